Background: an optimization exercise with open tools, aiming at small area, a short achievable clock period and few clock cycles. Do not read the settings as production practice.
Where RTL was checked, it was by simulation tests only, not by an equivalence proof against the original.
The runs stand in the order in which they began. Some may have run side by side, so a run need not build on the results above it, and the first need not be the original design.
Some runs may be left out. An edit can pass the tests and still lose a function that they never use.
No functional check of the RTL was part of runs 3 to 6, 10 to 15 and 17.

===== flow/run.sh =====
#!/bin/bash
# synth_recipe.tcl (not shown) runs the flow's synth.tcl, then flattens the netlist and writes it again
# the make line also repeats each setting of config.mk as NAME=value (left out here)
make -C /OpenROAD-flow-scripts/flow DESIGN_CONFIG=/design/flow/config.mk WORK_HOME=/design/flow/orfs CLKGATE_MAP_FILE= SYNTH_SCRIPT=/design/flow/synth_recipe.tcl finish

===== flow/config.mk =====
export PLATFORM = sky130hd
export DESIGN_NAME = toy_lic_tce
export DESIGN_NICKNAME = toy_lic_tce
export VERILOG_FILES = /design/flow/design.v
export SDC_FILE = /design/flow/constraint.sdc
export NUM_CORES = 4
export LEC_CHECK = 0
export CAP_MARGIN = 20
export CORE_MARGIN = 2
export CORE_UTILIZATION = 40
export SLEW_MARGIN = 20

===== flow/constraint.sdc =====
create_clock -name core_clock -period 60.0 [get_ports {clk}]
set_input_delay 12.0000 -clock core_clock [delete_from_list [all_inputs] [get_ports {clk}]]
set_output_delay 12.0000 -clock core_clock [all_outputs]
set_load 0.01 [all_outputs]

===== flow/design.v =====
module toy_lic_tce (
    input  wire        clk,
    input  wire        rst,           
    input  wire        lic_ready,     
    input  wire        cmd_valid,
    output wire        cmd_ready,
    input  wire [31:0] cmd_word,
    input  wire [31:0] cmd_arg,
    output reg         done,
    output reg  [3:0]  status,
    output reg  [31:0] res,
    output reg         fault,
    output reg  [1:0]  cal_state,
    output wire        bus_req,
    output wire        bus_we,
    output wire [1:0]  bus_space,
    output wire [15:0] bus_addr,
    output wire [31:0] bus_wdata,
    input  wire        bus_ack,
    input  wire [31:0] bus_rdata
);
    localparam [1:0] SP_MMIO = 2'd0, SP_PORT = 2'd1, SP_LOG = 2'd2;
    localparam [15:0] OFF_LVT  = 16'h0320;
    localparam [15:0] OFF_TICR = 16'h0380;
    localparam [15:0] OFF_TCCR = 16'h0390;
    localparam [15:0] OFF_TDCR = 16'h03E0;
    localparam [15:0] PORT_CH2    = 16'h0042;
    localparam [15:0] PORT_CMD    = 16'h0043;
    localparam [15:0] PORT_SYSCTL = 16'h0061;
    localparam [7:0]  TIMER_VECTOR = 8'h30;
    localparam [7:0]  CAL_VECTOR   = 8'h31;
    localparam [3:0] ST_OK = 4'd0, ST_ILLEGAL = 4'd1, ST_NOT_READY = 4'd2,
                     ST_UNCAL = 4'd3, ST_SEQ = 4'd4, ST_CAL_FAILED = 4'd5,
                     ST_RANGE = 4'd6;
    localparam [1:0] UNCAL = 2'd0, CAL_OK = 2'd1, CAL_FAILED = 2'd2;
    localparam [4:0]
        S_IDLE      = 5'd0,
        S_C_LVT     = 5'd1,
        S_C_TDCR    = 5'd2,
        S_C_TICR    = 5'd3,
        S_C_RDSC    = 5'd4,
        S_C_WRSC    = 5'd5,
        S_C_MODE    = 5'd6,
        S_C_CNTLO   = 5'd7,
        S_C_CNTHI   = 5'd8,
        S_C_POLL    = 5'd9,
        S_C_RDCUR   = 5'd10,
        S_C_STOP    = 5'd11,
        S_C_RDSC2   = 5'd12,
        S_C_WRSC2   = 5'd13,
        S_C_LOG     = 5'd14,
        S_T_STOP    = 5'd15,
        S_T_SEL     = 5'd16,
        S_T_TDCR    = 5'd17,
        S_T_LVT     = 5'd18,
        S_T_TICR    = 5'd19,
        S_T_LOG     = 5'd20,
        S_P_STOP    = 5'd21;
    reg [4:0]  state;
    reg [31:0] interval;
    reg        periodic;
    reg [31:0] ticks;        
    reg [7:0]  sysctl;       
    reg [63:0] raw_ticks;
    assign cmd_ready = (state == S_IDLE);
    wire is_cal   = (cmd_word == 32'h9000_0000);
    wire is_start = (cmd_word[31:1] == 31'h5000_0000);    
    wire is_stop  = (cmd_word == 32'hB000_0000);
    wire legal    = is_cal | is_start | is_stop;
    reg [3:0] refuse_code;
    always @(*) begin
        if (!legal)                            refuse_code = ST_ILLEGAL;
        else if (!lic_ready)                   refuse_code = ST_NOT_READY;
        else if (is_cal && cal_state != UNCAL) refuse_code = ST_SEQ;
        else if (is_start && cal_state != CAL_OK) refuse_code = ST_UNCAL;
        else                                   refuse_code = ST_OK;
    end
    wire [63:0] product = {32'd0, interval} * {32'd0, ticks};
    wire [63:0] raw_next = product / 64'd1000;
    reg [2:0]  div_sel;
    reg [31:0] count;
    reg        out_of_range;
    integer k;
    always @(*) begin
        out_of_range = (raw_ticks[63:39] != 25'd0);
        div_sel = 3'd0;
        for (k = 1; k <= 7; k = k + 1)
            if (raw_ticks[31 + k]) div_sel = k[2:0];
        case (div_sel)
            3'd0: count = raw_ticks[31:0];
            3'd1: count = raw_ticks[32:1];
            3'd2: count = raw_ticks[33:2];
            3'd3: count = raw_ticks[34:3];
            3'd4: count = raw_ticks[35:4];
            3'd5: count = raw_ticks[36:5];
            3'd6: count = raw_ticks[37:6];
            default: count = raw_ticks[38:7];
        endcase
        if (count == 32'd0) count = 32'd1;
    end
    reg [3:0] div_enc;
    always @(*) begin
        case (div_sel)
            3'd0: div_enc = 4'hB;
            3'd1: div_enc = 4'h0;
            3'd2: div_enc = 4'h1;
            3'd3: div_enc = 4'h2;
            3'd4: div_enc = 4'h3;
            3'd5: div_enc = 4'h8;
            3'd6: div_enc = 4'h9;
            default: div_enc = 4'hA;
        endcase
    end
    reg        b_req, b_we;
    reg [1:0]  b_space;
    reg [15:0] b_addr;
    reg [31:0] b_wdata;
    always @(*) begin
        b_req = 1'b1; b_we = 1'b1; b_space = SP_MMIO; b_addr = 16'd0; b_wdata = 32'd0;
        case (state)
            S_C_LVT:   begin b_addr = OFF_LVT;  b_wdata = {24'd0, CAL_VECTOR}; end
            S_C_TDCR:  begin b_addr = OFF_TDCR; b_wdata = 32'h0000_000B; end
            S_C_TICR:  begin b_addr = OFF_TICR; b_wdata = 32'hFFFF_FFFF; end
            S_C_RDSC:  begin b_space = SP_PORT; b_we = 1'b0; b_addr = PORT_SYSCTL; end
            S_C_WRSC:  begin b_space = SP_PORT; b_addr = PORT_SYSCTL;
                             b_wdata = {24'd0, (sysctl & 8'hFD) | 8'h01}; end
            S_C_MODE:  begin b_space = SP_PORT; b_addr = PORT_CMD; b_wdata = 32'h0000_00B0; end
            S_C_CNTLO: begin b_space = SP_PORT; b_addr = PORT_CH2; b_wdata = 32'h0000_009C; end
            S_C_CNTHI: begin b_space = SP_PORT; b_addr = PORT_CH2; b_wdata = 32'h0000_002E; end
            S_C_POLL:  begin b_space = SP_PORT; b_we = 1'b0; b_addr = PORT_SYSCTL; end
            S_C_RDCUR: begin b_we = 1'b0; b_addr = OFF_TCCR; end
            S_C_STOP:  begin b_addr = OFF_TICR; b_wdata = 32'd0; end
            S_C_RDSC2: begin b_space = SP_PORT; b_we = 1'b0; b_addr = PORT_SYSCTL; end
            S_C_WRSC2: begin b_space = SP_PORT; b_addr = PORT_SYSCTL;
                             b_wdata = {24'd0, sysctl & 8'hFE}; end
            S_C_LOG:   begin b_space = SP_LOG; b_addr = 16'd1; b_wdata = 32'd0; end
            S_T_STOP:  begin b_addr = OFF_TICR; b_wdata = 32'd0; end
            S_T_TDCR:  begin b_addr = OFF_TDCR; b_wdata = {28'd0, div_enc}; end
            S_T_LVT:   begin b_addr = OFF_LVT;
                             b_wdata = {14'd0, periodic, 9'd0, TIMER_VECTOR}; end
            S_T_TICR:  begin b_addr = OFF_TICR; b_wdata = count; end
            S_T_LOG:   begin b_space = SP_LOG; b_addr = 16'd2; b_wdata = interval; end
            S_P_STOP:  begin b_addr = OFF_TICR; b_wdata = 32'd0; end
            default:   begin b_req = 1'b0; b_we = 1'b0; end
        endcase
    end
    assign bus_req   = b_req;
    assign bus_we    = b_we;
    assign bus_space = b_space;
    assign bus_addr  = b_addr;
    assign bus_wdata = b_wdata;
    always @(posedge clk) begin
        if (rst) begin
            state     <= S_IDLE;
            done      <= 1'b0;
            status    <= ST_OK;
            res       <= 32'd0;
            fault     <= 1'b0;
            cal_state <= UNCAL;
            ticks     <= 32'd0;
            interval  <= 32'd0;
            periodic  <= 1'b0;
            sysctl    <= 8'd0;
            raw_ticks <= 64'd0;
        end else begin
            done <= 1'b0;
            case (state)
                S_IDLE: begin
                    if (cmd_valid) begin
                        if (refuse_code != ST_OK) begin
                            status <= refuse_code;
                            fault  <= 1'b1;
                            done   <= 1'b1;
                        end else if (is_cal) begin
                            state <= S_C_LVT;
                        end else if (is_start) begin
                            interval <= cmd_arg;
                            periodic <= cmd_word[0];
                            state    <= S_T_STOP;
                        end else begin
                            state <= S_P_STOP;
                        end
                    end
                end
                S_C_LVT:   if (bus_ack) state <= S_C_TDCR;
                S_C_TDCR:  if (bus_ack) state <= S_C_TICR;
                S_C_TICR:  if (bus_ack) state <= S_C_RDSC;
                S_C_RDSC:  if (bus_ack) begin sysctl <= bus_rdata[7:0]; state <= S_C_WRSC; end
                S_C_WRSC:  if (bus_ack) state <= S_C_MODE;
                S_C_MODE:  if (bus_ack) state <= S_C_CNTLO;
                S_C_CNTLO: if (bus_ack) state <= S_C_CNTHI;
                S_C_CNTHI: if (bus_ack) state <= S_C_POLL;
                S_C_POLL:  if (bus_ack && bus_rdata[5]) state <= S_C_RDCUR;
                S_C_RDCUR: if (bus_ack) begin ticks <= 32'hFFFF_FFFF - bus_rdata; state <= S_C_STOP; end
                S_C_STOP:  if (bus_ack) state <= S_C_RDSC2;
                S_C_RDSC2: if (bus_ack) begin sysctl <= bus_rdata[7:0]; state <= S_C_WRSC2; end
                S_C_WRSC2: if (bus_ack) begin
                    if (ticks == 32'd0) begin
                        cal_state <= CAL_FAILED;
                        state     <= S_C_LOG;
                    end else begin
                        cal_state <= CAL_OK;
                        res       <= ticks;
                        status    <= ST_OK;
                        done      <= 1'b1;
                        state     <= S_IDLE;
                    end
                end
                S_C_LOG: if (bus_ack) begin
                    status <= ST_CAL_FAILED;
                    done   <= 1'b1;
                    state  <= S_IDLE;
                end
                S_T_STOP: begin
                    raw_ticks <= raw_next;
                    if (bus_ack) state <= S_T_SEL;
                end
                S_T_SEL:  state <= out_of_range ? S_T_LOG : S_T_TDCR;
                S_T_TDCR: if (bus_ack) state <= S_T_LVT;
                S_T_LVT:  if (bus_ack) state <= S_T_TICR;
                S_T_TICR: if (bus_ack) begin
                    status <= ST_OK;
                    done   <= 1'b1;
                    state  <= S_IDLE;
                end
                S_T_LOG: if (bus_ack) begin
                    status <= ST_RANGE;
                    done   <= 1'b1;
                    state  <= S_IDLE;
                end
                S_P_STOP: if (bus_ack) begin
                    status <= ST_OK;
                    done   <= 1'b1;
                    state  <= S_IDLE;
                end
                default: state <= S_IDLE;
            endcase
        end
    end
endmodule

==> reports/qor.yml, run 1 <==
max_freq_ghz: 0.01861
maxCapViolCount: 0
syn_area_um2: 63910
synth_edf_count: 0
die_h_um: 403.7
top_layer_used: "met5"
relSlewSlack_pct: 17.44
grt_max_degree: 71
holdBufCountCts: 0
critPathBufInv: 7
grt_overflow_total: 0
grt_pass1_wl_um: 358500
hold_viol_final: 0
path_class: "flop to flop"
cts_buffers: 17
firstDrtPassIters: 6
synth-main-ff-cell: "dfxtp_1"
cts.sinks: 171
worstPathMaxFanout: 32
rows: 146
core_um2: 158600
drtIter0Drc: 5438
dp_hpwl_um: 175400
initial_core_util_pct: 40.30
drc: 0
port-buffer-count: 184
min_period_ns: 53.75
ys_seq_elements: 171
cp-start-kind: "flop"
slew_viol_final: 0
path_common_cell: "fa_1"
syn_avg_cell_area_um2: 8.048
most-common-layout-cells: "1043 x nand2_1, 942 x inv_1, 896 x fa_1"
setup_violations: 0
area_delta_synth_final_pct: 5.187
viasPerCell: 5.998
crit_family: "compound AO/OA/AOI/OAI gates"
synth_seq_area_share_pct: 5.357
ioPinCount: 194
met3_length_um: 19030
clk_pin_slew_ns: 0.09
drive_gt1_share_pct: 8.721
period_share_pct: 89.58
grt_pass1_vias: 58990
nFillCells: 16070
crit_path_max_incr_delay_ns: 0.87
chipWidth_um: 403.7
postSynthCellCount: 7940
cts_root_buf: "clkbuf_16"
gp_congestion: 0.9737
post_drt_wl_per_cell_um: 23.38
h-tree-depth: 4
finalSetupTns_ns: 0
fin_skew_ns: 0.03300
fp.dieArea_um2: 163000
clock_path_buffers: 2
cts_tree: "done"
cts_resized: 0
status: "no timing/DRC/antenna violations"
arrival_ns: 54.16
nNetsFinal: 9048
rsz0062_at_grt: "no"
cts_setup_buffers: 0
clock_latency_ns: 0.59
synthArstFlopShare_pct: 0
grt_use_total_pct: 28.17
worst_pin_slew_ns: 1.230
synth_warnings: 1
ant_nets: 0
wirelength_um: 230800
final_common_cell: "nand2_1"
vias: 59210
antenna_found_initial: 2
met1_length_um: 99640
critPathSlowestCell: "a311oi_2"
endpoint_kind: "flop"
critPathRequiredTime_ns: 60.41
yosysUniqueCellTypes: 207
min_path_type: "flop to flop"
dr_wl_met2_um: 105400
metal layers:
| metal | up-vias | global-route usage (%) |
|---|---|---|
| met5 | - | 0.4758 |
| met4 | 2 | 8.039 |
| met3 | 388 | 5.713 |
| met2 | 2535 | 44.83 |
| met1 | 29660 | 38.59 |
| li1 | 26620 | - |
through the flow:
| stage | utilization, % | setup WS, ns | instances | hold WS [ns] | instance area [µm²] |
|---|---|---|---|---|---|
| final | 42.39 | 6.252 | 9872 | 0.4551 | 67220 |
| after global routing | 42.39 | 2.801 | 9869 | 0.4824 | 67210 |
| after CTS | 42.39 | 6.963 | 9869 | 0.4571 | 67210 |
| after detailed placement | 42.01 | 7.178 | 9837 | 0.4458 | 66620 |
| after global placement | 41.99 | 8.507 | 9836 | 0.4425 | 66590 |
| after floorplan | - | 16.93 | 7948 | 0.4360 | 63940 |
cells by family after synthesis:
logic type                 Yosys count  share of synthesized area [%]
and+or+nand+nor                   2957                          23.23
AOI/OAI and AO/OA                 1763                          21.16
buffers and inverters             1443                          10.02
adders and majority gates         1170                          33.41
xor gates and xnor gates           266                          3.996
DFF                                171                          5.357
muxes                              169                          2.825
other                                1                       0.005868
final cells by class:
| type | count | area (µm²) | area share (%) |
|---|---|---|---|
| inverters | 945 | 3547 | 5.277 |
| repair buffers | 315 | 2830 | 4.210 |
| diodes | 3 | 7.507 | 0.01117 |
| clock inverters | 14 | 150.1 | 0.2234 |
| well taps | 2072 | 2592 | 3.857 |
| flip-flops and latches | 171 | 3426 | 5.096 |
| clock buffers | 18 | 439.2 | 0.6533 |
| multi-input cells | 6334 | 54230 | 80.67 |
registers in the layout, indices dropped and copies added (netlist names):
register	count
raw_ticks	55
interval	32
res	32
ticks	32
sysctl	7
state	5
status	3
cal_state	2
done	1
fault	1
periodic	1
worst paths after layout:
path	from	slack (ns)	cells after the start	to
worst max-delay path	interval[18]	6.25	150	raw_ticks[0]
worst min-delay path	res[12]	0.46	2	res[12]
worst max register to register	interval[18]	6.25	150	raw_ticks[0]
worst min register to register	res[12]	0.46	2	res[12]
cells in the mapped netlist (69+ instances only):
library cell  instances  area share (%)
nand2_1            1044             6.1
inv_1               942             5.5
fa_1                896              28
nor2_1              558             3.3
and2_1              532             5.2
a21oi_1             418             3.3
clkbuf_1            321             1.9
ha_1                267             5.2
o21ai_0             191             1.5
xnor2_1             177             2.4
dfxtp_1             171             5.4
nor3_1              159             1.2
nand3_1             146             1.1
mux2i_1             129             2.0
a211oi_1            104             1.2
nand4_1              93            0.91
buf_6                76             1.3
a31oi_1              72            0.70
xor2_1               69            0.95
tightest hold or removal path, delay by kind of cell, from the launching register on:
kind | cells | cell delay, ns
AO/OA/AOI/OAI | 1 | 0.05
flip-flops | 1 | 0.31
AND/OR/NAND/NOR | 1 | 0.05
Testbench counts, summed over its fixed seeds: cycles 28,492.
Power of run 1 is not shown: the default activity estimate is doubtful for this run.
==> run 2, diff against run 1 <==
==> flow/design.v (replaced) <==
module toy_lic_tce (
    input  wire        clk,
    input  wire        rst,           
    input  wire        lic_ready,     
    input  wire        cmd_valid,
    output wire        cmd_ready,
    input  wire [31:0] cmd_word,
    input  wire [31:0] cmd_arg,
    output reg         done,
    output reg  [3:0]  status,
    output reg  [31:0] res,
    output reg         fault,
    output reg  [1:0]  cal_state,
    output wire        bus_req,
    output wire        bus_we,
    output wire [1:0]  bus_space,
    output wire [15:0] bus_addr,
    output wire [31:0] bus_wdata,
    input  wire        bus_ack,
    input  wire [31:0] bus_rdata
);
    localparam [1:0] SP_MMIO = 2'd0, SP_PORT = 2'd1, SP_LOG = 2'd2;
    localparam [3:0] ST_OK = 4'd0, ST_ILLEGAL = 4'd1, ST_NOT_READY = 4'd2,
                     ST_UNCAL = 4'd3, ST_SEQ = 4'd4, ST_CAL_FAILED = 4'd5,
                     ST_RANGE = 4'd6;
    localparam [1:0] UNCAL = 2'd0, CAL_OK = 2'd1, CAL_FAILED = 2'd2;
    localparam [4:0]
        S_IDLE  = 5'd0,
        S_C_LVT = 5'd1,  S_C_TDCR = 5'd2,  S_C_TICR = 5'd3,  S_C_RDSC = 5'd4,
        S_C_WRSC = 5'd5, S_C_MODE = 5'd6,  S_C_CNTLO = 5'd7, S_C_CNTHI = 5'd8,
        S_C_POLL = 5'd9, S_C_RDCUR = 5'd10, S_C_DIV = 5'd11, S_C_STOP = 5'd12,
        S_C_RDSC2 = 5'd13, S_C_WRSC2 = 5'd14, S_C_LOG = 5'd15,
        S_T_STOP = 5'd16, S_T_WAIT = 5'd17, S_T_SEL = 5'd18, S_T_LVT = 5'd19,
        S_T_TICR = 5'd20, S_P_STOP = 5'd21;
    reg [4:0]  state;
    reg        rdy;
    reg        b_req, b_we;
    reg [1:0]  b_space;
    reg [9:0]  b_addr;
    reg [31:0] b_wdata;
    reg [31:0] iv;           
    reg        periodic;
    reg [25:0] tq;           
    reg [6:0]  tr;           
    reg [41:0] acc;          
    reg        ovf;          
    reg [6:0]  rem;
    reg [2:0]  dig;          
    reg        first;        
    reg        fin;          
    assign cmd_ready = rdy;
    assign bus_req   = b_req;
    assign bus_we    = b_we;
    assign bus_space = b_space;
    assign bus_addr  = {6'd0, b_addr};
    assign bus_wdata = b_wdata;
    wire is_cal   = (cmd_word == 32'h9000_0000);
    wire is_start = (cmd_word[31:1] == 31'h5000_0000);    
    wire is_stop  = (cmd_word == 32'hB000_0000);
    wire legal    = is_cal | is_start | is_stop;
    reg [3:0] refuse_code;
    always @(*) begin
        if (!legal)                            refuse_code = ST_ILLEGAL;
        else if (!lic_ready)                   refuse_code = ST_NOT_READY;
        else if (is_cal && cal_state != UNCAL) refuse_code = ST_SEQ;
        else if (is_start && cal_state != CAL_OK) refuse_code = ST_UNCAL;
        else                                   refuse_code = ST_OK;
    end
    reg [2:0] lead;      
    integer i;
    always @(*) begin
        lead = 3'd0;
        for (i = 1; i < 8; i = i + 1)
            if (iv[4*i +: 4] != 4'd0) lead = i[2:0];
    end
    wire        run  = ((state == S_T_STOP) | (state == S_T_WAIT) | (state == S_C_DIV)) & ~fin;
    wire [2:0]  d    = first ? lead : dig;
    wire [3:0]  a    = iv[4*d +: 4];
    wire        last = (d == 3'd0);
    wire [11:0] x0 = {1'b0, rem, 4'd0} + tr * a;
    wire        q4 = (x0 >= 12'd2000);
    wire [11:0] x1 = q4 ? x0 - 12'd2000 : x0;
    wire        q3 = (x1 >= 12'd1000);
    wire [11:0] x2 = q3 ? x1 - 12'd1000 : x1;
    wire        q2 = (x2 >= 12'd500);
    wire [11:0] x3 = q2 ? x2 - 12'd500 : x2;
    wire        q1 = (x3 >= 12'd250);
    wire [11:0] x4 = q1 ? x3 - 12'd250 : x3;
    wire        q0 = (x4 >= 12'd125);
    wire [11:0] x5 = q0 ? x4 - 12'd125 : x4;
    wire [46:0] acc_sum = {1'b0, acc, 4'd0} + tq * a + {q4, q3, q2, q1, q0};
    wire [41:0] acc_n   = run ? acc_sum[41:0] : acc;
    wire        ovf_n   = run ? (ovf | (acc_sum[46:42] != 5'd0)) : ovf;
    function [3:0] sel_of;       
        input [41:0] q;
        input        o;
        integer n;
        begin
            sel_of = 4'd0;
            for (n = 1; n <= 7; n = n + 1)
                if (q[34 + n]) sel_of[2:0] = n[2:0];
            sel_of[3] = o;
        end
    endfunction
    function [3:0] enc_of;
        input [2:0] k;
        begin
            case (k)
                3'd0: enc_of = 4'hB;
                3'd1: enc_of = 4'h0;
                3'd2: enc_of = 4'h1;
                3'd3: enc_of = 4'h2;
                3'd4: enc_of = 4'h3;
                3'd5: enc_of = 4'h8;
                3'd6: enc_of = 4'h9;
                default: enc_of = 4'hA;
            endcase
        end
    endfunction
    wire [3:0] sel_n  = sel_of(acc_n, ovf_n);
    wire [3:0] sel_q  = sel_of(acc, ovf);
    wire       ready_n = fin | (run & last);      
    reg [31:0] count;
    always @(*) begin
        case (sel_q[2:0])
            3'd0: count = acc[34:3];
            3'd1: count = acc[35:4];
            3'd2: count = acc[36:5];
            3'd3: count = acc[37:6];
            3'd4: count = acc[38:7];
            3'd5: count = acc[39:8];
            3'd6: count = acc[40:9];
            default: count = acc[41:10];
        endcase
        if (acc[41:3] == 39'd0) count[0] = 1'b1;
    end
    wire tzero = (res == 32'd0);
    task go;         
        input [4:0] s;
        input       we;
        input [1:0] sp;
        input [9:0] ad;
        begin
            state <= s; b_req <= 1'b1; b_we <= we; b_space <= sp; b_addr <= ad;
        end
    endtask
    task finish;
        input [3:0] st;
        begin
            state <= S_IDLE; b_req <= 1'b0; rdy <= 1'b1; done <= 1'b1; status <= st;
        end
    endtask
    always @(posedge clk) begin
        if (state == S_IDLE) begin
            iv       <= cmd_arg;
            periodic <= cmd_word[0];
        end else if (state == S_C_RDCUR && bus_ack) begin
            iv       <= ~bus_rdata;
        end
        if (state == S_IDLE || state == S_C_RDCUR) begin
            acc <= 42'd0; ovf <= 1'b0; rem <= 7'd0; first <= 1'b1; fin <= 1'b0;
        end else if (run) begin
            acc <= acc_sum[41:0];
            ovf <= ovf_n;
            rem <= x5[6:0];
            dig <= d - 3'd1;
            first <= 1'b0;
            fin <= last;
        end
        if (state == S_C_LVT) begin
            tq <= 26'd0; tr <= 7'd1;
        end else if (state == S_C_DIV && fin) begin
            tq <= acc[25:0]; tr <= rem;
        end
        if (rst) begin
            state     <= S_IDLE;
            rdy       <= 1'b1;
            done      <= 1'b0;
            status    <= ST_OK;
            res       <= 32'd0;
            fault     <= 1'b0;
            cal_state <= UNCAL;
            b_req     <= 1'b0;
        end else begin
            done <= 1'b0;
            case (state)
                S_IDLE: begin
                    if (cmd_valid) begin
                        if (refuse_code != ST_OK) begin
                            status <= refuse_code;
                            fault  <= 1'b1;
                            done   <= 1'b1;
                        end else begin
                            rdy <= 1'b0;
                            if (is_cal) begin
                                go(S_C_LVT, 1'b1, SP_MMIO, 10'h320);
                                b_wdata <= 32'h31;
                            end else begin
                                go(is_start ? S_T_STOP : S_P_STOP, 1'b1, SP_MMIO, 10'h380);
                                b_wdata <= 32'd0;
                            end
                        end
                    end
                end
                S_C_LVT:  if (bus_ack) begin go(S_C_TDCR, 1'b1, SP_MMIO, 10'h3E0); b_wdata <= 32'hB; end
                S_C_TDCR: if (bus_ack) begin go(S_C_TICR, 1'b1, SP_MMIO, 10'h380); b_wdata <= 32'hFFFF_FFFF; end
                S_C_TICR: if (bus_ack) go(S_C_RDSC, 1'b0, SP_PORT, 10'h061);
                S_C_RDSC: if (bus_ack) begin
                    go(S_C_WRSC, 1'b1, SP_PORT, 10'h061);
                    b_wdata <= {24'd0, (bus_rdata[7:0] & 8'hFD) | 8'h01};
                end
                S_C_WRSC:  if (bus_ack) begin go(S_C_MODE, 1'b1, SP_PORT, 10'h043); b_wdata <= 32'hB0; end
                S_C_MODE:  if (bus_ack) begin go(S_C_CNTLO, 1'b1, SP_PORT, 10'h042); b_wdata <= 32'h9C; end
                S_C_CNTLO: if (bus_ack) begin go(S_C_CNTHI, 1'b1, SP_PORT, 10'h042); b_wdata <= 32'h2E; end
                S_C_CNTHI: if (bus_ack) go(S_C_POLL, 1'b0, SP_PORT, 10'h061);
                S_C_POLL:  if (bus_ack && bus_rdata[5]) go(S_C_RDCUR, 1'b0, SP_MMIO, 10'h390);
                S_C_RDCUR: if (bus_ack) begin
                    res   <= ~bus_rdata;
                    state <= S_C_DIV;
                    b_req <= 1'b0;
                end
                S_C_DIV: if (fin) begin go(S_C_STOP, 1'b1, SP_MMIO, 10'h380); b_wdata <= 32'd0; end
                S_C_STOP:  if (bus_ack) go(S_C_RDSC2, 1'b0, SP_PORT, 10'h061);
                S_C_RDSC2: if (bus_ack) begin
                    go(S_C_WRSC2, 1'b1, SP_PORT, 10'h061);
                    b_wdata <= {24'd0, bus_rdata[7:0] & 8'hFE};
                end
                S_C_WRSC2: if (bus_ack) begin
                    if (tzero) begin
                        cal_state <= CAL_FAILED;
                        go(S_C_LOG, 1'b1, SP_LOG, 10'd1);
                        b_wdata <= 32'd0;
                    end else begin
                        cal_state <= CAL_OK;
                        finish(ST_OK);
                    end
                end
                S_C_LOG: if (bus_ack) finish(ST_CAL_FAILED);
                S_T_STOP, S_T_WAIT: if (bus_ack || state == S_T_WAIT) begin
                    if (ready_n) begin
                        if (sel_n[3]) begin
                            go(S_T_SEL, 1'b1, SP_LOG, 10'd2);
                            b_wdata <= iv;
                        end else begin
                            go(S_T_SEL, 1'b1, SP_MMIO, 10'h3E0);
                            b_wdata <= {28'd0, enc_of(sel_n[2:0])};
                        end
                    end else begin
                        state <= S_T_WAIT;
                        b_req <= 1'b0;
                    end
                end
                S_T_SEL: if (bus_ack) begin
                    if (b_space == SP_LOG) finish(ST_RANGE);
                    else begin
                        go(S_T_LVT, 1'b1, SP_MMIO, 10'h320);
                        b_wdata <= {14'd0, periodic, 17'h30};
                    end
                end
                S_T_LVT: if (bus_ack) begin
                    go(S_T_TICR, 1'b1, SP_MMIO, 10'h380);
                    b_wdata <= count;
                end
                S_T_TICR: if (bus_ack) finish(ST_OK);
                S_P_STOP: if (bus_ack) finish(ST_OK);
                default: begin state <= S_IDLE; rdy <= 1'b1; b_req <= 1'b0; end
            endcase
        end
    end
endmodule
==> run 2 against run 1 <==
  * Synthesized area is 71% lower
  * Final area fell by 68%
  * Highest routed layer is now met4
  * Worst setup slack improved by 36 ns
  * Critical path type unchanged
  * Clock skew down 0.0047 ns
==> reports/qor.yml, run 2 <==
status: "no timing/DRC/antenna violations"
worst_pin_slew_ns: 1.023
multi_input_area_um2: 12450
postSynthCellCount: 2279
synth_top_area_share_pct: 14.09
max_freq_ghz: 0.05720
ys_seq_elements: 209
grt_pass1_vias: 17240
post_drt_wl_per_cell_um: 20.46
slew_viol_final: 0
synth_most_common_cell: "nand2_1"
clk_pin_slew_ns: 0.06
yosysUniqueCellTypes: 103
synth_edf_count: 78
h-tree-depth: 1
clock_path_buffers: 3
cp-start-kind: "flop"
holdBufCountCts: 0
regMostFlops: "acc"
cts.sinks: 209
antenna_found_initial: 0
syn_area_um2: 18610
cts_setup_buffers: 0
nFillCells: 4560
cts_root_buf: "clkbuf_16"
min_from: "rem[3]"
maxCapViolCount: 0
drtIter0Drc: 1517
ioPinCount: 194
crit_path_max_incr_delay_ns: 0.77
die_h_um: 219.7
regArea_um2: 4965
grt_max_degree: 69
rsz0062_at_grt: "no"
arrival_ns: 17.87
final_core_util_pct: 46.81
cts_tree: "done"
cts_resized: 0
worstHoldEndpoint: "tr[3]"
viasPerCell: 5.890
drc: 0
endpoint_kind: "flop"
fp.dieArea_um2: 48260
rows: 79
min_path_type: "flop to flop"
wirelength_um: 61140
synth_commonest_cells: "302 x nand2_1, 230 x a21oi_1, 201 x nor2_1"
clock_latency_ns: 0.58
initial_core_util_pct: 40.23
chipWidth_um: 219.7
grt_pass1_wl_um: 96740
finalSetupTns_ns: 0
synth_warnings: 1
setup_violations: 0
area_delta_synth_final_pct: 16.37
syn_avg_cell_area_um2: 8.165
grt_overflow_total: 0
synth_seq_area_share_pct: 26.68
critPathSlowestCell: "o31ai_1"
path_common_cell: "ha_1"
synthArstFlopShare_pct: 0
gp_congestion: 0.9344
regToRegSetupSlack_ns: 42.52
port-buffer-count: 184
grt_use_total_pct: 25.23
period_share_pct: 29.14
fin_skew_ns: 0.02829
yosysTopAreaCell: "dfxtp_1"
drive_gt1_share_pct: 5.922
ant_nets: 0
cts_buffers: 25
hold_viol_final: 0
hold_path_depth: 2
rr_worst_depth: 66
firstDrtPassIters: 5
dp_hpwl_um: 44930
critPathRequiredTime_ns: 60.39
largest_reg_flops: 42
synth-main-ff-cell: "dfxtp_1"
most-common-layout-cells: "301 x nand2_1, 229 x a21oi_1, 198 x nor2_1"
diodes: 0
final_common_cell: "nand2_1"
vias: 17600
reg2reg_to: "b_wdata[3]"
core_um2: 46260
min_period_ns: 17.48
r2r-start: "iv[24]"
synth.area.top_cells: "dfxtp_1 14%, edfxtp_1 13%, fa_1 10%"
path_class: "flop to flop"
worstPathMaxFanout: 33
relSlewSlack_pct: 31.83
nNetsFinal: 2648
[run 2: metrics by stage]
stage          std cells  hold WS, ns  setup WS, ns  area [µm²]
3_3_place_gp        2942       0.4360         43.28       20870
6_report            2988       0.4501         42.52       21660
5_1_grt             2988       0.4833         41.15       21660
2_1_floorplan       2287       0.4319         44.46       18640
4_1_cts             2988       0.4504         42.60       21660
3_5_place_dp        2942       0.4417         42.68       20870
[run 2: worst max-delay path: cells and delay by family (launching register included)]
kind / cells / cell delay, ns
multiplexers: 3 / 0.79
XOR/XNOR: 4 / 1.17
adder cells (fa/ha/maj): 12 / 4.07
buffers and inverters: 5 / 0.60
AND/OR/NAND/NOR: 16 / 3.10
AO/OA/AOI/OAI: 26 / 7.05
flip-flops: 1 / 0.44
[run 2: final cells by class]
class | instances | area share [%]
Multi-Input combinational cell | 1745 | 57.51
Tap cell | 607 | 3.507
Inverter | 166 | 2.877
Clock inverter | 13 | 0.4044
Timing Repair Buffer | 215 | 9.556
Sequential cell | 209 | 22.93
Clock buffer | 33 | 3.218
[run 2: metal layers]
layer  up-vias  global-route usage [%]  part of all wire (%)
met5         -                       0                     0
met4         0                   8.658                   3.2
met1      8526                   32.98                    43
met2       722                   42.07                    47
li1       8228                       -                     -
met3       123                   4.348                   7.2
[run 2: how the worst max path moves through the flow]
stage               slack, ns  cells past startpoint          to   startpoint
floorplan               44.46                      9  b_wdata[0]  cmd_word[1]
global placement        43.28                     66  b_wdata[3]       iv[24]
detailed placement      42.68                     66  b_wdata[3]       iv[12]
CTS                     42.60                     66  b_wdata[3]       iv[12]
global route            41.15                     67  b_wdata[3]       iv[12]
finish                  42.52                     66  b_wdata[3]       iv[24]
[run 2: kinds of logic (layout without fill, tap and decap cells)]
kind of cell    after synthesis  after routing  share of synthesized area [%]
fa+ha+maj                   187            187                          16.30
xor+xnor                     67             67                          3.234
simple gates                773            773                          19.05
compound gates              628            628                          23.17
buf+inv                     333            427                          6.925
mux                          81             81                          4.619
flops                       209            209                          26.68
other cells                   1              9                        0.02015
Testbench counts for the RTL of run 2, summed over its fixed seeds: cycles 29,897.
Power of run 2 is not shown: the default activity estimate is doubtful for this run.
==> run 3, diff against run 2 <==
==> flow/design.v (replaced) <==
module toy_lic_tce (
    input  wire        clk,
    input  wire        rst,           
    input  wire        lic_ready,     
    input  wire        cmd_valid,
    output wire        cmd_ready,
    input  wire [31:0] cmd_word,
    input  wire [31:0] cmd_arg,
    output reg         done,
    output reg  [3:0]  status,
    output reg  [31:0] res,
    output reg         fault,
    output reg  [1:0]  cal_state,
    output wire        bus_req,
    output wire        bus_we,
    output wire [1:0]  bus_space,
    output wire [15:0] bus_addr,
    output wire [31:0] bus_wdata,
    input  wire        bus_ack,
    input  wire [31:0] bus_rdata
);
    localparam integer D  = 4;               
    localparam integer ND = (32 + D - 1) / D;
    localparam [1:0] SP_MMIO = 2'd0, SP_PORT = 2'd1, SP_LOG = 2'd2;
    localparam [3:0] ST_OK = 4'd0, ST_ILLEGAL = 4'd1, ST_NOT_READY = 4'd2,
                     ST_UNCAL = 4'd3, ST_SEQ = 4'd4, ST_CAL_FAILED = 4'd5,
                     ST_RANGE = 4'd6;
    localparam [1:0] UNCAL = 2'd0, CAL_OK = 2'd1, CAL_FAILED = 2'd2;
    localparam [4:0]
        S_IDLE  = 5'd0,
        S_C_LVT = 5'd1,  S_C_TDCR = 5'd2,  S_C_TICR = 5'd3,  S_C_RDSC = 5'd4,
        S_C_WRSC = 5'd5, S_C_MODE = 5'd6,  S_C_CNTLO = 5'd7, S_C_CNTHI = 5'd8,
        S_C_POLL = 5'd9, S_C_RDCUR = 5'd10, S_C_DIV = 5'd11, S_C_STOP = 5'd12,
        S_C_RDSC2 = 5'd13, S_C_WRSC2 = 5'd14, S_C_LOG = 5'd15,
        S_T_STOP = 5'd16, S_T_WSEL = 5'd17, S_T_SEL = 5'd18, S_T_LVT = 5'd19,
        S_T_WCNT = 5'd20, S_T_TICR = 5'd21, S_P_STOP = 5'd22;
    reg [4:0]  state;
    reg        rdy;
    reg        b_req, b_we;
    reg [1:0]  b_space;
    reg [9:0]  b_addr;
    reg        w_iv, w_cnt, w_c;     
    reg [7:0]  cw;                   
    reg        cw17;
    reg        zr;                   
    reg [31:0] iv;           
    reg        periodic;
    reg [25:0] tq;           
    reg [6:0]  tr;           
    reg [41:0] acc;          
    reg        ovf;          
    reg [6:0]  rem;
    reg [2:0]  dig;          
    reg        first;        
    reg        fin;          
    assign cmd_ready = rdy;
    assign bus_req   = b_req;
    assign bus_we    = b_we;
    assign bus_space = b_space;
    assign bus_addr  = {6'd0, b_addr};
    assign bus_wdata = ({32{w_iv}} & iv) |
                       ({32{w_cnt}} & {acc[34:4], acc[3] | zr}) |
                       ({32{w_c}} & {14'd0, cw17, 9'd0, cw});
    wire is_cal   = (cmd_word == 32'h9000_0000);
    wire is_start = (cmd_word[31:1] == 31'h5000_0000);    
    wire is_stop  = (cmd_word == 32'hB000_0000);
    wire legal    = is_cal | is_start | is_stop;
    reg [3:0] refuse_code;
    always @(*) begin
        if (!legal)                            refuse_code = ST_ILLEGAL;
        else if (!lic_ready)                   refuse_code = ST_NOT_READY;
        else if (is_cal && cal_state != UNCAL) refuse_code = ST_SEQ;
        else if (is_start && cal_state != CAL_OK) refuse_code = ST_UNCAL;
        else                                   refuse_code = ST_OK;
    end
    function [5:0] nbits;        
        input [31:0] v;
        integer n;
        begin
            nbits = 6'd0;
            for (n = 0; n < 32; n = n + 1)
                if (v[n]) nbits = n[5:0] + 6'd1;
        end
    endfunction
    reg [2:0] lead;
    integer li;
    always @(*) begin
        lead = 3'd0;
        for (li = 1; li < ND; li = li + 1)
            if (iv[D*li +: D] != {D{1'b0}}) lead = li[2:0];
    end
    wire [D-1:0] top = iv[D*lead +: D];
    wire [5:0] n_iv  = (top[3] ? 6'd4 : top[2] ? 6'd3 : top[1] ? 6'd2 : top[0] ? 6'd1 : 6'd0) +
                       {1'b0, lead, 2'b00};
    wire [5:0] n_res = nbits(res);
    wire [6:0] n_sum = {1'b0, n_iv} + {1'b0, n_res};
    wire       fit_sz = (n_sum <= 7'd41);      
    wire       big_sz = (n_sum >= 7'd51);      
    wire        run  = ((state == S_T_STOP) | (state == S_T_WSEL) | (state == S_T_SEL) |
                        (state == S_T_LVT) | (state == S_T_WCNT) | (state == S_C_DIV)) & ~fin;
    wire [2:0]  d    = first ? lead : dig;
    wire [D-1:0] a   = iv[D*d +: D];
    wire        last = (d == 3'd0);
    wire [D+7:0] x0 = {1'b0, rem, {D{1'b0}}} + tr * a;
    wire [D+7:0] xs [0:D+1];
    wire [D:0]   qd;
    assign xs[0] = x0;
    genvar g;
    generate
        for (g = 0; g <= D; g = g + 1) begin : rs
            wire [D+7:0] c = 125 << (D - g);
            assign qd[D - g]  = (xs[g] >= c);
            assign xs[g + 1]  = qd[D - g] ? xs[g] - c : xs[g];
        end
    endgenerate
    wire [42+D:0] acc_sum = {1'b0, acc, {D{1'b0}}} + tq * a + qd;
    wire [3:0] sel_q;            
    assign sel_q[3] = ovf;
    assign sel_q[2:0] = acc[41] ? 3'd7 : acc[40] ? 3'd6 : acc[39] ? 3'd5 :
                        acc[38] ? 3'd4 : acc[37] ? 3'd3 : acc[36] ? 3'd2 :
                        acc[35] ? 3'd1 : 3'd0;
    wire       fits  = (acc[41:35] == 7'd0);
    function [3:0] enc_of;
        input [2:0] k;
        begin
            case (k)
                3'd0: enc_of = 4'hB;
                3'd1: enc_of = 4'h0;
                3'd2: enc_of = 4'h1;
                3'd3: enc_of = 4'h2;
                3'd4: enc_of = 4'h3;
                3'd5: enc_of = 4'h8;
                3'd6: enc_of = 4'h9;
                default: enc_of = 4'hA;
            endcase
        end
    endfunction
    wire        cnt_ok = fin & fits;
    wire tzero = (res == 32'd0);
    task go;         
        input [4:0] s;
        input       we;
        input [1:0] sp;
        input [9:0] ad;
        begin
            state <= s; b_req <= 1'b1; b_we <= we; b_space <= sp; b_addr <= ad;
        end
    endtask
    task finish;
        input [3:0] st;
        begin
            state <= S_IDLE; b_req <= 1'b0; rdy <= 1'b1; done <= 1'b1; status <= st;
        end
    endtask
    task go_sel;     
        input       lg;
        input [2:0] k;
        begin
            if (lg) begin
                go(S_T_SEL, 1'b1, SP_LOG, 10'd2);
                w_iv <= 1'b1;
            end else begin
                go(S_T_SEL, 1'b1, SP_MMIO, 10'h3E0);
                w_c <= 1'b1;
                cw  <= {4'd0, enc_of(k)};
            end
        end
    endtask
    task go_cnt;     
        begin
            go(S_T_TICR, 1'b1, SP_MMIO, 10'h380);
            w_c   <= 1'b0;
            w_cnt <= 1'b1;
            zr    <= (acc[34:3] == 32'd0);
        end
    endtask
    always @(posedge clk) begin
        if (state == S_IDLE) begin
            iv       <= cmd_arg;
            periodic <= cmd_word[0];
            cw       <= 8'h31;
            cw17     <= 1'b0;
        end else if (bus_ack) begin
            case (state)
                S_C_TDCR:  iv <= 32'hFFFF_FFFF;
                S_C_RDSC:  iv <= {24'd0, (bus_rdata[7:0] & 8'hFD) | 8'h01};
                S_C_RDCUR: iv <= ~bus_rdata;
                S_C_RDSC2: iv <= {24'd0, bus_rdata[7:0] & 8'hFE};
                default: ;
            endcase
        end
        if (state == S_IDLE || state == S_C_RDCUR) begin
            acc <= 42'd0; ovf <= 1'b0; rem <= 7'd0; first <= 1'b1; fin <= 1'b0;
        end else if (run) begin
            acc <= acc_sum[41:0];
            ovf <= ovf | (acc_sum[42+D:42] != 0);
            rem <= xs[D+1][6:0];
            dig <= d - 3'd1;
            first <= 1'b0;
            fin <= last;
        end else if (fin && !fits && state != S_T_WSEL && state != S_T_STOP) begin
            acc <= acc >> 1;         
        end
        if (state == S_C_LVT) begin
            tq <= 26'd0; tr <= 7'd1;
        end else if (state == S_C_DIV && fin) begin
            tq <= acc[25:0]; tr <= rem;
        end
        if (rst) begin
            state     <= S_IDLE;
            rdy       <= 1'b1;
            done      <= 1'b0;
            status    <= ST_OK;
            res       <= 32'd0;
            fault     <= 1'b0;
            cal_state <= UNCAL;
            b_req     <= 1'b0;
        end else begin
            done <= 1'b0;
            case (state)
                S_IDLE: begin
                    if (cmd_valid) begin
                        if (refuse_code != ST_OK) begin
                            status <= refuse_code;
                            fault  <= 1'b1;
                            done   <= 1'b1;
                        end else begin
                            rdy <= 1'b0;
                            w_iv  <= 1'b0;
                            w_cnt <= 1'b0;
                            w_c   <= is_cal;
                            if (is_cal)
                                go(S_C_LVT, 1'b1, SP_MMIO, 10'h320);
                            else
                                go(is_start ? S_T_STOP : S_P_STOP, 1'b1, SP_MMIO, 10'h380);
                        end
                    end
                end
                S_C_LVT:  if (bus_ack) begin go(S_C_TDCR, 1'b1, SP_MMIO, 10'h3E0); cw <= 8'h0B; end
                S_C_TDCR: if (bus_ack) begin go(S_C_TICR, 1'b1, SP_MMIO, 10'h380); w_c <= 1'b0; w_iv <= 1'b1; end
                S_C_TICR: if (bus_ack) go(S_C_RDSC, 1'b0, SP_PORT, 10'h061);
                S_C_RDSC:  if (bus_ack) go(S_C_WRSC, 1'b1, SP_PORT, 10'h061);
                S_C_WRSC:  if (bus_ack) begin go(S_C_MODE, 1'b1, SP_PORT, 10'h043); w_iv <= 1'b0; w_c <= 1'b1; cw <= 8'hB0; end
                S_C_MODE:  if (bus_ack) begin go(S_C_CNTLO, 1'b1, SP_PORT, 10'h042); cw <= 8'h9C; end
                S_C_CNTLO: if (bus_ack) begin go(S_C_CNTHI, 1'b1, SP_PORT, 10'h042); cw <= 8'h2E; end
                S_C_CNTHI: if (bus_ack) go(S_C_POLL, 1'b0, SP_PORT, 10'h061);
                S_C_POLL:  if (bus_ack && bus_rdata[5]) go(S_C_RDCUR, 1'b0, SP_MMIO, 10'h390);
                S_C_RDCUR: if (bus_ack) begin
                    res   <= ~bus_rdata;
                    state <= S_C_DIV;
                    b_req <= 1'b0;
                end
                S_C_DIV: if (fin) begin go(S_C_STOP, 1'b1, SP_MMIO, 10'h380); w_c <= 1'b0; end
                S_C_STOP:  if (bus_ack) go(S_C_RDSC2, 1'b0, SP_PORT, 10'h061);
                S_C_RDSC2: if (bus_ack) begin go(S_C_WRSC2, 1'b1, SP_PORT, 10'h061); w_iv <= 1'b1; end
                S_C_WRSC2: if (bus_ack) begin
                    if (tzero) begin
                        cal_state <= CAL_FAILED;
                        go(S_C_LOG, 1'b1, SP_LOG, 10'd1);
                        w_iv <= 1'b0;
                    end else begin
                        cal_state <= CAL_OK;
                        finish(ST_OK);
                    end
                end
                S_C_LOG: if (bus_ack) finish(ST_CAL_FAILED);
                S_T_STOP: if (bus_ack) begin
                    if (fin)        go_sel(sel_q[3], sel_q[2:0]);
                    else if (fit_sz) go_sel(1'b0, 3'd0);
                    else if (big_sz) go_sel(1'b1, 3'd0);
                    else begin
                        state <= S_T_WSEL;
                        b_req <= 1'b0;
                    end
                end
                S_T_WSEL: if (fin) go_sel(sel_q[3], sel_q[2:0]);
                S_T_SEL: if (bus_ack) begin
                    if (b_space == SP_LOG) finish(ST_RANGE);
                    else begin
                        go(S_T_LVT, 1'b1, SP_MMIO, 10'h320);
                        cw <= 8'h30; cw17 <= periodic;
                    end
                end
                S_T_LVT: if (bus_ack) begin
                    if (cnt_ok) go_cnt;
                    else begin
                        state <= S_T_WCNT;
                        b_req <= 1'b0;
                    end
                end
                S_T_WCNT: if (cnt_ok) go_cnt;
                S_T_TICR: if (bus_ack) finish(ST_OK);
                S_P_STOP: if (bus_ack) finish(ST_OK);
                default: begin state <= S_IDLE; rdy <= 1'b1; b_req <= 1'b0; end
            endcase
        end
    end
endmodule
==> run 3 against run 2 <==
  * Critical path depth decreased by 5
  * Final area fell by 4.9%
  * Die area down 5.0%
  * Register-to-register slack better by 0.33 ns
  * Critical path type unchanged
==> reports/qor.yml, run 3 <==
fin_skew_ns: 0.01687
path_common_cell: "o21ai_0"
top_regs: "acc (42), iv (32), res (32)"
synth_most_common_cell: "nand2_1"
arrival_ns: 17.50
port-buffer-count: 184
nNetsFinal: 2664
synth-main-ff-cell: "dfxtp_1"
cts_resized: 0
max_freq_ghz: 0.05829
synth.area.top_cells: "dfxtp_1 16%, fa_1 11%, edfxtp_1 8.5%"
drc: 0
status: "no timing/DRC/antenna violations"
hold_path_depth: 2
most-common-layout-cells: "310 x nand2_1, 226 x a21oi_1, 207 x nor2_1"
dp_hpwl_um: 48110
h-tree-depth: 4
clock_latency_ns: 0.47
initial_core_util_pct: 40.72
ioPinCount: 194
syn_avg_cell_area_um2: 7.796
ant_nets: 0
finalSetupTns_ns: 0
min_period_ns: 17.16
die_h_um: 214.1
area_delta_synth_final_pct: 16.66
wirelength_um: 63110
grt_pass1_vias: 17070
firstDrtPassIters: 6
min_path_type: "flop to flop"
ys_seq_elements: 190
yosysTopAreaCell: "dfxtp_1"
clk_pin_slew_ns: 0.09
cts.sinks: 190
critPathBufInv: 6
yosysUniqueCellTypes: 102
synth_top_area_share_pct: 15.87
largest_reg_flops: 42
rows: 76
syn_area_um2: 17660
crit_path_max_incr_delay_ns: 0.70
crit_family: "compound AO/OA/AOI/OAI gates"
cts_root_buf: "clkbuf_16"
grt_pass1_wl_um: 99640
holdBufCountCts: 0
period_share_pct: 28.59
synth_warnings: 1
synth_edf_count: 50
antenna_found_initial: 1
hold_viol_final: 0
cp-start-kind: "flop"
multi_input_area_um2: 12300
grt_use_total_pct: 27.35
drtIter0Drc: 1701
relSlewSlack_pct: 29.77
clock_path_buffers: 2
nFillCells: 4316
grt_overflow_total: 0
postSynthCellCount: 2265
regArea_um2: 4304
synthArstFlopShare_pct: 0
post_drt_wl_per_cell_um: 21.26
vias: 17590
cts_setup_buffers: 0
viasPerCell: 5.927
fp.dieArea_um2: 45840
core_um2: 43360
gp_congestion: 0.9791
chipWidth_um: 214.1
final_common_cell: "nand2_1"
slew_viol_final: 0
synth_seq_area_share_pct: 24.38
path_class: "flop to flop"
worst_pin_slew_ns: 1.051
regMostFlops: "acc"
rsz0062_at_grt: "no"
cts_buffers: 17
critPathSlowestCell: "a2111oi_0"
grt_max_degree: 65
worstPathMaxFanout: 22
critPathRequiredTime_ns: 60.34
diodes: 0
rr_worst_depth: 61
setup_violations: 0
synth_commonest_cells: "310 x nand2_1, 226 x a21oi_1, 211 x nor2_1"
cts_tree: "done"
maxCapViolCount: 0
cp.depth: 61
drive_gt1_share_pct: 4.952
endpoint_kind: "flop"
run 3: worst min-delay path, delay by kind of cell (launching register included):
family / cells / cell delay [ns]
DFF: 1 / 0.31
AOI/OAI and AO/OA: 1 / 0.05
and+or+nand+nor: 1 / 0.05
run 3: per-layer routing:
layer | vias to the layer above | GRT usage, % | part of all wire [%]
met4 | 2 | 8.241 | 2.3
met1 | 8500 | 36.09 | 43
li1 | 8238 | - | -
met5 | - | 0 | 0.011
met3 | 89 | 4.950 | 7.4
met2 | 761 | 45.57 | 48
run 3: stage by stage:
stage               hold slack [ns]  setup WS [ns]  cells  utilization [%]  instance area (µm²)
floorplan                    0.4274          44.86   2273                -                17690
global placement             0.4449          43.37   2934            46.02                19950
detailed placement           0.4525          42.92   2935            46.05                19970
CTS                          0.4630          42.88   2967            47.47                20580
global route                 0.4789          41.21   2968            47.50                20600
finish                       0.4558          42.84   2968            47.50                20600
run 3: kinds of logic after synthesis:
| group | after synthesis | synth area share [%] |
|---|---|---|
| flops | 190 | 24.38 |
| other cells | 1 | 0.02124 |
| buf+inv | 292 | 6.420 |
| compound gates | 652 | 24.16 |
| xor+xnor | 55 | 2.834 |
| fa+ha+maj | 195 | 17.84 |
| simple gates | 856 | 22.70 |
| mux | 24 | 1.644 |
run 3: cell type report:
class                           count  share of cell area [%]
Tap cell                          585                   3.553
Inverter                          160                   2.916
Sequential cell                   190                   20.90
Clock inverter                     13                  0.6742
Multi-Input combinational cell   1791                   59.72
Timing Repair Buffer              210                   9.937
Clock buffer                       19                   2.308
run 3: path summary, 6_finish.rpt:
kind	to	startpoint	slack (ns)
max	ovf	iv[24]	42.84
min	status[1]	status[1]	0.46
max reg2reg	ovf	iv[24]	42.84
min reg2reg	status[1]	status[1]	0.46
Power of run 3 is not shown: the default activity estimate is doubtful for this run.
==> run 4, diff against run 3 <==
--- a/flow/design.v
+++ b/flow/design.v
@@ -87,18 +87,18 @@
     always @(*) begin
         lead = 3'd0;
         for (li = 1; li < ND; li = li + 1)
-            if (iv[D*li +: D] != {D{1'b0}}) lead = li[2:0];
+            if (cmd_arg[D*li +: D] != {D{1'b0}}) lead = li[2:0];
     end
-    wire [D-1:0] top = iv[D*lead +: D];
-    wire [5:0] n_iv  = (top[3] ? 6'd4 : top[2] ? 6'd3 : top[1] ? 6'd2 : top[0] ? 6'd1 : 6'd0) +
-                       {1'b0, lead, 2'b00};
+    wire [5:0] n_iv  = (a[3] ? 6'd4 : a[2] ? 6'd3 : a[1] ? 6'd2 : a[0] ? 6'd1 : 6'd0) +
+                       {1'b0, dig, 2'b00};
     wire [5:0] n_res = nbits(res);
     wire [6:0] n_sum = {1'b0, n_iv} + {1'b0, n_res};
-    wire       fit_sz = (n_sum <= 7'd41);      
-    wire       big_sz = (n_sum >= 7'd51);      
+    reg        fit_r, big_r;
+    wire       fit_sz = first ? (n_sum <= 7'd41) : fit_r;     
+    wire       big_sz = first ? (n_sum >= 7'd51) : big_r;     
     wire        run  = ((state == S_T_STOP) | (state == S_T_WSEL) | (state == S_T_SEL) |
                         (state == S_T_LVT) | (state == S_T_WCNT) | (state == S_C_DIV)) & ~fin;
-    wire [2:0]  d    = first ? lead : dig;
+    wire [2:0]  d    = dig;
     wire [D-1:0] a   = iv[D*d +: D];
     wire        last = (d == 3'd0);
     wire [D+7:0] x0 = {1'b0, rem, {D{1'b0}}} + tr * a;
@@ -191,6 +191,7 @@
         end
         if (state == S_IDLE || state == S_C_RDCUR) begin
             acc <= 42'd0; ovf <= 1'b0; rem <= 7'd0; first <= 1'b1; fin <= 1'b0;
+            dig <= (state == S_IDLE) ? lead : 3'd7;
         end else if (run) begin
             acc <= acc_sum[41:0];
             ovf <= ovf | (acc_sum[42+D:42] != 0);
@@ -198,6 +199,10 @@
             dig <= d - 3'd1;
             first <= 1'b0;
             fin <= last;
+            if (first) begin
+                fit_r <= (n_sum <= 7'd41);
+                big_r <= (n_sum >= 7'd51);
+            end
         end else if (fin && !fits && state != S_T_WSEL && state != S_T_STOP) begin
             acc <= acc >> 1;         
         end
==> run 4 against run 3 <==
  * Global-route usage shrank 2.4 points
  * Still clean
  * Final cell count decreased by 1.9%
  * Maximum frequency increased by 11%
==> reports/qor.yml, run 4 <==
yosysUniqueCellTypes: 93
initial_core_util_pct: 40.65
r2r-start: "dig[0]"
wirelength_um: 56320
min_path_type: "flop to flop"
relSlewSlack_pct: 30.57
synth_top_area_share_pct: 15.93
endpoint_kind: "flop"
fp.dieArea_um2: 45670
synth_commonest_cells: "322 x nand2_1, 203 x a21oi_1, 186 x nor2_1"
synth_warnings: 1
drc: 0
setup_violations: 0
vias: 17120
die_h_um: 213.7
worst_pin_slew_ns: 1.041
max_freq_ghz: 0.06491
cts_setup_buffers: 0
setup_slack_ns: 44.59
drive_gt1_share_pct: 4.815
chipWidth_um: 213.7
status: "no timing/DRC/antenna violations"
clock_latency_ns: 0.47
regArea_um2: 4365
syn_avg_cell_area_um2: 7.905
postSynthCellCount: 2225
period_share_pct: 25.68
synth.area.top_cells: "dfxtp_1 16%, fa_1 11%, edfxtp_1 8.9%"
ys_seq_elements: 192
cts_resized: 0
cts_buffers: 17
worstHoldEndpoint: "tr[1]"
area_delta_synth_final_pct: 15.88
worstPathMaxFanout: 11
ant_nets: 0
yosysTopAreaCell: "dfxtp_1"
clock_path_buffers: 2
gp_congestion: 0.9350
min_from: "rem[1]"
core_um2: 43270
holdBufCountCts: 0
rows: 76
synth_seq_area_share_pct: 24.81
ioPinCount: 194
grt_overflow_total: 0
arrival_ns: 15.52
final_common_cell: "nand2_1"
dp_hpwl_um: 42070
grt_use_met3_pct: 4.921
hold_path_depth: 2
grt_pass1_vias: 16440
slew_viol_final: 0
largest_reg_flops: 42
path_class: "primary input to flop"
rr_worst_depth: 53
grt_util_met1_pct: 34.15
hold_viol_final: 0
syn_area_um2: 17590
regToRegSetupSlack_ns: 44.77
diodes: 0
synth_edf_count: 52
most-common-layout-cells: "322 x nand2_1, 203 x a21oi_1, 183 x clkdlybuf4s50_1"
reg2reg_to: "ovf"
grt_pass1_wl_um: 89930
post_drt_wl_per_cell_um: 19.35
dp_slack_ns: 43.78
dp_cells: 2877
clk_pin_slew_ns: 0.08
maxCapViolCount: 0
grt_max_degree: 65
synthArstFlopShare_pct: 0
regMostFlops: "acc"
synth_most_common_cell: "nand2_1"
grtUsageMet2_pct: 39.57
multi_input_area_um2: 12120
nNetsFinal: 2607
grt-busiest-layer: "met2"
post_layout_nonfiller_instances: 2911
synth-main-ff-cell: "dfxtp_1"
viasPerCell: 5.882
cts_root_buf: "clkbuf_16"
cp-start-kind: "primary input"
h-tree-depth: 4
rsz0062_at_grt: "no"
nFillCells: 4317
min_period_ns: 15.41
holdWs_ns: 0.4523
cts.sinks: 192
grt_use_total_pct: 24.93
finalSetupTns_ns: 0
drtIter0Drc: 1677
firstDrtPassIters: 5
antenna_found_initial: 0
cts_tree: "done"
fin_skew_ns: 0.02140
critPathRequiredTime_ns: 60.11
top_regs: "acc (42), iv (32), res (32)"
port-buffer-count: 184
-- run 4: cell count changes after synthesis, sizes merged, moves of 7 or more --
| cell | change |
|---|---|
| xor2 | +10 |
| inv | -13 |
| xnor2 | -14 |
| clkbuf | +9 |
| a211oi | +15 |
| nand2 | +12 |
| nor2 | -25 |
| nor3 | -9 |
| nand3 | -7 |
| buf | +9 |
| a21oi | -24 |
| o21ai | -25 |
-- run 4: critical path, stage by stage --
cell	delay, ns
clkdlybuf4s50_1	0.46
or4_1	0.11
nor4_1	0.05
nand4_1	0.18
nor3_1	0.10
buf_4	0.19
a211oi_1	0.40
nor2_1	0.07
nor2_1	0.09
a31oi_1	0.05
o31ai_1	0.23
buf_4	0.19
o21ai_0	0.11
a211o_1	0.32
or3_1	0.42
a311oi_2	0.54
-- run 4: final cells by class --
| cell class | instances | area share [%] |
|---|---|---|
| clock buffer | 18 | 2.105 |
| multi-input combinational | 1747 | 59.45 |
| timing repair buffer | 211 | 10.08 |
| sequential | 192 | 21.42 |
| clock inverter | 14 | 0.7059 |
| tap | 585 | 3.591 |
| inverter | 144 | 2.652 |
-- run 4: routing by layer --
metal	up-vias	routed length, µm
met5	-	0
met4	0	1398
met3	95	3928
met2	617	25700
met1	8297	25290
li1	8114	-
-- run 4: worst max-delay path by stage --
stage	to	slack (ns)	startpoint
2_1_floorplan	b_addr[0]	44.81	cmd_word[7]
3_5_place_dp	b_addr[0]	43.78	cmd_word[9]
4_1_cts	b_addr[0]	44.29	cmd_word[9]
3_3_place_gp	b_addr[5]	43.95	cmd_word[8]
6_report	b_addr[4]	44.59	cmd_word[9]
5_1_grt	ovf	43.53	dig[0]
-- run 4: stage by stage --
stage / area (µm²) / utilization (%)
detailed placement: 19770 / 45.70
finish: 20380 / 47.11
CTS: 20340 / 47.02
floorplan: 17620 / -
global route: 20380 / 47.11
global placement: 19770 / 45.70
-- run 4: cells by family (layout without fill, tap and decap cells) --
kind of cell	Yosys count	count (layout)	share of synthesized area, %
xor+xnor	51	51	2.539
simple gates	813	813	21.25
other cells	1	9	0.02132
mux	28	28	2.219
flops	192	192	24.81
compound gates	652	652	24.68
fa+ha+maj	194	194	17.84
buf+inv	294	387	6.644
Power of run 4 is not shown: the default activity estimate is doubtful for this run.
==> run 5, diff against run 4 <==
--- a/flow/design.v
+++ b/flow/design.v
@@ -102,17 +102,14 @@
     wire [D-1:0] a   = iv[D*d +: D];
     wire        last = (d == 3'd0);
     wire [D+7:0] x0 = {1'b0, rem, {D{1'b0}}} + tr * a;
-    wire [D+7:0] xs [0:D+1];
-    wire [D:0]   qd;
-    assign xs[0] = x0;
-    genvar g;
-    generate
-        for (g = 0; g <= D; g = g + 1) begin : rs
-            wire [D+7:0] c = 125 << (D - g);
-            assign qd[D - g]  = (xs[g] >= c);
-            assign xs[g + 1]  = qd[D - g] ? xs[g] - c : xs[g];
-        end
-    endgenerate
+    reg  [D:0]   qd;
+    integer qi;
+    always @(*) begin
+        qd = 0;
+        for (qi = 1; qi < 2 << D; qi = qi + 1)
+            if (x0 >= 125 * qi) qd = qi[D:0];
+    end
+    wire [6:0]   rem_n = x0[6:0] + {qd, 1'b0} + qd;
     wire [42+D:0] acc_sum = {1'b0, acc, {D{1'b0}}} + tq * a + qd;
     wire [3:0] sel_q;            
     assign sel_q[3] = ovf;
@@ -195,7 +192,7 @@
         end else if (run) begin
             acc <= acc_sum[41:0];
             ovf <= ovf | (acc_sum[42+D:42] != 0);
-            rem <= xs[D+1][6:0];
+            rem <= rem_n;
             dig <= d - 3'd1;
             first <= 1'b0;
             fin <= last;
==> flow/flow/run.sh (new file) <==
#!/bin/bash
# Own layout flow: the standard ORFS flow (standard.sh), with the ports
# buffered by buf_2 cells instead of the default delay buffers, and the
# timing repair after CTS and global routing aimed at a setup slack margin
# (the clock period and constraints are the design's; only the repair
# effort changes). Each tool's full output goes to a log in this folder.
set -euo pipefail
MARGIN=${MARGIN:-44}
bash standard.sh "SETUP_SLACK_MARGIN=$MARGIN" \
    "BUFFER_PORTS_ARGS=-buffer_cell sky130_fd_sc_hd__buf_2" finish > standard_finish.log 2>&1
==> flow/standard.sh (new file) <==
#!/bin/bash
# synth_recipe.tcl (not shown) runs the flow's synth.tcl, then flattens the netlist and writes it again
# the make line also repeats each setting of config.mk as NAME=value (left out here)
make -C /OpenROAD-flow-scripts/flow DESIGN_CONFIG=/design/flow/config.mk WORK_HOME=/design/flow/orfs CLKGATE_MAP_FILE= SYNTH_SCRIPT=/design/flow/synth_recipe.tcl "${@:-finish}"
removed: flow/run.sh
==> run 5 against run 4 <==
  * Still clean on timing, DRC and antenna
  * Worst setup slack improved by 0.50 ns
  * Flip-flop and latch count is the same
  * Die area fell by 0.85%
  * Via count decreased by 2.0%
  * Maximum frequency is 3.3% higher
  * Synthesized cell count shrank 2.2%
  * Largest cell class unchanged
==> reports/qor.yml, run 5 <==
largest_reg_flops: 42
worstPathMaxFanout: 11
synthArstFlopShare_pct: 0
synth-main-ff-cell: "dfxtp_1"
grtUsageMet2_pct: 40.42
critPathSlowestCell: "nor4b_2"
maxCapViolCount: 0
dp_hpwl_um: 42590
slew_viol_final: 0
finalSetupTns_ns: 0
wirelength_um: 56740
rr_worst_depth: 31
core_um2: 43080
grt_pass1_wl_um: 90450
synth_edf_count: 52
synth.area.top_cells: "dfxtp_1 16%, fa_1 11%, edfxtp_1 9.0%"
initial_core_util_pct: 40.48
ioPinCount: 194
setup_violations: 0
drive_gt1_share_pct: 12.80
drtIter0Drc: 1515
synth_warnings: 1
cts_resized: 0
antenna_found_initial: 2
h-tree-depth: 4
gp_congestion: 0.9248
min_period_ns: 14.91
crit_path_max_incr_delay_ns: 0.90
cts_root_buf: "clkbuf_16"
viasPerCell: 5.852
clk_pin_slew_ns: 0.08
most-common-layout-cells: "302 x nand2_1, 187 x a21oi_1, 185 x nor2_1"
clock_latency_ns: 0.46
path_class: "primary input to flop"
vias: 16780
cts_buffers: 17
area_delta_synth_final_pct: 10.89
nNetsFinal: 2572
grt_max_degree: 65
cp-start-kind: "primary input"
final_common_cell: "nand2_1"
hold_viol_final: 0
crit_family: "simple AND/OR/NAND/NOR gates"
grt_use_total_pct: 25.38
critPathBufInv: 1
clock_path_buffers: 2
ys_seq_elements: 192
period_share_pct: 24.85
nFillCells: 4308
synth_top_area_share_pct: 16.07
post_drt_wl_per_cell_um: 19.79
cts.sinks: 192
hold_path_depth: 2
synth_most_common_cell: "nand2_1"
regToRegSetupSlack_ns: 48.66
worst_pin_slew_ns: 1.116
top_regs: "acc (42), iv (32), res (32)"
die_h_um: 212.8
grt_overflow_total: 0
cts_setup_buffers: 0
min_from: "cw[6]"
setup_slack_ns: 45.09
endpoint_kind: "flop"
firstDrtPassIters: 8
syn_area_um2: 17440
fin_skew_ns: 0.01762
dp_slack_ns: 44.65
postSynthCellCount: 2176
yosysTopAreaCell: "dfxtp_1"
arrival_ns: 15.20
port-buffer-count: 184
regMostFlops: "acc"
syn_avg_cell_area_um2: 8.014
synth_seq_area_share_pct: 25.03
drc: 0
max_freq_ghz: 0.06707
dp_cells: 2832
holdBufCountCts: 0
reg2reg_to: "acc[34]"
grt_use_met3_pct: 4.559
r2r-start: "dig[0]"
chipWidth_um: 212.8
min_path_type: "flop to flop"
rsz0062_at_grt: "no"
post_layout_nonfiller_instances: 2867
rows: 76
path_cells: "buf_2 -> nor4b_1 -> nand4_1 -> a2111oi_0 -> a41oi_1 -> nor4b_2 -> nand3b_1 -> a2111oi_2 -> a311oi_1"
ant_nets: 0
fp.dieArea_um2: 45280
yosysUniqueCellTypes: 91
critPathRequiredTime_ns: 60.29
cts_tree: "done"
relSlewSlack_pct: 25.42
grt_util_met1_pct: 34.67
worstHoldEndpoint: "cw[6]"
grt_pass1_vias: 16320
synth_commonest_cells: "303 x nand2_1, 189 x nor2_1, 187 x a21oi_1"
status: "no timing/DRC/antenna violations"
diodes: 0
grt-busiest-layer: "met2"
## run 5: cell count changes in the layout (fill, tap and decap cells not counted), sizes merged, moves of 13 or more
cell	before	now
nand2	322	303
a21oi	204	188
nor2b	13	47
buf	28	214
and2	60	23
clkdlybuf4s50	183	0
nor3	52	39
a211oi	76	57
o21a	12	44
## run 5: how the worst max path moves through the flow
stage | start | end | slack [ns] | depth (start not counted)
finish | cmd_word[23] | state[1] | 45.09 | 9
CTS | cmd_word[23] | state[1] | 45.13 | 9
detailed placement | cmd_word[23] | state[1] | 44.65 | 9
floorplan | bus_ack | iv[0] | 45.46 | 6
global route | cmd_word[23] | state[1] | 44.78 | 9
global placement | cmd_word[23] | state[1] | 44.73 | 9
## run 5: logic make-up (layout without fill, tap and decap cells)
logic type,Yosys count,after routing,share of synthesized area [%]
muxes,29,29,2.246
other,1,9,0.02150
xor gates and xnor gates,44,44,2.210
and+or+nand+nor,762,762,20.16
DFF,192,192,25.03
buffers and inverters,295,393,6.917
AOI/OAI and AO/OA,650,650,24.56
adders and majority gates,203,203,18.86
## run 5: tightest hold or removal path: stages, from the launching register on
cell and delay (ns):
dfxtp_1 0.32, nand2_1 0.06, nor2_1 0.03
## run 5: layout make-up
class                   instances  area, µm²  share of cell area (%)
multi-input cells            1697      11940                   61.75
flip-flops and latches        192       4364                   22.57
repair buffers                214       1161                   6.005
well taps                     585      732.0                   3.785
inverters                     147      551.8                   2.853
clock buffers                  17      425.4                   2.200
clock inverters                15      162.7                  0.8412
## run 5: metrics by stage
step,instance area [µm²],hold slack [ns],utilization [%]
after floorplan,17470,0.4090,-
final,19340,0.4444,44.89
after detailed placement,18710,0.4306,43.44
after global placement,18710,0.4240,43.44
after CTS,19300,0.4415,44.80
after global routing,19340,0.4721,44.89
## run 5: metal layers
metal  share of wire (%)  up-vias  routed length (µm)
met1                  44     8008               24870
met2                  45      733               25660
met4                 2.9        4                1653
met3                 8.0      123                4522
met5               0.048        -                  27
li1                    -     7910                   -
Power of run 5 is not shown: the default activity estimate is doubtful for this run.
==> run 6, diff against run 5 <==
--- a/flow/design.v
+++ b/flow/design.v
@@ -134,50 +134,65 @@
     endfunction
     wire        cnt_ok = fin & fits;
     wire tzero = (res == 32'd0);
-    task go;         
-        input [4:0] s;
-        input       we;
-        input [1:0] sp;
-        input [9:0] ad;
-        begin
-            state <= s; b_req <= 1'b1; b_we <= we; b_space <= sp; b_addr <= ad;
-        end
-    endtask
-    task finish;
-        input [3:0] st;
-        begin
-            state <= S_IDLE; b_req <= 1'b0; rdy <= 1'b1; done <= 1'b1; status <= st;
-        end
-    endtask
-    task go_sel;     
-        input       lg;
-        input [2:0] k;
-        begin
-            if (lg) begin
-                go(S_T_SEL, 1'b1, SP_LOG, 10'd2);
-                w_iv <= 1'b1;
-            end else begin
-                go(S_T_SEL, 1'b1, SP_MMIO, 10'h3E0);
-                w_c <= 1'b1;
-                cw  <= {4'd0, enc_of(k)};
-            end
-        end
-    endtask
-    task go_cnt;     
-        begin
-            go(S_T_TICR, 1'b1, SP_MMIO, 10'h380);
-            w_c   <= 1'b0;
-            w_cnt <= 1'b1;
-            zr    <= (acc[34:3] == 32'd0);
-        end
-    endtask
+    reg [4:0] nx_state;
+    reg       nx_req, nx_we, nx_fin;
+    reg [1:0] nx_space;
+    reg [9:0] nx_addr;
+    reg [3:0] nx_status;
+    always @(*) begin
+        nx_state = state; nx_req = 1'b1; nx_we = 1'b1; nx_space = SP_MMIO; nx_addr = 10'h380;
+        nx_fin = 1'b0; nx_status = ST_OK;
+        case (state)
+            S_C_LVT:   begin nx_state = S_C_TDCR;  nx_addr = 10'h3E0; end
+            S_C_TDCR:  begin nx_state = S_C_TICR;  nx_addr = 10'h380; end
+            S_C_TICR:  begin nx_state = S_C_RDSC;  nx_we = 1'b0; nx_space = SP_PORT; nx_addr = 10'h061; end
+            S_C_RDSC:  begin nx_state = S_C_WRSC;  nx_space = SP_PORT; nx_addr = 10'h061; end
+            S_C_WRSC:  begin nx_state = S_C_MODE;  nx_space = SP_PORT; nx_addr = 10'h043; end
+            S_C_MODE:  begin nx_state = S_C_CNTLO; nx_space = SP_PORT; nx_addr = 10'h042; end
+            S_C_CNTLO: begin nx_state = S_C_CNTHI; nx_space = SP_PORT; nx_addr = 10'h042; end
+            S_C_CNTHI: begin nx_state = S_C_POLL;  nx_we = 1'b0; nx_space = SP_PORT; nx_addr = 10'h061; end
+            S_C_POLL:  begin nx_state = S_C_RDCUR; nx_we = 1'b0; nx_addr = 10'h390; end
+            S_C_RDCUR: begin nx_state = S_C_DIV;   nx_req = 1'b0; end
+            S_C_DIV:   begin nx_state = S_C_STOP;  nx_req = fin; end
+            S_C_STOP:  begin nx_state = S_C_RDSC2; nx_we = 1'b0; nx_space = SP_PORT; nx_addr = 10'h061; end
+            S_C_RDSC2: begin nx_state = S_C_WRSC2; nx_space = SP_PORT; nx_addr = 10'h061; end
+            S_C_WRSC2: begin
+                if (tzero) begin nx_state = S_C_LOG; nx_space = SP_LOG; nx_addr = 10'd1; end
+                else begin nx_state = S_IDLE; nx_req = 1'b0; nx_fin = 1'b1; end
+            end
+            S_C_LOG:   begin nx_state = S_IDLE; nx_req = 1'b0; nx_fin = 1'b1; nx_status = ST_CAL_FAILED; end
+            S_T_STOP, S_T_WSEL: begin
+                nx_state = S_T_SEL; nx_addr = 10'h3E0;
+                if (fin) begin
+                    if (sel_q[3]) begin nx_space = SP_LOG; nx_addr = 10'd2; end
+                end else if (big_sz) begin
+                    nx_space = SP_LOG; nx_addr = 10'd2;
+                end else if (!fit_sz) begin
+                    nx_state = S_T_WSEL; nx_req = 1'b0;
+                end
+            end
+            S_T_SEL: begin
+                if (b_space == SP_LOG) begin
+                    nx_state = S_IDLE; nx_req = 1'b0; nx_fin = 1'b1; nx_status = ST_RANGE;
+                end else begin
+                    nx_state = S_T_LVT; nx_addr = 10'h320;
+                end
+            end
+            S_T_LVT, S_T_WCNT: begin
+                nx_state = cnt_ok ? S_T_TICR : S_T_WCNT; nx_req = cnt_ok;
+            end
+            default: begin nx_state = S_IDLE; nx_req = 1'b0; nx_fin = 1'b1; end   
+        endcase
+    end
+    wire ack  = b_req & bus_ack;
+    wire step = (ack & ~((state == S_C_POLL) & ~bus_rdata[5])) |
+                (~b_req & (state != S_IDLE) & nx_req);
+    wire [2:0] k_sel = fin ? sel_q[2:0] : 3'd0;
     always @(posedge clk) begin
         if (state == S_IDLE) begin
             iv       <= cmd_arg;
             periodic <= cmd_word[0];
-            cw       <= 8'h31;
-            cw17     <= 1'b0;
-        end else if (bus_ack) begin
+        end else if (ack) begin
             case (state)
                 S_C_TDCR:  iv <= 32'hFFFF_FFFF;
                 S_C_RDSC:  iv <= {24'd0, (bus_rdata[7:0] & 8'hFD) | 8'h01};
@@ -208,93 +223,72 @@
         end else if (state == S_C_DIV && fin) begin
             tq <= acc[25:0]; tr <= rem;
         end
+        if (state == S_IDLE) begin
+            w_iv <= 1'b0; w_cnt <= 1'b0; w_c <= ~cmd_word[29];     
+            cw <= 8'h31; cw17 <= 1'b0;
+        end else if (step) begin
+            case (state)
+                S_C_LVT:   cw <= 8'h0B;
+                S_C_TDCR:  begin w_c <= 1'b0; w_iv <= 1'b1; end
+                S_C_WRSC:  begin w_iv <= 1'b0; w_c <= 1'b1; cw <= 8'hB0; end
+                S_C_MODE:  cw <= 8'h9C;
+                S_C_CNTLO: cw <= 8'h2E;
+                S_C_DIV:   w_c <= 1'b0;
+                S_C_RDSC2: w_iv <= 1'b1;
+                S_C_WRSC2: w_iv <= 1'b0;
+                S_T_STOP, S_T_WSEL: begin
+                    if (nx_space == SP_LOG) w_iv <= 1'b1;
+                    else if (nx_req) begin w_c <= 1'b1; cw <= {4'd0, enc_of(k_sel)}; end
+                end
+                S_T_SEL:   begin cw <= 8'h30; cw17 <= periodic; end
+                S_T_LVT, S_T_WCNT: begin
+                    w_c <= 1'b0; w_cnt <= 1'b1; zr <= (acc[34:3] == 32'd0);
+                end
+                default: ;
+            endcase
+        end
+        if (state == S_IDLE) begin
+            b_we    <= 1'b1;
+            b_space <= SP_MMIO;
+            b_addr  <= cmd_word[29] ? 10'h380 : 10'h320;
+        end else if (step) begin
+            b_we    <= nx_we;
+            b_space <= nx_space;
+            b_addr  <= nx_addr;
+        end
         if (rst) begin
             state     <= S_IDLE;
             rdy       <= 1'b1;
+            b_req     <= 1'b0;
             done      <= 1'b0;
             status    <= ST_OK;
             res       <= 32'd0;
             fault     <= 1'b0;
             cal_state <= UNCAL;
-            b_req     <= 1'b0;
+        end else if (state == S_IDLE) begin
+            done <= 1'b0;
+            if (cmd_valid) begin
+                status <= refuse_code;
+                if (refuse_code != ST_OK) begin
+                    fault <= 1'b1;
+                    done  <= 1'b1;
+                end else begin
+                    rdy   <= 1'b0;
+                    b_req <= 1'b1;
+                    state <= cmd_word[29] ? (cmd_word[28] ? S_P_STOP : S_T_STOP) : S_C_LVT;
+                end
+            end
         end else begin
             done <= 1'b0;
-            case (state)
-                S_IDLE: begin
-                    if (cmd_valid) begin
-                        if (refuse_code != ST_OK) begin
-                            status <= refuse_code;
-                            fault  <= 1'b1;
-                            done   <= 1'b1;
-                        end else begin
-                            rdy <= 1'b0;
-                            w_iv  <= 1'b0;
-                            w_cnt <= 1'b0;
-                            w_c   <= is_cal;
-                            if (is_cal)
-                                go(S_C_LVT, 1'b1, SP_MMIO, 10'h320);
-                            else
-                                go(is_start ? S_T_STOP : S_P_STOP, 1'b1, SP_MMIO, 10'h380);
-                        end
-                    end
-                end
-                S_C_LVT:  if (bus_ack) begin go(S_C_TDCR, 1'b1, SP_MMIO, 10'h3E0); cw <= 8'h0B; end
-                S_C_TDCR: if (bus_ack) begin go(S_C_TICR, 1'b1, SP_MMIO, 10'h380); w_c <= 1'b0; w_iv <= 1'b1; end
-                S_C_TICR: if (bus_ack) go(S_C_RDSC, 1'b0, SP_PORT, 10'h061);
-                S_C_RDSC:  if (bus_ack) go(S_C_WRSC, 1'b1, SP_PORT, 10'h061);
-                S_C_WRSC:  if (bus_ack) begin go(S_C_MODE, 1'b1, SP_PORT, 10'h043); w_iv <= 1'b0; w_c <= 1'b1; cw <= 8'hB0; end
-                S_C_MODE:  if (bus_ack) begin go(S_C_CNTLO, 1'b1, SP_PORT, 10'h042); cw <= 8'h9C; end
-                S_C_CNTLO: if (bus_ack) begin go(S_C_CNTHI, 1'b1, SP_PORT, 10'h042); cw <= 8'h2E; end
-                S_C_CNTHI: if (bus_ack) go(S_C_POLL, 1'b0, SP_PORT, 10'h061);
-                S_C_POLL:  if (bus_ack && bus_rdata[5]) go(S_C_RDCUR, 1'b0, SP_MMIO, 10'h390);
-                S_C_RDCUR: if (bus_ack) begin
-                    res   <= ~bus_rdata;
-                    state <= S_C_DIV;
-                    b_req <= 1'b0;
-                end
-                S_C_DIV: if (fin) begin go(S_C_STOP, 1'b1, SP_MMIO, 10'h380); w_c <= 1'b0; end
-                S_C_STOP:  if (bus_ack) go(S_C_RDSC2, 1'b0, SP_PORT, 10'h061);
-                S_C_RDSC2: if (bus_ack) begin go(S_C_WRSC2, 1'b1, SP_PORT, 10'h061); w_iv <= 1'b1; end
-                S_C_WRSC2: if (bus_ack) begin
-                    if (tzero) begin
-                        cal_state <= CAL_FAILED;
-                        go(S_C_LOG, 1'b1, SP_LOG, 10'd1);
-                        w_iv <= 1'b0;
-                    end else begin
-                        cal_state <= CAL_OK;
-                        finish(ST_OK);
-                    end
-                end
-                S_C_LOG: if (bus_ack) finish(ST_CAL_FAILED);
-                S_T_STOP: if (bus_ack) begin
-                    if (fin)        go_sel(sel_q[3], sel_q[2:0]);
-                    else if (fit_sz) go_sel(1'b0, 3'd0);
-                    else if (big_sz) go_sel(1'b1, 3'd0);
-                    else begin
-                        state <= S_T_WSEL;
-                        b_req <= 1'b0;
-                    end
-                end
-                S_T_WSEL: if (fin) go_sel(sel_q[3], sel_q[2:0]);
-                S_T_SEL: if (bus_ack) begin
-                    if (b_space == SP_LOG) finish(ST_RANGE);
-                    else begin
-                        go(S_T_LVT, 1'b1, SP_MMIO, 10'h320);
-                        cw <= 8'h30; cw17 <= periodic;
-                    end
-                end
-                S_T_LVT: if (bus_ack) begin
-                    if (cnt_ok) go_cnt;
-                    else begin
-                        state <= S_T_WCNT;
-                        b_req <= 1'b0;
-                    end
-                end
-                S_T_WCNT: if (cnt_ok) go_cnt;
-                S_T_TICR: if (bus_ack) finish(ST_OK);
-                S_P_STOP: if (bus_ack) finish(ST_OK);
-                default: begin state <= S_IDLE; rdy <= 1'b1; b_req <= 1'b0; end
-            endcase
+            if (step) begin
+                state  <= nx_state;
+                b_req  <= nx_req;
+                rdy    <= nx_fin;
+                done   <= nx_fin;
+                if (nx_fin) status <= nx_status;
+                if (state == S_C_RDCUR) res <= ~bus_rdata;
+                if (state == S_C_WRSC2) cal_state <= tzero ? CAL_FAILED : CAL_OK;
+            end
         end
     end
 endmodule
--- a/flow/flow/run.sh
+++ b/flow/flow/run.sh
@@ -5,6 +5,6 @@
 # (the clock period and constraints are the design's; only the repair
 # effort changes). Each tool's full output goes to a log in this folder.
 set -euo pipefail
-MARGIN=${MARGIN:-44}
+MARGIN=47
 bash standard.sh "SETUP_SLACK_MARGIN=$MARGIN" \
     "BUFFER_PORTS_ARGS=-buffer_cell sky130_fd_sc_hd__buf_2" finish > standard_finish.log 2>&1
==> run 6 against run 5 <==
  * Clock-buffer cell count rose by 2
  * Critical path type is now flop to output pin
  * Final cell count fell by 3.2%
  * Sequential share of layout area fell by 0.96 points
  * Via count fell by 2.8%
  * Global-route usage rose by 1.3 points
  * First-iteration DRC count fell by 0.13%
  * Non-clock buffer count rose by 62
  * Routed wire length rose by 3.1%
  * Maximum frequency rose by 8.7%
  * Synthesized area fell by 3.8%
  * Register-to-register slack improved by 0.26 ns
==> reports/qor.yml, run 6 <==
r2r-start: "dig[0]"
yosysUniqueCellTypes: 84
grt_use_total_pct: 26.70
grt_pass1_wl_um: 91570
period_share_pct: 22.86
grt_pass1_vias: 16400
vias: 16310
grt_overflow_total: 0
synth_most_common_cell: "nand2_1"
cts_tree: "done"
core_um2: 41670
min_from: "fault"
crit_path_max_incr_delay_ns: 0.51
rows: 75
synth_warnings: 1
wirelength_um: 58500
min_path_type: "flop to flop"
synth_top_area_share_pct: 17.18
drc: 0
rsz0062_at_grt: "yes"
gp_congestion: 0.9543
drive_gt1_share_pct: 21.81
cts_root_buf: "clkbuf_16"
fp.dieArea_um2: 43610
syn_avg_cell_area_um2: 8.162
max_freq_ghz: 0.07291
die_h_um: 208.8
fin_skew_ns: 0.01412
finalSetupTns_ns: 0
synth-main-ff-cell: "dfxtp_1"
antenna_found_initial: 0
nFillCells: 4025
status: "no timing/DRC/antenna violations"
min_period_ns: 13.72
top_regs: "acc (42), iv (32), res (32)"
post_drt_wl_per_cell_um: 21.07
initial_core_util_pct: 40.28
chipWidth_um: 208.8
most-common-layout-cells: "261 x nand2_1, 174 x nor2_1, 161 x a21oi_1"
dp_hpwl_um: 41540
holdBufCountCts: 0
grt_max_degree: 66
path_class: "flop to output pin"
cts_buffers: 17
syn_area_um2: 16780
h-tree-depth: 4
clock_path_buffers: 2
cp-start-kind: "flop"
cts.sinks: 191
cp-startpoint: "w_c"
firstDrtPassIters: 6
ys_seq_elements: 191
arrival_ns: 1.72
postSynthCellCount: 2056
synth.area.top_cells: "dfxtp_1 17%, fa_1 12%, edfxtp_1 8.4%"
area_delta_synth_final_pct: 21.98
diodes: 0
drtIter0Drc: 1513
final_common_cell: "nand2_1"
viasPerCell: 5.876
endpoint_kind: "output pin"
nNetsFinal: 2527
regMostFlops: "acc"
slew_viol_final: 0
synthArstFlopShare_pct: 0
critPathRequiredTime_ns: 48.00
yosysTopAreaCell: "dfxtp_1"
port-buffer-count: 184
worst_pin_slew_ns: 1.041
hold_viol_final: 0
path_cells: "buf_6 -> a222oi_1 -> inv_1 -> buf_2"
synth_commonest_cells: "265 x nand2_1, 190 x nor2_1, 166 x a21oi_1"
ioPinCount: 194
synth_seq_area_share_pct: 25.59
worstPathMaxFanout: 5
critPathSlowestCell: "edfxtp_1"
largest_reg_flops: 42
ant_nets: 0
regArea_um2: 4424
synth_edf_count: 47
clock_latency_ns: 0.46
setup_violations: 0
multi_input_area_um2: 12110
relSlewSlack_pct: 30.60
clk_pin_slew_ns: 0.08
maxCapViolCount: 0
## run 6: changes by cell type in the layout (fill, tap and decap cells not counted), moves of 33 or more
cell,change
nand2_1,-41
dfxtp_1,-36
buf_6,+51
o21a_1,-35
buf_4,+33
buf_2,-38
## run 6: metal layers
metal	part of all wire, %	vias to the layer above	GRT usage, %
met5	0	-	0
met4	4.7	0	13.77
met3	7.7	130	5.050
met2	48	736	45.09
met1	40	7866	32.46
li1	-	7580	-
## run 6: area by class of cell
| class | count | area share (%) |
|---|---|---|
| well taps | 539 | 3.295 |
| inverters | 139 | 2.549 |
| clock buffers | 19 | 2.115 |
| clock inverters | 13 | 0.6235 |
| repair buffers | 276 | 10.67 |
| multi-input cells | 1599 | 59.14 |
| flip-flops and latches | 191 | 21.61 |
## run 6: worst max-delay path: cells and delay by family, from the launching register on
family / cells / cell delay, ns
buffers and inverters: 3 / 0.42
AO/OA/AOI/OAI: 1 / 0.33
flip-flops: 1 / 0.51
## run 6: path summary, 6_finish.rpt
kind / endpoint / slack (ns) / cells after the start
max reg2reg: acc[38] / 48.92 / 33
min reg2reg: fault / 0.47 / 2
max: bus_wdata[1] / 46.28 / 4
min: fault / 0.47 / 2
## run 6: cells by family after synthesis
family	count (synthesis)	share of synthesized area, %
muxes	42	3.109
buffers and inverters	275	6.487
xor gates and xnor gates	52	2.714
other	1	0.02235
adders and majority gates	202	19.53
DFF	191	25.59
AOI/OAI and AO/OA	549	21.24
and+or+nand+nor	744	21.30
## run 6: timing repair
| item | in CTS | in global routing |
|---|---|---|
| setup endpoints to repair | 168 | 91 |
| setup buffers | 50 | 10 |
| cloned | 11 | 0 |
| pin swaps | 54 | 43 |
| resized for setup | 200 | 73 |
## run 6: through the flow
| stage | util (%) | area (µm²) | cells | setup WS, ns | hold WS [ns] |
|---|---|---|---|---|---|
| after floorplan | - | 16990 | 2064 | 46.32 | 0.4178 |
| after global placement | 43.65 | 18180 | 2673 | 45.69 | 0.4430 |
| after detailed placement | 43.65 | 18180 | 2673 | 45.60 | 0.4394 |
| after CTS | 48.14 | 20060 | 2766 | 46.29 | 0.4521 |
| after global routing | 49.13 | 20470 | 2776 | 46.22 | 0.4800 |
| final | 49.13 | 20470 | 2776 | 46.28 | 0.4652 |
Power of run 6 is not shown: the default activity estimate is doubtful for this run.
==> run 7, diff against run 6 <==
--- a/flow/design.v
+++ b/flow/design.v
@@ -110,7 +110,41 @@
             if (x0 >= 125 * qi) qd = qi[D:0];
     end
     wire [6:0]   rem_n = x0[6:0] + {qd, 1'b0} + qd;
-    wire [42+D:0] acc_sum = {1'b0, acc, {D{1'b0}}} + tq * a + qd;
+    localparam integer AW = 43 + D;
+    wire [AW-1:0] pr [0:D+1];
+    genvar gi;
+    generate
+        for (gi = 0; gi < D; gi = gi + 1) begin : pp_row
+            assign pr[gi] = {{(AW-26){1'b0}}, tq & {26{a[gi]}}} << gi;
+        end
+    endgenerate
+    assign pr[D]     = {1'b0, acc, {D{1'b0}}};
+    assign pr[D + 1] = {{(AW-D-1){1'b0}}, qd};
+    wire [AW-1:0] s1 = pr[0] ^ pr[1] ^ pr[2];
+    wire [AW-1:0] c1 = ((pr[0] & pr[1]) | (pr[0] & pr[2]) | (pr[1] & pr[2])) << 1;
+    wire [AW-1:0] s2 = pr[3] ^ pr[4] ^ pr[5];
+    wire [AW-1:0] c2 = ((pr[3] & pr[4]) | (pr[3] & pr[5]) | (pr[4] & pr[5])) << 1;
+    wire [AW-1:0] s3 = s1 ^ c1 ^ s2;
+    wire [AW-1:0] c3 = ((s1 & c1) | (s1 & s2) | (c1 & s2)) << 1;
+    wire [AW-1:0] s4 = s3 ^ c3 ^ c2;
+    wire [AW-1:0] c4 = ((s3 & c3) | (s3 & c2) | (c3 & c2)) << 1;
+    reg  [AW-1:0] acc_sum, bk_g, bk_p;
+    integer bl, bi;
+    always @(*) begin
+        bk_g = s4 & c4;
+        bk_p = s4 ^ c4;
+        for (bl = 0; (1 << bl) < AW; bl = bl + 1)                
+            for (bi = (2 << bl) - 1; bi < AW; bi = bi + (2 << bl)) begin
+                bk_g[bi] = bk_g[bi] | (bk_p[bi] & bk_g[bi - (1 << bl)]);
+                bk_p[bi] = bk_p[bi] & bk_p[bi - (1 << bl)];
+            end
+        for (bl = 4; bl >= 0; bl = bl - 1)                        
+            for (bi = 3 * (1 << bl) - 1; bi < AW; bi = bi + (2 << bl)) begin
+                bk_g[bi] = bk_g[bi] | (bk_p[bi] & bk_g[bi - (1 << bl)]);
+                bk_p[bi] = bk_p[bi] & bk_p[bi - (1 << bl)];
+            end
+        acc_sum = (s4 ^ c4) ^ {bk_g[AW-2:0], 1'b0};
+    end
     wire [3:0] sel_q;            
     assign sel_q[3] = ovf;
     assign sel_q[2:0] = acc[41] ? 3'd7 : acc[40] ? 3'd6 : acc[39] ? 3'd5 :
==> run 7 against run 6 <==
  * Critical path depth did not move
  * Worst setup slack improved by 0.16 ns
  * Register-to-register slack got worse by 0.39 ns
  * Synthesized cell count decreased by 9.6%
  * Flip-flop and latch count unchanged
  * Die area decreased by 3.5%
  * Final cell count is 8.8% lower
  * Clock skew is 0.0072 ns higher
  * Hold slack improved by 0.0098 ns
  * Maximum frequency rose by 1.2%
  * Highest routed layer unchanged
==> reports/qor.yml, run 7 <==
status: "no timing/DRC/antenna violations"
hold_viol_final: 0
synth_most_common_cell: "nand2_1"
nNetsFinal: 2318
grt_pass1_vias: 14600
viasPerCell: 5.824
grt_max_degree: 65
syn_avg_cell_area_um2: 8.706
drc: 0
ant_nets: 0
final_common_cell: "buf_2"
yosysUniqueCellTypes: 89
max_freq_ghz: 0.07377
top_regs: "acc (42), iv (32), res (32)"
synth.area.top_cells: "dfxtp_1 18%, fa_1 14%, edfxtp_1 8.7%"
fp.dieArea_um2: 42060
firstDrtPassIters: 5
syn_area_um2: 16180
synthArstFlopShare_pct: 0
clock_path_buffers: 2
h-tree-depth: 4
drive_gt1_share_pct: 18.97
maxCapViolCount: 0
dp_hpwl_um: 37410
critPathRequiredTime_ns: 48.00
most-common-layout-cells: "175 x buf_2, 169 x nand2_1, 156 x nor2_1"
chipWidth_um: 205.1
vias: 14750
worst_pin_slew_ns: 1.083
cts_tree: "done"
path_class: "flop to output pin"
ioPinCount: 194
setup_violations: 0
min_period_ns: 13.56
grt_use_total_pct: 24.37
synth-xor-area-share_pct: 1.949
cp-start-kind: "flop"
rows: 73
cts_root_buf: "clkbuf_16"
yosysTopAreaCell: "dfxtp_1"
area_delta_synth_final_pct: 15.87
post_drt_wl_per_cell_um: 20.03
drtIter0Drc: 1249
synth_commonest_cells: "169 x nand2_1, 160 x nor2_1, 144 x dfxtp_1"
cts.sinks: 191
rsz0062_at_grt: "yes"
regMostFlops: "acc"
antenna_found_initial: 0
synthAdderAreaFrac_pct: 22.52
synth_seq_area_share_pct: 26.55
grt_pass1_wl_um: 80860
gp_congestion: 0.8849
wirelength_um: 50730
largest_reg_flops: 42
endpoint_kind: "output pin"
synth_top_area_share_pct: 17.82
relSlewSlack_pct: 27.28
clk_pin_slew_ns: 0.08
fin_skew_ns: 0.02132
slew_viol_final: 0
finalSetupTns_ns: 0
diodes: 0
min_path_type: "flop to flop"
ys_seq_elements: 191
period_share_pct: 22.59
cts_buffers: 17
synth_compound_area_share_pct: 20.77
grt_overflow_total: 0
synth_comb_area_leader: "adder cells"
core_um2: 39820
arrival_ns: 1.56
initial_core_util_pct: 40.62
synth-main-ff-cell: "dfxtp_1"
die_h_um: 205.1
synthMuxAreaShare_pct: 2.630
port-buffer-count: 184
synth_warnings: 1
synth_edf_count: 47
synth-simple-area-share_pct: 19.86
postSynthCellCount: 1858
worstPathMaxFanout: 8
clock_latency_ns: 0.46
==> run 7: layer usage <==
layer | GRT usage [%] | part of all wire, % | vias up
met5 | 0 | 0 | -
met4 | 6.244 | 1.9 | 0
met3 | 3.516 | 6.7 | 63
met2 | 40.66 | 48 | 566
met1 | 33.10 | 43 | 7226
li1 | - | - | 6896
==> run 7: kinds of logic (layout without fill, tap and decap cells) <==
group,Yosys count,after routing
adders and majority gates,223,223
and+or+nand+nor,648,648
buffers and inverters,229,369
xor gates and xnor gates,36,36
other,1,9
muxes,31,31
AOI/OAI and AO/OA,499,501
DFF,191,191
==> run 7: repair_timing <==
item                                    CTS  global route
cloned                                    2             0
gates resized for setup                  82            34
endpoints found under the setup margin  115           101
hold buffers                              0             0
pin swaps                                14            15
setup buffers                            14            12
==> run 7: critical path, stage by stage (launching register included) <==
cell	delay, ns
edfxtp_1	0.38
buf_6	0.16
a222oi_1	0.34
inv_1	0.07
buf_2	0.15
==> run 7: area by class of cell <==
cell class / count / area (µm²)
fill: 3919 / 21080
multi-input combinational: 1448 / 11250
sequential: 191 / 4409
timing repair buffer: 234 / 1383
tap: 525 / 656.9
clock buffer: 17 / 425.4
inverter: 103 / 386.6
clock inverter: 15 / 230.2
==> run 7: per-stage QoR <==
stage | std cells | utilization, % | worst slack [ns] | hold slack (ns) | area [µm²]
after floorplan | 1866 | - | 46.58 | 0.4374 | 16270
after global placement | 2473 | 44.02 | 46.15 | 0.4522 | 17530
after detailed placement | 2473 | 44.02 | 46.09 | 0.4644 | 17530
after CTS | 2521 | 46.53 | 46.41 | 0.4752 | 18530
after global routing | 2533 | 47.07 | 46.35 | 0.4983 | 18740
final | 2533 | 47.07 | 46.44 | 0.4750 | 18740
==> run 7: path summary, 6_finish.rpt <==
path          start            to  cells after the start  slack (ns)
min           cw[3]         cw[3]                      2        0.47
max reg2reg  dig[0]           ovf                     39       48.53
max             w_c  bus_wdata[1]                      4       46.44
min reg2reg   cw[3]         cw[3]                      2        0.47
Testbench counts for the RTL of run 7, summed over its fixed seeds: cycles 28,106.
Power of run 7 is not shown: the default activity estimate is doubtful for this run.
==> run 8, diff against run 7 <==
--- a/flow/flow/run.sh
+++ b/flow/flow/run.sh
@@ -5,6 +5,6 @@
 # (the clock period and constraints are the design's; only the repair
 # effort changes). Each tool's full output goes to a log in this folder.
 set -euo pipefail
-MARGIN=47
+MARGIN=45.5
 bash standard.sh "SETUP_SLACK_MARGIN=$MARGIN" \
     "BUFFER_PORTS_ARGS=-buffer_cell sky130_fd_sc_hd__buf_2" finish > standard_finish.log 2>&1
==> run 8 against run 7 <==
  * Highest routed layer unchanged
  * Non-clock buffer count is 25 lower
  * First-iteration DRC count is 9.8% higher
  * Maximum frequency is 2.2% lower
  * Worst setup slack worse by 0.30 ns
  * Still clean on timing, DRC and antenna
  * Hold slack worse by 0.0083 ns
  * Sequential share of layout area is 0.19 points higher
==> reports/qor.yml, run 8 <==
status: "no timing/DRC/antenna violations"
met1_length_um: 21440
fin_skew_ns: 0.01826
path_class: "flop to output pin"
grt_overflow_total: 0
worst_pin_slew_ns: 0.9955
antenna_found_initial: 0
multi_input_area_um2: 11040
endpoint_kind: "output pin"
setup_violations: 0
met3_length_um: 3442
min_period_ns: 13.86
synth_commonest_cells: "169 x nand2_1, 160 x nor2_1, 144 x dfxtp_1"
grt_use_total_pct: 23.92
firstDrtPassIters: 6
clk_pin_slew_ns: 0.08
vias: 14640
regToRegSetupSlack_ns: 48.11
cp-endpoint: "bus_wdata[1]"
cp-start-kind: "flop"
finalSetupTns_ns: 0
drc: 0
h-tree-depth: 4
period_share_pct: 23.09
ys_seq_elements: 191
ant_nets: 0
gp_congestion: 0.9055
reg2reg_to: "ovf"
wirelength_um: 49390
path_cells: "a222oi_1 -> inv_1 -> buf_2"
worstPathMaxFanout: 8
synth_edf_count: 47
core_um2: 39820
min_path_type: "flop to flop"
cts_buffers: 17
cts.sinks: 191
cp-startpoint: "w_c"
grt_pass1_vias: 14460
cts_root_buf: "clkbuf_16"
top_layer_used: "met4"
dp_hpwl_um: 37330
post_drt_wl_per_cell_um: 19.71
yosysUniqueCellTypes: 89
top_regs: "acc (42), iv (32), res (32)"
dr_wl_met2_um: 23520
synth_most_common_cell: "nand2_1"
synth_warnings: 1
rr_worst_depth: 36
chipWidth_um: 205.1
synth-main-ff-cell: "dfxtp_1"
largest_reg_flops: 42
drive_gt1_share_pct: 14.59
cts_resized: 0
port-buffer-count: 184
critPathSlowestCell: "a222oi_1"
rsz0062_at_grt: "no"
post_layout_nonfiller_instances: 2506
dp_cells: 2474
maxCapViolCount: 0
yosysTopAreaCell: "dfxtp_1"
ioPinCount: 194
most-common-layout-cells: "184 x buf_2, 169 x nand2_1, 158 x nor2_1"
nFillCells: 4002
nNetsFinal: 2291
rows: 73
diodes: 0
drtIter0Drc: 1371
final_common_cell: "buf_2"
clock_latency_ns: 0.47
hold_viol_final: 0
holdBufCountCts: 0
postSynthCellCount: 1858
relSlewSlack_pct: 33.16
synth_seq_area_share_pct: 26.55
cts_setup_buffers: 0
fp.dieArea_um2: 42060
grt_max_degree: 65
die_h_um: 205.1
area_delta_synth_final_pct: 12.02
synth_top_area_share_pct: 17.82
synthArstFlopShare_pct: 0
arrival_ns: 1.86
cts_tree: "done"
max_freq_ghz: 0.07217
synth.area.top_cells: "dfxtp_1 18%, fa_1 14%, edfxtp_1 8.7%"
syn_area_um2: 16180
regArea_um2: 4297
crit_path_max_incr_delay_ns: 0.60
viasPerCell: 5.840
slew_viol_final: 0
grt_pass1_wl_um: 79630
r2r-start: "dig[0]"
regMostFlops: "acc"
initial_core_util_pct: 40.62
critPathRequiredTime_ns: 48.00
clock_path_buffers: 2
syn_avg_cell_area_um2: 8.706
-- run 8: cell count changes in the layout (fill, tap and decap cells not counted), moves of 6 or more --
| cell | before | now |
|---|---|---|
| dfxtp_1 | 98 | 142 |
| dfxtp_4 | 23 | 0 |
| dfxtp_2 | 23 | 2 |
| buf_4 | 45 | 25 |
| buf_6 | 11 | 0 |
| buf_2 | 175 | 184 |
| nor4_1 | 29 | 35 |
-- run 8: logic make-up (layout without fill, tap and decap cells) --
group | count (synthesis) | after routing | synth area share, %
simple gates | 648 | 648 | 19.86
flops | 191 | 191 | 26.55
mux | 31 | 31 | 2.630
other cells | 1 | 9 | 0.02318
buf+inv | 229 | 344 | 5.693
fa+ha+maj | 223 | 223 | 22.52
compound gates | 499 | 499 | 20.77
xor+xnor | 36 | 36 | 1.949
-- run 8: worst min path at each step --
stage            from  endpoint  slack [ns]  depth (start not counted)
3_5_place_dp    cw[1]     cw[1]        0.46                          2
2_1_floorplan   cw[7]     cw[7]        0.44                          2
4_1_cts         cw[2]     cw[2]        0.47                          2
6_report       rem[2]     tr[2]        0.47                          2
3_3_place_gp    cw[2]     cw[2]        0.45                          2
5_1_grt         cw[1]     cw[1]        0.49                          2
-- run 8: per-layer routing --
metal	vias to the layer above	GRT usage, %
met5	-	0
met4	0	6.706
met3	59	3.500
met2	605	39.27
met1	7131	32.78
li1	6840	-
-- run 8: stage by stage --
step                setup WS, ns  area, µm²  util [%]  hold WS [ns]
global route               46.08      18120     45.50        0.4875
floorplan                  45.79      16210         -        0.4374
global placement           46.18      17490     43.92        0.4485
finish                     46.14      18120     45.50        0.4667
detailed placement         46.18      17490     43.92        0.4572
CTS                        45.78      18120     45.49        0.4710
-- run 8: cell type report --
type	instances	area share, %
clock buffer	17	2.348
clock inverter	15	1.112
inverter	103	2.134
multi-input combinational	1446	60.95
sequential	191	23.71
tap	525	3.625
timing repair buffer	209	6.118
-- run 8: worst max-delay path: cells and delay by family (launching register included) --
| family | cells | cell delay, ns |
|---|---|---|
| compound gates | 1 | 0.60 |
| flops | 1 | 0.58 |
| buf+inv | 2 | 0.22 |
Power of run 8 is not shown: the default activity estimate is doubtful for this run.
==> run 9, diff against run 8 <==
--- a/flow/config.mk
+++ b/flow/config.mk
@@ -5,6 +5,7 @@
 export SDC_FILE = /design/flow/constraint.sdc
 export NUM_CORES = 4
 export LEC_CHECK = 0
+export ABC_AREA = 1
 export CAP_MARGIN = 20
 export CORE_MARGIN = 2
 export CORE_UTILIZATION = 40
==> run 9 against run 8 <==
  * Critical path depth is the same
  * Non-clock buffer count shrank 9
  * Still clean
  * Synthesized cell count grew 18%
==> reports/qor.yml, run 9 <==
status: "no timing/DRC/antenna violations"
crit_family: "buffers and inverters"
synth-main-ff-cell: "dfxtp_1"
most-common-layout-cells: "413 x nand2_1, 315 x inv_1, 292 x nor2_1"
ys_seq_elements: 191
vias: 15520
critPathBufInv: 2
fin_skew_ns: 0.01460
chipWidth_um: 205.1
path_class: "flop to output pin"
relSlewSlack_pct: 31.35
grt_use_total_pct: 25.13
die_h_um: 205.1
area_delta_synth_final_pct: 12.19
crit_path_max_incr_delay_ns: 0.61
grt_pass1_wl_um: 82250
clock_latency_ns: 0.47
synth_most_common_cell: "nand2_1"
cts_buffers: 17
critPathRequiredTime_ns: 48.00
grt_overflow_total: 0
dp_hpwl_um: 41010
post_drt_wl_per_cell_um: 18.11
firstDrtPassIters: 6
syn_area_um2: 16170
finalSetupTns_ns: 0
synth_commonest_cells: "413 x nand2_1, 315 x inv_1, 294 x nor2_1"
worstPathMaxFanout: 18
viasPerCell: 5.396
port-buffer-count: 184
synth_edf_count: 47
synth.area.top_cells: "dfxtp_1 18%, fa_1 14%, nand2_1 9.6%"
endpoint_kind: "output pin"
synthArstFlopShare_pct: 0
drive_gt1_share_pct: 12.93
period_share_pct: 23.93
max_freq_ghz: 0.06965
ioPinCount: 194
clock_path_buffers: 2
diodes: 0
fp.dieArea_um2: 42050
grtUsageMet2_pct: 41.61
synth_warnings: 1
regMostFlops: "acc"
grt_use_met3_pct: 4.391
holdBufCountCts: 0
rsz0062_at_grt: "no"
grt-busiest-layer: "met2"
min_path_type: "flop to flop"
min_period_ns: 14.36
core_um2: 39820
drtIter0Drc: 1304
arrival_ns: 2.36
synth_seq_area_share_pct: 26.56
ant_nets: 0
postSynthCellCount: 2196
cts_tree: "done"
critPathSlowestCell: "dfxtp_1"
maxCapViolCount: 0
final_common_cell: "nand2_1"
grt_max_degree: 53
yosysUniqueCellTypes: 64
h-tree-depth: 4
wirelength_um: 52080
slew_viol_final: 0
largest_reg_flops: 42
grt_util_met1_pct: 33.89
antenna_found_initial: 0
yosysTopAreaCell: "dfxtp_1"
syn_avg_cell_area_um2: 7.363
gp_congestion: 0.9401
worst_pin_slew_ns: 1.029
drc: 0
cts.sinks: 191
final_core_util_pct: 45.55
cp-start-kind: "flop"
rows: 73
top_regs: "acc (42), iv (32), res (32)"
nNetsFinal: 2661
setup_violations: 0
path_cells: "inv_1 -> o21ai_0 -> buf_2"
synth_top_area_share_pct: 17.83
cts_root_buf: "clkbuf_16"
hold_viol_final: 0
initial_core_util_pct: 40.60
grt_pass1_vias: 15190
clk_pin_slew_ns: 0.08
-- run 9: layout make-up --
class | count | area [µm²]
Fill cell | 4152 | 21680
Multi-Input combinational cell | 1598 | 10280
Sequential cell | 191 | 4295
Inverter | 330 | 1239
Timing Repair Buffer | 200 | 1041
Tap cell | 525 | 656.9
Clock buffer | 17 | 425.4
Clock inverter | 15 | 201.4
-- run 9: what timing repair did --
action / 4_1_cts / 5_1_grt
setup buffers: 0 / 0
gates resized for setup: 0 / 2
setup endpoints to repair: 0 / 2
-- run 9: worst paths after layout --
kind         depth (start not counted)  slack, ns             to    from
max reg2reg                         53      49.02            ovf  dig[0]
min reg2reg                          2       0.45          fault   fault
min                                  2       0.45          fault   fault
max                                  3      45.64  bus_wdata[16]    w_iv
-- run 9: worst register-to-register path, delay by kind of cell, from the launching register on --
kind | cells | cell delay, ns
AO/OA/AOI/OAI | 11 | 2.27
adder cells (fa/ha/maj) | 10 | 3.44
AND/OR/NAND/NOR | 22 | 2.61
flip-flops | 1 | 0.74
XOR/XNOR | 1 | 0.37
buffers and inverters | 9 | 1.44
-- run 9: stage by stage --
step | hold slack, ns | cell area, µm² | setup WS, ns | cells
floorplan | 0.4243 | 16200 | 46.20 | 2204
global placement | 0.4372 | 17510 | 45.86 | 2844
detailed placement | 0.4472 | 17510 | 45.75 | 2844
CTS | 0.4602 | 18140 | 45.63 | 2876
global route | 0.4767 | 18140 | 45.52 | 2876
finish | 0.4538 | 18140 | 45.64 | 2876
-- run 9: cell families (layout without fill, tap and decap cells) --
group	Yosys count	count (layout)	share of synthesized area, %
simple gates	895	895	23.74
other cells	1	9	0.02319
fa+ha+maj	222	222	22.47
buf+inv	415	562	10.14
xor+xnor	29	29	1.571
flops	191	191	26.56
compound gates	443	443	15.50
-- run 9: per-layer routing --
layer / part of all wire (%) / vias to the layer above
li1: - / 7436
met2: 47 / 604
met1: 44 / 7425
met5: 0 / -
met3: 7.3 / 54
met4: 2.1 / 0
Power of run 9 is not shown: the default activity estimate is doubtful for this run.
==> run 10, diff against run 9 <==
--- a/flow/design.v
+++ b/flow/design.v
@@ -50,7 +50,7 @@
     reg [41:0] acc;          
     reg        ovf;          
     reg [6:0]  rem;
-    reg [2:0]  dig;          
+    reg [ND-1:0] dig;        
     reg        first;        
     reg        fin;          
     assign cmd_ready = rdy;
@@ -82,15 +82,20 @@
                 if (v[n]) nbits = n[5:0] + 6'd1;
         end
     endfunction
-    reg [2:0] lead;
+    reg [ND-1:0] lead;       
+    reg          nz_above;
     integer li;
     always @(*) begin
-        lead = 3'd0;
-        for (li = 1; li < ND; li = li + 1)
-            if (cmd_arg[D*li +: D] != {D{1'b0}}) lead = li[2:0];
+        nz_above = 1'b0;
+        for (li = ND - 1; li >= 0; li = li - 1) begin
+            lead[li] = (li == 0) ? ~nz_above : ~nz_above & (cmd_arg[D*li +: D] != {D{1'b0}});
+            nz_above = nz_above | (cmd_arg[D*li +: D] != {D{1'b0}});
+        end
     end
+    wire [2:0] dig_b = {|dig[7:4], dig[7] | dig[6] | dig[3] | dig[2],
+                        dig[7] | dig[5] | dig[3] | dig[1]};
     wire [5:0] n_iv  = (a[3] ? 6'd4 : a[2] ? 6'd3 : a[1] ? 6'd2 : a[0] ? 6'd1 : 6'd0) +
-                       {1'b0, dig, 2'b00};
+                       {1'b0, dig_b, 2'b00};
     wire [5:0] n_res = nbits(res);
     wire [6:0] n_sum = {1'b0, n_iv} + {1'b0, n_res};
     reg        fit_r, big_r;
@@ -98,18 +103,19 @@
     wire       big_sz = first ? (n_sum >= 7'd51) : big_r;     
     wire        run  = ((state == S_T_STOP) | (state == S_T_WSEL) | (state == S_T_SEL) |
                         (state == S_T_LVT) | (state == S_T_WCNT) | (state == S_C_DIV)) & ~fin;
-    wire [2:0]  d    = dig;
-    wire [D-1:0] a   = iv[D*d +: D];
-    wire        last = (d == 3'd0);
-    wire [D+7:0] x0 = {1'b0, rem, {D{1'b0}}} + tr * a;
-    reg  [D:0]   qd;
-    integer qi;
+    reg  [D-1:0] a;
+    integer ai;
     always @(*) begin
-        qd = 0;
-        for (qi = 1; qi < 2 << D; qi = qi + 1)
-            if (x0 >= 125 * qi) qd = qi[D:0];
+        a = {D{1'b0}};
+        for (ai = 0; ai < ND; ai = ai + 1)
+            a = a | (iv[D*ai +: D] & {D{dig[ai]}});
     end
-    wire [6:0]   rem_n = x0[6:0] + {qd, 1'b0} + qd;
+    wire        last = dig[0];
+    wire [D+7:0] x0 = {1'b0, rem, {D{1'b0}}} + tr * a;
+    wire [D:0]   q_e = x0[D+7:7];
+    wire [7:0]   r_e = {1'b0, x0[6:0]} + {q_e, 1'b0} + q_e;
+    wire         q_c = (r_e >= 8'd125);
+    wire [6:0]   rem_n = q_c ? r_e[6:0] + 7'd3 : r_e[6:0];
     localparam integer AW = 43 + D;
     wire [AW-1:0] pr [0:D+1];
     genvar gi;
@@ -119,15 +125,15 @@
         end
     endgenerate
     assign pr[D]     = {1'b0, acc, {D{1'b0}}};
-    assign pr[D + 1] = {{(AW-D-1){1'b0}}, qd};
+    assign pr[D + 1] = {{(AW-D-1){1'b0}}, q_e};
     wire [AW-1:0] s1 = pr[0] ^ pr[1] ^ pr[2];
     wire [AW-1:0] c1 = ((pr[0] & pr[1]) | (pr[0] & pr[2]) | (pr[1] & pr[2])) << 1;
-    wire [AW-1:0] s2 = pr[3] ^ pr[4] ^ pr[5];
-    wire [AW-1:0] c2 = ((pr[3] & pr[4]) | (pr[3] & pr[5]) | (pr[4] & pr[5])) << 1;
-    wire [AW-1:0] s3 = s1 ^ c1 ^ s2;
-    wire [AW-1:0] c3 = ((s1 & c1) | (s1 & s2) | (c1 & s2)) << 1;
-    wire [AW-1:0] s4 = s3 ^ c3 ^ c2;
-    wire [AW-1:0] c4 = ((s3 & c3) | (s3 & c2) | (c3 & c2)) << 1;
+    wire [AW-1:0] s2 = s1 ^ c1 ^ pr[3];
+    wire [AW-1:0] c2 = ((s1 & c1) | (s1 & pr[3]) | (c1 & pr[3])) << 1;
+    wire [AW-1:0] s3 = s2 ^ c2 ^ pr[4];
+    wire [AW-1:0] c3 = ((s2 & c2) | (s2 & pr[4]) | (c2 & pr[4])) << 1;
+    wire [AW-1:0] s4 = s3 ^ c3 ^ pr[5];
+    wire [AW-1:0] c4 = (((s3 & c3) | (s3 & pr[5]) | (c3 & pr[5])) << 1) | q_c;
     reg  [AW-1:0] acc_sum, bk_g, bk_p;
     integer bl, bi;
     always @(*) begin
@@ -166,7 +172,16 @@
             endcase
         end
     endfunction
-    wire        cnt_ok = fin & fits;
+    wire        lastnow = run & last;
+    wire        rdy_f   = fin | lastnow;
+    wire [41:0] acc_f   = fin ? acc : acc_sum[41:0];
+    wire        ovf_f   = fin ? ovf : (ovf | (acc_sum[42+D:42] != 0));
+    wire [3:0]  sel_f;
+    assign sel_f[3] = ovf_f;
+    assign sel_f[2:0] = acc_f[41] ? 3'd7 : acc_f[40] ? 3'd6 : acc_f[39] ? 3'd5 :
+                        acc_f[38] ? 3'd4 : acc_f[37] ? 3'd3 : acc_f[36] ? 3'd2 :
+                        acc_f[35] ? 3'd1 : 3'd0;
+    wire        cnt_ok  = fin ? fits : (lastnow & fit_sz);
     wire tzero = (res == 32'd0);
     reg [4:0] nx_state;
     reg       nx_req, nx_we, nx_fin;
@@ -197,8 +212,8 @@
             S_C_LOG:   begin nx_state = S_IDLE; nx_req = 1'b0; nx_fin = 1'b1; nx_status = ST_CAL_FAILED; end
             S_T_STOP, S_T_WSEL: begin
                 nx_state = S_T_SEL; nx_addr = 10'h3E0;
-                if (fin) begin
-                    if (sel_q[3]) begin nx_space = SP_LOG; nx_addr = 10'd2; end
+                if (rdy_f) begin
+                    if (sel_f[3]) begin nx_space = SP_LOG; nx_addr = 10'd2; end
                 end else if (big_sz) begin
                     nx_space = SP_LOG; nx_addr = 10'd2;
                 end else if (!fit_sz) begin
@@ -221,7 +236,7 @@
     wire ack  = b_req & bus_ack;
     wire step = (ack & ~((state == S_C_POLL) & ~bus_rdata[5])) |
                 (~b_req & (state != S_IDLE) & nx_req);
-    wire [2:0] k_sel = fin ? sel_q[2:0] : 3'd0;
+    wire [2:0] k_sel = rdy_f ? sel_f[2:0] : 3'd0;
     always @(posedge clk) begin
         if (state == S_IDLE) begin
             iv       <= cmd_arg;
@@ -237,12 +252,12 @@
         end
         if (state == S_IDLE || state == S_C_RDCUR) begin
             acc <= 42'd0; ovf <= 1'b0; rem <= 7'd0; first <= 1'b1; fin <= 1'b0;
-            dig <= (state == S_IDLE) ? lead : 3'd7;
+            dig <= (state == S_IDLE) ? lead : 8'h80;
         end else if (run) begin
             acc <= acc_sum[41:0];
             ovf <= ovf | (acc_sum[42+D:42] != 0);
             rem <= rem_n;
-            dig <= d - 3'd1;
+            dig <= dig >> 1;
             first <= 1'b0;
             fin <= last;
             if (first) begin
@@ -276,7 +291,7 @@
                 end
                 S_T_SEL:   begin cw <= 8'h30; cw17 <= periodic; end
                 S_T_LVT, S_T_WCNT: begin
-                    w_c <= 1'b0; w_cnt <= 1'b1; zr <= (acc[34:3] == 32'd0);
+                    w_c <= 1'b0; w_cnt <= 1'b1; zr <= (acc_f[34:3] == 32'd0);
                 end
                 default: ;
             endcase
--- a/flow/config.mk
+++ b/flow/config.mk
@@ -5,7 +5,6 @@
 export SDC_FILE = /design/flow/constraint.sdc
 export NUM_CORES = 4
 export LEC_CHECK = 0
-export ABC_AREA = 1
 export CAP_MARGIN = 20
 export CORE_MARGIN = 2
 export CORE_UTILIZATION = 40
==> run 10 against run 9 <==
  * Hold slack gained 0.0036 ns
  * Maximum frequency increased by 2.7%
  * Sequential share of layout area fell by 0.065 points
  * Final cell count down 7.3%
  * Flip-flop and latch count rose by 5
  * Register-to-register slack got worse by 1.8 ns
  * Non-clock buffer count rose by 13
==> reports/qor.yml, run 10 <==
nNetsFinal: 2441
crit_path_max_incr_delay_ns: 0.53
critPathBufInv: 3
synth.area.top_cells: "dfxtp_1 17%, fa_1 13%, edfxtp_1 9.3%"
arrival_ns: 1.98
critPathRequiredTime_ns: 48.00
max_freq_ghz: 0.07151
ioPinCount: 194
yosysTopAreaCell: "dfxtp_1"
fin_skew_ns: 0.01291
synth_edf_count: 52
min_path_type: "flop to flop"
r2r-start: "dig[6]"
drc: 0
cp-startpoint: "w_cnt"
cp-start-kind: "flop"
holdBufCountCts: 0
synth_commonest_cells: "225 x inv_1, 209 x nand2_1, 144 x dfxtp_1"
crit_family: "compound AO/OA/AOI/OAI gates"
dp_hpwl_um: 38430
area_delta_synth_final_pct: 12.04
drtIter0Drc: 1343
viasPerCell: 5.591
clk_pin_slew_ns: 0.08
status: "no timing/DRC/antenna violations"
synth_top_area_share_pct: 17.16
synthArstFlopShare_pct: 0
worstPathMaxFanout: 21
cts_setup_buffers: 0
regMostFlops: "acc"
grt_overflow_total: 0
port-buffer-count: 184
ys_seq_elements: 196
final_common_cell: "inv_1"
path_cells: "buf_4 -> a222oi_1 -> inv_1 -> buf_2"
die_h_um: 208.9
largest_reg_flops: 42
yosysUniqueCellTypes: 80
most-common-layout-cells: "225 x inv_1, 209 x nand2_1, 184 x buf_2"
synth_most_common_cell: "inv_1"
antenna_found_initial: 0
hold_viol_final: 0
initial_core_util_pct: 40.32
grt_pass1_vias: 14820
rows: 75
h-tree-depth: 4
core_um2: 41670
period_share_pct: 23.31
final_cell_area_um2: 18820
maxCapViolCount: 0
regArea_um2: 4444
regToRegSetupSlack_ns: 47.25
reg2reg_to: "cw[3]"
firstDrtPassIters: 7
diodes: 0
gp_congestion: 0.9238
grt_pass1_wl_um: 81390
finalSetupTns_ns: 0
ant_nets: 0
cts_buffers: 17
critPathSlowestCell: "a222oi_1"
min_period_ns: 13.98
synth_seq_area_share_pct: 26.46
cp.depth: 4
relSlewSlack_pct: 25.01
clock_latency_ns: 0.47
clock_path_buffers: 2
top_regs: "acc (42), iv (32), res (32)"
placed_area_um2: 18210
cp-endpoint: "bus_wdata[2]"
vias: 14910
chipWidth_um: 208.9
drive_gt1_share_pct: 14.43
worst_pin_slew_ns: 1.122
synth_warnings: 1
grt_use_total_pct: 23.38
synth-main-ff-cell: "dfxtp_1"
cts_tree: "done"
multi_input_area_um2: 11100
wirelength_um: 50380
postSynthCellCount: 1984
syn_avg_cell_area_um2: 8.466
nFillCells: 4196
rsz0062_at_grt: "no"
setup_violations: 0
cts_resized: 0
rr_worst_depth: 44
slew_viol_final: 0
post_drt_wl_per_cell_um: 18.89
grt_max_degree: 74
syn_area_um2: 16800
cts.sinks: 196
endpoint_kind: "output pin"
fp.dieArea_um2: 43650
path_class: "flop to output pin"
cts_root_buf: "clkbuf_16"
run 10: layout make-up:
type	instances	area share (%)
Multi-Input combinational cell	1461	58.97
Timing Repair Buffer	213	6.070
Clock buffer	17	2.260
Tap cell	539	3.583
Sequential cell	196	23.61
Inverter	226	4.507
Clock inverter	15	0.9972
run 10: logic make-up after synthesis:
kind of cell / after synthesis / synth area share (%)
flip-flops: 196 / 26.46
AND/OR/NAND/NOR: 680 / 20.43
other: 1 / 0.02232
AO/OA/AOI/OAI: 440 / 17.32
multiplexers: 60 / 3.821
buffers and inverters: 335 / 7.776
XOR/XNOR: 47 / 2.451
adder cells (fa/ha/maj): 225 / 21.72
run 10: per-layer routing:
metal	GRT usage, %	wire [µm]	vias up
li1	-	-	7090
met1	31.02	21940	7211
met2	39.45	24250	529
met3	3.427	2909	82
met4	7.094	1282	0
met5	0	0	-
run 10: worst min-delay path by stage:
stage | start | endpoint | slack (ns) | depth (start not counted)
after floorplan | rem[3] | tr[3] | 0.43 | 2
after global placement | rem[3] | tr[3] | 0.44 | 2
after detailed placement | rem[3] | tr[3] | 0.45 | 2
after CTS | rem[3] | tr[3] | 0.46 | 2
after global routing | rem[3] | tr[3] | 0.49 | 2
final | rem[3] | tr[3] | 0.46 | 2
run 10: tightest hold or removal path: cells and delay by family (launching register included):
family / cells / cell delay [ns]
flip-flops: 1 / 0.32
AND/OR/NAND/NOR: 1 / 0.05
AO/OA/AOI/OAI: 1 / 0.05
run 10: per-stage QoR:
stage / setup slack [ns] / std cells / utilization, % / hold slack [ns]
3_3_place_gp: 45.75 / 2634 / 43.67 / 0.4399
5_1_grt: 45.90 / 2667 / 45.17 / 0.4911
6_report: 46.02 / 2667 / 45.17 / 0.4574
2_1_floorplan: 45.94 / 1992 / - / 0.4319
4_1_cts: 45.91 / 2667 / 45.17 / 0.4624
3_5_place_dp: 45.66 / 2635 / 43.70 / 0.4458
Power of run 10 is not shown: the default activity estimate is doubtful for this run.
==> run 11, diff against run 10 <==
--- a/flow/design.v
+++ b/flow/design.v
@@ -241,7 +241,7 @@
         if (state == S_IDLE) begin
             iv       <= cmd_arg;
             periodic <= cmd_word[0];
-        end else if (ack) begin
+        end else begin
             case (state)
                 S_C_TDCR:  iv <= 32'hFFFF_FFFF;
                 S_C_RDSC:  iv <= {24'd0, (bus_rdata[7:0] & 8'hFD) | 8'h01};
@@ -329,13 +329,13 @@
             end
         end else begin
             done <= 1'b0;
+            if (state == S_C_RDCUR) res <= ~bus_rdata;
             if (step) begin
                 state  <= nx_state;
                 b_req  <= nx_req;
                 rdy    <= nx_fin;
                 done   <= nx_fin;
                 if (nx_fin) status <= nx_status;
-                if (state == S_C_RDCUR) res <= ~bus_rdata;
                 if (state == S_C_WRSC2) cal_state <= tzero ? CAL_FAILED : CAL_OK;
             end
         end
==> run 11 against run 10 <==
  * Hold slack gained 0.0016 ns
  * Non-clock buffer count decreased by 9
  * Routed wire length shrank 3.0%
  * Highest routed layer unchanged
  * Core utilization up 0.48 points
  * First-iteration DRC count decreased by 22%
  * Final cell count decreased by 1.5%
  * Register-to-register slack gained 0.92 ns
  * Largest cell class unchanged
  * Sequential share of layout area grew 0.74 points
==> reports/qor.yml, run 11 <==
firstDrtPassIters: 6
ys_seq_elements: 196
nNetsFinal: 2415
min_period_ns: 13.80
synth-simple-area-share_pct: 20.15
yosysUniqueCellTypes: 80
grt_pass1_wl_um: 78750
syn_avg_cell_area_um2: 8.314
top_regs: "acc (42), iv (32), res (32)"
dp_hpwl_um: 37150
rsz0062_at_grt: "no"
synthArstFlopShare_pct: 0
viasPerCell: 5.582
ant_nets: 0
initial_core_util_pct: 40.80
cts_buffers: 17
setup_slack_ns: 46.20
chipWidth_um: 206.0
crit_path_max_incr_delay_ns: 0.58
critPathBufInv: 2
synth_edf_count: 52
cts_resized: 0
synth_comb_area_leader: "adder cells"
postSynthCellCount: 1963
clk_pin_slew_ns: 0.08
fin_skew_ns: 0.01185
synthAdderAreaFrac_pct: 22.36
drive_gt1_share_pct: 12.51
cts_setup_buffers: 0
cts.sinks: 196
most-common-layout-cells: "222 x nand2_1, 221 x inv_1, 184 x buf_2"
critPathSlowestCell: "a222oi_1"
ioPinCount: 194
status: "no timing/DRC/antenna violations"
synth_top_area_share_pct: 17.66
syn_area_um2: 16320
synth-main-ff-cell: "dfxtp_1"
regMostFlops: "acc"
path_class: "flop to output pin"
min_path_type: "flop to flop"
drtIter0Drc: 1054
synth_commonest_cells: "222 x nand2_1, 221 x inv_1, 182 x nor2_1"
fp.dieArea_um2: 42430
worstPathMaxFanout: 33
synth_seq_area_share_pct: 27.23
arrival_ns: 1.80
dp_slack_ns: 45.56
worst_pin_slew_ns: 1.014
clock_path_buffers: 2
diodes: 0
holdBufCountCts: 0
drc: 0
h-tree-depth: 4
setup_violations: 0
rows: 73
synthMuxAreaShare_pct: 1.786
critPathRequiredTime_ns: 48.00
port-buffer-count: 184
endpoint_kind: "output pin"
cts_tree: "done"
max_freq_ghz: 0.07249
synth_compound_area_share_pct: 17.88
grt_overflow_total: 0
grt_max_degree: 62
maxCapViolCount: 0
grt_pass1_vias: 14520
cts_root_buf: "clkbuf_16"
synth_warnings: 1
hold_viol_final: 0
largest_reg_flops: 42
finalSetupTns_ns: 0
gp_congestion: 0.9214
grt_use_total_pct: 23.62
vias: 14660
final_common_cell: "nand2_1"
post_drt_wl_per_cell_um: 18.59
die_h_um: 206.0
synth-xor-area-share_pct: 2.683
relSlewSlack_pct: 32.23
yosysTopAreaCell: "dfxtp_1"
area_delta_synth_final_pct: 11.90
slew_viol_final: 0
wirelength_um: 48850
core_um2: 40010
crit_family: "compound AO/OA/AOI/OAI gates"
clock_latency_ns: 0.46
period_share_pct: 22.99
synth_most_common_cell: "nand2_1"
cp-start-kind: "flop"
path_cells: "a222oi_1 -> inv_1 -> buf_2"
synth.area.top_cells: "dfxtp_1 18%, fa_1 14%, edfxtp_1 9.6%"
antenna_found_initial: 0
-- run 11: area by class of cell --
class | instances | area, µm²
fill | 3996 | 21740
multi-input combinational | 1449 | 10670
sequential | 196 | 4447
timing repair buffer | 204 | 1071
inverter | 221 | 829.5
tap | 525 | 656.9
clock buffer | 17 | 425.4
clock inverter | 15 | 160.2
-- run 11: worst paths after layout --
check / start / endpoint / slack, ns / depth (start not counted)
max: w_cnt / bus_wdata[1] / 46.20 / 3
max reg2reg: dig[0] / cw[3] / 48.17 / 50
min reg2reg: rem[5] / tr[5] / 0.46 / 2
min: rem[5] / tr[5] / 0.46 / 2
-- run 11: worst reg2reg max path, delay by kind of cell, from the launching register on --
kind                       cells  cell delay (ns)
xor gates and xnor gates       3             0.68
adders and majority gates     11             3.99
and+or+nand+nor               10             1.77
buffers and inverters          6             0.80
AOI/OAI and AO/OA             19             3.78
muxes                          1             0.10
DFF                            1             0.55
-- run 11: routing by layer --
layer / share of wire [%] / GRT usage (%) / vias up / wire length (µm)
li1: - / - / 6952 / -
met1: 44 / 31.62 / 7120 / 21540
met2: 47 / 39.30 / 519 / 23170
met3: 6.1 / 3.500 / 73 / 2956
met4: 2.4 / 7.321 / 0 / 1187
met5: 0 / 0 / - / 0
-- run 11: logic make-up (layout without fill, tap and decap cells) --
| logic type | after synthesis | after routing |
|---|---|---|
| adders and majority gates | 225 | 225 |
| AOI/OAI and AO/OA | 447 | 447 |
| buffers and inverters | 326 | 457 |
| and+or+nand+nor | 689 | 689 |
| DFF | 196 | 196 |
| xor gates and xnor gates | 50 | 50 |
| muxes | 29 | 29 |
| other | 1 | 9 |
-- run 11: stage by stage --
stage | hold WS, ns | util [%] | cell area (µm²) | instances
after floorplan | 0.4319 | - | 16350 | 1971
after global placement | 0.4448 | 44.15 | 17660 | 2595
after detailed placement | 0.4528 | 44.15 | 17660 | 2595
after CTS | 0.4599 | 45.62 | 18250 | 2627
after global routing | 0.4899 | 45.65 | 18260 | 2627
final | 0.4591 | 45.65 | 18260 | 2627
Power of run 11 is not shown: the default activity estimate is doubtful for this run.
==> run 12, diff against run 11 <==
--- a/flow/design.v
+++ b/flow/design.v
@@ -50,7 +50,7 @@
     reg [41:0] acc;          
     reg        ovf;          
     reg [6:0]  rem;
-    reg [ND-1:0] dig;        
+    reg [2:0]  dig;          
     reg        first;        
     reg        fin;          
     assign cmd_ready = rdy;
@@ -82,20 +82,15 @@
                 if (v[n]) nbits = n[5:0] + 6'd1;
         end
     endfunction
-    reg [ND-1:0] lead;       
-    reg          nz_above;
+    reg [2:0] lead;
     integer li;
     always @(*) begin
-        nz_above = 1'b0;
-        for (li = ND - 1; li >= 0; li = li - 1) begin
-            lead[li] = (li == 0) ? ~nz_above : ~nz_above & (cmd_arg[D*li +: D] != {D{1'b0}});
-            nz_above = nz_above | (cmd_arg[D*li +: D] != {D{1'b0}});
-        end
+        lead = 3'd0;
+        for (li = 1; li < ND; li = li + 1)
+            if (cmd_arg[D*li +: D] != {D{1'b0}}) lead = li[2:0];
     end
-    wire [2:0] dig_b = {|dig[7:4], dig[7] | dig[6] | dig[3] | dig[2],
-                        dig[7] | dig[5] | dig[3] | dig[1]};
     wire [5:0] n_iv  = (a[3] ? 6'd4 : a[2] ? 6'd3 : a[1] ? 6'd2 : a[0] ? 6'd1 : 6'd0) +
-                       {1'b0, dig_b, 2'b00};
+                       {1'b0, dig, 2'b00};
     wire [5:0] n_res = nbits(res);
     wire [6:0] n_sum = {1'b0, n_iv} + {1'b0, n_res};
     reg        fit_r, big_r;
@@ -103,14 +98,9 @@
     wire       big_sz = first ? (n_sum >= 7'd51) : big_r;     
     wire        run  = ((state == S_T_STOP) | (state == S_T_WSEL) | (state == S_T_SEL) |
                         (state == S_T_LVT) | (state == S_T_WCNT) | (state == S_C_DIV)) & ~fin;
-    reg  [D-1:0] a;
-    integer ai;
-    always @(*) begin
-        a = {D{1'b0}};
-        for (ai = 0; ai < ND; ai = ai + 1)
-            a = a | (iv[D*ai +: D] & {D{dig[ai]}});
-    end
-    wire        last = dig[0];
+    wire [2:0]  d    = dig;
+    wire [D-1:0] a   = iv[D*d +: D];
+    wire        last = (d == 3'd0);
     wire [D+7:0] x0 = {1'b0, rem, {D{1'b0}}} + tr * a;
     wire [D:0]   q_e = x0[D+7:7];
     wire [7:0]   r_e = {1'b0, x0[6:0]} + {q_e, 1'b0} + q_e;
@@ -241,7 +231,7 @@
         if (state == S_IDLE) begin
             iv       <= cmd_arg;
             periodic <= cmd_word[0];
-        end else begin
+        end else if (ack) begin
             case (state)
                 S_C_TDCR:  iv <= 32'hFFFF_FFFF;
                 S_C_RDSC:  iv <= {24'd0, (bus_rdata[7:0] & 8'hFD) | 8'h01};
@@ -252,12 +242,12 @@
         end
         if (state == S_IDLE || state == S_C_RDCUR) begin
             acc <= 42'd0; ovf <= 1'b0; rem <= 7'd0; first <= 1'b1; fin <= 1'b0;
-            dig <= (state == S_IDLE) ? lead : 8'h80;
+            dig <= (state == S_IDLE) ? lead : 3'd7;
         end else if (run) begin
             acc <= acc_sum[41:0];
             ovf <= ovf | (acc_sum[42+D:42] != 0);
             rem <= rem_n;
-            dig <= dig >> 1;
+            dig <= d - 3'd1;
             first <= 1'b0;
             fin <= last;
             if (first) begin
@@ -329,13 +319,13 @@
             end
         end else begin
             done <= 1'b0;
-            if (state == S_C_RDCUR) res <= ~bus_rdata;
             if (step) begin
                 state  <= nx_state;
                 b_req  <= nx_req;
                 rdy    <= nx_fin;
                 done   <= nx_fin;
                 if (nx_fin) status <= nx_status;
+                if (state == S_C_RDCUR) res <= ~bus_rdata;
                 if (state == S_C_WRSC2) cal_state <= tzero ? CAL_FAILED : CAL_OK;
             end
         end
==> run 12 against run 11 <==
  * Synthesized area shrank 1.7%
  * Maximum frequency shrank 0.89%
  * Critical path depth grew 3
  * Clock skew grew 0.0047 ns
  * Hold slack lost 0.0045 ns
  * Critical path type is now primary input to flop
  * Critical endpoint is now state[0]
  * Highest routed layer unchanged
==> reports/qor.yml, run 12 <==
status: "no timing/DRC/antenna violations"
synth-xor-area-share_pct: 2.784
clk_pin_slew_ns: 0.09
min_from: "rem[5]"
syn_area_um2: 16040
largest_reg_flops: 42
vias: 14370
grt-busiest-layer: "met2"
rows: 73
ant_nets: 0
drive_gt1_share_pct: 14.94
postSynthCellCount: 1865
ys_seq_elements: 191
grt_pass1_vias: 14080
synth_most_common_cell: "nand2_1"
synth_comb_area_leader: "adder cells"
crit_path_max_incr_delay_ns: 0.85
grt_util_met1_pct: 31.85
post_drt_wl_per_cell_um: 19.29
regToRegSetupSlack_ns: 46.82
diodes: 0
drtIter0Drc: 1243
fp.dieArea_um2: 41730
holdWs_ns: 0.4546
rsz0062_at_grt: "no"
regArea_um2: 4294
synthMuxAreaShare_pct: 1.622
multi_input_area_um2: 10880
cts_setup_buffers: 0
grt_use_total_pct: 23.53
synth_compound_area_share_pct: 19.65
synth_seq_area_share_pct: 26.76
cts_resized: 0
fin_skew_ns: 0.01655
grt_pass1_wl_um: 77480
maxCapViolCount: 0
grtUsageMet2_pct: 38.85
synth.area.top_cells: "dfxtp_1 18%, fa_1 14%, ha_1 9.0%"
ioPinCount: 194
hold_viol_final: 0
synth-main-ff-cell: "dfxtp_1"
clock_path_buffers: 2
slew_viol_final: 0
yosysTopAreaCell: "dfxtp_1"
grt_use_met3_pct: 3.683
core_um2: 39640
path_cells: "buf_2 -> o311ai_0 -> o311ai_2 -> a21oi_1 -> nor4_1 -> a211oi_1"
r2r-start: "dig[0]"
worstPathMaxFanout: 12
final_cell_area_um2: 18040
area_delta_synth_final_pct: 12.41
synth_warnings: 1
cts_root_buf: "clkbuf_16"
holdBufCountCts: 0
max_freq_ghz: 0.07184
synth_top_area_share_pct: 17.97
yosysUniqueCellTypes: 77
chipWidth_um: 204.3
grt_overflow_total: 0
dp_hpwl_um: 36290
period_share_pct: 23.20
cts_tree: "done"
grt_max_degree: 65
finalSetupTns_ns: 0
synthAdderAreaFrac_pct: 22.90
synthArstFlopShare_pct: 0
initial_core_util_pct: 40.47
endpoint_kind: "flop"
viasPerCell: 5.687
worst_pin_slew_ns: 1.067
path_class: "primary input to flop"
synth-simple-area-share_pct: 20.25
nNetsFinal: 2317
final_common_cell: "nand2_1"
synth_edf_count: 47
wirelength_um: 48740
placed_area_um2: 17430
die_h_um: 204.3
port-buffer-count: 184
top_regs: "acc (42), iv (32), res (32)"
cp-start-kind: "primary input"
critPathRequiredTime_ns: 60.36
synth_commonest_cells: "193 x nand2_1, 175 x nor2_1, 163 x a21oi_1"
drc: 0
relSlewSlack_pct: 28.66
gp_congestion: 0.9216
min_period_ns: 13.92
cp-startpoint: "bus_rdata[5]"
arrival_ns: 14.28
min_path_type: "flop to flop"
h-tree-depth: 4
critPathSlowestCell: "a21oi_1"
nFillCells: 3964
regMostFlops: "acc"
cts.sinks: 191
most-common-layout-cells: "193 x nand2_1, 184 x buf_2, 172 x nor2_1"
clock_latency_ns: 0.45
firstDrtPassIters: 5
antenna_found_initial: 0
cts_buffers: 17
setup_violations: 0
syn_avg_cell_area_um2: 8.603
==> run 12: routing by layer <==
| metal | routed length (µm) | vias up |
|---|---|---|
| met5 | 0 | - |
| met4 | 1058 | 0 |
| met3 | 3205 | 62 |
| met2 | 23090 | 522 |
| met1 | 21380 | 7036 |
| li1 | - | 6752 |
==> run 12: path summary, 6_finish.rpt <==
check | endpoint | cells after the start
setup / recovery | state[0] | 6
hold reg to reg | tr[5] | 2
setup reg to reg | cw[4] | 47
hold / removal | tr[5] | 2
==> run 12: cells by family (layout without fill, tap and decap cells) <==
| kind of cell | count (synthesis) | in the layout |
|---|---|---|
| buffers and inverters | 240 | 369 |
| muxes | 16 | 16 |
| DFF | 191 | 191 |
| adders and majority gates | 227 | 227 |
| xor gates and xnor gates | 51 | 51 |
| AOI/OAI and AO/OA | 470 | 470 |
| and+or+nand+nor | 669 | 669 |
| other | 1 | 9 |
==> run 12: per-stage QoR <==
step	setup slack (ns)	std cells	util [%]
after floorplan	45.69	1873	-
after global placement	45.70	2495	43.96
after detailed placement	45.68	2495	43.96
after CTS	46.13	2527	45.50
after global routing	45.84	2527	45.50
final	46.08	2527	45.50
==> run 12: critical path: cells and delay by family <==
kind                   cells  cell delay [ns]
buffers and inverters      1             0.13
AND/OR/NAND/NOR            1             0.14
AO/OA/AOI/OAI              4             2.01
==> run 12: area by class of cell <==
| cell class | instances | share of cell area (%) |
|---|---|---|
| Clock buffer | 17 | 2.359 |
| Clock inverter | 15 | 1.013 |
| Inverter | 126 | 2.622 |
| Multi-Input combinational cell | 1442 | 60.33 |
| Sequential cell | 191 | 23.81 |
| Tap cell | 525 | 3.642 |
| Timing Repair Buffer | 211 | 6.230 |
Power of run 12 is not shown: the default activity estimate is doubtful for this run.
==> run 13, diff against run 12 <==
--- a/flow/design.v
+++ b/flow/design.v
@@ -231,7 +231,7 @@
         if (state == S_IDLE) begin
             iv       <= cmd_arg;
             periodic <= cmd_word[0];
-        end else if (ack) begin
+        end else begin
             case (state)
                 S_C_TDCR:  iv <= 32'hFFFF_FFFF;
                 S_C_RDSC:  iv <= {24'd0, (bus_rdata[7:0] & 8'hFD) | 8'h01};
@@ -319,13 +319,13 @@
             end
         end else begin
             done <= 1'b0;
+            if (state == S_C_RDCUR) res <= ~bus_rdata;
             if (step) begin
                 state  <= nx_state;
                 b_req  <= nx_req;
                 rdy    <= nx_fin;
                 done   <= nx_fin;
                 if (nx_fin) status <= nx_status;
-                if (state == S_C_RDCUR) res <= ~bus_rdata;
                 if (state == S_C_WRSC2) cal_state <= tzero ? CAL_FAILED : CAL_OK;
             end
         end
==> run 13 against run 12 <==
  * Still clean on timing, DRC and antenna
  * Non-clock buffer count fell by 2
  * Maximum frequency grew 1.2%
  * Clock-buffer cell count unchanged
  * Sequential share of layout area is 0.054 points higher
  * Flip-flop and latch count did not move
  * Final area fell by 0.17%
  * Critical path depth is 3 lower
  * Critical endpoint is now bus_wdata[2]
  * Largest cell class unchanged
==> reports/qor.yml, run 13 <==
h-tree-depth: 4
dp_hpwl_um: 37380
die_h_um: 203.5
cts_setup_buffers: 0
yosysTopAreaCell: "dfxtp_1"
synth_comb_area_leader: "adder cells"
cts_resized: 0
synth_seq_area_share_pct: 26.97
r2r-start: "dig[0]"
regMostFlops: "acc"
worstPathMaxFanout: 33
clock_latency_ns: 0.46
cts_buffers: 17
final_cell_area_um2: 18010
grt_pass1_vias: 14230
clock_path_buffers: 2
grt_overflow_total: 0
critPathSlowestCell: "a222oi_1"
period_share_pct: 22.93
clk_pin_slew_ns: 0.09
synth_most_common_cell: "nor2_1"
post_drt_wl_per_cell_um: 19.14
ant_nets: 0
largest_reg_flops: 42
viasPerCell: 5.563
slew_viol_final: 0
maxCapViolCount: 0
cts.sinks: 191
hold_path_depth: 2
cts_tree: "done"
synth-xor-area-share_pct: 2.750
min_period_ns: 13.76
setup_violations: 0
grt-busiest-layer: "met2"
min_from: "rem[2]"
ys_seq_elements: 191
hold_viol_final: 0
gp_congestion: 0.9325
rr_worst_depth: 44
worstHoldEndpoint: "tr[2]"
regToRegSetupSlack_ns: 47.23
max_freq_ghz: 0.07269
drive_gt1_share_pct: 13.97
drc: 0
synth_compound_area_share_pct: 18.01
synth.area.top_cells: "dfxtp_1 18%, fa_1 14%, ha_1 9.1%"
worst_pin_slew_ns: 1.017
holdBufCountCts: 0
top_regs: "acc (42), iv (32), res (32)"
synth_commonest_cells: "196 x nor2_1, 186 x a21oi_1, 181 x nand2_1"
postSynthCellCount: 1866
arrival_ns: 1.76
port-buffer-count: 184
cts_root_buf: "clkbuf_16"
synthAdderAreaFrac_pct: 23.07
wirelength_um: 48420
most-common-layout-cells: "195 x nor2_1, 185 x a21oi_1, 184 x buf_2"
chipWidth_um: 203.5
synthMuxAreaShare_pct: 2.153
dp_cells: 2497
synth_top_area_share_pct: 18.10
min_path_type: "flop to flop"
reg2reg_to: "cw[4]"
area_delta_synth_final_pct: 13.08
ioPinCount: 194
rows: 73
endpoint_kind: "output pin"
path_class: "flop to output pin"
status: "no timing/DRC/antenna violations"
synthArstFlopShare_pct: 0
firstDrtPassIters: 8
syn_avg_cell_area_um2: 8.533
grt_use_total_pct: 23.52
grt_max_degree: 50
antenna_found_initial: 0
fin_skew_ns: 0.01782
grt_pass1_wl_um: 77270
grtUsageMet2_pct: 38.93
path_cells: "a222oi_1 -> inv_1 -> buf_2"
synth_edf_count: 47
synth_warnings: 1
initial_core_util_pct: 40.26
critPathRequiredTime_ns: 48.00
yosysUniqueCellTypes: 79
grt_use_met3_pct: 4.618
grt_util_met1_pct: 30.97
vias: 14080
placed_area_um2: 17320
rsz0062_at_grt: "no"
syn_area_um2: 15920
fp.dieArea_um2: 41420
finalSetupTns_ns: 0
post_layout_nonfiller_instances: 2530
cp-start-kind: "flop"
drtIter0Drc: 1097
crit_path_max_incr_delay_ns: 0.55
nNetsFinal: 2320
core_um2: 39550
synth-simple-area-share_pct: 21.15
final_common_cell: "nor2_1"
relSlewSlack_pct: 31.70
diodes: 0
synth-main-ff-cell: "dfxtp_1"
==> run 13: cell types whose count changed in the layout (fill, tap and decap cells not counted), sizes merged, moves of 10 or more <==
cell / delta
a221oi: +14
nor2: +21
a21oi: +23
a22oi: +11
o21ai: -36
o21bai: +10
nand3: +12
nand2: -11
a211oi: -44
==> run 13: final cells by class <==
type	instances	area, µm²
fillers	3880	21540
multi-input cells	1446	10790
flip-flops and latches	191	4297
repair buffers	209	1129
well taps	525	656.9
inverters	127	476.7
clock buffers	17	425.4
clock inverters	15	232.7
==> run 13: worst max-delay path, delay by kind of cell (launching register included) <==
family,cells,cell delay [ns]
flops,1,0.52
buf+inv,2,0.23
compound gates,1,0.55
==> run 13: logic make-up (layout without fill, tap and decap cells) <==
family                     count (synthesis)  after routing
and+or+nand+nor                          695            695
muxes                                     24             24
xor gates and xnor gates                  50             50
other                                      1              9
AOI/OAI and AO/OA                        441            441
adders and majority gates                227            227
DFF                                      191            191
buffers and inverters                    237            368
==> run 13: per-stage QoR <==
| step | worst slack [ns] | hold WS, ns | util, % |
|---|---|---|---|
| 2_1_floorplan | 46.25 | 0.4319 | - |
| 3_3_place_gp | 45.80 | 0.4461 | 43.79 |
| 3_5_place_dp | 45.78 | 0.4518 | 43.79 |
| 4_1_cts | 45.76 | 0.4635 | 45.45 |
| 5_1_grt | 46.04 | 0.4820 | 45.53 |
| 6_report | 46.24 | 0.4606 | 45.53 |
==> run 13: routing by layer <==
metal  routed length (µm)  vias up  share of wire [%]
li1                     -     6738                  -
met1                20870     6744                 43
met2                22740      526                 47
met3                 3495       67                7.2
met4                 1321        0                2.7
met5                    0        -                  0
==> run 13: worst max path at each step <==
| stage | cells after the start | slack [ns] | start | endpoint |
|---|---|---|---|---|
| finish | 3 | 46.24 | w_cnt | bus_wdata[2] |
| global route | 10 | 46.04 | cmd_word[23] | state[2] |
| CTS | 3 | 45.76 | w_cnt | bus_wdata[0] |
| detailed placement | 10 | 45.78 | cmd_word[22] | state[2] |
| global placement | 10 | 45.80 | cmd_word[22] | state[2] |
| floorplan | 9 | 46.25 | cmd_word[1] | state[2] |
Power of run 13 is not shown: the default activity estimate is doubtful for this run.
==> run 14, diff against run 13 <==
--- a/flow/design.v
+++ b/flow/design.v
@@ -28,13 +28,16 @@
     localparam [1:0] UNCAL = 2'd0, CAL_OK = 2'd1, CAL_FAILED = 2'd2;
     localparam [4:0]
         S_IDLE  = 5'd0,
-        S_C_LVT = 5'd1,  S_C_TDCR = 5'd2,  S_C_TICR = 5'd3,  S_C_RDSC = 5'd4,
+        S_FIRST = 5'd1,  S_C_TDCR = 5'd2,  S_C_TICR = 5'd3,  S_C_RDSC = 5'd4,
         S_C_WRSC = 5'd5, S_C_MODE = 5'd6,  S_C_CNTLO = 5'd7, S_C_CNTHI = 5'd8,
         S_C_POLL = 5'd9, S_C_RDCUR = 5'd10, S_C_DIV = 5'd11, S_C_STOP = 5'd12,
         S_C_RDSC2 = 5'd13, S_C_WRSC2 = 5'd14, S_C_LOG = 5'd15,
-        S_T_STOP = 5'd16, S_T_WSEL = 5'd17, S_T_SEL = 5'd18, S_T_LVT = 5'd19,
-        S_T_WCNT = 5'd20, S_T_TICR = 5'd21, S_P_STOP = 5'd22;
+        S_T_WSEL = 5'd17, S_T_SEL = 5'd18, S_T_LVT = 5'd19,
+        S_T_WCNT = 5'd20, S_T_TICR = 5'd21;
     reg [4:0]  state;
+    reg [1:0]  kind;         
+    wire       k_cal   = ~kind[1];
+    wire       k_start = kind[1] & ~kind[0];
     reg        rdy;
     reg        b_req, b_we;
     reg [1:0]  b_space;
@@ -61,10 +64,16 @@
     assign bus_wdata = ({32{w_iv}} & iv) |
                        ({32{w_cnt}} & {acc[34:4], acc[3] | zr}) |
                        ({32{w_c}} & {14'd0, cw17, 9'd0, cw});
-    wire is_cal   = (cmd_word == 32'h9000_0000);
-    wire is_start = (cmd_word[31:1] == 31'h5000_0000);    
-    wire is_stop  = (cmd_word == 32'hB000_0000);
-    wire legal    = is_cal | is_start | is_stop;
+    wire mid_z    = ~|cmd_word[27:1];
+    wire top9     = (cmd_word[31:28] == 4'h9);
+    wire topA     = (cmd_word[31:28] == 4'hA);
+    wire topB     = (cmd_word[31:28] == 4'hB);
+    wire is_cal   = mid_z & top9 & ~cmd_word[0];
+    wire is_start = mid_z & topA;
+    wire legal    = mid_z & (topA | ((top9 | topB) & ~cmd_word[0]));
+    wire go_ok    = mid_z & lic_ready &
+                    ((topA & (cal_state == CAL_OK)) | (topB & ~cmd_word[0]) |
+                     (top9 & ~cmd_word[0] & (cal_state == UNCAL)));
     reg [3:0] refuse_code;
     always @(*) begin
         if (!legal)                            refuse_code = ST_ILLEGAL;
@@ -96,7 +105,7 @@
     reg        fit_r, big_r;
     wire       fit_sz = first ? (n_sum <= 7'd41) : fit_r;     
     wire       big_sz = first ? (n_sum >= 7'd51) : big_r;     
-    wire        run  = ((state == S_T_STOP) | (state == S_T_WSEL) | (state == S_T_SEL) |
+    wire        run  = (((state == S_FIRST) & k_start) | (state == S_T_WSEL) | (state == S_T_SEL) |
                         (state == S_T_LVT) | (state == S_T_WCNT) | (state == S_C_DIV)) & ~fin;
     wire [2:0]  d    = dig;
     wire [D-1:0] a   = iv[D*d +: D];
@@ -182,7 +191,6 @@
         nx_state = state; nx_req = 1'b1; nx_we = 1'b1; nx_space = SP_MMIO; nx_addr = 10'h380;
         nx_fin = 1'b0; nx_status = ST_OK;
         case (state)
-            S_C_LVT:   begin nx_state = S_C_TDCR;  nx_addr = 10'h3E0; end
             S_C_TDCR:  begin nx_state = S_C_TICR;  nx_addr = 10'h380; end
             S_C_TICR:  begin nx_state = S_C_RDSC;  nx_we = 1'b0; nx_space = SP_PORT; nx_addr = 10'h061; end
             S_C_RDSC:  begin nx_state = S_C_WRSC;  nx_space = SP_PORT; nx_addr = 10'h061; end
@@ -190,7 +198,11 @@
             S_C_MODE:  begin nx_state = S_C_CNTLO; nx_space = SP_PORT; nx_addr = 10'h042; end
             S_C_CNTLO: begin nx_state = S_C_CNTHI; nx_space = SP_PORT; nx_addr = 10'h042; end
             S_C_CNTHI: begin nx_state = S_C_POLL;  nx_we = 1'b0; nx_space = SP_PORT; nx_addr = 10'h061; end
-            S_C_POLL:  begin nx_state = S_C_RDCUR; nx_we = 1'b0; nx_addr = 10'h390; end
+            S_C_POLL:  begin    
+                nx_we = 1'b0;
+                if (bus_rdata[5]) begin nx_state = S_C_RDCUR; nx_addr = 10'h390; end
+                else begin nx_space = SP_PORT; nx_addr = 10'h061; end
+            end
             S_C_RDCUR: begin nx_state = S_C_DIV;   nx_req = 1'b0; end
             S_C_DIV:   begin nx_state = S_C_STOP;  nx_req = fin; end
             S_C_STOP:  begin nx_state = S_C_RDSC2; nx_we = 1'b0; nx_space = SP_PORT; nx_addr = 10'h061; end
@@ -200,9 +212,13 @@
                 else begin nx_state = S_IDLE; nx_req = 1'b0; nx_fin = 1'b1; end
             end
             S_C_LOG:   begin nx_state = S_IDLE; nx_req = 1'b0; nx_fin = 1'b1; nx_status = ST_CAL_FAILED; end
-            S_T_STOP, S_T_WSEL: begin
+            S_FIRST, S_T_WSEL: begin
                 nx_state = S_T_SEL; nx_addr = 10'h3E0;
-                if (rdy_f) begin
+                if (state == S_FIRST && k_cal) begin
+                    nx_state = S_C_TDCR;                
+                end else if (state == S_FIRST && !k_start) begin
+                    nx_state = S_IDLE; nx_req = 1'b0; nx_fin = 1'b1;      
+                end else if (rdy_f) begin
                     if (sel_f[3]) begin nx_space = SP_LOG; nx_addr = 10'd2; end
                 end else if (big_sz) begin
                     nx_space = SP_LOG; nx_addr = 10'd2;
@@ -224,13 +240,14 @@
         endcase
     end
     wire ack  = b_req & bus_ack;
-    wire step = (ack & ~((state == S_C_POLL) & ~bus_rdata[5])) |
-                (~b_req & (state != S_IDLE) & nx_req);
+    wire step = ack |
+                (~b_req & ~rdy & nx_req);
     wire [2:0] k_sel = rdy_f ? sel_f[2:0] : 3'd0;
     always @(posedge clk) begin
-        if (state == S_IDLE) begin
+        if (rdy) begin
             iv       <= cmd_arg;
             periodic <= cmd_word[0];
+            kind     <= cmd_word[29:28];
         end else begin
             case (state)
                 S_C_TDCR:  iv <= 32'hFFFF_FFFF;
@@ -240,9 +257,9 @@
                 default: ;
             endcase
         end
-        if (state == S_IDLE || state == S_C_RDCUR) begin
+        if (rdy || state == S_C_RDCUR) begin
             acc <= 42'd0; ovf <= 1'b0; rem <= 7'd0; first <= 1'b1; fin <= 1'b0;
-            dig <= (state == S_IDLE) ? lead : 3'd7;
+            dig <= rdy ? lead : 3'd7;
         end else if (run) begin
             acc <= acc_sum[41:0];
             ovf <= ovf | (acc_sum[42+D:42] != 0);
@@ -254,20 +271,19 @@
                 fit_r <= (n_sum <= 7'd41);
                 big_r <= (n_sum >= 7'd51);
             end
-        end else if (fin && !fits && state != S_T_WSEL && state != S_T_STOP) begin
+        end else if (fin && !fits && state != S_T_WSEL && state != S_FIRST) begin
             acc <= acc >> 1;         
         end
-        if (state == S_C_LVT) begin
+        if (state == S_C_TDCR) begin
             tq <= 26'd0; tr <= 7'd1;
         end else if (state == S_C_DIV && fin) begin
             tq <= acc[25:0]; tr <= rem;
         end
-        if (state == S_IDLE) begin
+        if (rdy) begin
             w_iv <= 1'b0; w_cnt <= 1'b0; w_c <= ~cmd_word[29];     
             cw <= 8'h31; cw17 <= 1'b0;
         end else if (step) begin
             case (state)
-                S_C_LVT:   cw <= 8'h0B;
                 S_C_TDCR:  begin w_c <= 1'b0; w_iv <= 1'b1; end
                 S_C_WRSC:  begin w_iv <= 1'b0; w_c <= 1'b1; cw <= 8'hB0; end
                 S_C_MODE:  cw <= 8'h9C;
@@ -275,8 +291,10 @@
                 S_C_DIV:   w_c <= 1'b0;
                 S_C_RDSC2: w_iv <= 1'b1;
                 S_C_WRSC2: w_iv <= 1'b0;
-                S_T_STOP, S_T_WSEL: begin
-                    if (nx_space == SP_LOG) w_iv <= 1'b1;
+                S_FIRST, S_T_WSEL: begin
+                    if (state == S_FIRST && k_cal) cw <= 8'h0B;
+                    else if (state == S_FIRST && !k_start) ;
+                    else if (nx_space == SP_LOG) w_iv <= 1'b1;
                     else if (nx_req) begin w_c <= 1'b1; cw <= {4'd0, enc_of(k_sel)}; end
                 end
                 S_T_SEL:   begin cw <= 8'h30; cw17 <= periodic; end
@@ -286,7 +304,7 @@
                 default: ;
             endcase
         end
-        if (state == S_IDLE) begin
+        if (rdy) begin
             b_we    <= 1'b1;
             b_space <= SP_MMIO;
             b_addr  <= cmd_word[29] ? 10'h380 : 10'h320;
@@ -304,17 +322,17 @@
             res       <= 32'd0;
             fault     <= 1'b0;
             cal_state <= UNCAL;
-        end else if (state == S_IDLE) begin
+        end else if (rdy) begin
+            state <= S_FIRST;
             done <= 1'b0;
             if (cmd_valid) begin
                 status <= refuse_code;
-                if (refuse_code != ST_OK) begin
+                if (!go_ok) begin
                     fault <= 1'b1;
                     done  <= 1'b1;
                 end else begin
                     rdy   <= 1'b0;
                     b_req <= 1'b1;
-                    state <= cmd_word[29] ? (cmd_word[28] ? S_P_STOP : S_T_STOP) : S_C_LVT;
                 end
             end
         end else begin
==> run 14 against run 13 <==
  * Critical endpoint is now bus_wdata[0]
  * Final area is 2.6% higher
  * Clock skew fell by 0.0024 ns
  * Largest cell class unchanged
  * Flip-flop and latch count grew 2
  * First-iteration DRC count down 6.9%
==> reports/qor.yml, run 14 <==
status: "no timing/DRC/antenna violations"
synth-main-ff-cell: "dfxtp_1"
hold_viol_final: 0
max_freq_ghz: 0.07245
ys_seq_elements: 193
nFillCells: 4016
firstDrtPassIters: 6
ant_nets: 0
die_h_um: 207.1
fp.dieArea_um2: 42900
crit_family: "flip-flops"
grt_overflow_total: 0
syn_avg_cell_area_um2: 8.704
final_cell_area_um2: 18470
grt_use_total_pct: 22.56
path_class: "flop to output pin"
min_path_type: "flop to flop"
top_regs: "acc (42), iv (32), res (32)"
finalSetupTns_ns: 0
post_drt_wl_per_cell_um: 18.95
final_common_cell: "buf_2"
worst_pin_slew_ns: 1.113
vias: 14450
regToRegSetupSlack_ns: 47.33
cts.sinks: 193
synth.area.top_cells: "dfxtp_1 17%, fa_1 13%, edfxtp_1 8.9%"
synth_top_area_share_pct: 17.47
antenna_found_initial: 3
relSlewSlack_pct: 25.53
synth_warnings: 1
synth_edf_count: 49
critPathBufInv: 1
min_from: "cw[2]"
crit_path_max_incr_delay_ns: 0.81
yosysUniqueCellTypes: 83
chipWidth_um: 207.1
gp_congestion: 0.9359
h-tree-depth: 4
clock_path_buffers: 2
cts_tree: "done"
diodes: 0
r2r-start: "dig[0]"
grt_pass1_wl_um: 77740
drc: 0
wirelength_um: 48370
maxCapViolCount: 0
largest_reg_flops: 42
endpoint_kind: "output pin"
cp-start-kind: "flop"
reg2reg_to: "zr"
cts_root_buf: "clkbuf_16"
cts_setup_buffers: 0
final_core_util_pct: 45.33
dp_hpwl_um: 36560
synth_commonest_cells: "178 x nand2_1, 178 x nor2_1, 147 x nor2b_1"
arrival_ns: 1.80
min_period_ns: 13.80
yosysTopAreaCell: "dfxtp_1"
hold_path_depth: 2
cts_resized: 0
slew_viol_final: 0
critPathRequiredTime_ns: 48.00
clock_latency_ns: 0.47
rsz0062_at_grt: "no"
placed_area_um2: 17860
synthArstFlopShare_pct: 0
synth_seq_area_share_pct: 26.38
fin_skew_ns: 0.01542
initial_core_util_pct: 40.51
drtIter0Drc: 1021
most-common-layout-cells: "184 x buf_2, 178 x nand2_1, 176 x nor2_1"
worstHoldEndpoint: "cw[2]"
postSynthCellCount: 1896
port-buffer-count: 184
drive_gt1_share_pct: 14.06
holdBufCountCts: 0
cts_buffers: 17
critPathSlowestCell: "dfxtp_2"
viasPerCell: 5.663
worstPathMaxFanout: 33
core_um2: 40740
rr_worst_depth: 45
setup_violations: 0
regMostFlops: "acc"
clk_pin_slew_ns: 0.08
path_cells: "a22oi_1 -> nand2_1 -> buf_2"
ioPinCount: 194
period_share_pct: 23.00
nNetsFinal: 2335
grt_max_degree: 81
area_delta_synth_final_pct: 11.90
rows: 74
grt_pass1_vias: 14130
syn_area_um2: 16500
==> run 14: how the worst max path moves through the flow <==
stage               depth (start not counted)          from      endpoint
finish                                      3          w_iv  bus_wdata[0]
global route                                3          w_iv  bus_wdata[0]
CTS                                         3          w_iv  bus_wdata[0]
detailed placement                          9  cmd_word[30]           rdy
global placement                            9  cmd_word[30]           rdy
floorplan                                   8  cmd_word[30]           rdy
==> run 14: metal layers <==
metal	track usage [%]	share of wire, %	wire, µm	vias up
met5	0	0	0	-
met4	7.931	2.7	1282	0
met3	3.745	5.8	2818	73
met2	36.55	47	22600	449
met1	30.45	45	21670	7030
li1	-	-	-	6900
==> run 14: final cells by class <==
type,instances,area [µm²],area share [%]
inverter,126,473.0,2.561
clock buffer,17,425.4,2.304
sequential,193,4360,23.61
timing repair buffer,207,1097,5.942
clock inverter,15,183.9,0.9959
multi-input combinational,1462,11260,60.98
tap,532,665.6,3.604
==> run 14: kinds of logic after synthesis <==
group | synth area share (%)
fa+ha+maj | 22.26
compound gates | 18.67
mux | 3.063
other cells | 0.02272
flops | 26.38
xor+xnor | 2.547
simple gates | 21.08
buf+inv | 5.974
==> run 14: tightest hold or removal path: cells and delay by family, from the launching register on <==
| family | cells | cell delay, ns |
|---|---|---|
| mux | 1 | 0.06 |
| flops | 1 | 0.32 |
| simple gates | 1 | 0.05 |
==> run 14: through the flow <==
stage	std cells	hold slack (ns)	setup slack (ns)
after floorplan	1904	0.4375	46.46
after global placement	2519	0.4548	46.09
after detailed placement	2520	0.4592	46.08
after CTS	2552	0.4730	46.16
after global routing	2552	0.4930	46.13
final	2552	0.4710	46.20
Power of run 14 is not shown: the default activity estimate is doubtful for this run.
==> run 15, diff against run 14 <==
--- a/flow/design.v
+++ b/flow/design.v
@@ -28,16 +28,13 @@
     localparam [1:0] UNCAL = 2'd0, CAL_OK = 2'd1, CAL_FAILED = 2'd2;
     localparam [4:0]
         S_IDLE  = 5'd0,
-        S_FIRST = 5'd1,  S_C_TDCR = 5'd2,  S_C_TICR = 5'd3,  S_C_RDSC = 5'd4,
+        S_C_LVT = 5'd1,  S_C_TDCR = 5'd2,  S_C_TICR = 5'd3,  S_C_RDSC = 5'd4,
         S_C_WRSC = 5'd5, S_C_MODE = 5'd6,  S_C_CNTLO = 5'd7, S_C_CNTHI = 5'd8,
         S_C_POLL = 5'd9, S_C_RDCUR = 5'd10, S_C_DIV = 5'd11, S_C_STOP = 5'd12,
         S_C_RDSC2 = 5'd13, S_C_WRSC2 = 5'd14, S_C_LOG = 5'd15,
-        S_T_WSEL = 5'd17, S_T_SEL = 5'd18, S_T_LVT = 5'd19,
-        S_T_WCNT = 5'd20, S_T_TICR = 5'd21;
+        S_T_STOP = 5'd16, S_T_WSEL = 5'd17, S_T_SEL = 5'd18, S_T_LVT = 5'd19,
+        S_T_WCNT = 5'd20, S_T_TICR = 5'd21, S_P_STOP = 5'd22;
     reg [4:0]  state;
-    reg [1:0]  kind;         
-    wire       k_cal   = ~kind[1];
-    wire       k_start = kind[1] & ~kind[0];
     reg        rdy;
     reg        b_req, b_we;
     reg [1:0]  b_space;
@@ -105,7 +102,7 @@
     reg        fit_r, big_r;
     wire       fit_sz = first ? (n_sum <= 7'd41) : fit_r;     
     wire       big_sz = first ? (n_sum >= 7'd51) : big_r;     
-    wire        run  = (((state == S_FIRST) & k_start) | (state == S_T_WSEL) | (state == S_T_SEL) |
+    wire        run  = ((state == S_T_STOP) | (state == S_T_WSEL) | (state == S_T_SEL) |
                         (state == S_T_LVT) | (state == S_T_WCNT) | (state == S_C_DIV)) & ~fin;
     wire [2:0]  d    = dig;
     wire [D-1:0] a   = iv[D*d +: D];
@@ -191,6 +188,7 @@
         nx_state = state; nx_req = 1'b1; nx_we = 1'b1; nx_space = SP_MMIO; nx_addr = 10'h380;
         nx_fin = 1'b0; nx_status = ST_OK;
         case (state)
+            S_C_LVT:   begin nx_state = S_C_TDCR;  nx_addr = 10'h3E0; end
             S_C_TDCR:  begin nx_state = S_C_TICR;  nx_addr = 10'h380; end
             S_C_TICR:  begin nx_state = S_C_RDSC;  nx_we = 1'b0; nx_space = SP_PORT; nx_addr = 10'h061; end
             S_C_RDSC:  begin nx_state = S_C_WRSC;  nx_space = SP_PORT; nx_addr = 10'h061; end
@@ -212,13 +210,9 @@
                 else begin nx_state = S_IDLE; nx_req = 1'b0; nx_fin = 1'b1; end
             end
             S_C_LOG:   begin nx_state = S_IDLE; nx_req = 1'b0; nx_fin = 1'b1; nx_status = ST_CAL_FAILED; end
-            S_FIRST, S_T_WSEL: begin
+            S_T_STOP, S_T_WSEL: begin
                 nx_state = S_T_SEL; nx_addr = 10'h3E0;
-                if (state == S_FIRST && k_cal) begin
-                    nx_state = S_C_TDCR;                
-                end else if (state == S_FIRST && !k_start) begin
-                    nx_state = S_IDLE; nx_req = 1'b0; nx_fin = 1'b1;      
-                end else if (rdy_f) begin
+                if (rdy_f) begin
                     if (sel_f[3]) begin nx_space = SP_LOG; nx_addr = 10'd2; end
                 end else if (big_sz) begin
                     nx_space = SP_LOG; nx_addr = 10'd2;
@@ -241,13 +235,12 @@
     end
     wire ack  = b_req & bus_ack;
     wire step = ack |
-                (~b_req & ~rdy & nx_req);
+                (~b_req & (state != S_IDLE) & nx_req);
     wire [2:0] k_sel = rdy_f ? sel_f[2:0] : 3'd0;
     always @(posedge clk) begin
-        if (rdy) begin
+        if (state == S_IDLE) begin
             iv       <= cmd_arg;
             periodic <= cmd_word[0];
-            kind     <= cmd_word[29:28];
         end else begin
             case (state)
                 S_C_TDCR:  iv <= 32'hFFFF_FFFF;
@@ -257,9 +250,9 @@
                 default: ;
             endcase
         end
-        if (rdy || state == S_C_RDCUR) begin
+        if (state == S_IDLE || state == S_C_RDCUR) begin
             acc <= 42'd0; ovf <= 1'b0; rem <= 7'd0; first <= 1'b1; fin <= 1'b0;
-            dig <= rdy ? lead : 3'd7;
+            dig <= (state == S_IDLE) ? lead : 3'd7;
         end else if (run) begin
             acc <= acc_sum[41:0];
             ovf <= ovf | (acc_sum[42+D:42] != 0);
@@ -271,19 +264,20 @@
                 fit_r <= (n_sum <= 7'd41);
                 big_r <= (n_sum >= 7'd51);
             end
-        end else if (fin && !fits && state != S_T_WSEL && state != S_FIRST) begin
+        end else if (fin && !fits && state != S_T_WSEL && state != S_T_STOP) begin
             acc <= acc >> 1;         
         end
-        if (state == S_C_TDCR) begin
+        if (state == S_C_LVT) begin
             tq <= 26'd0; tr <= 7'd1;
         end else if (state == S_C_DIV && fin) begin
             tq <= acc[25:0]; tr <= rem;
         end
-        if (rdy) begin
+        if (state == S_IDLE) begin
             w_iv <= 1'b0; w_cnt <= 1'b0; w_c <= ~cmd_word[29];     
             cw <= 8'h31; cw17 <= 1'b0;
         end else if (step) begin
             case (state)
+                S_C_LVT:   cw <= 8'h0B;
                 S_C_TDCR:  begin w_c <= 1'b0; w_iv <= 1'b1; end
                 S_C_WRSC:  begin w_iv <= 1'b0; w_c <= 1'b1; cw <= 8'hB0; end
                 S_C_MODE:  cw <= 8'h9C;
@@ -291,10 +285,8 @@
                 S_C_DIV:   w_c <= 1'b0;
                 S_C_RDSC2: w_iv <= 1'b1;
                 S_C_WRSC2: w_iv <= 1'b0;
-                S_FIRST, S_T_WSEL: begin
-                    if (state == S_FIRST && k_cal) cw <= 8'h0B;
-                    else if (state == S_FIRST && !k_start) ;
-                    else if (nx_space == SP_LOG) w_iv <= 1'b1;
+                S_T_STOP, S_T_WSEL: begin
+                    if (nx_space == SP_LOG) w_iv <= 1'b1;
                     else if (nx_req) begin w_c <= 1'b1; cw <= {4'd0, enc_of(k_sel)}; end
                 end
                 S_T_SEL:   begin cw <= 8'h30; cw17 <= periodic; end
@@ -304,7 +296,7 @@
                 default: ;
             endcase
         end
-        if (rdy) begin
+        if (state == S_IDLE) begin
             b_we    <= 1'b1;
             b_space <= SP_MMIO;
             b_addr  <= cmd_word[29] ? 10'h380 : 10'h320;
@@ -322,8 +314,7 @@
             res       <= 32'd0;
             fault     <= 1'b0;
             cal_state <= UNCAL;
-        end else if (rdy) begin
-            state <= S_FIRST;
+        end else if (state == S_IDLE) begin
             done <= 1'b0;
             if (cmd_valid) begin
                 status <= refuse_code;
@@ -333,6 +324,7 @@
                 end else begin
                     rdy   <= 1'b0;
                     b_req <= 1'b1;
+                    state <= cmd_word[29] ? (cmd_word[28] ? S_P_STOP : S_T_STOP) : S_C_LVT;
                 end
             end
         end else begin
==> run 15 against run 14 <==
  * First-iteration DRC count grew 6.4%
  * Die area shrank 3.3%
  * Clock skew grew 0.0010 ns
  * Maximum frequency grew 0.54%
  * Critical path depth is the same
  * Final area shrank 2.8%
==> reports/qor.yml, run 15 <==
postSynthCellCount: 1846
diodes: 0
synth_compound_area_share_pct: 17.30
hold_path_depth: 2
cts.sinks: 191
regToRegSetupSlack_ns: 46.44
grt_util_met1_pct: 30.91
cp-start-kind: "flop"
endpoint_kind: "output pin"
antenna_found_initial: 0
synth_top_area_share_pct: 18.07
finalSetupTns_ns: 0
viasPerCell: 5.604
relSlewSlack_pct: 29.54
yosysTopAreaCell: "dfxtp_1"
grt_max_degree: 62
grt-busiest-layer: "met2"
synth-simple-area-share_pct: 20.99
critPathSlowestCell: "dfxtp_2"
cts_root_buf: "clkbuf_16"
grtUsageMet2_pct: 38.91
synth_edf_count: 47
nNetsFinal: 2301
largest_reg_flops: 42
port-buffer-count: 184
min_from: "fault"
cts_setup_buffers: 0
yosysUniqueCellTypes: 91
status: "no timing/DRC/antenna violations"
synth.area.top_cells: "dfxtp_1 18%, fa_1 14%, ha_1 9.1%"
worstPathMaxFanout: 33
dp_hpwl_um: 36010
critPathRequiredTime_ns: 48.00
path_cells: "o21ai_0 -> nand2_1 -> buf_2"
clock_latency_ns: 0.45
rows: 73
cts_buffers: 17
grt_pass1_wl_um: 76670
drc: 0
holdBufCountCts: 0
ioPinCount: 194
cts_tree: "done"
rsz0062_at_grt: "no"
initial_core_util_pct: 40.34
final_common_cell: "nor2_1"
synth-main-ff-cell: "dfxtp_1"
most-common-layout-cells: "190 x nor2_1, 187 x a21oi_1, 184 x buf_2"
arrival_ns: 1.73
grt_use_total_pct: 23.13
worstHoldEndpoint: "fault"
clk_pin_slew_ns: 0.08
setup_slack_ns: 46.27
min_path_type: "flop to flop"
min_period_ns: 13.73
drtIter0Drc: 1086
synth_warnings: 1
syn_avg_cell_area_um2: 8.642
gp_congestion: 0.9130
ys_seq_elements: 191
regMostFlops: "acc"
dp_slack_ns: 45.91
worst_pin_slew_ns: 1.047
reg2reg_to: "cw[3]"
syn_area_um2: 15950
grt_pass1_vias: 14190
chipWidth_um: 203.7
crit_path_max_incr_delay_ns: 0.73
grt_overflow_total: 0
synth_seq_area_share_pct: 26.92
setup_violations: 0
die_h_um: 203.7
core_um2: 39550
max_freq_ghz: 0.07284
period_share_pct: 22.88
synthArstFlopShare_pct: 0
nFillCells: 3886
synthAdderAreaFrac_pct: 23.03
grt_use_met3_pct: 3.579
maxCapViolCount: 0
clock_path_buffers: 2
synth_most_common_cell: "nor2_1"
drive_gt1_share_pct: 14.55
hold_viol_final: 0
path_class: "flop to output pin"
fp.dieArea_um2: 41500
slew_viol_final: 0
synth_commonest_cells: "191 x nor2_1, 189 x a21oi_1, 180 x nand2_1"
r2r-start: "dig[0]"
fin_skew_ns: 0.01647
synthMuxAreaShare_pct: 3.168
wirelength_um: 47340
post_drt_wl_per_cell_um: 18.85
top_regs: "acc (42), iv (32), res (32)"
vias: 14070
area_delta_synth_final_pct: 12.57
synth-xor-area-share_pct: 2.800
firstDrtPassIters: 7
h-tree-depth: 4
rr_worst_depth: 50
ant_nets: 0
synth_comb_area_leader: "adder cells"
cts_resized: 0
run 15: worst max path at each step:
stage                        end         start  cells after the start  slack [ns]
detailed placement      state[3]   cmd_word[4]                     10       45.91
finish              bus_wdata[0]         w_cnt                      3       46.27
global placement        state[3]   cmd_word[3]                     10       45.97
global route               cw[3]        dig[0]                     50       45.60
CTS                 bus_wdata[0]         w_cnt                      3       45.84
floorplan               state[4]  cmd_word[29]                     10       46.27
run 15: cells by family after synthesis:
group                    count (synthesis)
AND/OR/NAND/NOR                        676
AO/OA/AOI/OAI                          429
buffers and inverters                  231
adder cells (fa/ha/maj)                227
flip-flops                             191
XOR/XNOR                                51
multiplexers                            40
other                                    1
run 15: worst max-delay path, delay by kind of cell (launching register included):
| kind | cells | cell delay (ns) |
|---|---|---|
| flip-flops | 1 | 0.73 |
| AND/OR/NAND/NOR | 1 | 0.13 |
| buffers and inverters | 1 | 0.15 |
| AO/OA/AOI/OAI | 1 | 0.28 |
run 15: routing by layer:
metal | up-vias | part of all wire, %
met4 | 0 | 1.8
met3 | 61 | 5.6
li1 | 6664 | -
met2 | 462 | 48
met1 | 6884 | 45
met5 | - | 0
run 15: metrics by stage:
stage | std cells | util (%) | area [µm²] | hold slack, ns
after floorplan | 1854 | - | 15980 | 0.4319
after global placement | 2479 | 43.81 | 17330 | 0.4357
after detailed placement | 2479 | 43.83 | 17330 | 0.4474
after CTS | 2511 | 45.39 | 17950 | 0.4587
after global routing | 2511 | 45.41 | 17960 | 0.4880
final | 2511 | 45.41 | 17960 | 0.4560
run 15: cell type report:
| type | instances | area, µm² | area share [%] |
|---|---|---|---|
| timing repair buffer | 204 | 1071 | 5.964 |
| clock inverter | 15 | 190.2 | 1.059 |
| tap | 525 | 656.9 | 3.658 |
| inverter | 127 | 476.7 | 2.654 |
| multi-input combinational | 1432 | 10840 | 60.37 |
| clock buffer | 17 | 425.4 | 2.369 |
| sequential | 191 | 4297 | 23.92 |
Power of run 15 is not shown: the default activity estimate is doubtful for this run.
==> run 16, diff against run 15 <==
--- a/flow/design.v
+++ b/flow/design.v
@@ -19,7 +19,7 @@
     input  wire        bus_ack,
     input  wire [31:0] bus_rdata
 );
-    localparam integer D  = 4;               
+    localparam integer D  = 3;               
     localparam integer ND = (32 + D - 1) / D;
     localparam [1:0] SP_MMIO = 2'd0, SP_PORT = 2'd1, SP_LOG = 2'd2;
     localparam [3:0] ST_OK = 4'd0, ST_ILLEGAL = 4'd1, ST_NOT_READY = 4'd2,
@@ -50,7 +50,7 @@
     reg [41:0] acc;          
     reg        ovf;          
     reg [6:0]  rem;
-    reg [2:0]  dig;          
+    reg [3:0]  dig;          
     reg        first;        
     reg        fin;          
     assign cmd_ready = rdy;
@@ -88,15 +88,15 @@
                 if (v[n]) nbits = n[5:0] + 6'd1;
         end
     endfunction
-    reg [2:0] lead;
+    reg [3:0] lead;
+    wire [D*ND-1:0] argp = cmd_arg;
     integer li;
     always @(*) begin
-        lead = 3'd0;
+        lead = 4'd0;
         for (li = 1; li < ND; li = li + 1)
-            if (cmd_arg[D*li +: D] != {D{1'b0}}) lead = li[2:0];
+            if (argp[D*li +: D] != {D{1'b0}}) lead = li[3:0];
     end
-    wire [5:0] n_iv  = (a[3] ? 6'd4 : a[2] ? 6'd3 : a[1] ? 6'd2 : a[0] ? 6'd1 : 6'd0) +
-                       {1'b0, dig, 2'b00};
+    wire [5:0] n_iv  = (a[2] ? 6'd3 : a[1] ? 6'd2 : a[0] ? 6'd1 : 6'd0) + dig * 6'd3;
     wire [5:0] n_res = nbits(res);
     wire [6:0] n_sum = {1'b0, n_iv} + {1'b0, n_res};
     reg        fit_r, big_r;
@@ -104,9 +104,10 @@
     wire       big_sz = first ? (n_sum >= 7'd51) : big_r;     
     wire        run  = ((state == S_T_STOP) | (state == S_T_WSEL) | (state == S_T_SEL) |
                         (state == S_T_LVT) | (state == S_T_WCNT) | (state == S_C_DIV)) & ~fin;
-    wire [2:0]  d    = dig;
-    wire [D-1:0] a   = iv[D*d +: D];
-    wire        last = (d == 3'd0);
+    wire [3:0]  d    = dig;
+    wire [D*ND-1:0] ivp = iv;
+    wire [D-1:0] a   = ivp[D*d +: D];
+    wire        last = (d == 4'd0);
     wire [D+7:0] x0 = {1'b0, rem, {D{1'b0}}} + tr * a;
     wire [D:0]   q_e = x0[D+7:7];
     wire [7:0]   r_e = {1'b0, x0[6:0]} + {q_e, 1'b0} + q_e;
@@ -126,10 +127,8 @@
     wire [AW-1:0] c1 = ((pr[0] & pr[1]) | (pr[0] & pr[2]) | (pr[1] & pr[2])) << 1;
     wire [AW-1:0] s2 = s1 ^ c1 ^ pr[3];
     wire [AW-1:0] c2 = ((s1 & c1) | (s1 & pr[3]) | (c1 & pr[3])) << 1;
-    wire [AW-1:0] s3 = s2 ^ c2 ^ pr[4];
-    wire [AW-1:0] c3 = ((s2 & c2) | (s2 & pr[4]) | (c2 & pr[4])) << 1;
-    wire [AW-1:0] s4 = s3 ^ c3 ^ pr[5];
-    wire [AW-1:0] c4 = (((s3 & c3) | (s3 & pr[5]) | (c3 & pr[5])) << 1) | q_c;
+    wire [AW-1:0] s4 = s2 ^ c2 ^ pr[4];
+    wire [AW-1:0] c4 = (((s2 & c2) | (s2 & pr[4]) | (c2 & pr[4])) << 1) | q_c;
     reg  [AW-1:0] acc_sum, bk_g, bk_p;
     integer bl, bi;
     always @(*) begin
@@ -252,12 +251,12 @@
         end
         if (state == S_IDLE || state == S_C_RDCUR) begin
             acc <= 42'd0; ovf <= 1'b0; rem <= 7'd0; first <= 1'b1; fin <= 1'b0;
-            dig <= (state == S_IDLE) ? lead : 3'd7;
+            dig <= (state == S_IDLE) ? lead : ND - 1;
         end else if (run) begin
             acc <= acc_sum[41:0];
             ovf <= ovf | (acc_sum[42+D:42] != 0);
             rem <= rem_n;
-            dig <= d - 3'd1;
+            dig <= d - 4'd1;
             first <= 1'b0;
             fin <= last;
             if (first) begin
==> run 16 against run 15 <==
  * Critical path type unchanged
  * Synthesized area down 5.3%
  * Critical endpoint is now bus_wdata[5]
  * Hold slack worse by 0.0012 ns
  * Final cell count down 3.3%
  * Sequential share of layout area up 1.4 points
==> reports/qor.yml, run 16 <==
slew_viol_final: 0
synth_top_area_share_pct: 19.09
cts.sinks: 192
die_h_um: 198.3
drc: 0
cts_tree: "done"
yosysTopAreaCell: "dfxtp_1"
ioPinCount: 194
clk_pin_slew_ns: 0.08
min_path_type: "flop to flop"
final_common_cell: "nand2_1"
worstPathMaxFanout: 33
post_drt_wl_per_cell_um: 18.52
synth_edf_count: 48
min_period_ns: 13.78
clock_latency_ns: 0.46
top_regs: "acc (42), iv (32), res (32)"
core_um2: 37400
syn_avg_cell_area_um2: 8.528
ys_seq_elements: 192
grt_max_degree: 63
worst_pin_slew_ns: 1.075
syn_area_um2: 15100
ant_nets: 0
post_layout_nonfiller_instances: 2428
multi_input_area_um2: 10020
chipWidth_um: 198.3
path_class: "flop to output pin"
fp.dieArea_um2: 39330
relSlewSlack_pct: 28.33
final_core_util_pct: 45.72
drtIter0Drc: 1188
cts_root_buf: "clkbuf_16"
synth-main-ff-cell: "dfxtp_1"
diodes: 0
synth_warnings: 1
arrival_ns: 1.78
antenna_found_initial: 0
cp-start-kind: "flop"
hold_path_depth: 2
rsz0062_at_grt: "no"
dp_cells: 2396
regMostFlops: "acc"
clock_path_buffers: 2
largest_reg_flops: 42
most-common-layout-cells: "202 x nand2_1, 184 x buf_2, 173 x a21oi_1"
synth_most_common_cell: "nand2_1"
synth.area.top_cells: "dfxtp_1 19%, fa_1 11%, edfxtp_1 9.5%"
synth_seq_area_share_pct: 28.63
maxCapViolCount: 0
endpoint_kind: "output pin"
wirelength_um: 44980
cts_resized: 0
postSynthCellCount: 1771
grt_overflow_total: 0
synthArstFlopShare_pct: 0
critPathRequiredTime_ns: 48.00
regArea_um2: 4327
h-tree-depth: 4
firstDrtPassIters: 6
vias: 13590
gp_congestion: 0.8849
rr_worst_depth: 50
grt_pass1_wl_um: 72180
setup_violations: 0
cts_setup_buffers: 0
viasPerCell: 5.599
drive_gt1_share_pct: 14.55
cts_buffers: 17
nFillCells: 3740
placed_area_um2: 16490
status: "no timing/DRC/antenna violations"
fin_skew_ns: 0.009719
port-buffer-count: 184
grt_pass1_vias: 13360
synth_commonest_cells: "202 x nand2_1, 174 x a21oi_1, 171 x nor2_1"
initial_core_util_pct: 40.38
final_cell_area_um2: 17100
rows: 71
max_freq_ghz: 0.07259
yosysUniqueCellTypes: 91
area_delta_synth_final_pct: 13.22
nNetsFinal: 2196
hold_viol_final: 0
dp_hpwl_um: 33790
finalSetupTns_ns: 0
grt_use_total_pct: 23.37
period_share_pct: 22.96
holdBufCountCts: 0
-- run 16: cell families after synthesis --
family	share of synthesized area (%)
and+or+nand+nor	20.63
buffers and inverters	5.600
muxes	3.488
adders and majority gates	19.95
DFF	28.63
other	0.02483
AOI/OAI and AO/OA	19.13
xor gates and xnor gates	2.552
-- run 16: path summary, 6_finish.rpt --
path | start | endpoint | slack (ns)
max | w_cnt | bus_wdata[5] | 46.22
min | rem[2] | tr[2] | 0.45
max reg2reg | dig[0] | cw[3] | 47.58
min reg2reg | rem[2] | tr[2] | 0.45
-- run 16: cell type report --
cell class / instances / share of cell area, %
clock buffers: 17 / 2.488
clock inverters: 15 / 1.090
inverters: 114 / 2.502
multi-input cells: 1374 / 58.57
flip-flops and latches: 192 / 25.30
well taps: 511 / 3.739
repair buffers: 205 / 6.307
-- run 16: metal layers --
layer  track usage [%]  share of wire, %  vias to the layer above
met1             31.30                45                     6613
met3             3.679               5.2                       64
met5                 0                 0                        -
li1                  -                 -                     6493
met2             39.03                48                      424
met4             6.516               2.2                        0
-- run 16: critical path, stage by stage, from the launching register on --
cell and delay [ns]:
dfxtp_2 0.52, a222oi_1 0.56, inv_1 0.07, buf_2 0.15
-- run 16: per-stage QoR --
| step | setup slack, ns | hold WS (ns) |
|---|---|---|
| final | 46.22 | 0.4548 |
| after global routing | 46.09 | 0.4738 |
| after CTS | 45.82 | 0.4598 |
| after detailed placement | 45.87 | 0.4482 |
| after global placement | 45.94 | 0.4440 |
| after floorplan | 46.23 | 0.4279 |
Testbench counts for the RTL of run 16, summed over its fixed seeds: cycles 28,441.
Power of run 16 is not shown: the default activity estimate is doubtful for this run.
==> run 17, diff against run 16 <==
==> flow/design.v: back to that of run 15 <==
--- a/flow/flow/run.sh
+++ b/flow/flow/run.sh
@@ -5,6 +5,6 @@
 # (the clock period and constraints are the design's; only the repair
 # effort changes). Each tool's full output goes to a log in this folder.
 set -euo pipefail
-MARGIN=45.5
+MARGIN=46.3
 bash standard.sh "SETUP_SLACK_MARGIN=$MARGIN" \
     "BUFFER_PORTS_ARGS=-buffer_cell sky130_fd_sc_hd__buf_2" finish > standard_finish.log 2>&1
==> run 17 against run 16 <==
  * Critical endpoint is now bus_wdata[1]
  * Via count grew 2.8%
  * Clock-buffer cell count up 1
  * Critical path depth unchanged
  * Worst setup slack better by 0.18 ns
  * Highest routed layer unchanged
  * Synthesized cell count rose by 4.2%
  * Die area grew 5.5%
  * First-iteration DRC count decreased by 4.8%
  * Core utilization down 0.17 points
  * Sequential share of layout area down 1.4 points
  * Register-to-register slack lost 0.53 ns
  * Final cell count up 3.6%
  * Final area is 5.4% higher
  * Still clean on timing, DRC and antenna
==> reports/qor.yml, run 17 <==
status: "no timing/DRC/antenna violations"
min_path_type: "flop to flop"
area_delta_synth_final_pct: 12.93
path_class: "flop to output pin"
largest_reg_flops: 42
max_freq_ghz: 0.07352
worst_pin_slew_ns: 1.043
min_period_ns: 13.60
slew_viol_final: 0
wirelength_um: 47200
worstPathMaxFanout: 8
post_drt_wl_per_cell_um: 18.76
cts_tree: "done"
ioPinCount: 194
finalSetupTns_ns: 0
synth_most_common_cell: "nor2_1"
antenna_found_initial: 0
yosysTopAreaCell: "dfxtp_1"
critPathRequiredTime_ns: 48.00
ys_seq_elements: 191
top_regs: "acc (42), iv (32), res (32)"
hold_viol_final: 0
cp-start-kind: "flop"
holdBufCountCts: 0
maxCapViolCount: 0
synth_top_area_share_pct: 18.07
core_um2: 39550
dp_hpwl_um: 35810
relSlewSlack_pct: 29.81
cts_root_buf: "clkbuf_16"
die_h_um: 203.7
nNetsFinal: 2306
cts_buffers: 17
synth_warnings: 1
most-common-layout-cells: "190 x nor2_1, 186 x a21oi_1, 184 x buf_2"
fin_skew_ns: 0.01681
clk_pin_slew_ns: 0.08
port-buffer-count: 184
synth_seq_area_share_pct: 26.92
drc: 0
arrival_ns: 1.60
synth_commonest_cells: "191 x nor2_1, 189 x a21oi_1, 180 x nand2_1"
clock_latency_ns: 0.45
diodes: 0
syn_area_um2: 15950
viasPerCell: 5.556
vias: 13980
synthArstFlopShare_pct: 0
setup_violations: 0
synth_edf_count: 47
final_cell_area_um2: 18020
synth-main-ff-cell: "dfxtp_1"
grt_use_total_pct: 22.84
grt_overflow_total: 0
grt_pass1_vias: 13870
drtIter0Drc: 1131
r2r-start: "dig[0]"
cts.sinks: 191
fp.dieArea_um2: 41500
clock_path_buffers: 2
cp-startpoint: "w_c"
h-tree-depth: 4
gp_congestion: 0.9180
rows: 73
firstDrtPassIters: 6
regMostFlops: "acc"
chipWidth_um: 203.7
grt_pass1_wl_um: 75430
period_share_pct: 22.67
initial_core_util_pct: 40.34
ant_nets: 0
min_from: "fault"
syn_avg_cell_area_um2: 8.642
postSynthCellCount: 1846
rsz0062_at_grt: "yes"
synth.area.top_cells: "dfxtp_1 18%, fa_1 14%, ha_1 9.1%"
final_common_cell: "nor2_1"
yosysUniqueCellTypes: 91
grt_max_degree: 62
drive_gt1_share_pct: 14.77
endpoint_kind: "output pin"
placed_area_um2: 17340
## run 17: final timing paths
path              slack [ns]  depth (start not counted)      endpoint
setup / recovery       46.40                          3  bus_wdata[1]
hold / removal          0.45                          2         fault
setup reg to reg       47.05                         48         cw[3]
hold reg to reg         0.45                          2         fault
## run 17: layer usage
metal	global-route usage, %	wire, µm	share of wire, %
met1	31.03	20930	44
met2	37.22	22330	47
met3	3.755	2880	6.1
met4	6.986	1062	2.3
met5	0	0	0
## run 17: logic make-up (layout without fill, tap and decap cells)
| family | after synthesis | after routing | synth area share [%] |
|---|---|---|---|
| AOI/OAI and AO/OA | 429 | 429 | 17.30 |
| adders and majority gates | 227 | 227 | 23.03 |
| other | 1 | 9 | 0.02351 |
| xor gates and xnor gates | 51 | 51 | 2.800 |
| DFF | 191 | 191 | 26.92 |
| muxes | 40 | 40 | 3.168 |
| and+or+nand+nor | 676 | 676 | 20.99 |
| buffers and inverters | 231 | 368 | 5.772 |
## run 17: repair_timing
item / 4_1_cts / 5_1_grt
setup endpoints to repair: 32 / 24
pin swaps: 0 / 1
setup buffers: 0 / 4
resized for setup: 1 / 4
## run 17: layout make-up
type | count | area (µm²)
Fill cell | 3870 | 21530
Multi-Input combinational cell | 1432 | 10850
Sequential cell | 191 | 4298
Clock inverter | 14 | 193.9
Tap cell | 525 | 656.9
Inverter | 127 | 476.7
Clock buffer | 18 | 429.2
Timing Repair Buffer | 209 | 1109
## run 17: metrics by stage
stage,hold WS [ns],setup slack [ns],instances,utilization [%]
global placement,0.4338,46.07,2480,43.84
CTS,0.4520,46.33,2512,45.42
finish,0.4467,46.40,2516,45.56
floorplan,0.4319,46.35,1854,-
global route,0.4746,46.18,2516,45.56
detailed placement,0.4360,45.98,2480,43.84
## run 17: worst max-delay path, stage by stage, from the launching register on
cell and delay (ns):
edfxtp_1 0.55, a222oi_1 0.35, inv_1 0.10, buf_2 0.15
Power of run 17 is not shown: the default activity estimate is doubtful for this run.
==> run 18, diff against run 17 <==
==> flow/design.v: back to that of run 16 <==
==> run 18 against run 17 <==
  * Synthesized cell count shrank 4.1%
  * Non-clock buffer count shrank 3
  * Core utilization grew 0.22 points
  * Worst setup slack lost 0.15 ns
  * Clock skew shrank 0.0073 ns
  * Hold slack gained 0.0087 ns
  * Sequential share of layout area grew 1.4 points
  * Critical path depth is the same
  * Final area shrank 5.0%
  * Clock-buffer cell count shrank 1
  * Critical endpoint is now bus_wdata[5]
==> reports/qor.yml, run 18 <==
synthArstFlopShare_pct: 0
cts.sinks: 192
rsz0062_at_grt: "yes"
maxCapViolCount: 0
drtIter0Drc: 1080
area_delta_synth_final_pct: 13.35
clock_path_buffers: 2
endpoint_kind: "output pin"
setup_violations: 0
hold_path_depth: 2
syn_avg_cell_area_um2: 8.528
nNetsFinal: 2197
synth_edf_count: 48
ioPinCount: 194
slew_viol_final: 0
syn_area_um2: 15100
max_freq_ghz: 0.07269
vias: 13690
rr_worst_depth: 50
grt_pass1_vias: 13280
critPathRequiredTime_ns: 48.00
h-tree-depth: 4
cts_tree: "done"
clk_pin_slew_ns: 0.08
finalSetupTns_ns: 0
synth-main-ff-cell: "dfxtp_1"
final_common_cell: "nand2_1"
port-buffer-count: 184
synth_top_area_share_pct: 19.09
path_class: "flop to output pin"
min_path_type: "flop to flop"
setup_slack_ns: 46.24
yosysTopAreaCell: "dfxtp_1"
gp_congestion: 0.9178
synth_warnings: 1
grt_pass1_wl_um: 71980
grt_overflow_total: 0
cts_root_buf: "clkbuf_16"
rows: 71
chipWidth_um: 198.3
most-common-layout-cells: "201 x nand2_1, 184 x buf_2, 173 x a21oi_1"
viasPerCell: 5.634
dp_hpwl_um: 33870
ys_seq_elements: 192
die_h_um: 198.3
period_share_pct: 22.93
grt_use_total_pct: 23.32
synth_most_common_cell: "nand2_1"
top_regs: "acc (42), iv (32), res (32)"
clock_latency_ns: 0.46
synth_seq_area_share_pct: 28.63
ant_nets: 0
firstDrtPassIters: 6
min_period_ns: 13.76
fin_skew_ns: 0.009483
drc: 0
hold_viol_final: 0
regMostFlops: "acc"
largest_reg_flops: 42
worst_pin_slew_ns: 1.100
critPathSlowestCell: "a222oi_1"
relSlewSlack_pct: 26.67
dp_slack_ns: 45.96
core_um2: 37400
wirelength_um: 45010
nFillCells: 3682
yosysUniqueCellTypes: 91
fp.dieArea_um2: 39330
antenna_found_initial: 1
post_drt_wl_per_cell_um: 18.53
grt_max_degree: 63
diodes: 0
worstPathMaxFanout: 6
cts_buffers: 17
initial_core_util_pct: 40.38
path_cells: "a222oi_1 -> inv_1 -> buf_2"
status: "no timing/DRC/antenna violations"
synth.area.top_cells: "dfxtp_1 19%, fa_1 11%, edfxtp_1 9.5%"
cp-start-kind: "flop"
crit_path_max_incr_delay_ns: 0.55
synth_commonest_cells: "202 x nand2_1, 174 x a21oi_1, 171 x nor2_1"
postSynthCellCount: 1771
drive_gt1_share_pct: 14.65
arrival_ns: 1.76
[run 18: path summary, 6_finish.rpt]
kind | startpoint | endpoint | slack [ns]
worst max register to register | dig[0] | cw[3] | 47.50
worst min-delay path | rem[5] | tr[5] | 0.46
worst max-delay path | w_c | bus_wdata[5] | 46.24
worst min register to register | rem[5] | tr[5] | 0.46
[run 18: timing repair]
item / 4_1_cts / 5_1_grt
setup endpoints to repair: 32 / 7
hold buffers: 0 / 0
pin swaps: 2 / 1
setup buffers: 1 / 1
gates cloned: 0 / 0
resized for setup: 4 / 1
[run 18: cell type report]
| class | instances | area (µm²) | share of cell area, % |
|---|---|---|---|
| sequential | 192 | 4332 | 25.30 |
| tap | 511 | 639.4 | 3.735 |
| clock inverter | 15 | 172.7 | 1.009 |
| timing repair buffer | 206 | 1090 | 6.366 |
| inverter | 114 | 427.9 | 2.499 |
| multi-input combinational | 1374 | 10030 | 58.61 |
| clock buffer | 17 | 425.4 | 2.485 |
[run 18: cell families (layout without fill, tap and decap cells)]
group,Yosys count,in the layout,synth area share (%)
AO/OA/AOI/OAI,434,434,19.13
XOR/XNOR,44,44,2.552
adder cells (fa/ha/maj),191,191,19.95
buffers and inverters,213,352,5.600
flip-flops,192,192,28.63
multiplexers,45,45,3.488
other,1,9,0.02483
AND/OR/NAND/NOR,651,651,20.63
[run 18: critical path: cells and delay by family (launching register included)]
kind | cells | cell delay [ns]
compound gates | 1 | 0.55
flops | 1 | 0.50
buf+inv | 2 | 0.25
[run 18: stage by stage]
| stage | hold WS, ns | std cells | instance area (µm²) | utilization [%] |
|---|---|---|---|---|
| 2_1_floorplan | 0.4279 | 1779 | 15140 | - |
| 3_3_place_gp | 0.4431 | 2395 | 16480 | 44.07 |
| 3_5_place_dp | 0.4479 | 2395 | 16480 | 44.07 |
| 4_1_cts | 0.4620 | 2428 | 17090 | 45.71 |
| 5_1_grt | 0.4760 | 2429 | 17120 | 45.78 |
| 6_report | 0.4554 | 2429 | 17120 | 45.78 |
[run 18: metal layers]
metal	vias to the layer above	track usage, %	routed length [µm]
li1	6491	-	-
met1	6664	31.24	19880
met2	459	38.48	21190
met3	71	2.981	2536
met4	0	8.633	1402
met5	-	0	0
Testbench counts for the RTL of run 18, summed over its fixed seeds: cycles 28,441.
Power of run 18 is not shown: the default activity estimate is doubtful for this run.
==> run 19, diff against run 18 <==
==> flow/flow/run.sh (replaced) <==
#!/bin/bash
# Own layout flow: the standard ORFS flow (standard.sh), with the ports
# buffered by buf_1 cells instead of the default delay buffers, and the
# timing repair after CTS and global routing aimed at a setup slack margin
# (the clock period and constraints are the design's; only the repair
# effort changes). Each tool's full output goes to a log in this folder.
set -euo pipefail
MARGIN=46.3
bash standard.sh "SETUP_SLACK_MARGIN=$MARGIN" \
    "BUFFER_PORTS_ARGS=-buffer_cell sky130_fd_sc_hd__buf_1" finish > standard_finish.log 2>&1
==> run 19 against run 18 <==
  * Non-clock buffer count rose by 1
  * Register-to-register slack improved by 0.24 ns
  * Via count fell by 0.65%
  * Maximum frequency rose by 0.58%
  * Sequential share of layout area rose by 0.30 points
==> reports/qor.yml, run 19 <==
synthArstFlopShare_pct: 0
chipWidth_um: 198.3
dp_cells: 2396
cts_root_buf: "clkbuf_16"
maxCapViolCount: 0
grt_max_degree: 63
clk_pin_slew_ns: 0.09
setup_slack_ns: 46.32
holdBufCountCts: 0
min_path_type: "flop to flop"
h-tree-depth: 4
area_delta_synth_final_pct: 12.01
gp_congestion: 0.9240
post_layout_nonfiller_instances: 2430
rsz0062_at_grt: "yes"
period_share_pct: 22.79
drtIter0Drc: 1122
regArea_um2: 4332
slew_viol_final: 0
synth_commonest_cells: "202 x nand2_1, 174 x a21oi_1, 171 x nor2_1"
drive_gt1_share_pct: 5.263
worst_pin_slew_ns: 1.100
fp.dieArea_um2: 39330
min_period_ns: 13.68
initial_core_util_pct: 40.38
core_um2: 37400
largest_reg_flops: 42
synth-main-ff-cell: "dfxtp_1"
synth_warnings: 1
wirelength_um: 45330
most-common-layout-cells: "202 x nand2_1, 182 x buf_1, 173 x a21oi_1"
synth.area.top_cells: "dfxtp_1 19%, fa_1 11%, edfxtp_1 9.5%"
grt_overflow_total: 0
path_class: "flop to output pin"
grt_pass1_wl_um: 72310
multi_input_area_um2: 10040
syn_area_um2: 15100
synth_top_area_share_pct: 19.09
arrival_ns: 1.68
rows: 71
nFillCells: 3742
grt_use_total_pct: 23.40
synth_seq_area_share_pct: 28.63
status: "no timing/DRC/antenna violations"
yosysTopAreaCell: "dfxtp_1"
setup_violations: 0
diodes: 0
port-buffer-count: 184
cp-start-kind: "flop"
finalSetupTns_ns: 0
ant_nets: 0
firstDrtPassIters: 5
antenna_found_initial: 1
cts_buffers: 17
syn_avg_cell_area_um2: 8.528
postSynthCellCount: 1771
hold_viol_final: 0
synth_edf_count: 48
drc: 0
max_freq_ghz: 0.07312
viasPerCell: 5.595
relSlewSlack_pct: 26.67
ioPinCount: 194
vias: 13600
cts.sinks: 192
grt_pass1_vias: 13220
post_drt_wl_per_cell_um: 18.65
critPathRequiredTime_ns: 48.00
endpoint_kind: "output pin"
dp_slack_ns: 45.96
top_regs: "acc (42), iv (32), res (32)"
clock_path_buffers: 2
fin_skew_ns: 0.01575
yosysUniqueCellTypes: 91
die_h_um: 198.3
worstPathMaxFanout: 8
final_common_cell: "nand2_1"
ys_seq_elements: 192
nNetsFinal: 2198
cts_tree: "done"
dp_hpwl_um: 33990
holdWs_ns: 0.4510
clock_latency_ns: 0.46
regMostFlops: "acc"
synth_most_common_cell: "nand2_1"
-- run 19: cell counts after synthesis --
Identical to the previous run, type by type.
-- run 19: area by class of cell --
| class | instances | share of cell area, % |
|---|---|---|
| sequential | 192 | 25.60 |
| timing repair buffer | 207 | 5.162 |
| clock inverter | 14 | 0.9245 |
| clock buffer | 18 | 2.663 |
| inverter | 114 | 2.529 |
| multi-input combinational | 1374 | 59.34 |
| tap | 511 | 3.779 |
-- run 19: metrics by stage --
| stage | util, % | cell area (µm²) |
|---|---|---|
| after floorplan | - | 15140 |
| after global placement | 43.49 | 16270 |
| after detailed placement | 43.51 | 16270 |
| after CTS | 45.18 | 16900 |
| after global routing | 45.23 | 16920 |
| final | 45.23 | 16920 |
-- run 19: logic make-up (layout without fill, tap and decap cells) --
family	after synthesis	count (layout)	share of synthesized area (%)
muxes	45	45	3.488
buffers and inverters	213	353	5.600
xor gates and xnor gates	44	44	2.552
DFF	192	192	28.63
AOI/OAI and AO/OA	434	434	19.13
and+or+nand+nor	651	651	20.63
adders and majority gates	191	191	19.95
other	1	9	0.02483
-- run 19: routing by layer --
| layer | vias up | track usage, % | wire, µm |
|---|---|---|---|
| met3 | 80 | 3.730 | 2548 |
| li1 | 6487 | - | - |
| met1 | 6592 | 30.87 | 19710 |
| met2 | 435 | 38.74 | 21570 |
| met5 | - | 0 | 18 |
| met4 | 2 | 8.410 | 1484 |
-- run 19: final timing paths --
kind                from           end  slack (ns)  cells past startpoint
setup / recovery     w_c  bus_wdata[5]       46.32                      4
hold / removal    rem[5]         tr[5]        0.45                      2
setup reg to reg  dig[0]         cw[3]       47.74                     50
hold reg to reg   rem[5]         tr[5]        0.45                      2
-- run 19: critical path, cell delays in order, from the launching register on --
cell and delay [ns]:
edfxtp_1 0.38, buf_6 0.15, a222oi_1 0.44, inv_1 0.09, buf_1 0.14
-- run 19: what timing repair did --
item                                   CTS  global route
gates resized for setup                  4             3
endpoints found under the hold margin    0             0
setup endpoints to repair               32             5
gates cloned                             0             0
setup buffers                            1             1
pin swaps                                3             4
Power of run 19 is not shown: the default activity estimate is doubtful for this run.
==> run 20, diff against run 19 <==
--- a/flow/flow/run.sh
+++ b/flow/flow/run.sh
@@ -5,6 +5,6 @@
 # (the clock period and constraints are the design's; only the repair
 # effort changes). Each tool's full output goes to a log in this folder.
 set -euo pipefail
-MARGIN=46.3
+MARGIN=47
 bash standard.sh "SETUP_SLACK_MARGIN=$MARGIN" \
     "BUFFER_PORTS_ARGS=-buffer_cell sky130_fd_sc_hd__buf_1" finish > standard_finish.log 2>&1
==> run 20 against run 19 <==
  * Die area unchanged
  * Hold slack gained 0.0074 ns
  * Global-route usage is 0.066 points lower
  * Via count grew 1.7%
  * Core utilization increased by 1.8 points
  * Non-clock buffer count increased by 34
  * Critical path depth down 1
  * Still clean
  * Clock skew up 0.0021 ns
  * Sequential share of layout area down 0.21 points
  * Highest routed layer is now met4
==> reports/qor.yml, run 20 <==
status: "no timing/DRC/antenna violations"
wirelength_um: 46110
regMostFlops: "acc"
antenna_found_initial: 0
ioPinCount: 194
maxCapViolCount: 0
finalSetupTns_ns: 0
grt_pass1_vias: 13180
gp_congestion: 0.8875
synth_top_area_share_pct: 19.09
slew_viol_final: 0
grt_max_degree: 63
post_layout_nonfiller_instances: 2464
synth_commonest_cells: "202 x nand2_1, 174 x a21oi_1, 171 x nor2_1"
fin_skew_ns: 0.01790
grt_pass1_wl_um: 71870
synthArstFlopShare_pct: 0
dp_cells: 2397
endpoint_kind: "output pin"
initial_core_util_pct: 40.38
cts_tree: "done"
synth_most_common_cell: "nand2_1"
period_share_pct: 23.05
arrival_ns: 1.83
cts_root_buf: "clkbuf_16"
cp-start-kind: "flop"
drc: 0
fp.dieArea_um2: 39330
firstDrtPassIters: 5
path_cells: "a222oi_1 -> inv_1 -> buf_1"
clock_latency_ns: 0.47
syn_avg_cell_area_um2: 8.528
cts_buffers: 17
clock_path_buffers: 2
die_h_um: 198.3
max_freq_ghz: 0.07230
regToRegSetupSlack_ns: 48.08
synth_seq_area_share_pct: 28.63
synth_warnings: 1
post_drt_wl_per_cell_um: 18.71
postSynthCellCount: 1771
dp_hpwl_um: 33990
path_class: "flop to output pin"
ys_seq_elements: 192
grt_use_total_pct: 23.34
rows: 71
grt_overflow_total: 0
ant_nets: 0
diodes: 0
port-buffer-count: 184
hold_viol_final: 0
cts.sinks: 192
vias: 13830
worst_pin_slew_ns: 1.077
yosysUniqueCellTypes: 91
yosysTopAreaCell: "dfxtp_1"
synth-main-ff-cell: "dfxtp_1"
syn_area_um2: 15100
rsz0062_at_grt: "yes"
setup_violations: 0
h-tree-depth: 4
chipWidth_um: 198.3
min_period_ns: 13.83
holdBufCountCts: 0
synth.area.top_cells: "dfxtp_1 19%, fa_1 11%, edfxtp_1 9.5%"
drive_gt1_share_pct: 13.67
core_um2: 37400
critPathRequiredTime_ns: 48.00
clk_pin_slew_ns: 0.08
synth_edf_count: 48
relSlewSlack_pct: 28.21
largest_reg_flops: 42
most-common-layout-cells: "199 x nand2_1, 172 x a21oi_1, 167 x nor2_1"
top_regs: "acc (42), iv (32), res (32)"
final_common_cell: "nand2_1"
area_delta_synth_final_pct: 16.51
crit_path_max_incr_delay_ns: 0.57
worstPathMaxFanout: 8
min_path_type: "flop to flop"
nNetsFinal: 2232
critPathSlowestCell: "a222oi_1"
drtIter0Drc: 1107
viasPerCell: 5.614
run 20: cell counts after synthesis:
Identical to the previous run, type by type.
run 20: area by class of cell:
class                           count  area (µm²)
Timing Repair Buffer              241        1259
Fill cell                        3677       19800
Sequential cell                   192        4468
Clock inverter                     15       168.9
Tap cell                          511       639.4
Multi-Input combinational cell   1374       10210
Clock buffer                       17       425.4
Inverter                          114       427.9
run 20: what timing repair did:
item	4_1_cts	5_1_grt
setup buffers	16	19
endpoints found under the hold margin	0	0
resized for setup	102	79
pin swaps	15	11
setup endpoints to repair	82	83
run 20: final timing paths:
check | startpoint | end | cells after the start
min | rem[4] | tr[4] | 2
max reg2reg | dig[1] | cw[3] | 50
max | w_c | bus_wdata[5] | 3
min reg2reg | rem[4] | tr[4] | 2
run 20: worst max-delay path: cells and delay by family, from the launching register on:
family / cells / cell delay [ns]
flops: 1 / 0.55
buf+inv: 2 / 0.25
compound gates: 1 / 0.57
run 20: kinds of logic after synthesis:
| kind of cell | synth area share (%) |
|---|---|
| simple gates | 20.63 |
| compound gates | 19.13 |
| buf+inv | 5.600 |
| flops | 28.63 |
| fa+ha+maj | 19.95 |
| mux | 3.488 |
| xor+xnor | 2.552 |
| other cells | 0.02483 |
run 20: per-layer routing:
| layer | up-vias | part of all wire [%] | GRT usage (%) | wire length (µm) |
|---|---|---|---|---|
| li1 | 6567 | - | - | - |
| met1 | 6735 | 44 | 31.07 | 20300 |
| met2 | 448 | 48 | 38.62 | 22070 |
| met3 | 83 | 5.2 | 3.100 | 2405 |
| met4 | 0 | 2.9 | 8.688 | 1333 |
| met5 | - | 0 | 0 | 0 |
run 20: stage by stage:
| step | cell area [µm²] | util, % | hold slack, ns | worst slack, ns |
|---|---|---|---|---|
| 3_3_place_gp | 16330 | 43.67 | 0.4451 | 46.03 |
| 2_1_floorplan | 15190 | - | 0.4279 | 46.30 |
| 4_1_cts | 17240 | 46.09 | 0.4607 | 46.20 |
| 5_1_grt | 17600 | 47.05 | 0.4852 | 46.13 |
| 3_5_place_dp | 16330 | 43.67 | 0.4526 | 45.98 |
| 6_report | 17600 | 47.05 | 0.4585 | 46.17 |
Power of run 20 is not shown: the default activity estimate is doubtful for this run.
==> run 21, diff against run 20 <==
--- a/flow/flow/run.sh
+++ b/flow/flow/run.sh
@@ -5,6 +5,6 @@
 # (the clock period and constraints are the design's; only the repair
 # effort changes). Each tool's full output goes to a log in this folder.
 set -euo pipefail
-MARGIN=47
+MARGIN=46.3
 bash standard.sh "SETUP_SLACK_MARGIN=$MARGIN" \
     "BUFFER_PORTS_ARGS=-buffer_cell sky130_fd_sc_hd__buf_1" finish > standard_finish.log 2>&1
--- a/flow/config.mk
+++ b/flow/config.mk
@@ -7,5 +7,5 @@
 export LEC_CHECK = 0
 export CAP_MARGIN = 20
 export CORE_MARGIN = 2
-export CORE_UTILIZATION = 40
+export CORE_UTILIZATION = 55
 export SLEW_MARGIN = 20
==> run 21 against run 20 <==
  * Core utilization grew 15 points
  * Final area is 5.0% lower
  * Routed wire length down 6.8%
  * Global-route usage rose by 6.9 points
  * Still clean on timing, DRC and antenna
==> reports/qor.yml, run 21 <==
status: "no timing/DRC/antenna violations"
h-tree-depth: 4
gp_congestion: 0.9240
multi_input_area_um2: 10030
worst_pin_slew_ns: 1.097
antenna_found_initial: 0
diodes: 0
nFillCells: 2467
cp-startpoint: "w_c"
grt_pass1_vias: 13090
chipWidth_um: 169.7
relSlewSlack_pct: 26.74
synth_top_area_share_pct: 19.09
period_share_pct: 23.11
rsz0062_at_grt: "yes"
grt_overflow_total: 0
yosysUniqueCellTypes: 91
synth-main-ff-cell: "dfxtp_1"
area_delta_synth_final_pct: 10.72
r2r-start: "dig[0]"
syn_avg_cell_area_um2: 8.528
port-buffer-count: 184
endpoint_kind: "output pin"
path_class: "flop to output pin"
final_cell_area_um2: 16720
fin_skew_ns: 0.01763
core_um2: 26950
clock_path_buffers: 2
fp.dieArea_um2: 28800
setup_violations: 0
drive_gt1_share_pct: 5.263
synth_commonest_cells: "202 x nand2_1, 174 x a21oi_1, 171 x nor2_1"
synth_seq_area_share_pct: 28.63
critPathRequiredTime_ns: 48.00
die_h_um: 169.7
min_path_type: "flop to flop"
rr_worst_depth: 50
ys_seq_elements: 192
slew_viol_final: 0
synth_edf_count: 48
yosysTopAreaCell: "dfxtp_1"
min_period_ns: 13.86
drc: 0
post_drt_wl_per_cell_um: 19.01
wirelength_um: 42960
nNetsFinal: 2198
synth_most_common_cell: "nand2_1"
arrival_ns: 1.86
grt_max_degree: 63
final_common_cell: "nand2_1"
regMostFlops: "acc"
max_freq_ghz: 0.07213
worstPathMaxFanout: 8
cts_root_buf: "clkbuf_16"
viasPerCell: 5.992
drtIter0Drc: 1199
cts.sinks: 192
top_regs: "acc (42), iv (32), res (32)"
dp_hpwl_um: 32110
grt_use_total_pct: 30.21
ioPinCount: 194
largest_reg_flops: 42
firstDrtPassIters: 5
maxCapViolCount: 0
synth.area.top_cells: "dfxtp_1 19%, fa_1 11%, edfxtp_1 9.5%"
cts_tree: "done"
rows: 60
hold_viol_final: 0
synthArstFlopShare_pct: 0
grt_pass1_wl_um: 69330
reg2reg_to: "cw[3]"
clk_pin_slew_ns: 0.08
regArea_um2: 4332
placed_area_um2: 16050
initial_core_util_pct: 56.04
regToRegSetupSlack_ns: 47.59
most-common-layout-cells: "202 x nand2_1, 181 x buf_1, 173 x a21oi_1"
clock_latency_ns: 0.45
cp-endpoint: "bus_wdata[3]"
postSynthCellCount: 1771
cts_buffers: 17
ant_nets: 0
syn_area_um2: 15100
cp-start-kind: "flop"
synth_warnings: 1
finalSetupTns_ns: 0
vias: 13540
==> run 21: cell counts after synthesis <==
Identical to the previous run, type by type.
==> run 21: worst min-delay path by stage <==
stage | slack (ns) | to | from | cells past startpoint
finish | 0.46 | tr[3] | rem[3] | 2
detailed placement | 0.44 | tr[2] | rem[2] | 2
global route | 0.49 | cw[7] | cw[7] | 2
floorplan | 0.43 | cw[7] | cw[7] | 2
global placement | 0.44 | tr[2] | rem[2] | 2
CTS | 0.46 | tr[2] | rem[2] | 2
==> run 21: layout make-up <==
| class | instances | area share, % |
|---|---|---|
| Clock inverter | 15 | 1.137 |
| Timing Repair Buffer | 207 | 5.305 |
| Tap cell | 341 | 2.551 |
| Clock buffer | 17 | 2.544 |
| Inverter | 114 | 2.559 |
| Sequential cell | 192 | 25.90 |
| Multi-Input combinational cell | 1374 | 60.00 |
==> run 21: critical path, stage by stage (launching register included) <==
cell and delay, ns:
edfxtp_1 0.54, a222oi_1 0.62, inv_1 0.10, clkbuf_2 0.15
==> run 21: stage by stage <==
stage	hold WS (ns)	std cells	worst slack (ns)	utilization [%]
final	0.4561	2260	46.14	62.05
after CTS	0.4581	2258	46.20	61.85
after global placement	0.4401	2226	46.03	59.55
after floorplan	0.4279	1779	46.30	-
after detailed placement	0.4441	2226	45.97	59.55
after global routing	0.4930	2260	46.14	62.05
==> run 21: what timing repair did <==
action | in CTS | in global routing
pin swaps | 6 | 5
endpoints found under the hold margin | 0 | 0
resized for setup | 3 | 4
setup endpoints to repair | 32 | 10
setup buffers | 0 | 0
hold buffers | 0 | 0
==> run 21: cells by family after synthesis <==
logic type	count (synthesis)	synth area share [%]
AOI/OAI and AO/OA	434	19.13
xor gates and xnor gates	44	2.552
adders and majority gates	191	19.95
muxes	45	3.488
and+or+nand+nor	651	20.63
DFF	192	28.63
other	1	0.02483
buffers and inverters	213	5.600
==> run 21: metal layers <==
metal  up-vias  wire length (µm)  track usage (%)
met3        71              2367            3.428
met2       469             19970            48.75
met4         0               973            9.365
met5         -                 0                0
li1       6506                 -                -
met1      6495             19640            42.66
Power of run 21 is not shown: the default activity estimate is doubtful for this run.
==> run 22, diff against run 21 <==
--- a/flow/flow/run.sh
+++ b/flow/flow/run.sh
@@ -5,6 +5,6 @@
 # (the clock period and constraints are the design's; only the repair
 # effort changes). Each tool's full output goes to a log in this folder.
 set -euo pipefail
-MARGIN=46.3
+MARGIN=46.6
 bash standard.sh "SETUP_SLACK_MARGIN=$MARGIN" \
     "BUFFER_PORTS_ARGS=-buffer_cell sky130_fd_sc_hd__buf_1" finish > standard_finish.log 2>&1
--- a/flow/config.mk
+++ b/flow/config.mk
@@ -7,5 +7,5 @@
 export LEC_CHECK = 0
 export CAP_MARGIN = 20
 export CORE_MARGIN = 2
-export CORE_UTILIZATION = 55
+export CORE_UTILIZATION = 40
 export SLEW_MARGIN = 20
==> run 22 against run 21 <==
  * Clock-buffer cell count unchanged
  * Clock skew decreased by 0.0019 ns
  * Via count increased by 0.85%
  * First-iteration DRC count decreased by 13%
  * Synthesized cell count unchanged
  * Worst setup slack improved by 0.19 ns
  * Core utilization decreased by 16 points
  * Global-route usage decreased by 6.9 points
  * Sequential share of layout area decreased by 0.72 points
  * Non-clock buffer count increased by 18
  * Hold slack got worse by 0.0069 ns
  * Final area increased by 3.0%
  * Critical path type unchanged
==> reports/qor.yml, run 22 <==
max_freq_ghz: 0.07313
rsz0062_at_grt: "yes"
die_h_um: 198.3
synth_commonest_cells: "202 x nand2_1, 174 x a21oi_1, 171 x nor2_1"
hold_viol_final: 0
ant_nets: 0
vias: 13660
worstPathMaxFanout: 8
critPathRequiredTime_ns: 48.00
nNetsFinal: 2216
initial_core_util_pct: 40.38
syn_area_um2: 15100
min_path_type: "flop to flop"
post_layout_nonfiller_instances: 2448
setup_violations: 0
fin_skew_ns: 0.01575
most-common-layout-cells: "201 x nand2_1, 172 x a21oi_1, 168 x nor2_1"
diodes: 0
dp_hpwl_um: 33760
grt_overflow_total: 0
grt_use_total_pct: 23.28
viasPerCell: 5.578
synth.area.top_cells: "dfxtp_1 19%, fa_1 11%, edfxtp_1 9.5%"
dp_slack_ns: 45.96
final_common_cell: "nand2_1"
synth_top_area_share_pct: 19.09
arrival_ns: 1.67
drc: 0
synth-main-ff-cell: "dfxtp_1"
ioPinCount: 194
path_class: "flop to output pin"
nFillCells: 3710
multi_input_area_um2: 10130
cp-start-kind: "flop"
holdBufCountCts: 0
synth_edf_count: 48
postSynthCellCount: 1771
min_period_ns: 13.67
grt_pass1_wl_um: 72110
synthArstFlopShare_pct: 0
ys_seq_elements: 192
setup_slack_ns: 46.33
h-tree-depth: 4
worst_pin_slew_ns: 1.105
chipWidth_um: 198.3
maxCapViolCount: 0
clock_path_buffers: 2
clk_pin_slew_ns: 0.08
critPathSlowestCell: "a222oi_1"
clock_latency_ns: 0.45
path_cells: "buf_6 -> a222oi_1 -> inv_1 -> clkbuf_2"
port-buffer-count: 184
gp_congestion: 0.8947
syn_avg_cell_area_um2: 8.528
cts_root_buf: "clkbuf_16"
firstDrtPassIters: 5
yosysUniqueCellTypes: 91
cts_buffers: 17
post_drt_wl_per_cell_um: 18.55
endpoint_kind: "output pin"
fp.dieArea_um2: 39330
relSlewSlack_pct: 26.18
regArea_um2: 4339
yosysTopAreaCell: "dfxtp_1"
hold_path_depth: 2
drtIter0Drc: 1038
dp_cells: 2397
cts_tree: "done"
grt_max_degree: 63
final_core_util_pct: 46.07
synth_warnings: 1
regMostFlops: "acc"
crit_path_max_incr_delay_ns: 0.47
core_um2: 37400
rows: 71
area_delta_synth_final_pct: 14.07
status: "no timing/DRC/antenna violations"
antenna_found_initial: 0
cts.sinks: 192
synth_most_common_cell: "nand2_1"
period_share_pct: 22.79
slew_viol_final: 0
finalSetupTns_ns: 0
grt_pass1_vias: 13230
rr_worst_depth: 50
wirelength_um: 45410
drive_gt1_share_pct: 8.363
synth_seq_area_share_pct: 28.63
largest_reg_flops: 42
top_regs: "acc (42), iv (32), res (32)"
[run 22: worst paths after layout]
| kind | start | endpoint | slack, ns |
|---|---|---|---|
| worst max register to register | dig[0] | cw[3] | 47.66 |
| worst min-delay path | rem[5] | tr[5] | 0.45 |
| worst min register to register | rem[5] | tr[5] | 0.45 |
| worst max-delay path | w_c | bus_wdata[5] | 46.33 |
[run 22: cell type report]
| class | instances | share of cell area, % |
|---|---|---|
| multi-input combinational | 1374 | 58.82 |
| tap | 511 | 3.711 |
| sequential | 192 | 25.19 |
| inverter | 114 | 2.484 |
| clock inverter | 15 | 0.9441 |
| clock buffer | 17 | 2.469 |
| timing repair buffer | 225 | 6.383 |
[run 22: kinds of logic (layout without fill, tap and decap cells)]
logic type                 Yosys count  after routing  share of synthesized area, %
AOI/OAI and AO/OA                  434            434                         19.13
xor gates and xnor gates            44             44                         2.552
adders and majority gates          191            191                         19.95
buffers and inverters              213            371                         5.600
DFF                                192            192                         28.63
muxes                               45             45                         3.488
other                                1              9                       0.02483
and+or+nand+nor                    651            651                         20.63
[run 22: layer usage]
layer  up-vias  part of all wire (%)  GRT usage [%]
li1       6525                     -              -
met1      6639                    45          31.28
met2       418                    47          37.97
met3        74                   4.7          3.407
met4         0                   3.3          8.605
met5         -                     0              0
[run 22: repair_timing]
| action | CTS | global route |
|---|---|---|
| pin swaps | 10 | 7 |
| cloned | 0 | 0 |
| setup endpoints to repair | 38 | 40 |
| setup buffers | 15 | 4 |
| gates resized for setup | 29 | 39 |
[run 22: stage by stage]
stage	hold slack [ns]	instance area, µm²
3_3_place_gp	0.4412	16270
6_report	0.4492	17230
5_1_grt	0.4809	17230
3_5_place_dp	0.4476	16270
2_1_floorplan	0.4279	15140
4_1_cts	0.4535	17090
[run 22: critical path, delay by kind of cell, from the launching register on]
kind                   cells  cell delay, ns
buffers and inverters      3            0.37
DFF                        1            0.38
AOI/OAI and AO/OA          1            0.47
Power of run 22 is not shown: the default activity estimate is doubtful for this run.
==> run 23, diff against run 22 <==
--- a/flow/flow/run.sh
+++ b/flow/flow/run.sh
@@ -5,6 +5,6 @@
 # (the clock period and constraints are the design's; only the repair
 # effort changes). Each tool's full output goes to a log in this folder.
 set -euo pipefail
-MARGIN=46.6
+MARGIN=46.0
 bash standard.sh "SETUP_SLACK_MARGIN=$MARGIN" \
     "BUFFER_PORTS_ARGS=-buffer_cell sky130_fd_sc_hd__buf_1" finish > standard_finish.log 2>&1
==> run 23 against run 22 <==
  * Routed wire length decreased by 0.13%
  * Critical path depth decreased by 1
  * Critical path type unchanged
  * First-iteration DRC count increased by 5.2%
  * Final area decreased by 2.2%
  * Hold slack improved by 0.0023 ns
  * Highest routed layer unchanged
  * Final cell count decreased by 0.78%
  * Synthesized area unchanged
  * Global-route usage increased by 0.29 points
==> reports/qor.yml, run 23 <==
grt_pass1_vias: 13310
synth_most_common_cell: "nand2_1"
antenna_found_initial: 0
postSynthCellCount: 1771
yosysUniqueCellTypes: 91
largest_reg_flops: 42
clk_pin_slew_ns: 0.07
dp_hpwl_um: 33840
h-tree-depth: 4
drc: 0
drive_gt1_share_pct: 4.953
period_share_pct: 23.10
chipWidth_um: 198.3
die_h_um: 198.3
synth_commonest_cells: "202 x nand2_1, 174 x a21oi_1, 171 x nor2_1"
grt_pass1_wl_um: 72850
ant_nets: 0
clock_path_buffers: 2
path_class: "flop to output pin"
slew_viol_final: 0
rows: 71
post_drt_wl_per_cell_um: 18.67
hold_viol_final: 0
ys_seq_elements: 192
worstPathMaxFanout: 8
rsz0062_at_grt: "no"
initial_core_util_pct: 40.38
cts_tree: "done"
grt_max_degree: 63
port-buffer-count: 184
syn_avg_cell_area_um2: 8.528
finalSetupTns_ns: 0
worst_pin_slew_ns: 1.025
yosysTopAreaCell: "dfxtp_1"
synth_top_area_share_pct: 19.09
synth-main-ff-cell: "dfxtp_1"
vias: 13790
cts.sinks: 192
viasPerCell: 5.676
diodes: 0
synth.area.top_cells: "dfxtp_1 19%, fa_1 11%, edfxtp_1 9.5%"
min_path_type: "flop to flop"
setup_violations: 0
cts_root_buf: "clkbuf_16"
min_period_ns: 13.86
grt_use_total_pct: 23.57
critPathRequiredTime_ns: 48.00
syn_area_um2: 15100
synth_edf_count: 48
ioPinCount: 194
firstDrtPassIters: 6
grt_overflow_total: 0
final_common_cell: "nand2_1"
top_regs: "acc (42), iv (32), res (32)"
most-common-layout-cells: "201 x nand2_1, 183 x buf_1, 173 x a21oi_1"
relSlewSlack_pct: 31.23
endpoint_kind: "output pin"
clock_latency_ns: 0.46
max_freq_ghz: 0.07215
synth_seq_area_share_pct: 28.63
fin_skew_ns: 0.01205
fp.dieArea_um2: 39330
drtIter0Drc: 1092
maxCapViolCount: 0
wirelength_um: 45350
regMostFlops: "acc"
cts_buffers: 17
cp-start-kind: "flop"
synthArstFlopShare_pct: 0
status: "no timing/DRC/antenna violations"
holdWs_ns: 0.4515
synth_warnings: 1
gp_congestion: 0.8918
arrival_ns: 1.86
area_delta_synth_final_pct: 11.58
nNetsFinal: 2197
core_um2: 37400
==> run 23: cell types whose count changed in the layout (fill, tap and decap cells not counted), sizes merged <==
| cell | change |
|---|---|
| bufinv | +1 |
| clkinv | -3 |
| clkinvlp | +1 |
| buf | -1 |
| inv | -2 |
| clkbuf | -15 |
==> run 23: area by class of cell <==
type / instances / area (µm²)
clock buffer: 20 / 446.7
clock inverter: 12 / 121.4
fill: 3728 / 20550
inverter: 114 / 427.9
multi-input combinational: 1374 / 10030
sequential: 192 / 4327
tap: 511 / 639.4
timing repair buffer: 206 / 857.1
==> run 23: metrics by stage <==
step	setup WS (ns)	utilization [%]	area, µm²	cells
2_1_floorplan	46.23	-	15130	1779
3_3_place_gp	45.94	43.51	16270	2397
3_5_place_dp	45.87	43.53	16280	2397
4_1_cts	46.19	45.06	16850	2429
5_1_grt	46.09	45.06	16850	2429
6_report	46.14	45.06	16850	2429
==> run 23: worst paths after layout <==
check	start	slack (ns)	end	depth (start not counted)
setup / recovery	w_c	46.14	bus_wdata[5]	3
hold / removal	rem[3]	0.45	tr[3]	2
setup reg to reg	dig[0]	47.82	cw[3]	49
hold reg to reg	rem[3]	0.45	tr[3]	2
==> run 23: worst max-delay path, cell delays in order, from the launching register on <==
cell	delay, ns
edfxtp_1	0.55
a222oi_1	0.59
inv_1	0.11
buf_1	0.15
==> run 23: what timing repair did <==
| item | in CTS | in global routing |
|---|---|---|
| setup buffers | 0 | 0 |
| setup endpoints to repair | 32 | 0 |
| hold buffers | 0 | 0 |
| gates resized for setup | 2 | 0 |
==> run 23: cells by family (layout without fill, tap and decap cells) <==
group,Yosys count,count (layout),synth area share (%)
adder cells (fa/ha/maj),191,191,19.95
buffers and inverters,213,352,5.600
XOR/XNOR,44,44,2.552
AND/OR/NAND/NOR,651,651,20.63
multiplexers,45,45,3.488
flip-flops,192,192,28.63
other,1,9,0.02483
AO/OA/AOI/OAI,434,434,19.13
==> run 23: metal layers <==
layer | vias to the layer above | global-route usage (%) | wire, µm
met5 | - | 0 | 0
met4 | 0 | 6.934 | 1027
met3 | 66 | 2.708 | 2218
met2 | 452 | 39.26 | 21630
met1 | 6758 | 32.16 | 20470
li1 | 6510 | - | -
Power of run 23 is not shown: the default activity estimate is doubtful for this run.
==> run 24, diff against run 23 <==
--- a/flow/flow/run.sh
+++ b/flow/flow/run.sh
@@ -5,6 +5,6 @@
 # (the clock period and constraints are the design's; only the repair
 # effort changes). Each tool's full output goes to a log in this folder.
 set -euo pipefail
-MARGIN=46.0
+MARGIN=46.3
 bash standard.sh "SETUP_SLACK_MARGIN=$MARGIN" \
     "BUFFER_PORTS_ARGS=-buffer_cell sky130_fd_sc_hd__buf_1" finish > standard_finish.log 2>&1
--- a/flow/config.mk
+++ b/flow/config.mk
@@ -8,4 +8,6 @@
 export CAP_MARGIN = 20
 export CORE_MARGIN = 2
 export CORE_UTILIZATION = 40
+export CTS_CLUSTER_DIAMETER = 100
+export CTS_CLUSTER_SIZE = 40
 export SLEW_MARGIN = 20
==> run 24 against run 23 <==
  * Still clean
  * Routed wire length about the same
  * Clock-buffer cell count shrank 2
  * Core utilization is 0.17 points higher
  * Hold slack about the same
  * Final cell count hardly changed
  * Non-clock buffer count up 1
  * Worst setup slack improved by 0.18 ns
  * Final area rose by 0.39%
  * First-iteration DRC count up 2.7%
  * Highest routed layer is now met5
==> reports/qor.yml, run 24 <==
yosysUniqueCellTypes: 91
fp.dieArea_um2: 39330
maxCapViolCount: 0
clock_latency_ns: 0.46
synth_most_common_cell: "nand2_1"
grt_pass1_wl_um: 72310
holdBufCountCts: 0
final_core_util_pct: 45.23
initial_core_util_pct: 40.38
die_h_um: 198.3
top_regs: "acc (42), iv (32), res (32)"
dp_hpwl_um: 33990
most-common-layout-cells: "202 x nand2_1, 182 x buf_1, 173 x a21oi_1"
synth_top_area_share_pct: 19.09
yosysTopAreaCell: "dfxtp_1"
area_delta_synth_final_pct: 12.01
wirelength_um: 45330
drive_gt1_share_pct: 5.263
synth_warnings: 1
hold_viol_final: 0
arrival_ns: 1.68
firstDrtPassIters: 5
max_freq_ghz: 0.07312
grt_max_degree: 63
synth_commonest_cells: "202 x nand2_1, 174 x a21oi_1, 171 x nor2_1"
syn_area_um2: 15100
finalSetupTns_ns: 0
crit_path_max_incr_delay_ns: 0.44
synthArstFlopShare_pct: 0
chipWidth_um: 198.3
status: "no timing/DRC/antenna violations"
ioPinCount: 194
vias: 13600
cts.sinks: 192
holdWs_ns: 0.4510
fin_skew_ns: 0.01575
port-buffer-count: 184
synth-main-ff-cell: "dfxtp_1"
post_drt_wl_per_cell_um: 18.65
path_class: "flop to output pin"
path_cells: "buf_6 -> a222oi_1 -> inv_1 -> buf_1"
grt_overflow_total: 0
period_share_pct: 22.79
min_path_type: "flop to flop"
postSynthCellCount: 1771
synth_seq_area_share_pct: 28.63
cts_buffers: 17
drc: 0
diodes: 0
endpoint_kind: "output pin"
synth_edf_count: 48
h-tree-depth: 4
grt_use_total_pct: 23.40
syn_avg_cell_area_um2: 8.528
final_common_cell: "nand2_1"
synth.area.top_cells: "dfxtp_1 19%, fa_1 11%, edfxtp_1 9.5%"
cts_tree: "done"
min_period_ns: 13.68
setup_violations: 0
worstPathMaxFanout: 8
cts_root_buf: "clkbuf_16"
viasPerCell: 5.595
rsz0062_at_grt: "yes"
grt_pass1_vias: 13220
critPathRequiredTime_ns: 48.00
ant_nets: 0
core_um2: 37400
gp_congestion: 0.9240
largest_reg_flops: 42
clock_path_buffers: 2
rows: 71
worst_pin_slew_ns: 1.100
clk_pin_slew_ns: 0.09
nNetsFinal: 2198
drtIter0Drc: 1122
slew_viol_final: 0
regMostFlops: "acc"
cp-start-kind: "flop"
critPathSlowestCell: "a222oi_1"
antenna_found_initial: 1
ys_seq_elements: 192
relSlewSlack_pct: 26.67
run 24: worst max-delay path: cells and delay by family (launching register included):
kind / cells / cell delay (ns)
flip-flops: 1 / 0.38
AO/OA/AOI/OAI: 1 / 0.44
buffers and inverters: 3 / 0.38
run 24: worst paths after layout:
check | startpoint | endpoint | slack (ns) | depth (start not counted)
worst min register to register | rem[5] | tr[5] | 0.45 | 2
worst max register to register | dig[0] | cw[3] | 47.74 | 50
worst max-delay path | w_c | bus_wdata[5] | 46.32 | 4
worst min-delay path | rem[5] | tr[5] | 0.45 | 2
run 24: kinds of logic (layout without fill, tap and decap cells):
group	count (synthesis)	count (layout)	share of synthesized area (%)
and+or+nand+nor	651	651	20.63
AOI/OAI and AO/OA	434	434	19.13
buffers and inverters	213	353	5.600
DFF	192	192	28.63
adders and majority gates	191	191	19.95
muxes	45	45	3.488
xor gates and xnor gates	44	44	2.552
other	1	9	0.02483
run 24: cell type report:
| cell class | instances | area, µm² |
|---|---|---|
| Timing Repair Buffer | 207 | 873.3 |
| Clock buffer | 18 | 450.4 |
| Sequential cell | 192 | 4332 |
| Inverter | 114 | 427.9 |
| Tap cell | 511 | 639.4 |
| Fill cell | 3742 | 20480 |
| Clock inverter | 14 | 156.4 |
| Multi-Input combinational cell | 1374 | 10040 |
run 24: metrics by stage:
step                      setup slack, ns  cells  cell area [µm²]
after floorplan                     46.30   1779            15140
after global placement              46.01   2396            16270
after detailed placement            45.96   2396            16270
after CTS                           46.32   2429            16900
after global routing                46.27   2430            16920
final                               46.32   2430            16920
run 24: timing repair:
item | in CTS | in global routing
resized for setup | 4 | 3
setup endpoints to repair | 32 | 5
pin swaps | 3 | 4
setup buffers | 1 | 1
hold endpoints to repair | 0 | 0
run 24: per-layer routing:
| metal | track usage, % | vias to the layer above | part of all wire, % |
|---|---|---|---|
| met1 | 30.87 | 6592 | 43 |
| met4 | 8.410 | 2 | 3.3 |
| met5 | 0 | - | 0.040 |
| li1 | - | 6487 | - |
| met2 | 38.74 | 435 | 48 |
| met3 | 3.730 | 80 | 5.6 |
Power of run 24 is not shown: the default activity estimate is doubtful for this run.
==> run 25, diff against run 24 <==
--- a/flow/config.mk
+++ b/flow/config.mk
@@ -8,6 +8,6 @@
 export CAP_MARGIN = 20
 export CORE_MARGIN = 2
 export CORE_UTILIZATION = 40
-export CTS_CLUSTER_DIAMETER = 100
-export CTS_CLUSTER_SIZE = 40
+export CTS_BUF_LIST = sky130_fd_sc_hd__clkbuf_8
+export CTS_CLUSTER_SIZE = 12
 export SLEW_MARGIN = 20
==> run 25 against run 24 <==
  * Via count grew 0.25%
  * Clock-buffer cell count shrank 1
  * Routed wire length shrank 0.31%
  * Synthesized cell count is the same
  * Hold slack gained 0.0013 ns
  * Synthesized area is the same
  * Core utilization shrank 0.49 points
  * Final area shrank 1.1%
  * Die area is the same
  * Worst setup slack lost 0.049 ns
  * Global-route usage shrank 0.11 points
  * Critical path depth is the same
  * Critical path type unchanged
==> reports/qor.yml, run 25 <==
critPathSlowestCell: "a222oi_1"
area_delta_synth_final_pct: 10.79
wirelength_um: 45190
yosysUniqueCellTypes: 91
synthAdderAreaFrac_pct: 19.95
synth_comb_area_leader: "simple AND/OR/NAND/NOR gates"
die_h_um: 198.3
post_drt_wl_per_cell_um: 18.59
cp-endpoint: "bus_wdata[5]"
min_period_ns: 13.73
path_class: "flop to output pin"
worst_pin_slew_ns: 1.110
grt_pass1_vias: 13180
hold_viol_final: 0
synth_top_area_share_pct: 19.09
syn_avg_cell_area_um2: 8.528
relSlewSlack_pct: 26.00
synth.area.top_cells: "dfxtp_1 19%, fa_1 11%, edfxtp_1 9.5%"
fp.dieArea_um2: 39330
ant_nets: 0
period_share_pct: 22.88
drive_gt1_share_pct: 5.260
grt_max_degree: 63
clk_pin_slew_ns: 0.12
synth-xor-area-share_pct: 2.552
viasPerCell: 5.607
syn_area_um2: 15100
synth_compound_area_share_pct: 19.13
clock_latency_ns: 0.50
firstDrtPassIters: 6
regArea_um2: 4332
max_freq_ghz: 0.07286
finalSetupTns_ns: 0
clock_path_buffers: 2
ioPinCount: 194
nFillCells: 3764
drtIter0Drc: 964
reg2reg_to: "cw[3]"
critPathRequiredTime_ns: 48.00
grt_use_total_pct: 23.29
rr_worst_depth: 50
slew_viol_final: 0
cts_tree: "done"
gp_congestion: 0.9240
worstPathMaxFanout: 8
synthMuxAreaShare_pct: 3.488
fin_skew_ns: 0.02213
synth_most_common_cell: "nand2_1"
cts.sinks: 192
crit_path_max_incr_delay_ns: 0.45
multi_input_area_um2: 10030
chipWidth_um: 198.3
rows: 71
nNetsFinal: 2199
cp-start-kind: "flop"
endpoint_kind: "output pin"
status: "no timing/DRC/antenna violations"
postSynthCellCount: 1771
cts_root_buf: "clkbuf_8"
synth_warnings: 1
dp_hpwl_um: 33990
core_um2: 37400
top_regs: "acc (42), iv (32), res (32)"
regMostFlops: "acc"
ys_seq_elements: 192
grt_pass1_wl_um: 72040
initial_core_util_pct: 40.38
synthArstFlopShare_pct: 0
largest_reg_flops: 42
path_cells: "buf_6 -> a222oi_1 -> inv_1 -> buf_1"
yosysTopAreaCell: "dfxtp_1"
grt_overflow_total: 0
maxCapViolCount: 0
synth-main-ff-cell: "dfxtp_1"
cp-startpoint: "w_c"
diodes: 0
cts_buffers: 17
min_path_type: "flop to flop"
synth-simple-area-share_pct: 20.63
rsz0062_at_grt: "yes"
antenna_found_initial: 1
port-buffer-count: 184
synth_edf_count: 48
most-common-layout-cells: "202 x nand2_1, 182 x buf_1, 173 x a21oi_1"
synth_commonest_cells: "202 x nand2_1, 174 x a21oi_1, 171 x nor2_1"
setup_violations: 0
arrival_ns: 1.73
drc: 0
r2r-start: "dig[0]"
final_common_cell: "nand2_1"
synth_seq_area_share_pct: 28.63
regToRegSetupSlack_ns: 47.71
h-tree-depth: 4
vias: 13630
-- run 25: cell counts after synthesis --
Identical to the previous run, type by type.
-- run 25: metal layers --
layer  global-route usage, %  routed length [µm]  up-vias
met5                       0                  13        -
met4                   8.131                1304        2
met3                   3.526                2489       66
met2                   38.71               21530      439
met1                   30.81               19850     6630
li1                        -                   -     6493
-- run 25: area by class of cell --
type                    instances  area share (%)
clock buffers                  17           1.398
clock inverters                15           1.114
inverters                     114           2.557
multi-input cells            1374           59.96
flip-flops and latches        192           25.89
well taps                     511           3.821
repair buffers                208           5.264
-- run 25: worst min-delay path by stage --
stage | to | depth (start not counted) | start
2_1_floorplan | cw[7] | 2 | cw[7]
3_3_place_gp | tr[2] | 2 | rem[2]
3_5_place_dp | tr[2] | 2 | rem[2]
4_1_cts | tr[5] | 2 | rem[5]
5_1_grt | tr[3] | 2 | rem[3]
6_report | tr[5] | 2 | rem[5]
-- run 25: stage by stage --
step / cell area [µm²] / instances / hold WS, ns / worst slack (ns) / utilization (%)
floorplan: 15140 / 1779 / 0.4279 / 46.30 / -
CTS: 16730 / 2430 / 0.4498 / 46.27 / 44.72
global route: 16730 / 2431 / 0.4621 / 46.21 / 44.74
global placement: 16270 / 2396 / 0.4434 / 46.01 / 43.49
finish: 16730 / 2431 / 0.4523 / 46.27 / 44.74
detailed placement: 16270 / 2396 / 0.4462 / 45.96 / 43.51
-- run 25: cells by family (layout without fill, tap and decap cells) --
kind of cell / Yosys count / after routing
XOR/XNOR: 44 / 44
AND/OR/NAND/NOR: 651 / 651
flip-flops: 192 / 192
adder cells (fa/ha/maj): 191 / 191
buffers and inverters: 213 / 354
multiplexers: 45 / 45
other: 1 / 9
AO/OA/AOI/OAI: 434 / 434
-- run 25: timing repair --
| action | 4_1_cts | 5_1_grt |
|---|---|---|
| gates resized for setup | 6 | 0 |
| pin swaps | 4 | 2 |
| setup buffers | 2 | 1 |
| endpoints found under the setup margin | 32 | 7 |
| hold buffers | 0 | 0 |
-- run 25: worst max-delay path, delay by kind of cell (launching register included) --
| family | cells | cell delay (ns) |
|---|---|---|
| buffers and inverters | 3 | 0.38 |
| AOI/OAI and AO/OA | 1 | 0.45 |
| DFF | 1 | 0.40 |
Power of run 25 is not shown: the default activity estimate is doubtful for this run.
==> run 26, diff against run 25 <==
--- a/flow/flow/run.sh
+++ b/flow/flow/run.sh
@@ -5,6 +5,6 @@
 # (the clock period and constraints are the design's; only the repair
 # effort changes). Each tool's full output goes to a log in this folder.
 set -euo pipefail
-MARGIN=46.3
-bash standard.sh "SETUP_SLACK_MARGIN=$MARGIN" \
+MARGIN=47
+bash standard.sh "SETUP_SLACK_MARGIN=$MARGIN" MATCH_CELL_FOOTPRINT=0 \
     "BUFFER_PORTS_ARGS=-buffer_cell sky130_fd_sc_hd__buf_1" finish > standard_finish.log 2>&1
--- a/flow/config.mk
+++ b/flow/config.mk
@@ -8,6 +8,4 @@
 export CAP_MARGIN = 20
 export CORE_MARGIN = 2
 export CORE_UTILIZATION = 40
-export CTS_BUF_LIST = sky130_fd_sc_hd__clkbuf_8
-export CTS_CLUSTER_SIZE = 12
 export SLEW_MARGIN = 20
==> run 26 against run 25 <==
  * Still clean on timing, DRC and antenna
  * Synthesized cell count unchanged
  * Maximum frequency decreased by 0.57%
  * Core utilization increased by 2.3 points
  * Die area unchanged
  * Routed wire length increased by 1.8%
==> reports/qor.yml, run 26 <==
status: "no timing/DRC/antenna violations"
period_share_pct: 23.01
area_delta_synth_final_pct: 16.51
synth_comb_area_leader: "simple AND/OR/NAND/NOR gates"
slew_viol_final: 0
nFillCells: 3670
firstDrtPassIters: 5
core_um2: 37400
grtUsageMet2_pct: 38.82
regMostFlops: "acc"
cp-start-kind: "flop"
port-buffer-count: 184
crit_path_max_incr_delay_ns: 0.56
synth_compound_area_share_pct: 19.13
crit_family: "compound AO/OA/AOI/OAI gates"
maxCapViolCount: 0
setup_violations: 0
synth_edf_count: 48
min_period_ns: 13.80
postSynthCellCount: 1771
ioPinCount: 194
vias: 13780
clock_path_buffers: 2
path_cells: "a222oi_1 -> inv_1 -> buf_1"
yosysTopAreaCell: "dfxtp_1"
synth-simple-area-share_pct: 20.63
cts_root_buf: "clkbuf_16"
post_drt_wl_per_cell_um: 18.67
finalSetupTns_ns: 0
worstHoldEndpoint: "tr[4]"
synth_most_common_cell: "nand2_1"
synth_commonest_cells: "202 x nand2_1, 174 x a21oi_1, 171 x nor2_1"
gp_congestion: 0.8875
grt_use_total_pct: 23.38
grt_use_met3_pct: 3.168
most-common-layout-cells: "199 x nand2_1, 172 x a21oi_1, 167 x nor2_1"
synth-xor-area-share_pct: 2.552
cts_tree: "done"
critPathSlowestCell: "a222oi_1"
cts_buffers: 17
endpoint_kind: "output pin"
holdBufCountCts: 0
grt_pass1_vias: 13190
syn_avg_cell_area_um2: 8.528
clock_latency_ns: 0.46
critPathRequiredTime_ns: 48.00
grt_max_degree: 63
critPathBufInv: 2
syn_area_um2: 15100
drive_gt1_share_pct: 13.58
regToRegSetupSlack_ns: 48.09
path_class: "flop to output pin"
grt_pass1_wl_um: 72050
grt_util_met1_pct: 31.02
ant_nets: 0
grt_overflow_total: 0
synth_seq_area_share_pct: 28.63
largest_reg_flops: 42
antenna_found_initial: 0
fin_skew_ns: 0.01587
fp.dieArea_um2: 39330
die_h_um: 198.3
dp_hpwl_um: 33990
nNetsFinal: 2231
synth_top_area_share_pct: 19.09
synth.area.top_cells: "dfxtp_1 19%, fa_1 11%, edfxtp_1 9.5%"
synthArstFlopShare_pct: 0
final_core_util_pct: 47.05
r2r-start: "dig[1]"
final_common_cell: "nand2_1"
arrival_ns: 1.80
cp-startpoint: "w_c"
chipWidth_um: 198.3
ys_seq_elements: 192
yosysUniqueCellTypes: 91
wirelength_um: 45990
min_path_type: "flop to flop"
cts.sinks: 192
rows: 71
synthMuxAreaShare_pct: 3.488
worstPathMaxFanout: 8
rr_worst_depth: 50
hold_viol_final: 0
hold_path_depth: 2
synthAdderAreaFrac_pct: 19.95
synth_warnings: 1
relSlewSlack_pct: 27.76
worst_pin_slew_ns: 1.084
rsz0062_at_grt: "yes"
min_from: "rem[4]"
grt-busiest-layer: "met2"
clk_pin_slew_ns: 0.07
viasPerCell: 5.596
max_freq_ghz: 0.07244
drc: 0
drtIter0Drc: 1195
synth-main-ff-cell: "dfxtp_1"
h-tree-depth: 4
reg2reg_to: "cw[3]"
diodes: 0
initial_core_util_pct: 40.38
top_regs: "acc (42), iv (32), res (32)"
[run 26: cell counts after synthesis]
Identical to the previous run, type by type.
[run 26: worst max-delay path by stage]
stage / to / slack [ns] / cells after the start
2_1_floorplan: state[4] / 46.30 / 9
3_3_place_gp: state[4] / 46.03 / 10
3_5_place_dp: state[4] / 45.98 / 10
4_1_cts: bus_wdata[5] / 46.20 / 3
5_1_grt: bus_wdata[17] / 46.13 / 3
6_report: bus_wdata[5] / 46.20 / 3
[run 26: timing repair]
item / in CTS / in global routing
endpoints found under the setup margin: 82 / 84
gates cloned: 0 / 0
resized for setup: 127 / 62
setup buffers: 18 / 16
pin swaps: 19 / 8
[run 26: cell type report]
cell class / count / area (µm²) / area share [%]
multi-input combinational: 1374 / 10210 / 58.04
sequential: 192 / 4471 / 25.41
timing repair buffer: 240 / 1251 / 7.110
tap: 511 / 639.4 / 3.633
inverter: 114 / 427.9 / 2.432
clock buffer: 17 / 425.4 / 2.418
clock inverter: 15 / 168.9 / 0.9599
[run 26: worst reg2reg max path, delay by kind of cell (launching register included)]
kind	cells	cell delay [ns]
AOI/OAI and AO/OA	19	3.64
buffers and inverters	8	0.86
and+or+nand+nor	8	1.78
adders and majority gates	10	3.50
muxes	2	0.64
DFF	1	0.68
xor gates and xnor gates	3	0.74
[run 26: routing by layer]
metal  share of wire (%)  up-vias
li1                    -     6554
met1                  45     6740
met2                  48      421
met3                 4.8       69
met4                 2.6        0
met5                   0        -
[run 26: per-stage QoR]
step | std cells | hold WS, ns | setup WS (ns) | instance area (µm²)
6_report | 2463 | 0.4589 | 46.20 | 17600
3_5_place_dp | 2397 | 0.4526 | 45.98 | 16330
3_3_place_gp | 2397 | 0.4451 | 46.03 | 16330
2_1_floorplan | 1779 | 0.4279 | 46.30 | 15190
4_1_cts | 2447 | 0.4607 | 46.20 | 17310
5_1_grt | 2463 | 0.4852 | 46.13 | 17600
[run 26: cell families (layout without fill, tap and decap cells)]
group,count (synthesis),after routing
AOI/OAI and AO/OA,434,434
other,1,9
and+or+nand+nor,651,651
buffers and inverters,213,386
adders and majority gates,191,191
xor gates and xnor gates,44,44
muxes,45,45
DFF,192,192
Power of run 26 is not shown: the default activity estimate is doubtful for this run.
==> run 27, diff against run 26 <==
--- a/flow/flow/run.sh
+++ b/flow/flow/run.sh
@@ -5,6 +5,6 @@
 # (the clock period and constraints are the design's; only the repair
 # effort changes). Each tool's full output goes to a log in this folder.
 set -euo pipefail
-MARGIN=47
+MARGIN=46.3
 bash standard.sh "SETUP_SLACK_MARGIN=$MARGIN" MATCH_CELL_FOOTPRINT=0 \
     "BUFFER_PORTS_ARGS=-buffer_cell sky130_fd_sc_hd__buf_1" finish > standard_finish.log 2>&1
==> run 27 against run 26 <==
  * Still clean
  * Routed wire length decreased by 1.4%
  * First-iteration DRC count decreased by 6.1%
  * Worst setup slack improved by 0.13 ns
  * Register-to-register slack got worse by 0.35 ns
  * Synthesized area unchanged
  * Non-clock buffer count decreased by 33
  * Clock skew about the same
  * Sequential share of layout area increased by 0.20 points
  * Largest cell class unchanged
==> reports/qor.yml, run 27 <==
status: "no timing/DRC/antenna violations"
drc: 0
clock_path_buffers: 2
fin_skew_ns: 0.01575
drtIter0Drc: 1122
max_freq_ghz: 0.07312
worstPathMaxFanout: 8
top_regs: "acc (42), iv (32), res (32)"
chipWidth_um: 198.3
crit_path_max_incr_delay_ns: 0.44
gp_congestion: 0.9240
min_period_ns: 13.68
rows: 71
wirelength_um: 45330
holdBufCountCts: 0
cts.sinks: 192
synthMuxAreaShare_pct: 3.488
path_cells: "buf_6 -> a222oi_1 -> inv_1 -> buf_1"
yosysUniqueCellTypes: 91
viasPerCell: 5.595
clk_pin_slew_ns: 0.09
most-common-layout-cells: "202 x nand2_1, 182 x buf_1, 173 x a21oi_1"
critPathSlowestCell: "a222oi_1"
core_um2: 37400
grt_overflow_total: 0
maxCapViolCount: 0
syn_area_um2: 15100
finalSetupTns_ns: 0
antenna_found_initial: 1
nFillCells: 3742
synth_warnings: 1
syn_avg_cell_area_um2: 8.528
synth_compound_area_share_pct: 19.13
synth.area.top_cells: "dfxtp_1 19%, fa_1 11%, edfxtp_1 9.5%"
synth-simple-area-share_pct: 20.63
nNetsFinal: 2198
critPathBufInv: 3
period_share_pct: 22.79
h-tree-depth: 4
clock_latency_ns: 0.46
arrival_ns: 1.68
final_common_cell: "nand2_1"
setup_violations: 0
synthArstFlopShare_pct: 0
regArea_um2: 4332
crit_family: "compound AO/OA/AOI/OAI gates"
cts_buffers: 17
worst_pin_slew_ns: 1.100
grt_max_degree: 63
yosysTopAreaCell: "dfxtp_1"
initial_core_util_pct: 40.38
ioPinCount: 194
drive_gt1_share_pct: 5.263
firstDrtPassIters: 5
postSynthCellCount: 1771
area_delta_synth_final_pct: 12.01
grt_pass1_vias: 13220
critPathRequiredTime_ns: 48.00
synthAdderAreaFrac_pct: 19.95
synth_top_area_share_pct: 19.09
hold_viol_final: 0
post_drt_wl_per_cell_um: 18.65
regMostFlops: "acc"
ys_seq_elements: 192
synth_commonest_cells: "202 x nand2_1, 174 x a21oi_1, 171 x nor2_1"
synth_edf_count: 48
cts_tree: "done"
synth-xor-area-share_pct: 2.552
synth_most_common_cell: "nand2_1"
vias: 13600
port-buffer-count: 184
grt_pass1_wl_um: 72310
grt_use_total_pct: 23.40
cts_root_buf: "clkbuf_16"
path_class: "flop to output pin"
cp-start-kind: "flop"
synth_seq_area_share_pct: 28.63
min_path_type: "flop to flop"
synth_comb_area_leader: "simple AND/OR/NAND/NOR gates"
relSlewSlack_pct: 26.67
die_h_um: 198.3
synth-main-ff-cell: "dfxtp_1"
slew_viol_final: 0
largest_reg_flops: 42
dp_hpwl_um: 33990
rsz0062_at_grt: "yes"
diodes: 0
multi_input_area_um2: 10040
fp.dieArea_um2: 39330
endpoint_kind: "output pin"
ant_nets: 0
[run 27: worst paths after layout]
path | slack, ns | end | cells past startpoint | startpoint
worst max-delay path | 46.32 | bus_wdata[5] | 4 | w_c
worst min-delay path | 0.45 | tr[5] | 2 | rem[5]
worst max register to register | 47.74 | cw[3] | 50 | dig[0]
worst min register to register | 0.45 | tr[5] | 2 | rem[5]
[run 27: cells by family (layout without fill, tap and decap cells)]
logic type,Yosys count,in the layout
flip-flops,192,192
other,1,9
buffers and inverters,213,353
multiplexers,45,45
adder cells (fa/ha/maj),191,191
XOR/XNOR,44,44
AO/OA/AOI/OAI,434,434
AND/OR/NAND/NOR,651,651
[run 27: metrics by stage]
step / std cells / util, % / area (µm²) / setup slack [ns] / hold WS (ns)
2_1_floorplan: 1779 / - / 15140 / 46.30 / 0.4279
3_3_place_gp: 2396 / 43.49 / 16270 / 46.01 / 0.4434
3_5_place_dp: 2396 / 43.51 / 16270 / 45.96 / 0.4462
4_1_cts: 2429 / 45.18 / 16900 / 46.32 / 0.4496
5_1_grt: 2430 / 45.23 / 16920 / 46.27 / 0.4589
6_report: 2430 / 45.23 / 16920 / 46.32 / 0.4510
[run 27: final cells by class]
class	count	area share (%)
inverters	114	2.529
clock buffers	18	2.663
repair buffers	207	5.162
well taps	511	3.779
flip-flops and latches	192	25.60
clock inverters	14	0.9245
multi-input cells	1374	59.34
[run 27: repair_timing]
item | 4_1_cts | 5_1_grt
setup buffers | 1 | 1
setup endpoints to repair | 32 | 5
pin swaps | 3 | 4
cloned | 0 | 0
resized for setup | 4 | 3
hold endpoints to repair | 0 | 0
[run 27: layer usage]
metal  global-route usage (%)  wire [µm]  vias up
li1                         -          -     6487
met1                    30.87      19710     6592
met2                    38.74      21570      435
met3                    3.730       2548       80
met4                    8.410       1484        2
met5                        0         18        -
[run 27: worst register-to-register path: cells and delay by family (launching register included)]
family	cells	cell delay, ns
AOI/OAI and AO/OA	19	3.69
adders and majority gates	10	3.50
and+or+nand+nor	8	1.75
buffers and inverters	8	0.87
muxes	2	0.84
DFF	1	0.81
xor gates and xnor gates	3	0.73
Power of run 27 is not shown: the default activity estimate is doubtful for this run.
==> run 28, diff against run 27 <==
--- a/flow/flow/run.sh
+++ b/flow/flow/run.sh
@@ -6,5 +6,5 @@
 # effort changes). Each tool's full output goes to a log in this folder.
 set -euo pipefail
 MARGIN=46.3
-bash standard.sh "SETUP_SLACK_MARGIN=$MARGIN" MATCH_CELL_FOOTPRINT=0 \
+bash standard.sh "SETUP_SLACK_MARGIN=$MARGIN" \
     "BUFFER_PORTS_ARGS=-buffer_cell sky130_fd_sc_hd__buf_1" finish > standard_finish.log 2>&1
--- a/flow/config.mk
+++ b/flow/config.mk
@@ -8,4 +8,5 @@
 export CAP_MARGIN = 20
 export CORE_MARGIN = 2
 export CORE_UTILIZATION = 40
+export CTS_BUF_LIST = sky130_fd_sc_hd__clkbuf_8 sky130_fd_sc_hd__clkbuf_16
 export SLEW_MARGIN = 20
==> run 28 against run 27 <==
  * First-iteration DRC count is the same
  * Clock skew is the same
  * Maximum frequency is the same
  * Routed wire length is the same
  * Via count is the same
  * Worst setup slack is the same
  * Final area is the same
  * Still clean
==> reports/qor.yml, run 28 <==
status: "no timing/DRC/antenna violations"
nFillCells: 3742
worst_pin_slew_ns: 1.100
min_path_type: "flop to flop"
viasPerCell: 5.595
drtIter0Drc: 1122
period_share_pct: 22.79
syn_area_um2: 15100
postSynthCellCount: 1771
area_delta_synth_final_pct: 12.01
die_h_um: 198.3
cts_buffers: 17
regArea_um2: 4332
synth_most_common_cell: "nand2_1"
top_regs: "acc (42), iv (32), res (32)"
post_drt_wl_per_cell_um: 18.65
worstPathMaxFanout: 8
min_period_ns: 13.68
synth-main-ff-cell: "dfxtp_1"
diodes: 0
fin_skew_ns: 0.01575
critPathRequiredTime_ns: 48.00
slew_viol_final: 0
nNetsFinal: 2198
ant_nets: 0
most-common-layout-cells: "202 x nand2_1, 182 x buf_1, 173 x a21oi_1"
synth_commonest_cells: "202 x nand2_1, 174 x a21oi_1, 171 x nor2_1"
regMostFlops: "acc"
synthAdderAreaFrac_pct: 19.95
ys_seq_elements: 192
multi_input_area_um2: 10040
final_cell_area_um2: 16920
syn_avg_cell_area_um2: 8.528
ioPinCount: 194
synth_seq_area_share_pct: 28.63
wirelength_um: 45330
final_common_cell: "nand2_1"
vias: 13600
placed_area_um2: 16270
arrival_ns: 1.68
synth_edf_count: 48
clock_latency_ns: 0.46
endpoint_kind: "output pin"
drive_gt1_share_pct: 5.263
synth.area.top_cells: "dfxtp_1 19%, fa_1 11%, edfxtp_1 9.5%"
setup_slack_ns: 46.32
synth_compound_area_share_pct: 19.13
synth_top_area_share_pct: 19.09
cts_tree: "done"
port-buffer-count: 184
dr_wl_met2_um: 21570
synth_warnings: 1
grt_max_degree: 63
path_class: "flop to output pin"
grt_use_total_pct: 23.40
synth-simple-area-share_pct: 20.63
clk_pin_slew_ns: 0.09
rsz0062_at_grt: "yes"
met1_length_um: 19710
largest_reg_flops: 42
met3_length_um: 2548
grt_pass1_vias: 13220
h-tree-depth: 4
synthArstFlopShare_pct: 0
drc: 0
clock_path_buffers: 2
fp.dieArea_um2: 39330
dp_slack_ns: 45.96
relSlewSlack_pct: 26.67
synth_comb_area_leader: "simple AND/OR/NAND/NOR gates"
rows: 71
holdBufCountCts: 0
cp-start-kind: "flop"
top_layer_used: "met5"
cts_root_buf: "clkbuf_16"
yosysUniqueCellTypes: 91
firstDrtPassIters: 5
setup_violations: 0
finalSetupTns_ns: 0
initial_core_util_pct: 40.38
chipWidth_um: 198.3
grt_overflow_total: 0
antenna_found_initial: 1
yosysTopAreaCell: "dfxtp_1"
synthMuxAreaShare_pct: 3.488
core_um2: 37400
gp_congestion: 0.9240
max_freq_ghz: 0.07312
cts.sinks: 192
grt_pass1_wl_um: 72310
maxCapViolCount: 0
hold_viol_final: 0
synth-xor-area-share_pct: 2.552
dp_hpwl_um: 33990
run 28: cell counts in the layout (fill, tap and decap cells not counted):
Identical to the previous run, type by type.
run 28: cells by family after synthesis:
kind of cell / Yosys count
flops: 192
mux: 45
compound gates: 434
xor+xnor: 44
buf+inv: 213
fa+ha+maj: 191
other cells: 1
simple gates: 651
run 28: stage by stage:
stage          hold slack (ns)  cells  util [%]
2_1_floorplan           0.4279   1779         -
3_3_place_gp            0.4434   2396     43.49
3_5_place_dp            0.4462   2396     43.51
4_1_cts                 0.4496   2429     45.18
5_1_grt                 0.4589   2430     45.23
6_report                0.4510   2430     45.23
run 28: layout make-up:
type                            count  share of cell area, %
Clock buffer                       18                  2.663
Clock inverter                     14                 0.9245
Inverter                          114                  2.529
Multi-Input combinational cell   1374                  59.34
Sequential cell                   192                  25.60
Tap cell                          511                  3.779
Timing Repair Buffer              207                  5.162
run 28: routing by layer:
metal | global-route usage (%) | vias to the layer above
met5 | 0 | -
met4 | 8.410 | 2
met3 | 3.730 | 80
met2 | 38.74 | 435
met1 | 30.87 | 6592
li1 | - | 6487
run 28: critical path, cell delays in order (launching register included):
cell and delay [ns]:
edfxtp_1 0.38, buf_6 0.15, a222oi_1 0.44, inv_1 0.09, buf_1 0.14
run 28: final timing paths:
path / slack [ns] / from / end / cells after the start
max: 46.32 / w_c / bus_wdata[5] / 4
min reg2reg: 0.45 / rem[5] / tr[5] / 2
max reg2reg: 47.74 / dig[0] / cw[3] / 50
min: 0.45 / rem[5] / tr[5] / 2
run 28: repair_timing:
action | 4_1_cts | 5_1_grt
endpoints found under the hold margin | 0 | 0
setup buffers | 1 | 1
pin swaps | 3 | 4
gates resized for setup | 4 | 3
setup endpoints to repair | 32 | 5
Power of run 28 is not shown: the default activity estimate is doubtful for this run.
==> run 29, diff against run 28 <==
--- a/flow/flow/run.sh
+++ b/flow/flow/run.sh
@@ -5,6 +5,6 @@
 # (the clock period and constraints are the design's; only the repair
 # effort changes). Each tool's full output goes to a log in this folder.
 set -euo pipefail
-MARGIN=46.3
+MARGIN=46.8
 bash standard.sh "SETUP_SLACK_MARGIN=$MARGIN" \
     "BUFFER_PORTS_ARGS=-buffer_cell sky130_fd_sc_hd__buf_1" finish > standard_finish.log 2>&1
--- a/flow/config.mk
+++ b/flow/config.mk
@@ -8,5 +8,5 @@
 export CAP_MARGIN = 20
 export CORE_MARGIN = 2
 export CORE_UTILIZATION = 40
-export CTS_BUF_LIST = sky130_fd_sc_hd__clkbuf_8 sky130_fd_sc_hd__clkbuf_16
 export SLEW_MARGIN = 20
+export TNS_END_PERCENT = 5
==> run 29 against run 28 <==
  * Largest cell class unchanged
  * Die area is the same
  * Global-route usage grew 0.073 points
  * Worst setup slack lost 0.033 ns
  * First-iteration DRC count shrank 7.0%
  * Synthesized area is the same
  * Still clean on timing, DRC and antenna
  * Final cell count grew 0.12%
  * Final area grew 0.34%
==> reports/qor.yml, run 29 <==
status: "no timing/DRC/antenna violations"
synth.area.top_cells: "dfxtp_1 19%, fa_1 11%, edfxtp_1 9.5%"
placed_area_um2: 16270
area_delta_synth_final_pct: 12.39
synth_top_area_share_pct: 19.09
min_from: "rem[5]"
clock_latency_ns: 0.46
yosysTopAreaCell: "dfxtp_1"
dp_hpwl_um: 33990
viasPerCell: 5.614
synth_edf_count: 48
setup_violations: 0
reg2reg_to: "cw[3]"
post_layout_nonfiller_instances: 2433
holdWs_ns: 0.4507
drc: 0
dp_cells: 2396
synth_most_common_cell: "nand2_1"
final_common_cell: "nand2_1"
slew_viol_final: 0
rows: 71
cp-start-kind: "flop"
period_share_pct: 22.85
largest_reg_flops: 42
clk_pin_slew_ns: 0.09
top_regs: "acc (42), iv (32), res (32)"
chipWidth_um: 198.3
hold_viol_final: 0
synthArstFlopShare_pct: 0
ys_seq_elements: 192
synth-main-ff-cell: "dfxtp_1"
holdBufCountCts: 0
antenna_found_initial: 1
relSlewSlack_pct: 25.81
max_freq_ghz: 0.07294
endpoint_kind: "output pin"
fin_skew_ns: 0.01647
regToRegSetupSlack_ns: 47.69
synth_warnings: 1
rr_worst_depth: 50
grt_overflow_total: 0
fp.dieArea_um2: 39330
diodes: 0
cp-startpoint: "w_c"
cts.sinks: 192
grt_pass1_vias: 13260
firstDrtPassIters: 5
path_class: "flop to output pin"
nNetsFinal: 2201
worstPathMaxFanout: 8
cts_tree: "done"
most-common-layout-cells: "202 x nand2_1, 179 x buf_1, 173 x a21oi_1"
worst_pin_slew_ns: 1.113
clock_path_buffers: 2
cp.depth: 4
cts_root_buf: "clkbuf_16"
grt_max_degree: 63
grt_pass1_wl_um: 72460
core_um2: 37400
synth_commonest_cells: "202 x nand2_1, 174 x a21oi_1, 171 x nor2_1"
regMostFlops: "acc"
initial_core_util_pct: 40.38
drive_gt1_share_pct: 5.619
h-tree-depth: 4
r2r-start: "dig[0]"
yosysUniqueCellTypes: 91
final_cell_area_um2: 16980
grt_use_total_pct: 23.48
port-buffer-count: 184
ioPinCount: 194
path_cells: "buf_6 -> a222oi_1 -> inv_1 -> buf_2"
syn_avg_cell_area_um2: 8.528
critPathBufInv: 3
postSynthCellCount: 1771
gp_congestion: 0.9240
ant_nets: 0
cts_buffers: 17
rsz0062_at_grt: "yes"
arrival_ns: 1.71
min_path_type: "flop to flop"
die_h_um: 198.3
maxCapViolCount: 0
finalSetupTns_ns: 0
cp-endpoint: "bus_wdata[5]"
syn_area_um2: 15100
crit_path_max_incr_delay_ns: 0.47
critPathRequiredTime_ns: 48.00
wirelength_um: 45480
post_drt_wl_per_cell_um: 18.69
vias: 13660
synth_seq_area_share_pct: 28.63
min_period_ns: 13.71
drtIter0Drc: 1043
crit_family: "compound AO/OA/AOI/OAI gates"
critPathSlowestCell: "a222oi_1"
-- run 29: per-layer routing --
metal	vias up	part of all wire [%]	global-route usage (%)
met4	2	3.0	8.466
li1	6495	-	-
met2	425	48	38.97
met5	-	0.040	0
met3	80	5.2	3.781
met1	6656	44	30.84
-- run 29: worst min path at each step --
| stage | to | depth (start not counted) |
|---|---|---|
| final | tr[5] | 2 |
| after global routing | tr[3] | 2 |
| after CTS | tr[5] | 2 |
| after detailed placement | tr[2] | 2 |
| after global placement | tr[2] | 2 |
| after floorplan | cw[7] | 2 |
-- run 29: per-stage QoR --
step / setup WS (ns) / util (%)
after detailed placement: 45.96 / 43.51
final: 46.29 / 45.39
after floorplan: 46.30 / -
after global placement: 46.01 / 43.49
after CTS: 46.33 / 45.22
after global routing: 46.26 / 45.39
-- run 29: final cells by class --
| type | instances | area (µm²) |
|---|---|---|
| fill | 3737 | 20420 |
| tap | 511 | 639.4 |
| clock inverter | 14 | 156.4 |
| clock buffer | 18 | 450.4 |
| inverter | 114 | 427.9 |
| multi-input combinational | 1374 | 10060 |
| sequential | 192 | 4332 |
| timing repair buffer | 210 | 905.9 |
-- run 29: cells by family (layout without fill, tap and decap cells) --
kind of cell    count (synthesis)  count (layout)  share of synthesized area, %
buf+inv                       213             356                         5.600
other cells                     1               9                       0.02483
mux                            45              45                         3.488
compound gates                434             434                         19.13
flops                         192             192                         28.63
fa+ha+maj                     191             191                         19.95
xor+xnor                       44              44                         2.552
simple gates                  651             651                         20.63
-- run 29: what timing repair did --
action	4_1_cts	5_1_grt
resized for setup	6	11
setup buffers	2	3
pin swaps	3	6
setup endpoints to repair	41	46
-- run 29: worst register-to-register path, delay by kind of cell, from the launching register on --
| family | cells | cell delay [ns] |
|---|---|---|
| DFF | 1 | 0.82 |
| adders and majority gates | 10 | 3.51 |
| muxes | 2 | 0.85 |
| buffers and inverters | 8 | 0.88 |
| AOI/OAI and AO/OA | 19 | 3.69 |
| and+or+nand+nor | 8 | 1.78 |
| xor gates and xnor gates | 3 | 0.73 |
Power of run 29 is not shown: the default activity estimate is doubtful for this run.
==> run 30, diff against run 29 <==
--- a/flow/flow/run.sh
+++ b/flow/flow/run.sh
@@ -5,6 +5,6 @@
 # (the clock period and constraints are the design's; only the repair
 # effort changes). Each tool's full output goes to a log in this folder.
 set -euo pipefail
-MARGIN=46.8
+MARGIN=46.3
 bash standard.sh "SETUP_SLACK_MARGIN=$MARGIN" \
     "BUFFER_PORTS_ARGS=-buffer_cell sky130_fd_sc_hd__buf_1" finish > standard_finish.log 2>&1
==> run 30 against run 29 <==
  * Via count is 0.36% lower
  * Die area did not move
  * Sequential share of layout area grew 0.12 points
  * Non-clock buffer count shrank 4
  * Synthesized area unchanged
  * Register-to-register slack about the same
  * Final cell count fell by 0.16%
  * Largest cell class unchanged
  * Final area shrank 0.46%
  * Clock-buffer cell count is the same
  * Global-route usage is 0.073 points lower
  * First-iteration DRC count rose by 4.8%
  * Highest routed layer unchanged
  * Maximum frequency about the same
==> reports/qor.yml, run 30 <==
drtIter0Drc: 1093
chipWidth_um: 198.3
ys_seq_elements: 192
synthArstFlopShare_pct: 0
most-common-layout-cells: "202 x nand2_1, 183 x buf_1, 173 x a21oi_1"
hold_viol_final: 0
synth_edf_count: 48
dp_hpwl_um: 33990
min_path_type: "flop to flop"
ioPinCount: 194
fin_skew_ns: 0.01770
initial_core_util_pct: 40.38
post_drt_wl_per_cell_um: 18.67
postSynthCellCount: 1771
yosysTopAreaCell: "dfxtp_1"
final_cell_area_um2: 16900
regMostFlops: "acc"
gp_congestion: 0.9240
diodes: 0
grt_overflow_total: 0
endpoint_kind: "output pin"
slew_viol_final: 0
status: "no timing/DRC/antenna violations"
synth_commonest_cells: "202 x nand2_1, 174 x a21oi_1, 171 x nor2_1"
worstPathMaxFanout: 33
synth_seq_area_share_pct: 28.63
placed_area_um2: 16270
path_class: "flop to output pin"
viasPerCell: 5.603
cts_buffers: 17
syn_area_um2: 15100
antenna_found_initial: 1
synth_most_common_cell: "nand2_1"
max_freq_ghz: 0.07301
ant_nets: 0
synth_top_area_share_pct: 19.09
grt_pass1_vias: 13220
cts_tree: "done"
period_share_pct: 22.83
arrival_ns: 1.70
min_period_ns: 13.70
rsz0062_at_grt: "yes"
synth-main-ff-cell: "dfxtp_1"
largest_reg_flops: 42
firstDrtPassIters: 5
clock_path_buffers: 2
grt_max_degree: 63
grt_pass1_wl_um: 72310
finalSetupTns_ns: 0
maxCapViolCount: 0
final_common_cell: "nand2_1"
die_h_um: 198.3
drive_gt1_share_pct: 5.109
critPathRequiredTime_ns: 48.00
core_um2: 37400
top_regs: "acc (42), iv (32), res (32)"
synth_warnings: 1
worst_pin_slew_ns: 1.096
area_delta_synth_final_pct: 11.87
rows: 71
vias: 13610
nNetsFinal: 2197
clk_pin_slew_ns: 0.09
wirelength_um: 45340
port-buffer-count: 184
cts_root_buf: "clkbuf_16"
h-tree-depth: 4
drc: 0
fp.dieArea_um2: 39330
grt_use_total_pct: 23.40
cts.sinks: 192
syn_avg_cell_area_um2: 8.528
relSlewSlack_pct: 26.96
clock_latency_ns: 0.46
yosysUniqueCellTypes: 91
setup_violations: 0
cp-start-kind: "flop"
synth.area.top_cells: "dfxtp_1 19%, fa_1 11%, edfxtp_1 9.5%"
[run 30: cell counts after synthesis]
Identical to the previous run, type by type.
[run 30: worst max-delay path, stage by stage, from the launching register on]
cell      delay, ns
dfxtp_4        0.46
a222oi_1       0.54
inv_1          0.10
buf_1          0.15
[run 30: metal layers]
metal	wire, µm	share of wire [%]	up-vias	track usage [%]
met5	18	0.040	-	0
met4	1351	3.0	2	8.410
li1	-	-	6496	-
met3	2523	5.6	74	3.730
met2	21530	47	447	38.74
met1	19920	44	6590	30.87
[run 30: timing repair]
action | 4_1_cts | 5_1_grt
pin swaps | 3 | 0
cloned | 0 | 0
hold buffers | 0 | 0
setup buffers | 1 | 0
resized for setup | 4 | 0
setup endpoints to repair | 32 | 5
[run 30: per-stage QoR]
step	hold slack [ns]	util, %	setup slack [ns]	instances
2_1_floorplan	0.4279	-	46.30	1779
3_3_place_gp	0.4434	43.49	46.01	2396
3_5_place_dp	0.4462	43.51	45.96	2396
4_1_cts	0.4496	45.18	46.32	2429
5_1_grt	0.4589	45.18	46.25	2429
6_report	0.4482	45.18	46.30	2429
[run 30: logic make-up after synthesis]
group	after synthesis	share of synthesized area, %
AOI/OAI and AO/OA	434	19.13
xor gates and xnor gates	44	2.552
adders and majority gates	191	19.95
buffers and inverters	213	5.600
DFF	192	28.63
muxes	45	3.488
other	1	0.02483
and+or+nand+nor	651	20.63
[run 30: worst paths after layout]
kind / startpoint / cells after the start / slack, ns / endpoint
worst max register to register: dig[0] / 50 / 47.70 / cw[3]
worst min register to register: rem[5] / 2 / 0.45 / tr[5]
worst max-delay path: w_cnt / 3 / 46.30 / bus_wdata[5]
worst min-delay path: rem[5] / 2 / 0.45 / tr[5]
[run 30: layout make-up]
type                    instances  area [µm²]
flip-flops and latches        192        4332
well taps                     511       639.4
repair buffers                206       857.1
fillers                      3744       20500
multi-input cells            1374       10030
clock buffers                  18       450.4
clock inverters                14       156.4
inverters                     114       427.9
Power of run 30 is not shown: the default activity estimate is doubtful for this run.

## afterwards: timing with drivers on the ports
The flow's constraints put no driver on any port. The routed layouts listed below were extracted and timed again, unchanged, in two steps.
Step 1: set_driving_cell puts a clkbuf_16 on clk and a buf_2 on each other input, an assumption about the parent block.
Step 2, shift: input delay + t, output delay - t, t = (earliest + latest rising clock arrival at the registers) / 2. This alone moves slack from input paths to output paths.
Three values: ideal ports, drivers, drivers and shift; two values: the first two.
run	t, ns	setup WS [ns]	worst data-port slew with drivers (ns)
run 1	0.649	6.252 / 6.252 / 6.252	0.06
run 2	0.619	42.518 / 42.518 / 42.518	0.07
run 3	0.516	42.844 / 42.844 / 42.844	0.05
run 4	0.521	44.594 / 44.626 / 44.105	0.06
run 5	0.513	45.090 / 45.125 / 44.612	0.07
run 6	0.508	46.284 / 46.227 / 45.977	0.06
run 7	0.509	46.445 / 46.389 / 46.305	0.04
run 8	0.510	46.143 / 46.091 / 46.185	0.05
run 9	0.511	45.642 / 45.593 / 45.757	0.06
run 10	0.516	46.015 / 45.961 / 45.617	0.06
run 11	0.505	46.204 / 46.149 / 45.741	0.04
run 12	0.497	46.080 / 46.113 / 45.616	0.05
run 13	0.508	46.243 / 46.191 / 45.786	0.06
run 14	0.518	46.197 / 46.145 / 46.029	0.05
run 15	0.500	46.271 / 46.215 / 45.859	0.06
run 16	0.506	46.223 / 46.171 / 45.831	0.05
run 17	0.493	46.399 / 46.346 / 45.987	0.05
run 18	0.506	46.244 / 46.193 / 45.997	0.05
run 19	0.506	46.323 / 46.270 / 45.942	0.05
run 20	0.511	46.169 / 46.117 / 46.036	0.06
run 21	0.491	46.136 / 46.084 / 45.939	0.06
run 22	0.493	46.326 / 46.276 / 46.002	0.06
run 23	0.506	46.140 / 46.087 / 45.806	0.05
run 24	0.506	46.323 / 46.270 / 45.942	0.05
run 25	0.536	46.274 / 46.224 / 45.943	0.05
run 26	0.506	46.195 / 46.143 / 46.025	0.06
run 27	0.506	46.323 / 46.270 / 45.942	0.05
run 28	0.506	46.323 / 46.270 / 45.942	0.05
run 29	0.504	46.290 / 46.237 / 46.000	0.05
run 30	0.504	46.303 / 46.249 / 45.930	0.05
After both steps setup and hold are still met in every run listed. For run 4, which loses most, drivers alone change the setup slack by +0.032 ns; drivers and shift together by -0.489 ns.
